Context: an optimization exercise on an open-source flow, tuned for small area. The choices shown serve that exercise and are no tape-out recipe.
RTL that was checked went through simulation tests only; none was proved equivalent to the original.
Order is by start time. A run may have started before the one above it ended, and the first run may already hold edits.
Some runs may be left out. An edit can pass the tests and still lose a function that they never use.
Function not checked in runs 1 and 7: the RTL went through the layout flow alone.
Power is estimated from default activity; no workload was simulated.

--- flow/config.mk ---
export PLATFORM = sky130hd
export DESIGN_NAME = fcb_core
export DESIGN_NICKNAME = fcb_core
export VERILOG_FILES = /design/flow/design.v
export SDC_FILE = /design/flow/constraint.sdc
export NUM_CORES = 4
export LEC_CHECK = 0
export CAP_MARGIN = 20
export CORE_MARGIN = 2
export CORE_UTILIZATION = 40
export SLEW_MARGIN = 20
--- flow/constraint.sdc ---
create_clock -name core_clock -period 10.0 [get_ports {clk}]
set_input_delay 2.0000 -clock core_clock [delete_from_list [all_inputs] [get_ports {clk}]]
set_output_delay 2.0000 -clock core_clock [all_outputs]
set_load 0.01 [all_outputs]
--- flow/design.v ---
module fcb_core (
    input  wire        clk,
    input  wire        rst,
    input  wire        op_valid,
    output wire        op_ready,
    input  wire [7:0]  op_code,
    input  wire [23:0] op_arg,
    output reg         res_valid,
    output reg  [7:0]  res_code,
    output reg  [63:0] res_data,
    input  wire        rx_valid,
    output wire        rx_ready,
    input  wire [7:0]  rx_data,
    input  wire        rx_err
);
    localparam [7:0]  ACK        = 8'h06;
    localparam [7:0]  START      = 8'hF2;
    localparam [7:0]  END_MARK   = 8'h03;
    localparam [7:0]  CMT        = 8'h43;
    localparam [7:0]  PMT        = 8'h50;
    localparam [7:0]  ACTRL1     = 8'h60;
    localparam [7:0]  ACTRL2     = 8'h34;
    localparam        ACK_ABSENT = 1'b0;       
    localparam [7:0]  OFF_ST0    = 8'd7;
    localparam [7:0]  OFF_ST1    = 8'd8;
    localparam [7:0]  OFF_ST2    = 8'd9;
    localparam [7:0]  OFF_E1     = 8'd7;
    localparam [7:0]  OFF_E0     = 8'd8;
    localparam        RX_CAP     = 64;
    localparam [31:0] CRC_POLY   = 32'hEDB88320;
    localparam [31:0] CRC_INIT   = 32'hFFFFFFFF;
    localparam [7:0] OP_BCC_CLR    = 8'h10;
    localparam [7:0] OP_BCC_UPD    = 8'h11;
    localparam [7:0] OP_BCC_RD     = 8'h12;
    localparam [7:0] OP_CRC_INIT   = 8'h20;
    localparam [7:0] OP_CRC_UPD    = 8'h21;
    localparam [7:0] OP_CRC_RD     = 8'h22;
    localparam [7:0] OP_CRC_BREV   = 8'h23;
    localparam [7:0] OP_DEC        = 8'h40;
    localparam [7:0] OP_RX_LEN     = 8'h41;
    localparam [7:0] OP_RX_RD      = 8'h42;
    localparam [7:0] OP_CLS_TSUCC  = 8'h50;
    localparam [7:0] OP_CLS_ASUCC  = 8'h51;
    localparam [7:0] OP_CLS_ADESC  = 8'h52;
    localparam [7:0] OP_CLS_STAT   = 8'h53;
    localparam [7:0] OP_CLS_ERR    = 8'h54;
    localparam [7:0] OP_CLS_FIELDS = 8'h55;
    localparam [7:0] OP_REG_RD     = 8'h60;
    localparam [7:0] R_OK          = 8'h00;
    localparam [7:0] R_BAD_START   = 8'h01;
    localparam [7:0] R_ACK_MISSING = 8'h02;
    localparam [7:0] R_SHORT_LEN   = 8'h03;
    localparam [7:0] R_TOO_LONG    = 8'h04;
    localparam [7:0] R_BAD_END     = 8'h05;
    localparam [7:0] R_CHECKSUM    = 8'h08;
    localparam [7:0] R_UNDOC_SW    = 8'h10;
    localparam [7:0] R_UNK_STATUS  = 8'h11;
    localparam [7:0] R_UNK_ERROR   = 8'h12;
    localparam [7:0] R_CHANNEL_IO  = 8'h18;
    localparam [7:0] R_ILLEGAL_OP  = 8'h20;
    localparam [7:0] R_NO_FRAME    = 8'h22;
    localparam [7:0] R_SHORT_FRAME = 8'h23;
    localparam [7:0] R_BAD_INDEX   = 8'h24;
    localparam [7:0] R_BAD_REG     = 8'h25;
    localparam [2:0] DPH_IDLE = 3'd0;
    localparam [2:0] DPH_HDR  = 3'd1;
    localparam [2:0] DPH_TAIL = 3'd2;
    localparam [2:0] DPH_DONE = 3'd3;
    localparam [2:0] DPH_FAIL = 3'd4;
    reg [7:0]  bcc;
    reg [31:0] crc;
    reg [7:0]  rxbuf [0:RX_CAP-1];
    reg [16:0] rxlen;
    reg [2:0]  dph;
    reg [16:0] dcnt;
    reg        dack;
    reg [7:0]  derr;
    reg [7:0]  dsum;       
    wire busy  = (dph == DPH_HDR) || (dph == DPH_TAIL);
    wire quiet = !busy;
    assign op_ready = quiet;
    assign rx_ready = busy;
    wire op_fire = op_valid && op_ready;
    wire rx_fire = rx_valid && rx_ready;
    function [31:0] crc_byte;
        input [31:0] r;
        input [7:0]  b;
        integer i;
        reg [31:0] v;
        begin
            v = r ^ {24'd0, b};
            for (i = 0; i < 8; i = i + 1)
                v = v[0] ? ((v >> 1) ^ CRC_POLY) : (v >> 1);
            crc_byte = v;
        end
    endfunction
    function [8:0] disp_table;
        input [7:0] c;
        case (c)
            8'h30:   disp_table = {1'b1, 8'd0};
            8'h31:   disp_table = {1'b1, 8'd1};
            8'h32:   disp_table = {1'b1, 8'd2};
            default: disp_table = {1'b0, 8'd0};
        endcase
    endfunction
    function [8:0] stack_table;
        input [7:0] c;
        case (c)
            8'h30:   stack_table = {1'b1, 8'd0};
            8'h31:   stack_table = {1'b1, 8'd1};
            8'h32:   stack_table = {1'b1, 8'd2};
            default: stack_table = {1'b0, 8'd0};
        endcase
    endfunction
    function [8:0] capt_table;
        input [7:0] c;
        case (c)
            8'h30:   capt_table = {1'b1, 8'd0};
            8'h31:   capt_table = {1'b1, 8'd1};
            default: capt_table = {1'b0, 8'd0};
        endcase
    endfunction
    function [8:0] err_table;
        input [15:0] c;
        case (c)
            16'h3030: err_table = {1'b1, 8'd0};
            16'h3031: err_table = {1'b1, 8'd1};
            16'h3130: err_table = {1'b1, 8'd2};
            default:  err_table = {1'b0, 8'd0};
        endcase
    endfunction
    function [8:0] apdu_table;
        input [15:0] c;
        case (c)
            16'h9000: apdu_table = {1'b1, 8'd0};
            16'h9100: apdu_table = {1'b1, 8'd1};
            16'h91AE: apdu_table = {1'b1, 8'd2};
            16'h91AF: apdu_table = {1'b1, 8'd3};
            default:  apdu_table = {1'b0, 8'd0};
        endcase
    endfunction
    wire [15:0] frame_len = {rxbuf[2], rxbuf[3]};
    wire [7:0]  frame_end = rxbuf[rxlen - 17'd2];
    wire [7:0]  frame_chk = rxbuf[rxlen - 17'd1];
    wire [15:0] sw        = {rxbuf[rxlen - 17'd4], rxbuf[rxlen - 17'd3]};
    wire        frame_pos = (rxbuf[4] == PMT);
    wire [8:0]  apdu_hit  = apdu_table(sw);
    wire [8:0]  disp_hit  = disp_table(rxbuf[OFF_ST0]);
    wire [8:0]  stack_hit = stack_table(rxbuf[OFF_ST1]);
    wire [8:0]  capt_hit  = capt_table(rxbuf[OFF_ST2]);
    wire [15:0] err_code  = {rxbuf[OFF_E1], rxbuf[OFF_E0]};
    wire [8:0]  err_hit   = err_table(err_code);
    wire [15:0] status_reg = {derr, 4'd0, dack, dph};
    reg [7:0]  op_res_code;
    reg [63:0] op_res_data;
    always @(*) begin
        op_res_code = R_OK;
        op_res_data = 64'd0;
        case (op_code)
            OP_BCC_CLR, OP_BCC_UPD, OP_CRC_INIT, OP_CRC_UPD: ;
            OP_BCC_RD:  op_res_data = {56'd0, bcc};
            OP_CRC_RD:  op_res_data = {32'd0, crc};
            OP_CRC_BREV: begin
                op_res_data[31:0] = crc;
                if (crc[31:24] != 8'd0)      op_res_data[39:32] = 8'd4;
                else if (crc[23:16] != 8'd0) op_res_data[39:32] = 8'd3;
                else if (crc[15:8] != 8'd0)  op_res_data[39:32] = 8'd2;
                else                         op_res_data[39:32] = 8'd1;
            end
            OP_RX_LEN:  op_res_data = {47'd0, rxlen};
            OP_RX_RD: begin
                if (dph != DPH_DONE)
                    op_res_code = R_NO_FRAME;
                else if ({7'd0, op_arg} >= {14'd0, rxlen})
                    op_res_code = R_BAD_INDEX;
                else
                    op_res_data = {56'd0, rxbuf[op_arg]};
            end
            OP_CLS_TSUCC: begin
                if (dph != DPH_DONE)
                    op_res_code = R_NO_FRAME;
                else
                    op_res_data = {63'd0, frame_pos};
            end
            OP_CLS_ASUCC: begin
                if (dph != DPH_DONE)
                    op_res_code = R_NO_FRAME;
                else if (!frame_pos)
                    op_res_data = 64'd0;
                else if (rxlen < 17'd11)
                    op_res_code = R_SHORT_FRAME;
                else
                    op_res_data = {62'd0, sw == 16'h91AF,
                                   (sw == 16'h9100) || (sw == 16'h9000) || (sw == 16'h91AF)};
            end
            OP_CLS_ADESC: begin
                if (dph != DPH_DONE)
                    op_res_code = R_NO_FRAME;
                else if (rxlen < 17'd11)
                    op_res_code = R_SHORT_FRAME;
                else if (!apdu_hit[8]) begin
                    op_res_code = R_UNDOC_SW;
                    op_res_data = {48'd0, sw};
                end else
                    op_res_data = {56'd0, apdu_hit[7:0]};
            end
            OP_CLS_STAT: begin
                if (dph != DPH_DONE)
                    op_res_code = R_NO_FRAME;
                else if ({9'd0, OFF_ST0} > rxlen - 17'd3 || {9'd0, OFF_ST1} > rxlen - 17'd3 ||
                         {9'd0, OFF_ST2} > rxlen - 17'd3)
                    op_res_code = R_SHORT_FRAME;
                else if (!disp_hit[8]) begin
                    op_res_code = R_UNK_STATUS;
                    op_res_data = {48'd0, 8'd0, rxbuf[OFF_ST0]};
                end else if (!stack_hit[8]) begin
                    op_res_code = R_UNK_STATUS;
                    op_res_data = {48'd0, 8'd1, rxbuf[OFF_ST1]};
                end else if (!capt_hit[8]) begin
                    op_res_code = R_UNK_STATUS;
                    op_res_data = {48'd0, 8'd2, rxbuf[OFF_ST2]};
                end else
                    op_res_data = {40'd0, capt_hit[7:0], stack_hit[7:0], disp_hit[7:0]};
            end
            OP_CLS_ERR: begin
                if (dph != DPH_DONE)
                    op_res_code = R_NO_FRAME;
                else if ({9'd0, OFF_E1} > rxlen - 17'd3 || {9'd0, OFF_E0} > rxlen - 17'd3)
                    op_res_code = R_SHORT_FRAME;
                else if (!err_hit[8]) begin
                    op_res_code = R_UNK_ERROR;
                    op_res_data = {48'd0, err_code};
                end else
                    op_res_data = {40'd0, err_hit[7:0], err_code};
            end
            OP_CLS_FIELDS: begin
                if (dph != DPH_DONE)
                    op_res_code = R_NO_FRAME;
                else
                    op_res_data = {frame_chk, frame_end, frame_len,
                                   rxbuf[6], rxbuf[5], rxbuf[4], rxbuf[1]};
            end
            OP_REG_RD: begin
                case (op_arg[7:0])
                    8'd0: op_res_data = {48'd0, status_reg};
                    8'd1: op_res_data = {56'd0, bcc};
                    8'd2: op_res_data = {32'd0, crc};
                    8'd3: op_res_data = {47'd0, rxlen};
                    8'd4: op_res_data = {47'd0, dcnt};
                    8'd5: op_res_data = {32'd0, PMT, CMT, END_MARK, START};
                    8'd6: op_res_data = {32'd0, 7'd0, ACK_ABSENT, ACTRL2, ACTRL1, ACK};
                    8'd7: op_res_data = {32'd0, 8'd0, OFF_ST2, OFF_ST1, OFF_ST0};
                    8'd8: op_res_data = {32'd0, 16'd0, OFF_E0, OFF_E1};
                    8'd9: op_res_data = RX_CAP;
                    default: op_res_code = R_BAD_REG;
                endcase
            end
            default: op_res_code = R_ILLEGAL_OP;
        endcase
    end
    wire [7:0] h0 = rxbuf[0];
    wire [7:0] h1 = rxbuf[1];
    wire [7:0] h2 = rxbuf[2];
    wire [7:0] h3 = rxbuf[3];
    wire [7:0] h4 = rx_data;
    wire        hdr_ack   = (h0 == ACK);
    wire [7:0]  c_start   = hdr_ack ? h1 : h0;
    wire [15:0] c_len     = hdr_ack ? {h3, h4} : {h2, h3};
    wire [16:0] c_rxlen   = hdr_ack ? 17'd4 : 17'd5;
    wire [16:0] c_total   = {1'b0, c_len} + 17'd6;
    task automatic dec_fail;
        input [7:0] code;
        begin
            dph       <= DPH_FAIL;
            derr      <= code;
            rxlen     <= 17'd0;
            dcnt      <= 17'd0;
            res_valid <= 1'b1;
            res_code  <= code;
            res_data  <= 64'd0;
        end
    endtask
    always @(posedge clk) begin
        if (rst) begin
            bcc       <= 8'h00;
            crc       <= CRC_INIT;
            rxlen     <= 17'd0;
            dph       <= DPH_IDLE;
            dcnt      <= 17'd0;
            dack      <= 1'b0;
            derr      <= 8'h00;
            dsum      <= 8'h00;
            res_valid <= 1'b0;
            res_code  <= 8'h00;
            res_data  <= 64'd0;
        end else begin
            res_valid <= 1'b0;
            if (op_fire) begin
                case (op_code)
                    OP_BCC_CLR:  bcc <= 8'h00;
                    OP_BCC_UPD:  bcc <= bcc ^ op_arg[7:0];
                    OP_CRC_INIT: crc <= CRC_INIT;
                    OP_CRC_UPD:  crc <= crc_byte(crc, op_arg[7:0]);
                    default: ;
                endcase
                if (op_code == OP_DEC) begin
                    dph   <= DPH_HDR;
                    dcnt  <= 17'd5;
                    rxlen <= 17'd0;
                    dack  <= 1'b0;
                    derr  <= 8'h00;
                    dsum  <= 8'h00;
                end else begin
                    res_valid <= 1'b1;
                    res_code  <= op_res_code;
                    res_data  <= op_res_data;
                end
            end
            if (rx_fire) begin
                if (rx_err) begin
                    dec_fail(R_CHANNEL_IO);
                end else if (dph == DPH_HDR) begin
                    rxbuf[rxlen] <= rx_data;
                    rxlen        <= rxlen + 17'd1;
                    dcnt         <= dcnt - 17'd1;
                    dsum         <= dsum ^ rx_data;
                    if (dcnt == 17'd1) begin
                        if (hdr_ack) begin
                            rxbuf[0] <= h1;
                            rxbuf[1] <= h2;
                            rxbuf[2] <= h3;
                            rxbuf[3] <= h4;
                            dack     <= 1'b1;
                            dsum     <= dsum ^ rx_data ^ ACK;
                        end else begin
                            dack     <= 1'b0;
                        end
                        if (c_start != START)
                            dec_fail(R_BAD_START);
                        else if (!hdr_ack && !ACK_ABSENT)
                            dec_fail(R_ACK_MISSING);
                        else if (c_len < 16'd3)
                            dec_fail(R_SHORT_LEN);
                        else if (c_total > RX_CAP)
                            dec_fail(R_TOO_LONG);
                        else begin
                            rxlen <= c_rxlen;
                            dcnt  <= c_total - c_rxlen;
                            dph   <= DPH_TAIL;
                        end
                    end
                end else begin
                    rxbuf[rxlen] <= rx_data;
                    rxlen        <= rxlen + 17'd1;
                    dcnt         <= dcnt - 17'd1;
                    dsum         <= dsum ^ rx_data;
                    if (dcnt == 17'd1) begin
                        if (rxbuf[rxlen - 17'd1] != END_MARK)
                            dec_fail(R_BAD_END);
                        else if (dsum != rx_data)
                            dec_fail(R_CHECKSUM);
                        else begin
                            dph       <= DPH_DONE;
                            res_valid <= 1'b1;
                            res_code  <= R_OK;
                            res_data  <= {47'd0, rxlen + 17'd1};
                        end
                    end
                end
            end
        end
    end
endmodule
--- flow/run.sh ---
#!/bin/bash
# synth_recipe.tcl (not shown) runs the flow's synth.tcl, then flattens the netlist and writes it again
# the make line also repeats each setting of config.mk as NAME=value (left out here)
make -C /OpenROAD-flow-scripts/flow DESIGN_CONFIG=/design/flow/config.mk WORK_HOME=/design/flow/orfs CLKGATE_MAP_FILE= SYNTH_SCRIPT=/design/flow/synth_recipe.tcl finish
==> summary.txt, run 1 <==
R2R cell count: 12
Clock transition at path regs: 60 ps
final worst slack: 2852 ps
Hold Fails Final Rpt: 0
Layout Skew: 43.78 ps
Rows: 128
Initial DRC Count: 7,235
Max Freq: 0.1399 GHz
Post-Place Worst Slack: 2866 ps
setup violators final: 0
Comb pwr share: 6.3%
ys flop type: edfxtp_1
hold_buf cts: 0
CTS tree: built
Worst R2R End: dcnt[4]
RSZ-0062 raised after global routing: no
H-tree depth: 3
Cells after DPL: 5,466
grt total ovfl: 0
critical path data arrival time: 7780 ps
status: no timing/DRC/antenna violations
clk buf depth: 3
Core Region: 121,900 sq um
Post-synth EDFFs: 512
DR pass1 iterations: 8
area share of fa/ha/maj cells after synthesis: 0.8650%
post_cts resized: 0
final critical-path share of the clock period: 71.48%
share of layout cells above drive strength 1: 25.78%
hold_sp: res_data[41]
startpoint types: register
Post-Syn Area: 49,180 sq um
share of power burned in registers: 46.3%
DR WL/cell: 38.55 um
fin. max-slew vios: 0
hpwl dp: 154.7 mm
Post-Synthesis Cells: 3,933
I/O pin cnt: 120
Worst Hold Path EP: res_data[41]
post-route minimum period: 7148 ps
area grow syn2layout: 11.42%
CP max FO: 55
hold slack: 454.2 ps
Leak Pwr: 16.81 nW
R2R Setup Slk: 2850 ps
Total GRT Usage: 33.88%
Vias per Instance: 7.255
main combinational cell family by area after synthesis: multiplexers
Hold Path Class: reg -> reg
Seq/Total Area, Yosys: 38.06%
global placement routability congestion: 1.096
Worst-Skew Late Latency: 730 ps
Die W: 354.7 um
crit path capture type: register
Slew @ Worst Pin: 1235 ps
syn avg cell area: 12.51 sq um
Clk Tree Root Cell: clkbuf_16
Clock Power Share: 47.4%
worst path required time: 10,630 ps
Synth async-reset ratio: 0%
setup TNS: 0 ps
initial antenna violation count: 10
Reg-to-Reg Start: rxlen[0]
final core utilization: 44.96%
global-route wire length before repair: 300.6 mm
xor and xnor area share after synthesis: 2.791%
max_slew headroom: 17.48%
#FFs+latches synth: 679
P_int: 4.979 mW
vias: 40,793
Simple-Gate Fraction of Synth Area: 10.43%
pwr/cell area: 119.5 nW/um^2
Post-Route WL: 216.8 mm
height of the die: 354.7 um
remaining antenna violation count after routing: 0
commonest non-fill, non-tap cell in the layout: mux4_2
largest net degree at the start of global routing: 122
Crit Path Class: reg -> reg
Max-Cap Viols: 0
Starting Density: 40.35%
Netlist cell types: 104
proportion of synthesized area in mux cells: 34.17%
die area: 125,800 sq um
Layout Cells excl Fill: 5,623
WHS Path Cells: 2
synth warn: 1
# port buffers: 119
switching power: 1.566 mW
CTS Buf Count: 80
Peak VDD IR: 0.0001635 V
nets@finish: 4,005
DRC Markers: 0
Sink Count: 679
compound-cell area share of the yosys netlist: 9.647%
most frequent cells in the layout: 636 x mux4_2, 512 x edfxtp_1, 345 x nand2_1, 265 x nor2_1, 201 x mux2i_1
switch share: 23.93%
Post-CTS Setup Inserts: 0
vias in the first global route: 37,522
==> worst max-delay path: stages (launching register included) <==
cell and delay [ps]:
dfxtp_4 850, buf_4 810, buf_4 720, buf_4 780, mux4_1 650, mux4_2 460
mux2_2 300, nor4b_2 420, a22oi_2 350, o31ai_4 420, nand3_2 630, o21ai_0 420
o2bb2ai_1 140
==> worst max-delay path by stage <==
stage	start	end
after CTS	rxlen[0]	dcnt[4]
final	rxlen[0]	dcnt[4]
after global routing	rxlen[0]	dcnt[4]
after floorplan	op_arg[0]	res_data[5]
after detailed placement	rxlen[0]	dcnt[4]
after global placement	rxlen[0]	rxlen[3]
==> metal layers <==
metal,GRT usage [%],part of all wire [%],vias up
met3,10.54,14,608
met5,0,0.019,-
met2,48.11,42,3527
met4,20.94,7.5,6
li1,-,-,15949
met1,45.18,37,20703
==> cell usage after synthesis (all sizes together), types with 19 or more instances <==
cell type | count | area share (%)
inv | 47 | 0.36
nor3 | 83 | 0.86
o21ai | 156 | 1.6
mux2 | 25 | 0.57
a22oi | 51 | 0.79
dfxtp | 167 | 6.8
o22ai | 39 | 0.50
a21oi | 162 | 1.7
xor2 | 37 | 0.67
nor2 | 274 | 2.1
mux4 | 643 | 29
ha | 34 | 0.86
nand3 | 121 | 1.3
and2 | 19 | 0.24
nand4 | 50 | 0.64
o211ai | 37 | 0.56
and3 | 19 | 0.24
edfxtp | 512 | 31
clkbuf | 186 | 1.4
mux2i | 202 | 4.1
buf | 176 | 2.2
nand2 | 348 | 2.7
a31oi | 28 | 0.39
xnor2 | 118 | 2.1
nor4 | 38 | 0.55
a221oi | 25 | 0.45
a211oi | 36 | 0.61
a21o | 19 | 0.29
nor2b | 29 | 0.37
==> registers in the layout, summed over array words and instances (netlist names) <==
signal and count:
dcnt 17, dsum 8, bcc 8, dack 1, res_code 8, rxlen 17
res_valid 1, rxbuf 512, crc 32, dph 3, derr 8, res_data 64
==> final cells by class <==
type / instances / area (sq um)
clock inverter: 44 / 508.0
sequential: 679 / 18730
fill: 10936 / 67080
antenna: 7 / 17.52
inverter: 49 / 183.9
clock buffer: 103 / 2233
timing repair buffer: 273 / 2392
tap: 1625 / 2033
multi-input combinational: 2843 / 28700
==> logic make-up (layout without fill, tap and decap cells) <==
| family | after synthesis | after routing |
|---|---|---|
| adder cells (fa/ha/maj) | 34 | 34 |
| AND/OR/NAND/NOR | 1078 | 1078 |
| AO/OA/AOI/OAI | 706 | 706 |
| multiplexers | 870 | 870 |
| flip-flops | 679 | 679 |
| buffers and inverters | 411 | 469 |
| XOR/XNOR | 155 | 155 |
| other | 0 | 7 |
==> power by group through the flow <==
| stage | Sequential (mW) | Clock, mW | Combinational (mW) |
|---|---|---|---|
| floorplan | 3.09 | 0 | 0.223 |
| global placement | 3.09 | 0 | 0.397 |
| detailed placement | 3.09 | 0 | 0.398 |
| CTS | 3.03 | 3.12 | 0.400 |
| global route | 3.03 | 3.23 | 0.424 |
| finish | 3.03 | 3.10 | 0.411 |
==> per-stage QoR <==
step,power [mW],instance area (sq um)
floorplan,3.318,49180
global placement,3.491,51960
detailed placement,3.492,51980
CTS,6.552,54720
global route,6.684,54790
finish,6.546,54800
==> run 2: changes to the inputs <==
==> flow/design.v (replaced) <==
module fcb_core (
    input  wire        clk,
    input  wire        rst,
    input  wire        op_valid,
    output wire        op_ready,
    input  wire [7:0]  op_code,
    input  wire [23:0] op_arg,
    output reg         res_valid,
    output reg  [7:0]  res_code,
    output reg  [63:0] res_data,
    input  wire        rx_valid,
    output wire        rx_ready,
    input  wire [7:0]  rx_data,
    input  wire        rx_err
);
    localparam [7:0]  ACK      = 8'h06;
    localparam [7:0]  START    = 8'hF2;
    localparam [7:0]  END_MARK = 8'h03;
    localparam [7:0]  PMT      = 8'h50;
    localparam [31:0] CRC_POLY = 32'hEDB88320;
    localparam [4:0] K_C00 = 5'd0,  K_C20 = 5'd1,  K_C22 = 5'd2,  K_C23 = 5'd3,
                     K_C24 = 5'd4,  K_C25 = 5'd5,  K_DEC = 5'd6,  K_N   = 5'd7,
                     K_BCC = 5'd8,  K_CRC = 5'd9,  K_BRV = 5'd10, K_W   = 5'd11,
                     K_F2  = 5'd12, K_L   = 5'd13, K_03  = 5'd14, K_DS  = 5'd15,
                     K_PMT = 5'd16, K_AS  = 5'd17, K_AD  = 5'd18, K_ST  = 5'd19,
                     K_ER  = 5'd20, K_FL  = 5'd21, K_R0  = 5'd22, K_R5  = 5'd23,
                     K_R6  = 5'd24, K_R7  = 5'd25, K_R8  = 5'd26, K_R9  = 5'd27,
                     K_B   = 5'd28, K_F1  = 5'd29, K_SWH = 5'd30, K_SWL = 5'd31;
    reg [7:0]  f1;                
    reg [7:0]  wr8 [0:7];         
    reg [7:0]  br [0:47];         
    reg [15:0] sw;                
    reg [5:0]  ub;                
    reg [31:0] crc;
    reg [7:0]  bcc;
    reg [6:0]  nlen;              
    reg [7:0]  dsum;              
    reg [2:0]  de;                
    reg        dack;
    reg        pmt;               
    reg        dec;               
    reg        h0d;               
    reg        ec;                
    reg [5:0]  cnt;               
    reg [4:0]  kind;
    wire       done  = |nlen[6:3];
    wire       fail  = |de;
    wire [7:0] dcode = {3'b000, de == 3'd7, de[2] & de[1],
                        de[2] & ~de[1], de[1] & ~de[2], de[0] & ~(de[2] & de[1])};
    wire [5:0] nm1   = nlen[5:0] - 6'd1;
    wire [5:0] nm2   = nlen[5:0] - 6'd2;
    wire [5:0] nm3   = nlen[5:0] - 6'd3;
    wire [5:0] nm4   = nlen[5:0] - 6'd4;
    wire [5:0] lval  = nlen[5:0] - 6'd6;
    wire idle   = ~dec;
    wire [7:0]  oc  = op_code;
    wire [23:0] idx = op_arg;
    wire [2:0] t3  = dec ? cnt[2:0] : (oc == 8'h42) ? idx[2:0] : 3'd4;
    wire       lo_eq = (ub[2:0] == t3);
    wire tail  = |cnt[5:2];
    wire isend = tail & ~ec & (cnt == nm2);
    wire data  = tail & ~ec & ~isend;
    wire in_w  = ~cnt[5] & ~cnt[4] & ~(cnt[3] & cnt[2]);      
    wire needw = h0d & data & (in_w | (cnt < nm4));
    assign rx_ready = dec & (~needw | lo_eq);
    wire rx_fire = rx_valid & rx_ready;
    wire wr      = rx_fire & needw;
    wire [3:0] dq  = {1'b0, cnt[5:3]} - {1'b0, ub[5:3]};
    wire [2:0] tap = dq[3] ? dq[2:0] + 3'd6 : dq[2:0];
    reg       go;
    reg [4:0] knext;
    wire      big_idx = (|idx[23:6]) || ({1'b0, idx[5:0]} >= nlen);
    wire      short11 = nlen < 7'd11;
    wire      short12 = nlen < 7'd12;
    wire [5:0] i6 = idx[5:0];
    wire      i_w = ~i6[5] & ~i6[4] & ~(i6[3] & i6[2]);
    always @(*) begin
        go    = 1'b1;
        knext = K_C20;
        case (oc)
            8'h10, 8'h11: knext = K_C00;
            8'h12: knext = K_BCC;
            8'h20, 8'h21: knext = K_C00;
            8'h22: knext = K_CRC;
            8'h23: knext = K_BRV;
            8'h40: knext = K_DEC;
            8'h41: knext = K_N;
            8'h42: begin
                if (!done)             knext = K_C22;
                else if (big_idx)      knext = K_C24;
                else if (i6 == 6'd0)   knext = K_F2;
                else if (i6 == 6'd1)   knext = K_F1;
                else if (i6 == 6'd2)   knext = K_C00;
                else if (i6 == 6'd3)   knext = K_L;
                else if (i6 == nm1)    knext = K_DS;
                else if (i6 == nm2)    knext = K_03;
                else if (i6 == nm3)    knext = K_SWL;
                else if (i6 == nm4)    knext = K_SWH;
                else if (i_w) begin    knext = K_W; go = lo_eq; end
                else begin             knext = K_B; go = lo_eq & (ub[5:3] == i6[5:3]); end
            end
            8'h50: knext = done ? K_PMT : K_C22;
            8'h51: begin
                if (!done)        knext = K_C22;
                else if (!pmt)    knext = K_C00;
                else if (short11) knext = K_C23;
                else              knext = K_AS;
            end
            8'h52: begin
                if (!done)        knext = K_C22;
                else if (short11) knext = K_C23;
                else              knext = K_AD;
            end
            8'h53: begin
                if (!done)        knext = K_C22;
                else if (short12) knext = K_C23;
                else begin        knext = K_ST; go = lo_eq; end
            end
            8'h54: begin
                if (!done)        knext = K_C22;
                else if (short11) knext = K_C23;
                else begin        knext = K_ER; go = lo_eq; end
            end
            8'h55: begin
                if (!done)        knext = K_C22;
                else begin        knext = K_FL; go = lo_eq; end
            end
            8'h60: begin
                case (op_arg[7:0])
                    8'd0: knext = K_R0;
                    8'd1: knext = K_BCC;
                    8'd2: knext = K_CRC;
                    8'd3: knext = K_N;
                    8'd4: knext = K_C00;
                    8'd5: knext = K_R5;
                    8'd6: knext = K_R6;
                    8'd7: knext = K_R7;
                    8'd8: knext = K_R8;
                    8'd9: knext = K_R9;
                    default: knext = K_C25;
                endcase
            end
            default: ;
        endcase
    end
    assign op_ready = idle & (~op_valid | go);
    wire acc = op_valid & op_ready;
    function [31:0] crc_byte;
        input [31:0] r;
        input [7:0]  b;
        integer i;
        reg [31:0] v;
        begin
            v = r ^ {24'd0, b};
            for (i = 0; i < 8; i = i + 1)
                v = v[0] ? ((v >> 1) ^ CRC_POLY) : (v >> 1);
            crc_byte = v;
        end
    endfunction
    reg [2:0] de_n;
    reg       fin;
    always @(*) begin
        de_n = de;
        fin  = 1'b0;
        if (!h0d) begin
            de_n = (rx_data == ACK) ? 3'd0 : (rx_data == START) ? 3'd2 : 3'd1;
        end else if (!tail) begin
            case (cnt[1:0])
                2'd0: if (dack && rx_data != START) de_n = 3'd1;
                2'd1: ;
                2'd2: if (de == 3'd0 && rx_data != 8'd0) de_n = 3'd4;
                2'd3: begin
                    if (de == 3'd0) begin
                        if (rx_data < 8'd3)       de_n = 3'd3;
                        else if (rx_data > 8'd58) de_n = 3'd4;
                    end
                    fin = (de_n != 3'd0);
                end
            endcase
        end else if (isend) begin
            if (rx_data != END_MARK) de_n = 3'd5;
        end else if (ec) begin
            if (de == 3'd0 && rx_data != dsum) de_n = 3'd6;
            fin = 1'b1;
        end
        if (rx_err) begin
            de_n = 3'd7;
            fin  = 1'b1;
        end
    end
    integer j;
    always @(posedge clk) begin
        for (j = 0; j < 7; j = j + 1)
            wr8[j] <= wr8[j + 1];
        wr8[7] <= wr8[0];
        for (j = 0; j < 47; j = j + 1)
            br[j] <= br[j + 1];
        br[47] <= br[0];
        if (wr && in_w)
            wr8[0] <= rx_data;
        for (j = 0; j < 6; j = j + 1)
            if (wr && !in_w && tap == j)
                br[8 * j] <= rx_data;
        ub <= (rst || ub == 6'd59) ? 6'd12 : ub + 6'd1;
        if (acc)
            kind <= knext;
        if (rst) begin
            bcc       <= 8'h00;
            crc       <= 32'hFFFFFFFF;
            nlen      <= 7'd0;
            de        <= 3'd0;
            dack      <= 1'b0;
            dec       <= 1'b0;
            res_valid <= 1'b0;
        end else begin
            res_valid <= acc & (oc != 8'h40);
            if (acc && oc == 8'h10) bcc <= 8'h00;
            if (acc && oc == 8'h11) bcc <= bcc ^ op_arg[7:0];
            if (acc && oc == 8'h20) crc <= 32'hFFFFFFFF;
            if (acc && oc == 8'h21) crc <= crc_byte(crc, op_arg[7:0]);
            if (dec) begin
                if (rx_fire) begin
                    h0d <= 1'b1;
                    if (h0d) cnt <= cnt + 6'd1;
                    de <= de_n;
                    if (!h0d) begin
                        dack <= ~rx_err & (rx_data == ACK);
                        nlen <= 7'd0;
                        dsum <= 8'h00;
                    end else begin
                        if (!tail && rx_err) dack <= 1'b0;
                        if (!ec) dsum <= dsum ^ rx_data;
                    end
                    if (h0d && !tail && cnt[1:0] == 2'd1) f1 <= rx_data;
                    if (h0d && !tail && cnt[1:0] == 2'd3 && de_n == 3'd0)
                        nlen <= {1'b0, rx_data[5:0]} + 7'd6;
                    if (data) sw <= {sw[7:0], rx_data};
                    if (cnt == 6'd4) pmt <= (rx_data == PMT);
                    if (isend) ec <= 1'b1;
                    if (fin) begin
                        dec       <= 1'b0;
                        res_valid <= 1'b1;
                        if (de_n != 3'd0) nlen <= 7'd0;
                    end
                end
            end else if (acc && oc == 8'h40) begin
                dec <= 1'b1;
                h0d <= 1'b0;
                ec  <= 1'b0;
                cnt <= 6'd0;
            end
        end
    end
    wire [7:0]  f4 = wr8[0], f5 = wr8[1], f6 = wr8[2];
    wire [7:0]  f7 = wr8[3], f8 = wr8[4], f9 = wr8[5];
    wire d_hit = (f7[7:2] == 6'b001100) && (f7[1:0] != 2'b11);
    wire s_hit = (f8[7:2] == 6'b001100) && (f8[1:0] != 2'b11);
    wire c_hit = (f9[7:1] == 7'b0011000);
    wire [15:0] ecode = {f7, f8};
    wire e_hit = (ecode == 16'h3030) || (ecode == 16'h3031) || (ecode == 16'h3130);
    wire [1:0] e_idx = (ecode == 16'h3030) ? 2'd0 : (ecode == 16'h3031) ? 2'd1 : 2'd2;
    reg        a_hit;
    reg [1:0]  a_idx;
    always @(*) begin
        a_hit = 1'b1;
        a_idx = 2'd0;
        case (sw)
            16'h9000: a_idx = 2'd0;
            16'h9100: a_idx = 2'd1;
            16'h91AE: a_idx = 2'd2;
            16'h91AF: a_idx = 2'd3;
            default:  a_hit = 1'b0;
        endcase
    end
    wire [2:0] kbrev = (|crc[31:24]) ? 3'd4 : (|crc[23:16]) ? 3'd3 : (|crc[15:8]) ? 3'd2 : 3'd1;
    wire [2:0] dph   = done ? 3'd3 : fail ? 3'd4 : 3'd0;
    always @(*) begin
        res_code = 8'h00;
        res_data = 64'd0;
        case (kind)
            K_C00: ;
            K_C20: res_code = 8'h20;
            K_C22: res_code = 8'h22;
            K_C23: res_code = 8'h23;
            K_C24: res_code = 8'h24;
            K_C25: res_code = 8'h25;
            K_DEC: begin res_code = dcode; res_data[6:0] = nlen; end
            K_N:   res_data[6:0] = nlen;
            K_BCC: res_data[7:0] = bcc;
            K_CRC: res_data[31:0] = crc;
            K_BRV: begin res_data[31:0] = crc; res_data[34:32] = kbrev; end
            K_W:   res_data[7:0] = wr8[0];
            K_B:   res_data[7:0] = br[0];
            K_F1:  res_data[7:0] = f1;
            K_SWH: res_data[7:0] = sw[15:8];
            K_SWL: res_data[7:0] = sw[7:0];
            K_F2:  res_data[7:0] = START;
            K_L:   res_data[5:0] = lval;
            K_03:  res_data[7:0] = END_MARK;
            K_DS:  res_data[7:0] = dsum;
            K_PMT: res_data[0] = pmt;
            K_AS:  res_data[1:0] = {sw == 16'h91AF,
                                    (sw == 16'h9100) || (sw == 16'h9000) || (sw == 16'h91AF)};
            K_AD: begin
                if (!a_hit) begin res_code = 8'h10; res_data[15:0] = sw; end
                else res_data[1:0] = a_idx;
            end
            K_ST: begin
                if (!d_hit)      begin res_code = 8'h11; res_data[15:0] = {8'd0, f7}; end
                else if (!s_hit) begin res_code = 8'h11; res_data[15:0] = {8'd1, f8}; end
                else if (!c_hit) begin res_code = 8'h11; res_data[15:0] = {8'd2, f9}; end
                else res_data[23:0] = {7'd0, f9[0], 6'd0, f8[1:0], 6'd0, f7[1:0]};
            end
            K_ER: begin
                res_data[15:0] = ecode;
                if (!e_hit) res_code = 8'h12;
                else res_data[17:16] = e_idx;
            end
            K_FL:  res_data = {dsum, END_MARK, 8'd0, 2'd0, lval, f6, f5, f4, f1};
            K_R0:  res_data[15:0] = {dcode, 4'd0, dack, dph};
            K_R5:  res_data[31:0] = 32'h504303F2;
            K_R6:  res_data[31:0] = 32'h00346006;
            K_R7:  res_data[31:0] = 32'h00090807;
            K_R8:  res_data[31:0] = 32'h00000807;
            K_R9:  res_data[31:0] = 32'd64;
            default: ;
        endcase
    end
endmodule
==> summary.txt, run 2 <==
status: no timing/DRC/antenna violations
Post-DP Area: 20,670 sq um
P_int: 3.485 mW
Leak Pwr: 8.361 nW
final core utilization: 47.34%
Peak VDD IR: 0.0001750 V
Clock Power Share: 44.6%
Netlist cell types: 88
# fillers: 4,412
die area: 49,450 sq um
global placement routability congestion: 0.9073
Slew @ Worst Pin: 1065 ps
Clock transition at path regs: 70 ps
Max Freq: 0.1326 GHz
Largest regs: br (384), wr8 (64), crc (32)
Max-Cap Viols: 0
Vias per Instance: 5.370
vias in the first global route: 12,778
global-route wire length before repair: 80.10 mm
Initial DRC Count: 1,256
synth warn: 3
CP dominant cell by count: clkdlybuf4s50_1
hold slack: 310.4 ps
CTS Buf Count: 52
largest area contributor in the netlist: dfxtp_1
Post-Syn Area: 19,070 sq um
crit path capture type: output port
vias: 13,188
Layout Skew: 17.93 ps
top post-synthesis cells by area: dfxtp_1 53%, edfxtp_1 7.2%, xnor2_1 3.4%, ha_1 2.4%, mux2_2 2.4%
# port buffers: 101
total power: 4.482 mW
height of the die: 222.4 um
most frequent cells in the layout: 507 x dfxtp_1, 101 x clkdlybuf4s50_1, 96 x nor2_1, 90 x nand2_1, 83 x a21oi_1
setup TNS: 0 ps
post_cts resized: 0
RSZ-0062 raised after global routing: no
Hold Path Class: reg -> reg
Total GRT Usage: 21.21%
hpwl dp: 37.89 mm
Worst path max stage delay: 640 ps
CP max FO: 6
max_slew headroom: 28.46%
worst path required time: 8000 ps
Post-Route WL: 53.15 mm
hold_buf cts: 0
largest net degree at the start of global routing: 56
critical path data arrival time: 5540 ps
final critical-path share of the clock period: 75.43%
Clk Tree Root Cell: clkbuf_16
clk buf depth: 3
Post-synth top cells: 507 x dfxtp_1, 97 x nor2_1, 90 x nand2_1, 83 x a21oi_1, 74 x xnor2_1
H-tree depth: 2
CTS tree: built
startpoint types: input pin
Seq/Total Area, Yosys: 60.45%
Core Region: 47,450 sq um
grt total ovfl: 0
area grow syn2layout: 17.76%
Detail Route met3 WL: 3.007 mm
DR pass1 iterations: 8
Sink Count: 553
Post-CTS Setup Inserts: 0
Top Metal Used: met4
Comb pwr share: 5.5%
DRC Markers: 0
Synth async-reset ratio: 0%
share of power burned in registers: 49.9%
commonest non-fill, non-tap cell in the layout: dfxtp_1
Hold Fails Final Rpt: 0
WHS Path Cells: 0
Post-Synthesis Cells: 1,701
setup violators final: 0
syn avg cell area: 11.21 sq um
Post-synth EDFFs: 46
pwr/cell area: 199.5 nW/um^2
Worst-Skew Late Latency: 600 ps
antenna cells: 0
initial antenna violation count: 0
share of layout cells above drive strength 1: 9.669%
Largest register FFs: 384
R2R cell count: 9
ys flop type: dfxtp_1
switch share: 22.25%
switching power: 997.2 uW
Rows: 80
Reg with most FFs: br
Cell Chain, Critical Path: clkdlybuf4s50_1 > inv_1 > ha_1 > nand2b_1 > a21o_1 > a211oi_1 > o21ai_0 > a2111oi_0 > a31oi_1 > nor3_1 > nor2_1 > clkdlybuf4s50_1
Worst Hold Path EP: br[21][2]
DR WL/cell: 21.64 um
remaining antenna violation count after routing: 0
R2R Setup Slk: 5730 ps
Die W: 222.4 um
met1 wire length: 24.63 mm
I/O pin cnt: 120
metal2 WL: 23.89 mm
nets@finish: 1,883
post-route minimum period: 7543 ps
#FFs+latches synth: 553
fin. max-slew vios: 0
Reg-to-Reg Start: nlen[1]
Worst R2R End: wr8[0][0]
hold_sp: br[22][2]
post-layout instance area: 22,460 sq um
Synth top area share: 53.21%
Starting Density: 40.20%
most numerous cell in the Yosys netlist: dfxtp_1
CP max stage cell: clkdlybuf4s50_1
Crit Path Class: in -> out
run 2: worst max-delay path, delay by kind of cell:
| kind | cells | cell delay [ps] |
|---|---|---|
| adders and majority gates | 1 | 390 |
| and+or+nand+nor | 3 | 620 |
| AOI/OAI and AO/OA | 5 | 1150 |
| buffers and inverters | 3 | 1380 |
run 2: cell families (layout without fill, tap and decap cells):
logic type / Yosys count / after routing / share of synthesized area (%)
adder cells (fa/ha/maj): 37 / 37 / 2.466
XOR/XNOR: 121 / 121 / 5.595
AO/OA/AOI/OAI: 347 / 347 / 12.25
buffers and inverters: 134 / 257 / 3.103
multiplexers: 64 / 64 / 3.732
AND/OR/NAND/NOR: 444 / 444 / 12.38
other: 1 / 18 / 0.01966
flip-flops: 553 / 553 / 60.45
run 2: routing by layer:
metal / vias up / global-route usage, %
met2: 424 / 33.45
met1: 6468 / 29.53
met5: - / 0
met3: 96 / 3.213
li1: 6200 / -
met4: 0 / 7.859
run 2: cell type report:
| class | instances | area [sq um] | area share (%) |
|---|---|---|---|
| Clock buffer | 72 | 1520 | 6.768 |
| Multi-Input combinational cell | 1031 | 7047 | 31.37 |
| Inverter | 37 | 138.9 | 0.6183 |
| Sequential cell | 553 | 11530 | 51.33 |
| Timing Repair Buffer | 126 | 1199 | 5.336 |
| Clock inverter | 22 | 257.7 | 1.147 |
| Tap cell | 615 | 769.5 | 3.426 |
run 2: metrics by stage:
step | cells | worst slack (ps)
2_1_floorplan | 1718 | 4116
3_3_place_gp | 2362 | 2484
3_5_place_dp | 2362 | 2453
4_1_cts | 2456 | 2444
5_1_grt | 2456 | 2215
6_report | 2456 | 2457
run 2: worst max-delay path by stage:
stage | start | to | slack (ps)
after floorplan | op_arg[0] | op_ready | 4120
after global placement | op_arg[0] | op_ready | 2480
final | op_arg[0] | op_ready | 2460
after detailed placement | op_arg[0] | op_ready | 2450
after CTS | op_arg[0] | op_ready | 2440
after global routing | op_arg[0] | op_ready | 2220
run 2: power by group through the flow:
| stage | registers, mW | clock network, mW | logic [mW] |
|---|---|---|---|
| global route | 2.24 | 2.13 | 0.264 |
| finish | 2.24 | 2.00 | 0.246 |
| floorplan | 2.28 | 0 | 0.155 |
| detailed placement | 2.29 | 0 | 0.243 |
| CTS | 2.24 | 2.04 | 0.244 |
| global placement | 2.29 | 0 | 0.243 |
==> run 3: changes to the inputs <==
--- a/flow/design.v
+++ b/flow/design.v
@@ -42,3 +42,3 @@
     reg        h0d;               
-    reg        ec;                
+    reg        ch;                
     reg [5:0]  cnt;               
@@ -49,6 +49,2 @@
                         de[2] & ~de[1], de[1] & ~de[2], de[0] & ~(de[2] & de[1])};
-    wire [5:0] nm1   = nlen[5:0] - 6'd1;
-    wire [5:0] nm2   = nlen[5:0] - 6'd2;
-    wire [5:0] nm3   = nlen[5:0] - 6'd3;
-    wire [5:0] nm4   = nlen[5:0] - 6'd4;
     wire [5:0] lval  = nlen[5:0] - 6'd6;
@@ -57,2 +53,4 @@
     wire [23:0] idx = op_arg;
+    wire [5:0] fx  = dec ? cnt : idx[5:0];
+    wire [6:0] rem = nlen - {1'b0, fx} - 7'd1;      
     wire [2:0] t3  = dec ? cnt[2:0] : (oc == 8'h42) ? idx[2:0] : 3'd4;
@@ -60,6 +58,7 @@
     wire tail  = |cnt[5:2];
-    wire isend = tail & ~ec & (cnt == nm2);
-    wire data  = tail & ~ec & ~isend;
+    wire isend = tail & (rem[5:0] == 6'd1);
+    wire ischk = tail & (rem[5:0] == 6'd0);
+    wire data  = tail & (rem[5:1] != 5'd0);
     wire in_w  = ~cnt[5] & ~cnt[4] & ~(cnt[3] & cnt[2]);      
-    wire needw = h0d & data & (in_w | (cnt < nm4));
+    wire needw = h0d & data & (in_w | (rem[5:2] != 4'd0));
     assign rx_ready = dec & (~needw | lo_eq);
@@ -71,3 +70,3 @@
     reg [4:0] knext;
-    wire      big_idx = (|idx[23:6]) || ({1'b0, idx[5:0]} >= nlen);
+    wire      big_idx = (|idx[23:6]) || rem[6];
     wire      short11 = nlen < 7'd11;
@@ -82,3 +81,4 @@
             8'h12: knext = K_BCC;
-            8'h20, 8'h21: knext = K_C00;
+            8'h20: knext = K_C00;
+            8'h21: begin knext = K_C00; go = ch; end
             8'h22: knext = K_CRC;
@@ -94,6 +94,10 @@
                 else if (i6 == 6'd3)   knext = K_L;
-                else if (i6 == nm1)    knext = K_DS;
-                else if (i6 == nm2)    knext = K_03;
-                else if (i6 == nm3)    knext = K_SWL;
-                else if (i6 == nm4)    knext = K_SWH;
+                else if (rem[5:2] == 4'd0) begin
+                    case (rem[1:0])
+                        2'd0: knext = K_DS;
+                        2'd1: knext = K_03;
+                        2'd2: knext = K_SWL;
+                        2'd3: knext = K_SWH;
+                    endcase
+                end
                 else if (i_w) begin    knext = K_W; go = lo_eq; end
@@ -147,5 +151,5 @@
     wire acc = op_valid & op_ready;
-    function [31:0] crc_byte;
+    function [31:0] crc_nib;
         input [31:0] r;
-        input [7:0]  b;
+        input [3:0]  b;
         integer i;
@@ -153,8 +157,9 @@
         begin
-            v = r ^ {24'd0, b};
-            for (i = 0; i < 8; i = i + 1)
+            v = r ^ {28'd0, b};
+            for (i = 0; i < 4; i = i + 1)
                 v = v[0] ? ((v >> 1) ^ CRC_POLY) : (v >> 1);
-            crc_byte = v;
+            crc_nib = v;
         end
     endfunction
+    wire cupd = op_valid & idle & (oc == 8'h21);
     reg [2:0] de_n;
@@ -181,3 +186,3 @@
             if (rx_data != END_MARK) de_n = 3'd5;
-        end else if (ec) begin
+        end else if (ischk) begin
             if (de == 3'd0 && rx_data != dsum) de_n = 3'd6;
@@ -204,4 +209,4 @@
         ub <= (rst || ub == 6'd59) ? 6'd12 : ub + 6'd1;
-        if (acc)
-            kind <= knext;
+        kind <= (dec || oc == 8'h40) ? K_DEC : knext;
+        ch   <= ~rst & cupd & ~ch;
         if (rst) begin
@@ -219,3 +224,3 @@
             if (acc && oc == 8'h20) crc <= 32'hFFFFFFFF;
-            if (acc && oc == 8'h21) crc <= crc_byte(crc, op_arg[7:0]);
+            if (cupd) crc <= crc_nib(crc, ch ? op_arg[7:4] : op_arg[3:0]);
             if (dec) begin
@@ -231,3 +236,3 @@
                         if (!tail && rx_err) dack <= 1'b0;
-                        if (!ec) dsum <= dsum ^ rx_data;
+                        if (!ischk) dsum <= dsum ^ rx_data;
                     end
@@ -238,3 +243,2 @@
                     if (cnt == 6'd4) pmt <= (rx_data == PMT);
-                    if (isend) ec <= 1'b1;
                     if (fin) begin
@@ -248,3 +252,2 @@
                 h0d <= 1'b0;
-                ec  <= 1'b0;
                 cnt <= 6'd0;
--- a/flow/config.mk
+++ b/flow/config.mk
@@ -7,2 +7,3 @@
 export LEC_CHECK = 0
+export ABC_AREA = 1
 export CAP_MARGIN = 20
==> summary.txt, run 3 <==
status: no timing/DRC/antenna violations
hold_sp: wr8[7][7]
post_cts resized: 0
hold slack: 302.6 ps
clk buf depth: 3
largest net degree at the start of global routing: 55
CTS tree: built
Leak Pwr: 9.143 nW
R2R cell count: 20
WHS Path Cells: 0
total power: 4.328 mW
max_slew headroom: 22.84%
ys flop type: dfxtp_1
Die W: 218.8 um
Comb pwr share: 2.9%
Rows: 78
worst path required time: 8000 ps
Post-CTS Setup Inserts: 0
Post-Synthesis Cells: 1,967
H-tree depth: 2
share of power burned in registers: 51.7%
largest area contributor in the netlist: dfxtp_1
DR pass1 iterations: 5
Synth async-reset ratio: 0%
global placement routability congestion: 1.005
crit path capture type: output port
most frequent cells in the layout: 513 x dfxtp_1, 406 x nand2_1, 198 x inv_1, 134 x nor2_1, 129 x nand3_1
Netlist cell types: 51
#FFs+latches synth: 553
fin. max-slew vios: 0
top post-synthesis cells by area: dfxtp_1 56%, nand2_1 8.3%, edfxtp_1 6.5%, inv_1 4.0%, nand3_1 3.5%
Layout Cells excl Fill: 2,728
# port buffers: 101
nets@finish: 2,157
share of layout cells above drive strength 1: 6.115%
Clk Tree Root Cell: clkbuf_16
Hold Path Class: reg -> reg
die area: 47,870 sq um
Worst R2R End: br[24][6]
P_int: 3.398 mW
synth warn: 3
Reg with most FFs: br
R2R Setup Slk: 5030 ps
Peak VDD IR: 0.0001649 V
vias in the first global route: 13,609
global-route wire length before repair: 81.20 mm
Post-synth EDFFs: 40
Reg-to-Reg Start: dec
grt total ovfl: 0
hold_buf cts: 0
RSZ-0062 raised after global routing: no
Seq/Total Area, Yosys: 62.16%
Max-Cap Viols: 0
Initial DRC Count: 1,225
Clock Power Share: 45.4%
final critical-path share of the clock period: 76.06%
most numerous cell in the Yosys netlist: dfxtp_1
vias: 13,993
height of the die: 218.8 um
Vias per Instance: 5.129
I/O pin cnt: 120
hpwl dp: 38.93 mm
Largest regs: br (384), wr8 (64), crc (32)
Core Region: 45,480 sq um
initial antenna violation count: 7
Slew @ Worst Pin: 1154 ps
Post-synth top cells: 513 x dfxtp_1, 406 x nand2_1, 198 x inv_1, 134 x nor2_1, 129 x nand3_1
final worst slack: 2394 ps
remaining antenna violation count after routing: 0
area grow syn2layout: 17.84%
switch share: 21.49%
setup TNS: 0 ps
critical path data arrival time: 5610 ps
Post-Route WL: 53.89 mm
Synth top area share: 55.65%
commonest non-fill, non-tap cell in the layout: dfxtp_1
Crit Path Class: in -> out
CTS Buf Count: 54
CP max FO: 6
post-route minimum period: 7606 ps
Worst Hold Path EP: wr8[6][7]
Post-Syn Area: 18,460 sq um
Sink Count: 553
Starting Density: 40.58%
switching power: 929.8 uW
Layout Skew: 37.02 ps
Cells after DPL: 2,630
DRC Markers: 0
Max Freq: 0.1315 GHz
startpoint types: input pin
pwr/cell area: 199.0 nW/um^2
Total GRT Usage: 22.52%
Largest register FFs: 384
Clock transition at path regs: 60 ps
Hold Fails Final Rpt: 0
Post-Place Worst Slack: 2392 ps
DR WL/cell: 19.75 um
Worst-Skew Late Latency: 610 ps
setup violators final: 0
syn avg cell area: 9.382 sq um
==> run 3: changes by cell type after synthesis, moves of 16 or more <==
cell,before,now
mux2_1,17,0
nand2b_1,43,0
nor2_1,97,134
o21ai_0,66,101
nand3_1,38,129
mux2_2,40,0
and2_1,26,1
clkbuf_1,58,32
inv_1,36,198
nand2_1,90,406
xnor2_1,74,17
nor2b_1,16,0
==> run 3: final cells by class <==
class / instances / area, sq um
Fill cell: 4391 / 23730
Sequential cell: 553 / 11470
Multi-Input combinational cell: 1159 / 5924
Clock buffer: 80 / 1540
Timing Repair Buffer: 113 / 1096
Inverter: 205 / 769.5
Tap cell: 600 / 750.7
Clock inverter: 16 / 191.4
Antenna cell: 2 / 5.005
==> run 3: layer usage <==
metal | share of wire (%) | global-route usage [%]
met1 | 45 | 30.92
met2 | 45 | 35.70
met3 | 6.9 | 3.909
met4 | 3.1 | 8.086
met5 | 0.085 | 0
==> run 3: worst max-delay path: stages <==
cell and delay (ps):
clkdlybuf4s50_1 650, inv_1 160, a21oi_1 210, inv_1 70, ha_1 230, fa_1 420, nand3_1 130, nand3b_1 80
nand2_1 70, nand3_1 120, nor2_2 220, nand2_1 130, nand2_1 130, nor3_2 80, a21oi_1 290, clkdlybuf4s50_1 610
==> run 3: cells by family after synthesis <==
kind of cell,synth area share [%]
XOR/XNOR,2.373
other,0.02032
buffers and inverters,6.149
adder cells (fa/ha/maj),1.844
AO/OA/AOI/OAI,9.153
AND/OR/NAND/NOR,18.31
flip-flops,62.16
==> run 3: worst max path at each step <==
stage | from | end | slack (ps) | cells after the start
6_report | op_arg[0] | rx_ready | 2390 | 16
5_1_grt | op_arg[0] | op_ready | 2080 | 19
4_1_cts | op_arg[0] | rx_ready | 2380 | 16
3_5_place_dp | op_arg[0] | op_ready | 2390 | 19
3_3_place_gp | op_arg[0] | rx_ready | 2440 | 16
2_1_floorplan | op_arg[0] | sw[0] | 3710 | 17
==> run 3: power by group through the flow <==
stage	Sequential [mW]	Combinational, mW	Clock [mW]
finish	2.24	0.126	1.97
global route	2.23	0.138	2.10
CTS	2.24	0.126	2.01
detailed placement	2.28	0.125	0
global placement	2.28	0.124	0
floorplan	2.28	0.0745	0
==> run 3: per-stage QoR <==
stage | util, % | cell area [sq um]
4_1_cts | 47.81 | 21740
6_report | 47.82 | 21750
2_1_floorplan | - | 18520
3_3_place_gp | 44.00 | 20010
3_5_place_dp | 44.00 | 20010
5_1_grt | 47.81 | 21740
==> run 4: changes to the inputs <==
--- a/flow/config.mk
+++ b/flow/config.mk
@@ -10,3 +10,6 @@
 export CORE_MARGIN = 2
-export CORE_UTILIZATION = 40
+export CORE_UTILIZATION = 65
+export CTS_BUF_LIST = sky130_fd_sc_hd__clkbuf_16
+export CTS_CLUSTER_DIAMETER = 80
+export CTS_CLUSTER_SIZE = 30
 export SLEW_MARGIN = 20
==> summary.txt, run 4 <==
status: no timing/DRC/antenna violations
global placement routability congestion: 0.9913
share of layout cells above drive strength 1: 3.736%
Clock transition at path regs: 120 ps
Max Freq: 0.1314 GHz
nets@finish: 2,122
Die W: 172.5 um
remaining antenna violation count after routing: 0
RSZ-0062 raised after global routing: no
worst path required time: 8000 ps
die area: 29,760 sq um
post-route minimum period: 7613 ps
Post-Route WL: 56.77 mm
grt total ovfl: 0
Sink Count: 553
setup violators final: 0
DR pass1 iterations: 6
global-route wire length before repair: 85.82 mm
Post-Syn Area: 18,460 sq um
H-tree depth: 1
Post-Synthesis Cells: 1,967
Peak VDD IR: 0.0001135 V
Starting Density: 66.25%
final critical-path share of the clock period: 76.13%
Netlist cell types: 51
setup TNS: 0 ps
Clk Tree Root Cell: clkbuf_16
Reg with most FFs: br
Largest register FFs: 384
largest net degree at the start of global routing: 55
fin. max-slew vios: 0
DR WL/cell: 23.28 um
height of the die: 172.5 um
Max-Cap Viols: 0
Leak Pwr: 8.658 nW
hold_buf cts: 0
vias: 14,624
CP max stage cell: clkdlybuf4s50_1
I/O pin cnt: 120
synth warn: 3
CP dominant cell by count: nand2_1
most frequent cells in the layout: 513 x dfxtp_1, 406 x nand2_1, 203 x inv_1, 134 x nor2_1, 129 x nand3_1
Layout Skew: 38.59 ps
pwr/cell area: 173.3 nW/um^2
Hold Fails Final Rpt: 0
commonest non-fill, non-tap cell in the layout: dfxtp_1
CTS Buf Count: 24
Hold Path Class: reg -> reg
# port buffers: 101
Initial DRC Count: 2,011
startpoint types: input pin
Vias per Instance: 5.996
Worst-Skew Late Latency: 570 ps
Synth async-reset ratio: 0%
top post-synthesis cells by area: dfxtp_1 56%, nand2_1 8.3%, edfxtp_1 6.5%, inv_1 4.0%, nand3_1 3.5%
initial antenna violation count: 3
Largest regs: br (384), wr8 (64), crc (32)
Post-synth EDFFs: 40
Seq/Total Area, Yosys: 62.16%
Post-Place Worst Slack: 2470 ps
post_cts resized: 0
Slew @ Worst Pin: 1198 ps
final worst slack: 2387 ps
Cell Chain, Critical Path: clkdlybuf4s50_1 > inv_1 > a21oi_1 > inv_1 > ha_1 > fa_1 > nand3_1 > nand3b_1 > nand2_1 > nand3_1 > nor2_2 > nand2_1 > nand2_1 > nor3_2 > a21oi_1 > clkdlybuf4s50_1
most numerous cell in the Yosys netlist: dfxtp_1
DRC Markers: 0
CP max FO: 6
area grow syn2layout: 10.79%
Total GRT Usage: 37.57%
largest area contributor in the netlist: dfxtp_1
clk buf depth: 3
Crit Path Class: in -> out
critical path data arrival time: 5610 ps
Core Region: 27,860 sq um
Worst path max stage delay: 620 ps
crit path capture type: output port
CTS tree: built
Post-synth top cells: 513 x dfxtp_1, 406 x nand2_1, 198 x inv_1, 134 x nor2_1, 129 x nand3_1
hold slack: 331.5 ps
antenna cells: 0
Post-CTS Setup Inserts: 0
Synth top area share: 55.65%
max_slew headroom: 19.89%
total power: 3.543 mW
Rows: 61
syn avg cell area: 9.382 sq um
vias in the first global route: 14,541
#FFs+latches synth: 553
hpwl dp: 40.04 mm
ys flop type: dfxtp_1
-- run 4: cells by family after synthesis --
logic type                 share of synthesized area [%]
AOI/OAI and AO/OA                                  9.153
xor gates and xnor gates                           2.373
adders and majority gates                          1.844
buffers and inverters                              6.149
DFF                                                62.16
other                                            0.02032
and+or+nand+nor                                    18.31
-- run 4: final cells by class --
class                           count  area, sq um
Tap cell                          378        473.0
Multi-Input combinational cell   1159         5924
Fill cell                        1832         7411
Clock inverter                     11        120.1
Sequential cell                   553        11470
Clock buffer                       25        625.6
Timing Repair Buffer              108         1064
Inverter                          205        769.5
-- run 4: per-stage QoR --
stage	utilization (%)	std cells	area, sq um
final	73.40	2439	20450
after global routing	73.40	2439	20450
after CTS	73.38	2439	20440
after detailed placement	70.70	2403	19700
after global placement	70.70	2403	19700
after floorplan	-	1984	18520
-- run 4: worst paths after layout --
| check | slack (ps) | depth (start not counted) | end | startpoint |
|---|---|---|---|---|
| setup reg to reg | 4760 | 20 | br[16][3] | dec |
| setup / recovery | 2390 | 16 | rx_ready | op_arg[0] |
| hold reg to reg | 330 | 0 | br[45][6] | br[46][6] |
| hold / removal | 330 | 0 | br[45][6] | br[46][6] |
-- run 4: metal layers --
layer  part of all wire (%)  track usage (%)  wire length [um]  up-vias
met5                  0.023                0                13        -
met3                    9.3            7.007              5287      220
met4                    6.1            19.69              3470        2
li1                       -                -                 -     6572
met2                     47            62.73             26870      896
met1                     37            46.52             21130     6934
-- run 4: power breakdown --
part / internal (mW) / switching [mW]
combinational: 0.0420 / 0.0860
sequential: 2.23 / 0.00487
clock: 0.475 / 0.705
-- run 4: worst max-delay path, delay by kind of cell --
family / cells / cell delay [ps]
buf+inv: 4 / 1450
fa+ha+maj: 2 / 650
simple gates: 8 / 1030
compound gates: 2 / 490
==> run 5: changes to the inputs <==
==> flow/flow/run.sh (new file) <==
#!/bin/bash
# Standard layout with two changes: port buffers use the smallest buffer cell,
# and clock tree synthesis inserts no dummy loads.
set -euo pipefail
export BUFFER_PORTS_ARGS="-buffer_cell sky130_fd_sc_hd__buf_1"
export CTS_ARGS="-sink_clustering_enable -repair_clock_nets -dont_use_dummy_load -buf_list sky130_fd_sc_hd__clkbuf_16 -sink_clustering_size 30 -sink_clustering_max_diameter 80"
bash standard.sh > orfs_make.log 2>&1
==> flow/standard.sh (new file) <==
#!/bin/bash
# synth_recipe.tcl (not shown) runs the flow's synth.tcl, then flattens the netlist and writes it again
# the make line also repeats each setting of config.mk as NAME=value (left out here)
make -C /OpenROAD-flow-scripts/flow DESIGN_CONFIG=/design/flow/config.mk WORK_HOME=/design/flow/orfs CLKGATE_MAP_FILE= SYNTH_SCRIPT=/design/flow/synth_recipe.tcl "${@:-finish}"
--- a/flow/config.mk
+++ b/flow/config.mk
@@ -11,5 +11,2 @@
 export CORE_UTILIZATION = 65
-export CTS_BUF_LIST = sky130_fd_sc_hd__clkbuf_16
-export CTS_CLUSTER_DIAMETER = 80
-export CTS_CLUSTER_SIZE = 30
 export SLEW_MARGIN = 20
removed: flow/run.sh
==> summary.txt, run 5 <==
status: no timing/DRC/antenna violations
Post-DP Area: 19,110 sq um
top post-synthesis cells by area: dfxtp_1 56%, nand2_1 8.3%, edfxtp_1 6.5%, inv_1 4.0%, nand3_1 3.5%
post-layout instance area: 19,720 sq um
Largest register FFs: 384
total power: 3.420 mW
synth warn: 3
hpwl dp: 37.08 mm
Clock transition at path regs: 100 ps
final critical-path share of the clock period: 67.40%
CTS Buf Count: 24
crit path capture type: output port
Die W: 172.5 um
ys flop type: dfxtp_1
Seq/Total Area, Yosys: 62.16%
main combinational cell family by area after synthesis: simple AND/OR/NAND/NOR gates
Simple-Gate Fraction of Synth Area: 18.31%
Reg with most FFs: br
hold slack: 312.0 ps
post-route minimum period: 6740 ps
initial antenna violation count: 0
Hold Path Class: reg -> reg
Synth top area share: 55.65%
Netlist cell types: 51
pwr/cell area: 173.4 nW/um^2
die area: 29,760 sq um
syn avg cell area: 9.382 sq um
hold_buf cts: 0
vias: 14,214
Peak VDD IR: 0.0001208 V
area grow syn2layout: 6.854%
vias in the first global route: 13,861
nets@finish: 2,129
Initial DRC Count: 1,423
#FFs+latches synth: 553
commonest non-fill, non-tap cell in the layout: dfxtp_1
Post-Syn Area: 18,460 sq um
clk buf depth: 3
# port buffers: 101
share of layout cells above drive strength 1: 3.696%
critical path data arrival time: 4740 ps
Worst-Skew Late Latency: 570 ps
DR WL/cell: 21.51 um
global placement routability congestion: 1.053
I/O pin cnt: 120
Max-Cap Viols: 0
proportion of synthesized area in mux cells: 0%
Total GRT Usage: 34.69%
Max Freq: 0.1484 GHz
area share of fa/ha/maj cells after synthesis: 1.844%
Vias per Instance: 5.835
Post-Synthesis Cells: 1,967
Hold Fails Final Rpt: 0
Post-Route WL: 52.40 mm
post_cts resized: 0
Sink Count: 553
remaining antenna violation count after routing: 0
worst path required time: 8000 ps
Post-CTS Setup Inserts: 0
Rows: 61
Leak Pwr: 8.360 nW
Post-synth EDFFs: 40
max_slew headroom: 35.33%
RSZ-0062 raised after global routing: no
fin. max-slew vios: 0
CP max FO: 6
DRC Markers: 0
setup violators final: 0
Layout Skew: 64.00 ps
setup TNS: 0 ps
global-route wire length before repair: 79.86 mm
largest net degree at the start of global routing: 55
Starting Density: 66.25%
height of the die: 172.5 um
xor and xnor area share after synthesis: 2.373%
startpoint types: input pin
Crit Path Class: in -> out
DR pass1 iterations: 6
CTS tree: built
Largest regs: br (384), wr8 (64), crc (32)
compound-cell area share of the yosys netlist: 9.153%
Core Region: 27,860 sq um
H-tree depth: 1
largest area contributor in the netlist: dfxtp_1
Slew @ Worst Pin: 967.8 ps
most frequent cells in the layout: 513 x dfxtp_1, 406 x nand2_1, 198 x inv_1, 134 x nor2_1, 129 x nand3_1
grt total ovfl: 0
Post-synth top cells: 513 x dfxtp_1, 406 x nand2_1, 198 x inv_1, 134 x nor2_1, 129 x nand3_1
Synth async-reset ratio: 0%
most numerous cell in the Yosys netlist: dfxtp_1
Clk Tree Root Cell: clkbuf_16
==> run 5: changes by cell type in the layout (fill, tap and decap cells not counted), sizes merged <==
cell	previous run	this run
diode	0	2
buf	7	114
clkinv	3	0
clkdlybuf4s50	101	0
inv	213	205
==> run 5: per-layer routing <==
layer | up-vias | GRT usage (%) | wire, um
li1 | 6582 | - | -
met1 | 6679 | 44.16 | 20480
met2 | 783 | 58.08 | 24690
met3 | 170 | 5.504 | 4482
met4 | 0 | 16.49 | 2750
met5 | - | 0 | 0
==> run 5: power by group <==
part           leakage, nW  internal, mW  switching (mW)
Combinational         3.56        0.0305          0.0848
Sequential            4.51          2.23         0.00461
Clock                0.296         0.432           0.639
==> run 5: kinds of logic after synthesis <==
| kind of cell | Yosys count |
|---|---|
| flip-flops | 553 |
| XOR/XNOR | 50 |
| other | 1 |
| AND/OR/NAND/NOR | 780 |
| AO/OA/AOI/OAI | 285 |
| adder cells (fa/ha/maj) | 26 |
| buffers and inverters | 272 |
==> run 5: worst paths after layout <==
check	startpoint	end	slack, ps	cells after the start
max reg2reg	dec	br[32][7]	5090	20
min	br[7][4]	br[6][4]	310	0
min reg2reg	br[7][4]	br[6][4]	310	0
max	op_arg[0]	op_ready	3260	19
==> run 5: critical path, cell delays in order <==
cell and delay (ps):
buf_1 250, inv_1 160, a21oi_1 200, inv_1 60, ha_1 230, fa_1 430, nand3_1 130, nand2_1 60
nand2_1 80, nand2_1 50, a21oi_1 190, nor2_1 80, nor2_1 220, nand3_1 110, nand2_1 90, nand3_1 90
nand2_1 130, inv_1 50, buf_1 120
==> run 5: metrics by stage <==
step	std cells	setup slack, ps	utilization, %
2_1_floorplan	1984	3714	-
3_3_place_gp	2409	3372	68.60
3_5_place_dp	2409	3313	68.60
4_1_cts	2433	3304	70.75
5_1_grt	2434	2965	70.77
6_report	2436	3260	70.79
==> run 5: cell type report <==
| class | instances | area (sq um) |
|---|---|---|
| Inverter | 205 | 769.5 |
| Multi-Input combinational cell | 1159 | 5919 |
| Tap cell | 378 | 473.0 |
| Fill cell | 2062 | 8138 |
| Antenna cell | 2 | 5.005 |
| Timing Repair Buffer | 115 | 481.7 |
| Sequential cell | 553 | 11470 |
| Clock buffer | 24 | 600.6 |
==> run 6: changes to the inputs <==
--- a/flow/design.v
+++ b/flow/design.v
@@ -42,3 +42,3 @@
     reg        h0d;               
-    reg        ch;                
+    reg [1:0]  ch;                
     reg [5:0]  cnt;               
@@ -57,2 +57,3 @@
     wire       lo_eq = (ub[2:0] == t3);
+    wire       lo4_eq = lo_eq & (ub[3] == cnt[3]);
     wire tail  = |cnt[5:2];
@@ -63,7 +64,7 @@
     wire needw = h0d & data & (in_w | (rem[5:2] != 4'd0));
-    assign rx_ready = dec & (~needw | lo_eq);
+    assign rx_ready = dec & (~needw | (in_w ? lo_eq : lo4_eq));
     wire rx_fire = rx_valid & rx_ready;
     wire wr      = rx_fire & needw;
-    wire [3:0] dq  = {1'b0, cnt[5:3]} - {1'b0, ub[5:3]};
-    wire [2:0] tap = dq[3] ? dq[2:0] + 3'd6 : dq[2:0];
+    wire [2:0] dq  = {1'b0, cnt[5:4]} - {1'b0, ub[5:4]};
+    wire [1:0] tap = dq[2] ? dq[1:0] + 2'd3 : dq[1:0];
     reg       go;
@@ -82,3 +83,3 @@
             8'h20: knext = K_C00;
-            8'h21: begin knext = K_C00; go = ch; end
+            8'h21: begin knext = K_C00; go = &ch; end
             8'h22: knext = K_CRC;
@@ -157,4 +158,4 @@
         begin
-            v = r ^ {28'd0, b};
-            for (i = 0; i < 4; i = i + 1)
+            v = r ^ {30'd0, b};
+            for (i = 0; i < 2; i = i + 1)
                 v = v[0] ? ((v >> 1) ^ CRC_POLY) : (v >> 1);
@@ -205,8 +206,8 @@
             wr8[0] <= rx_data;
-        for (j = 0; j < 6; j = j + 1)
+        for (j = 0; j < 3; j = j + 1)
             if (wr && !in_w && tap == j)
-                br[8 * j] <= rx_data;
+                br[16 * j] <= rx_data;
         ub <= (rst || ub == 6'd59) ? 6'd12 : ub + 6'd1;
         kind <= (dec || oc == 8'h40) ? K_DEC : knext;
-        ch   <= ~rst & cupd & ~ch;
+        ch   <= (~rst & cupd) ? ch + 2'd1 : 2'd0;
         if (rst) begin
@@ -224,3 +225,3 @@
             if (acc && oc == 8'h20) crc <= 32'hFFFFFFFF;
-            if (cupd) crc <= crc_nib(crc, ch ? op_arg[7:4] : op_arg[3:0]);
+            if (cupd) crc <= crc_nib(crc, op_arg[2*ch +: 2]);
             if (dec) begin
==> flow/flow/run.sh (replaced) <==
#!/bin/bash
# The standard layout (standard.sh) with three changes:
# - synthesis maps logic with a stronger ABC area script (three rounds of
#   choice computation, area-oriented mapping and don't-care resynthesis);
#   registers are mapped before ABC runs, so they are the standard ones;
# - port buffers use the smallest buffer cell;
# - clock tree synthesis inserts no dummy loads.
set -euo pipefail
work=$(pwd)
rm -rf "$work/scripts"
cp -r "$FLOW_HOME/scripts" "$work/scripts"
cp "$work/flow/abc_area.script" "$work/scripts/abc_area.script"
export SCRIPTS_DIR="$work/scripts"
export BUFFER_PORTS_ARGS="-buffer_cell sky130_fd_sc_hd__buf_1"
export CTS_ARGS="-sink_clustering_enable -repair_clock_nets -dont_use_dummy_load -buf_list sky130_fd_sc_hd__clkbuf_16 -sink_clustering_size 30 -sink_clustering_max_diameter 80"
bash standard.sh > "$work/orfs_make.log" 2>&1
==> flow/flow/abc_area.script (new file) <==
strash
dch
map -a
mfs2
strash
dch
map -a
mfs2
strash
dch
map -a
topo
==> summary.txt, run 6 <==
Synth async-reset ratio: 0%
Layout Skew: 53.36 ps
Post-synth EDFFs: 40
Initial DRC Count: 1,590
max_slew headroom: 40.95%
Crit Path Class: in -> out
Clk Tree Root Cell: clkbuf_16
Die W: 165.9 um
antenna cells: 0
Post-Route WL: 46.87 mm
post_cts resized: 0
worst path required time: 8000 ps
Hold Fails Final Rpt: 0
largest area contributor in the netlist: dfxtp_1
Rows: 59
Post-synth top cells: 514 x dfxtp_1, 195 x clkinv_1, 176 x nand2_1, 165 x nor2_1, 115 x o21ai_0
final critical-path share of the clock period: 67.38%
status: no timing/DRC/antenna violations
global placement routability congestion: 1.050
hold_sp: br[8][3]
Sink Count: 554
# port buffers: 101
DRC Markers: 0
Cell Chain, Critical Path: buf_1 > o21bai_1 > ha_1 > clkinv_1 > fa_1 > nor2_1 > or2_2 > a21oi_1 > o21bai_1 > a21oi_1 > or2_2 > nand3_1 > nor2_1 > nand2_1 > nor3_1 > o2111ai_1 > nand2_1 > clkinv_1 > buf_1
Vias per Instance: 5.948
area grow syn2layout: 7.949%
CP max FO: 7
post-route minimum period: 6738 ps
Max Freq: 0.1484 GHz
Reg with most FFs: br
Netlist cell types: 38
R2R Setup Slk: 4220 ps
H-tree depth: 1
startpoint types: input pin
RSZ-0062 raised after global routing: no
clk buf depth: 3
CP max stage cell: fa_1
most frequent cells in the layout: 514 x dfxtp_1, 195 x clkinv_1, 176 x nand2_1, 165 x nor2_1, 115 x o21ai_0
Post-Synthesis Cells: 1,641
grt total ovfl: 0
most numerous cell in the Yosys netlist: dfxtp_1
Largest regs: br (384), wr8 (64), crc (32)
Worst path max stage delay: 400 ps
largest net degree at the start of global routing: 32
Reg-to-Reg Start: dec
Post-CTS Setup Inserts: 0
critical path data arrival time: 4740 ps
I/O pin cnt: 120
Post-Syn Area: 17,050 sq um
final worst slack: 3262 ps
hpwl dp: 33.64 mm
ys flop type: dfxtp_1
Hold Path Class: reg -> reg
die area: 27,540 sq um
initial antenna violation count: 1
setup violators final: 0
pwr/cell area: 182.5 nW/um^2
fin. max-slew vios: 0
remaining antenna violation count after routing: 0
Starting Density: 65.79%
Post-Place Worst Slack: 3287 ps
Synth top area share: 60.36%
Worst Hold Path EP: br[7][3]
share of layout cells above drive strength 1: 1.976%
setup TNS: 0 ps
Worst R2R End: br[0][1]
global-route wire length before repair: 71.13 mm
#FFs+latches synth: 554
Peak VDD IR: 0.0002862 V
Total GRT Usage: 33.41%
DR pass1 iterations: 6
Max-Cap Viols: 0
crit path capture type: output port
CTS tree: built
Slew @ Worst Pin: 876.4 ps
nets@finish: 1,843
DR WL/cell: 22.25 um
vias in the first global route: 12,023
Core Region: 25,910 sq um
R2R cell count: 22
Clock transition at path regs: 100 ps
syn avg cell area: 10.39 sq um
Worst-Skew Late Latency: 560 ps
hold_buf cts: 0
WHS Path Cells: 0
synth warn: 3
vias: 12,526
commonest non-fill, non-tap cell in the layout: dfxtp_1
Seq/Total Area, Yosys: 67.41%
height of the die: 165.9 um
CTS Buf Count: 23
Leak Pwr: 6.762 nW
Largest register FFs: 384
top post-synthesis cells by area: dfxtp_1 60%, edfxtp_1 7.0%, clkinv_1 4.3%, nand2_1 3.9%, nor2_1 3.6%
==> run 6: changes by cell type after synthesis, sizes merged, moves of 20 or more <==
cell	previous run	this run
nand3	129	39
inv	205	0
clkbuf	32	0
a21oi	82	102
nor2	142	165
a22oi	2	51
clkinv	0	195
nand2	412	176
==> run 6: worst max path at each step <==
| stage | from | end | slack, ps |
|---|---|---|---|
| final | op_arg[0] | op_ready | 3260 |
| after detailed placement | op_arg[0] | op_ready | 3290 |
| after global placement | op_arg[0] | op_ready | 3300 |
| after floorplan | op_arg[0] | op_ready | 3890 |
| after global routing | op_arg[0] | op_ready | 2920 |
| after CTS | op_arg[0] | op_ready | 3290 |
==> run 6: worst max-delay path: cells and delay by family <==
family / cells / cell delay (ps)
and+or+nand+nor: 8 / 940
AOI/OAI and AO/OA: 5 / 720
adders and majority gates: 2 / 600
buffers and inverters: 4 / 470
==> run 6: cell type report <==
cell class / instances / area, sq um
inverter: 195 / 732.0
multi-input combinational: 890 / 4745
fill: 1810 / 7510
tap: 335 / 419.2
sequential: 554 / 11490
clock buffer: 23 / 575.6
timing repair buffer: 109 / 439.2
==> run 6: layer usage <==
layer  vias up  GRT usage [%]  routed length [um]
met5         -              0                   0
met2       695          55.02               21740
met4         0          11.91                1985
met1      5906          46.10               19660
li1       5788              -                   -
met3       137          3.980                3484
==> run 6: kinds of logic (layout without fill, tap and decap cells) <==
kind of cell | Yosys count | in the layout | share of synthesized area [%]
AO/OA/AOI/OAI | 357 | 357 | 12.78
XOR/XNOR | 23 | 23 | 1.182
adder cells (fa/ha/maj) | 25 | 25 | 1.923
buffers and inverters | 214 | 327 | 5.131
flip-flops | 554 | 554 | 67.41
other | 1 | 18 | 0.02200
AND/OR/NAND/NOR | 467 | 467 | 11.55
==> run 6: where the power goes <==
part | internal, mW | switching [mW]
sequential | 2.23 | 0.00386
combinational | 0.0200 | 0.0575
clock | 0.414 | 0.631
total | 2.67 | 0.693
==> run 6: per-stage QoR <==
| step | area, sq um | utilization [%] | hold slack [ps] | power [mW] | std cells |
|---|---|---|---|---|---|
| floorplan | 17110 | - | 309.6 | 2.332 | 1658 |
| global placement | 17830 | 68.80 | 309.6 | 2.359 | 2083 |
| detailed placement | 17830 | 68.80 | 312.1 | 2.360 | 2083 |
| CTS | 18400 | 71.02 | 277.2 | 3.359 | 2106 |
| global route | 18400 | 71.02 | 278.4 | 3.437 | 2106 |
| finish | 18400 | 71.02 | 292.2 | 3.359 | 2106 |
==> run 7: changes to the inputs <==
--- a/flow/design.v
+++ b/flow/design.v
@@ -20,10 +20,10 @@
     localparam [31:0] CRC_POLY = 32'hEDB88320;
-    localparam [4:0] K_C00 = 5'd0,  K_C20 = 5'd1,  K_C22 = 5'd2,  K_C23 = 5'd3,
-                     K_C24 = 5'd4,  K_C25 = 5'd5,  K_DEC = 5'd6,  K_N   = 5'd7,
-                     K_BCC = 5'd8,  K_CRC = 5'd9,  K_BRV = 5'd10, K_W   = 5'd11,
-                     K_F2  = 5'd12, K_L   = 5'd13, K_03  = 5'd14, K_DS  = 5'd15,
-                     K_PMT = 5'd16, K_AS  = 5'd17, K_AD  = 5'd18, K_ST  = 5'd19,
-                     K_ER  = 5'd20, K_FL  = 5'd21, K_R0  = 5'd22, K_R5  = 5'd23,
-                     K_R6  = 5'd24, K_R7  = 5'd25, K_R8  = 5'd26, K_R9  = 5'd27,
-                     K_B   = 5'd28, K_F1  = 5'd29, K_SWH = 5'd30, K_SWL = 5'd31;
+    localparam [4:0] K_C20 = 5'b00000, K_W   = 5'b00001, K_C22 = 5'b00010, K_C23 = 5'b00011,
+                     K_C24 = 5'b00100, K_C25 = 5'b00101, K_B   = 5'b00110, K_PMT = 5'b00111,
+                     K_F2  = 5'b01000, K_F1  = 5'b01001, K_C00 = 5'b01010, K_L   = 5'b01011,
+                     K_DS  = 5'b01100, K_03  = 5'b01101, K_SWL = 5'b01110, K_SWH = 5'b01111,
+                     K_R0  = 5'b10000, K_BCC = 5'b10001, K_CRC = 5'b10010, K_N   = 5'b10011,
+                     K_AS  = 5'b10100, K_R5  = 5'b10101, K_R6  = 5'b10110, K_R7  = 5'b10111,
+                     K_R8  = 5'b11000, K_R9  = 5'b11001, K_BRV = 5'b11010, K_DEC = 5'b11011,
+                     K_FL  = 5'b11100, K_ST  = 5'b11101, K_ER  = 5'b11110, K_AD  = 5'b11111;
     reg [7:0]  f1;                
@@ -91,14 +91,4 @@
                 else if (big_idx)      knext = K_C24;
-                else if (i6 == 6'd0)   knext = K_F2;
-                else if (i6 == 6'd1)   knext = K_F1;
-                else if (i6 == 6'd2)   knext = K_C00;
-                else if (i6 == 6'd3)   knext = K_L;
-                else if (rem[5:2] == 4'd0) begin
-                    case (rem[1:0])
-                        2'd0: knext = K_DS;
-                        2'd1: knext = K_03;
-                        2'd2: knext = K_SWL;
-                        2'd3: knext = K_SWH;
-                    endcase
-                end
+                else if (i6[5:2] == 4'd0)  knext = {3'b010, i6[1:0]};     
+                else if (rem[5:2] == 4'd0) knext = {3'b011, rem[1:0]};    
                 else if (i_w) begin    knext = K_W; go = lo_eq; end
@@ -133,15 +123,5 @@
             8'h60: begin
-                case (op_arg[7:0])
-                    8'd0: knext = K_R0;
-                    8'd1: knext = K_BCC;
-                    8'd2: knext = K_CRC;
-                    8'd3: knext = K_N;
-                    8'd4: knext = K_C00;
-                    8'd5: knext = K_R5;
-                    8'd6: knext = K_R6;
-                    8'd7: knext = K_R7;
-                    8'd8: knext = K_R8;
-                    8'd9: knext = K_R9;
-                    default: knext = K_C25;
-                endcase
+                if (op_arg[7:0] > 8'd9)        knext = K_C25;
+                else if (op_arg[3:0] == 4'd4)  knext = K_C00;
+                else                           knext = {1'b1, op_arg[3:0]};
             end
@@ -281,11 +261,6 @@
     always @(*) begin
-        res_code = 8'h00;
+        res_code = (kind[4:3] == 2'b00 && kind[2:0] != 3'd1 && kind[2:1] != 2'b11) ?
+                   {5'b00100, kind[2:0]} : 8'h00;
         res_data = 64'd0;
         case (kind)
-            K_C00: ;
-            K_C20: res_code = 8'h20;
-            K_C22: res_code = 8'h22;
-            K_C23: res_code = 8'h23;
-            K_C24: res_code = 8'h24;
-            K_C25: res_code = 8'h25;
             K_DEC: begin res_code = dcode; res_data[6:0] = nlen; end
--- a/flow/flow/run.sh
+++ b/flow/flow/run.sh
@@ -14,3 +14,3 @@
 export BUFFER_PORTS_ARGS="-buffer_cell sky130_fd_sc_hd__buf_1"
-export CTS_ARGS="-sink_clustering_enable -repair_clock_nets -dont_use_dummy_load -buf_list sky130_fd_sc_hd__clkbuf_16 -sink_clustering_size 30 -sink_clustering_max_diameter 80"
+export CTS_ARGS="-sink_clustering_enable -repair_clock_nets -dont_use_dummy_load -buf_list sky130_fd_sc_hd__clkbuf_8 -sink_clustering_size 16 -sink_clustering_max_diameter 60"
 bash standard.sh > "$work/orfs_make.log" 2>&1
==> summary.txt, run 7 <==
status: no timing/DRC/antenna violations
#FFs+latches synth: 554
I/O pin cnt: 120
vias: 12,389
largest net degree at the start of global routing: 28
Reg-to-Reg Start: dec
CTS tree: built
startpoint types: input pin
largest area contributor in the netlist: dfxtp_1
DR pass1 iterations: 6
Synth async-reset ratio: 0%
Reg area: 11,490 sq um
most numerous cell in the Yosys netlist: dfxtp_1
ys flop type: dfxtp_1
Reg with most FFs: br
DRC Markers: 0
Die W: 164.6 um
Max-Cap Viols: 0
Post-Route WL: 46.25 mm
hold_buf cts: 0
Largest regs: br (384), wr8 (64), crc (32)
setup violators final: 0
share of power burned in registers: 66.7%
hpwl dp: 34.08 mm
nets@finish: 1,813
CP max stage cell: o21ai_0
Post-Place Worst Slack: 3367 ps
setup TNS: 0 ps
Synth top area share: 61.35%
Clock transition at path regs: 100 ps
crit path capture type: output port
switching power: 710.2 uW
Crit Path Class: in -> out
Seq/Total Area, Yosys: 68.51%
worst setup path startpoint: op_arg[1]
Slew @ Worst Pin: 982.8 ps
Layout Skew: 79.22 ps
Netlist cell types: 41
grt total ovfl: 0
Peak VDD IR: 0.0002044 V
# port buffers: 101
Clk Tree Root Cell: clkbuf_8
top post-synthesis cells by area: dfxtp_1 61%, edfxtp_1 7.2%, clkinv_1 4.3%, nand2_1 3.7%, nor2_1 3.6%
Worst-Skew Late Latency: 600 ps
Post-CTS Setup Inserts: 0
max_slew headroom: 33.79%
Starting Density: 66.42%
# fillers: 1,772
switch share: 21.22%
metal2 WL: 20.61 mm
met1 wire length: 18.88 mm
initial antenna violation count: 3
worst path required time: 8000 ps
share of layout cells above drive strength 1: 3.434%
Leak Pwr: 6.784 nW
delay-heaviest family, CP: compound AO/OA/AOI/OAI gates
Post-synth top cells: 514 x dfxtp_1, 190 x clkinv_1, 164 x nand2_1, 162 x nor2_1, 106 x a21oi_1
Post-Syn Area: 16,770 sq um
die area: 27,110 sq um
DR WL/cell: 22.24 um
Largest register FFs: 384
P_int: 2.637 mW
Worst Path Buf+Inv: 4
clk buf depth: 3
Rows: 58
vias in the first global route: 11,889
Worst path max stage delay: 420 ps
RSZ-0062 raised after global routing: no
syn avg cell area: 10.52 sq um
hold slack: 269.6 ps
Comb pwr share: 2.4%
Post-synth EDFFs: 40
commonest non-fill, non-tap cell in the layout: dfxtp_1
H-tree depth: 2
height of the die: 164.6 um
Cell Chain, Critical Path: buf_1 > o21ai_0 > fa_1 > a21oi_1 > o21bai_1 > a21oi_1 > nor2_1 > nor3_1 > nor4_1 > nand2_1 > clkinv_1 > o2111ai_1 > a211oi_1 > o21ai_0 > nand2_1 > clkinv_1 > buf_1
Total GRT Usage: 34.40%
Clock Power Share: 30.8%
Vias per Instance: 5.956
CP max FO: 5
Detail Route met3 WL: 4.904 mm
Top Metal Used: met5
remaining antenna violation count after routing: 0
critical path data arrival time: 4670 ps
area grow syn2layout: 8.339%
post_cts resized: 0
fin. max-slew vios: 0
most frequent cells in the layout: 514 x dfxtp_1, 190 x clkinv_1, 164 x nand2_1, 162 x nor2_1, 106 x a21oi_1
Sink Count: 554
pwr/cell area: 184.2 nW/um^2
global-route wire length before repair: 69.24 mm
post-route minimum period: 6674 ps
hold_sp: wr8[7][4]
area of the multi-input gates: 4502 sq um
Max Freq: 0.1498 GHz
global placement routability congestion: 1.030
CTS Buf Count: 43
Initial DRC Count: 1,698
final worst slack: 3326 ps
Hold Path Class: reg -> reg
Hold Fails Final Rpt: 0
Core Region: 25,250 sq um
Post-Synthesis Cells: 1,595
final critical-path share of the clock period: 66.74%
synth warn: 3
==> run 7: cell count changes in the layout (fill, tap and decap cells not counted), sizes merged, moves of 9 or more <==
cell    before  now
clkbuf      23   43
o21ai      115   99
a22oi       51   37
nand2      176  164
nand3       39   48
==> run 7: final timing paths <==
path                            slack [ps]   endpoint  cells after the start
worst max-delay path                  3330   op_ready                     17
worst min-delay path                   270  wr8[6][4]                      0
worst max register to register        4500     bcc[4]                     24
worst min register to register         270  wr8[6][4]                      0
==> run 7: area by class of cell <==
type	instances	share of cell area, %
clock buffer	43	3.257
tap	330	2.272
multi-input combinational	849	24.77
timing repair buffer	111	2.499
sequential	554	63.23
inverter	190	3.925
antenna	3	0.04131
==> run 7: per-stage QoR <==
step / instance area, sq um / util (%) / std cells / power, mW
2_1_floorplan: 16840 / - / 1612 / 2.332
3_3_place_gp: 17570 / 69.57 / 2034 / 2.360
3_5_place_dp: 17570 / 69.57 / 2034 / 2.362
4_1_cts: 18160 / 71.91 / 2077 / 3.360
5_1_grt: 18160 / 71.93 / 2077 / 3.437
6_report: 18170 / 71.96 / 2080 / 3.347
==> run 7: power by group through the flow <==
stage	Sequential (mW)	Clock (mW)	Combinational, mW
after floorplan	2.28	0	0.0478
after global placement	2.29	0	0.0754
after detailed placement	2.29	0	0.0772
after CTS	2.23	1.05	0.0776
after global routing	2.23	1.12	0.0871
final	2.23	1.03	0.0809
==> run 7: routing by layer <==
layer	global-route usage (%)	vias up
met5	0	-
met4	11.70	2
met3	7.911	154
met2	54.26	770
met1	47.17	5789
li1	-	5674
==> run 7: kinds of logic after synthesis <==
group / Yosys count / synth area share (%)
buf+inv: 209 / 5.102
flops: 554 / 68.51
simple gates: 451 / 11.35
other cells: 1 / 0.02236
compound gates: 340 / 12.41
fa+ha+maj: 19 / 1.507
xor+xnor: 21 / 1.097
==> run 8: changes to the inputs <==
--- a/flow/design.v
+++ b/flow/design.v
@@ -28,9 +28,9 @@
                      K_FL  = 5'b11100, K_ST  = 5'b11101, K_ER  = 5'b11110, K_AD  = 5'b11111;
-    reg [7:0]  f1;                
+    reg [7:0]  a2 [0:1];          
+    reg [7:0]  s2 [0:1];          
+    reg        bz;                
     reg [7:0]  wr8 [0:7];         
     reg [7:0]  br [0:47];         
-    reg [15:0] sw;                
     reg [5:0]  ub;                
     reg [31:0] crc;
-    reg [7:0]  bcc;
     reg [6:0]  nlen;              
@@ -50,3 +50,3 @@
     wire [5:0] lval  = nlen[5:0] - 6'd6;
-    wire idle   = ~dec;
+    wire idle   = ~dec & ~bz;
     wire [7:0]  oc  = op_code;
@@ -55,3 +55,3 @@
     wire [6:0] rem = nlen - {1'b0, fx} - 7'd1;      
-    wire [2:0] t3  = dec ? cnt[2:0] : (oc == 8'h42) ? idx[2:0] : 3'd4;
+    wire [2:0] t3  = dec ? cnt[2:0] : (oc == 8'h42) ? idx[2:0] : (oc == 8'h55) ? 3'd4 : 3'd7;
     wire       lo_eq = (ub[2:0] == t3);
@@ -63,4 +63,9 @@
     wire in_w  = ~cnt[5] & ~cnt[4] & ~(cnt[3] & cnt[2]);      
-    wire needw = h0d & data & (in_w | (rem[5:2] != 4'd0));
-    assign rx_ready = dec & (~needw | (in_w ? lo_eq : lo4_eq));
+    wire needw = h0d & data & (in_w | (rem[5:2] != 4'd0));      
+    wire is_sw = h0d & data & (rem[5:2] == 4'd0);                
+    wire is_f1 = h0d & ~tail & (cnt[1:0] == 2'd1);               
+    wire wait_rx = (needw & ~(in_w ? lo_eq : lo4_eq)) |
+                   (is_sw & (ub[0] ^ cnt[0])) |
+                   (is_f1 & ub[0]);
+    assign rx_ready = dec & ~wait_rx;
     wire rx_fire = rx_valid & rx_ready;
@@ -80,4 +85,4 @@
         case (oc)
-            8'h10, 8'h11: knext = K_C00;
-            8'h12: knext = K_BCC;
+            8'h10, 8'h11: begin knext = K_C00; go = ub[0]; end
+            8'h12: begin knext = K_BCC; go = ub[0]; end
             8'h20: knext = K_C00;
@@ -91,4 +96,9 @@
                 else if (big_idx)      knext = K_C24;
-                else if (i6[5:2] == 4'd0)  knext = {3'b010, i6[1:0]};     
-                else if (rem[5:2] == 4'd0) knext = {3'b011, rem[1:0]};    
+                else if (i6[5:2] == 4'd0) begin    
+                    knext = {3'b010, i6[1:0]};
+                    go = ~(i6[1:0] == 2'd1 && ub[0]);
+                end else if (rem[5:2] == 4'd0) begin    
+                    knext = {3'b011, rem[1:0]};
+                    go = ~rem[1] | (ub[0] == i6[0]);
+                end
                 else if (i_w) begin    knext = K_W; go = lo_eq; end
@@ -101,3 +111,3 @@
                 else if (short11) knext = K_C23;
-                else              knext = K_AS;
+                else begin        knext = K_AS; go = (ub[0] == nlen[0]); end
             end
@@ -106,3 +116,3 @@
                 else if (short11) knext = K_C23;
-                else              knext = K_AD;
+                else begin        knext = K_AD; go = (ub[0] == nlen[0]); end
             end
@@ -125,3 +135,6 @@
                 else if (op_arg[3:0] == 4'd4)  knext = K_C00;
-                else                           knext = {1'b1, op_arg[3:0]};
+                else begin
+                    knext = {1'b1, op_arg[3:0]};
+                    if (op_arg[3:0] == 4'd1) go = ub[0];
+                end
             end
@@ -190,2 +203,15 @@
         ub <= (rst || ub == 6'd59) ? 6'd12 : ub + 6'd1;
+        a2[1] <= a2[0];
+        if (rx_fire && is_f1)
+            a2[0] <= rx_data;
+        else if ((bz || (acc && (oc == 8'h10 || oc == 8'h11))) && ub[0])
+            a2[0] <= (bz || oc == 8'h10) ? 8'h00 : a2[1] ^ op_arg[7:0];
+        else
+            a2[0] <= a2[1];
+        s2[1] <= s2[0];
+        s2[0] <= (rx_fire && is_sw) ? rx_data : s2[1];
+        if (rst)
+            bz <= 1'b1;
+        else if (ub[0])
+            bz <= 1'b0;
         kind <= (dec || oc == 8'h40) ? K_DEC : knext;
@@ -193,3 +219,2 @@
         if (rst) begin
-            bcc       <= 8'h00;
             crc       <= 32'hFFFFFFFF;
@@ -202,4 +227,2 @@
             res_valid <= acc & (oc != 8'h40);
-            if (acc && oc == 8'h10) bcc <= 8'h00;
-            if (acc && oc == 8'h11) bcc <= bcc ^ op_arg[7:0];
             if (acc && oc == 8'h20) crc <= 32'hFFFFFFFF;
@@ -219,6 +242,4 @@
                     end
-                    if (h0d && !tail && cnt[1:0] == 2'd1) f1 <= rx_data;
                     if (h0d && !tail && cnt[1:0] == 2'd3 && de_n == 3'd0)
                         nlen <= {1'b0, rx_data[5:0]} + 7'd6;
-                    if (data) sw <= {sw[7:0], rx_data};
                     if (cnt == 6'd4) pmt <= (rx_data == PMT);
@@ -237,4 +258,6 @@
     end
+    wire [7:0]  f1 = a2[0];
+    wire [15:0] sw = {s2[0], s2[1]};
     wire [7:0]  f4 = wr8[0], f5 = wr8[1], f6 = wr8[2];
-    wire [7:0]  f7 = wr8[3], f8 = wr8[4], f9 = wr8[5];
+    wire [7:0]  f7 = wr8[0], f8 = wr8[1], f9 = wr8[2];
     wire d_hit = (f7[7:2] == 6'b001100) && (f7[1:0] != 2'b11);
@@ -267,3 +290,3 @@
             K_N:   res_data[6:0] = nlen;
-            K_BCC: res_data[7:0] = bcc;
+            K_BCC: res_data[7:0] = a2[0];
             K_CRC: res_data[31:0] = crc;
@@ -273,4 +296,4 @@
             K_F1:  res_data[7:0] = f1;
-            K_SWH: res_data[7:0] = sw[15:8];
-            K_SWL: res_data[7:0] = sw[7:0];
+            K_SWH: res_data[7:0] = s2[0];
+            K_SWL: res_data[7:0] = s2[0];
             K_F2:  res_data[7:0] = START;
--- a/flow/flow/run.sh
+++ b/flow/flow/run.sh
@@ -14,3 +14,3 @@
 export BUFFER_PORTS_ARGS="-buffer_cell sky130_fd_sc_hd__buf_1"
-export CTS_ARGS="-sink_clustering_enable -repair_clock_nets -dont_use_dummy_load -buf_list sky130_fd_sc_hd__clkbuf_8 -sink_clustering_size 16 -sink_clustering_max_diameter 60"
+export CTS_ARGS="-sink_clustering_enable -repair_clock_nets -dont_use_dummy_load -buf_list sky130_fd_sc_hd__clkbuf_16 -sink_clustering_size 30 -sink_clustering_max_diameter 80"
 bash standard.sh > "$work/orfs_make.log" 2>&1
==> summary.txt, run 8 <==
RSZ-0062 raised after global routing: no
hold slack: 315.8 ps
DRC Markers: 0
global placement routability congestion: 1.018
Cell Chain, Critical Path: buf_1 > o21ai_0 > ha_1 > a21oi_1 > clkinv_1 > a21oi_1 > nor2_1 > nor2_1 > nor2_1 > o21ai_0 > nand3_1 > nor4_1 > o221ai_1 > and3_2 > buf_1
Clk Tree Root Cell: clkbuf_16
R2R Setup Slk: 4020 ps
Post-DP Area: 17,490 sq um
I/O pin cnt: 120
Starting Density: 66.25%
# port buffers: 101
hold_sp: br[45][0]
Leak Pwr: 6.744 nW
Layout Skew: 64.68 ps
Clock Power Share: 31.5%
Synth async-reset ratio: 0%
DR pass1 iterations: 6
Hold Fails Final Rpt: 0
Netlist cell types: 43
post-layout instance area: 18,100 sq um
Crit Path Class: in -> out
H-tree depth: 1
hold_buf cts: 0
Worst-Skew Late Latency: 570 ps
Max Freq: 0.1450 GHz
DR WL/cell: 22.41 um
met1 wire length: 19.20 mm
total power: 3.424 mW
synth warn: 5
most numerous cell in the Yosys netlist: dfxtp_1
Vias per Instance: 6.024
setup TNS: 0 ps
CTS Buf Count: 24
post_cts resized: 0
Seq/Total Area, Yosys: 67.37%
crit path capture type: output port
Largest register FFs: 384
Comb pwr share: 2.7%
Post-Syn Area: 16,730 sq um
initial antenna violation count: 2
Slew @ Worst Pin: 1116 ps
fin. max-slew vios: 0
Hold Path Class: reg -> reg
P_int: 2.695 mW
Detail Route met3 WL: 4.970 mm
hpwl dp: 32.30 mm
Initial DRC Count: 1,619
switch share: 21.28%
#FFs+latches synth: 555
Rows: 58
Clock transition at path regs: 110 ps
R2R cell count: 19
CP max FO: 7
share of power burned in registers: 65.8%
startpoint types: input pin
commonest non-fill, non-tap cell in the layout: dfxtp_1
Reg with most FFs: br
syn avg cell area: 10.23 sq um
Total GRT Usage: 34.98%
Post-synth EDFFs: 16
Post-Synthesis Cells: 1,635
WHS Path Cells: 0
Reg-to-Reg Start: dec
final critical-path share of the clock period: 68.97%
Die W: 164.4 um
Largest regs: br (384), wr8 (64), crc (32)
setup violators final: 0
largest net degree at the start of global routing: 31
area grow syn2layout: 8.219%
pwr/cell area: 189.1 nW/um^2
top post-synthesis cells by area: dfxtp_1 64%, clkinv_1 4.3%, nor2_1 4.2%, a21oi_1 3.4%, nand2_1 3.4%
CTS tree: built
max_slew headroom: 25.42%
Peak VDD IR: 0.0002444 V
metal2 WL: 21.04 mm
Sink Count: 555
remaining antenna violation count after routing: 0
vias in the first global route: 12,049
CP max stage cell: o21ai_0
status: no timing/DRC/antenna violations
switching power: 728.5 uW
most frequent cells in the layout: 539 x dfxtp_1, 191 x clkinv_1, 185 x nor2_1, 153 x nand2_1, 115 x a21oi_1
Core Region: 25,250 sq um
largest area contributor in the netlist: dfxtp_1
share of layout cells above drive strength 1: 2.723%
vias: 12,615
Post-Route WL: 46.94 mm
CP dominant cell by count: nor2_1
Cells after DPL: 2,069
Max-Cap Viols: 0
die area: 27,040 sq um
Synth top area share: 64.50%
grt total ovfl: 0
post-route minimum period: 6897 ps
worst path required time: 8000 ps
Worst R2R End: br[0][3]
nets@finish: 1,830
Layout Cells excl Fill: 2,094
critical path data arrival time: 4900 ps
Post-synth top cells: 539 x dfxtp_1, 191 x clkinv_1, 185 x nor2_1, 153 x nand2_1, 115 x a21oi_1
ys flop type: dfxtp_1
height of the die: 164.4 um
global-route wire length before repair: 70.93 mm
Post-CTS Setup Inserts: 0
Top Metal Used: met4
clk buf depth: 3
Worst path max stage delay: 460 ps
Worst Hold Path EP: br[44][0]
==> run 8: cell types whose count changed after synthesis, sizes merged, moves of 11 or more <==
cell    previous run  this run
dfxtp            514       539
edfxtp            40        16
nor2             162       185
a22oi             37        15
o22ai              8        23
o21ai             99       112
nand2            164       153
==> run 8: worst max path at each step <==
stage	start	endpoint	slack, ps	cells after the start
finish	op_arg[2]	op_ready	3100	15
global placement	op_arg[0]	op_ready	3280	15
global route	op_arg[2]	op_ready	2860	15
floorplan	op_arg[0]	br[16][0]	3060	18
detailed placement	op_arg[2]	op_ready	3210	15
CTS	op_arg[2]	op_ready	3200	15
==> run 8: cell type report <==
cell class                      count  area, sq um
Antenna cell                        1        2.502
Clock buffer                       24        600.6
Inverter                          191        716.9
Timing Repair Buffer              106        416.7
Multi-Input combinational cell    887         4684
Tap cell                          330        412.9
Sequential cell                   555        11270
Fill cell                        1799         7149
==> run 8: routing by layer <==
| metal | vias up | track usage [%] |
|---|---|---|
| met4 | 0 | 12.21 |
| met3 | 139 | 6.328 |
| li1 | 5747 | - |
| met1 | 5863 | 48.75 |
| met5 | - | 0 |
| met2 | 866 | 55.38 |
==> run 8: through the flow <==
stage / worst slack (ps) / util (%)
2_1_floorplan: 3057 / -
3_3_place_gp: 3283 / 69.24
3_5_place_dp: 3208 / 69.24
4_1_cts: 3200 / 71.62
5_1_grt: 2858 / 71.68
6_report: 3103 / 71.69
==> run 8: cell families (layout without fill, tap and decap cells) <==
logic type / count (synthesis) / after routing / share of synthesized area (%)
AOI/OAI and AO/OA: 357 / 357 / 12.74
xor gates and xnor gates: 22 / 22 / 1.152
adders and majority gates: 20 / 20 / 1.586
buffers and inverters: 210 / 321 / 5.138
DFF: 555 / 555 / 67.37
other: 1 / 19 / 0.02242
and+or+nand+nor: 470 / 470 / 11.99
==> run 8: worst max-delay path: cells and delay by family <==
family          cells  cell delay [ps]
buf+inv             3              420
compound gates      5             1220
simple gates        6              910
fa+ha+maj           1              340
==> run 8: power by group through the flow <==
stage                     sequential (mW)  combinational, mW  clock (mW)
after floorplan                      2.30             0.0587           0
after global placement               2.30             0.0864           0
after detailed placement             2.30             0.0890           0
after CTS                            2.25             0.0901        1.08
after global routing                 2.25              0.102        1.15
final                                2.25             0.0934        1.08
==> run 9: changes to the inputs <==
--- a/flow/design.v
+++ b/flow/design.v
@@ -41,6 +41,5 @@
     reg        dec;               
-    reg        h0d;               
     reg [1:0]  ch;                
     reg [5:0]  cnt;               
-    reg [4:0]  kind;
+    wire [4:0] kind = cnt[4:0];
     wire       done  = |nlen[6:3];
@@ -58,3 +57,4 @@
     wire       lo4_eq = lo_eq & (ub[3] == cnt[3]);
-    wire tail  = |cnt[5:2];
+    wire tail  = done;                    
+    wire h0d   = tail | (cnt != 6'd63);   
     wire isend = tail & (rem[5:0] == 6'd1);
@@ -216,3 +216,2 @@
             bz <= 1'b0;
-        kind <= (dec || oc == 8'h40) ? K_DEC : knext;
         ch   <= (~rst & cupd) ? ch + 2'd1 : 2'd0;
@@ -231,4 +230,3 @@
                 if (rx_fire) begin
-                    h0d <= 1'b1;
-                    if (h0d) cnt <= cnt + 6'd1;
+                    cnt <= fin ? {1'b0, K_DEC} : cnt + 6'd1;
                     de <= de_n;
@@ -236,3 +234,2 @@
                         dack <= ~rx_err & (rx_data == ACK);
-                        nlen <= 7'd0;
                         dsum <= 8'h00;
@@ -251,6 +248,8 @@
                 end
-            end else if (acc && oc == 8'h40) begin
-                dec <= 1'b1;
-                h0d <= 1'b0;
-                cnt <= 6'd0;
+            end else begin
+                cnt <= (oc == 8'h40) ? 6'd63 : {1'b0, knext};
+                if (acc && oc == 8'h40) begin
+                    dec  <= 1'b1;
+                    nlen <= 7'd0;
+                end
             end
==> summary.txt, run 9 <==
Total GRT Usage: 37.38%
Post-Synthesis Cells: 1,587
# fillers: 1,703
clk buf depth: 3
DR WL/cell: 24.40 um
Post-Syn Area: 16,520 sq um
vias in the first global route: 12,219
Max-Cap Viols: 0
Synth async-reset ratio: 0%
Clk Tree Root Cell: clkbuf_16
vias: 12,766
global-route wire length before repair: 74.44 mm
Sink Count: 549
Post-Route WL: 49.90 mm
R2R Setup Slk: 3730 ps
DR pass1 iterations: 6
syn avg cell area: 10.41 sq um
hold_buf cts: 0
post-route minimum period: 7166 ps
total power: 3.439 mW
Post-synth EDFFs: 15
H-tree depth: 1
RSZ-0062 raised after global routing: no
setup violators final: 0
Max Freq: 0.1395 GHz
CTS Buf Count: 23
pwr/cell area: 192.4 nW/um^2
worst path required time: 8000 ps
grt total ovfl: 0
startpoint types: input pin
crit path capture type: output port
status: no timing/DRC/antenna violations
largest area contributor in the netlist: dfxtp_1
Post-synth top cells: 534 x dfxtp_1, 189 x clkinv_1, 164 x nand2_1, 148 x nor2_1, 97 x o21ai_0
most frequent cells in the layout: 534 x dfxtp_1, 189 x clkinv_1, 164 x nand2_1, 148 x nor2_1, 101 x buf_1
critical path data arrival time: 5170 ps
Peak VDD IR: 0.0001775 V
post_cts resized: 0
synth warn: 5
Hold Path Class: reg -> reg
nets@finish: 1,782
die area: 26,710 sq um
Hold Fails Final Rpt: 0
commonest non-fill, non-tap cell in the layout: dfxtp_1
global placement routability congestion: 1.037
setup TNS: 0 ps
Worst-Skew Late Latency: 560 ps
CP max FO: 7
Seq/Total Area, Yosys: 67.43%
Post-CTS Setup Inserts: 0
Core Region: 25,040 sq um
DRC Markers: 0
Starting Density: 65.99%
Clock transition at path regs: 120 ps
largest net degree at the start of global routing: 33
ys flop type: dfxtp_1
#FFs+latches synth: 549
Largest register FFs: 384
hpwl dp: 33.86 mm
Leak Pwr: 6.653 nW
Largest regs: br (384), wr8 (64), crc (32)
area grow syn2layout: 8.201%
Layout Skew: 68.75 ps
most numerous cell in the Yosys netlist: dfxtp_1
Slew @ Worst Pin: 1264 ps
Synth top area share: 64.70%
Die W: 163.4 um
share of layout cells above drive strength 1: 2.160%
Netlist cell types: 41
fin. max-slew vios: 0
CTS tree: built
I/O pin cnt: 120
Initial DRC Count: 1,883
final critical-path share of the clock period: 71.66%
top post-synthesis cells by area: dfxtp_1 65%, clkinv_1 4.3%, nand2_1 3.7%, nor2_1 3.4%, o21ai_0 2.9%
initial antenna violation count: 2
max_slew headroom: 14.85%
remaining antenna violation count after routing: 0
Vias per Instance: 6.243
Crit Path Class: in -> out
height of the die: 163.4 um
Rows: 58
# port buffers: 101
Reg with most FFs: br
-- run 9: cell types whose count changed after synthesis, sizes merged, moves of 6 or more --
cell and change:
a21oi -33, a22oi +25, nand2 +11, a211oi +6, nor2 -37, a31oi -12
nor3 +8, o21ai -15, o32ai +8
-- run 9: critical path, stage by stage --
cell	delay (ps)
buf_1	330
o21ai_0	270
fa_1	520
a21oi_1	170
o21bai_1	120
a21oi_1	140
o21bai_1	90
a2111oi_0	360
o21ai_0	270
nor4_1	410
o221ai_1	210
nand2_1	100
nor2_1	50
buf_1	120
-- run 9: power by group --
part / internal, mW / switching [mW]
Combinational: 0.0399 / 0.100
Clock: 0.415 / 0.648
Sequential: 2.21 / 0.0237
Total: 2.67 / 0.771
-- run 9: final timing paths --
kind	startpoint	to	depth (start not counted)
max	op_arg[1]	op_ready	14
min	br[37][5]	br[36][5]	0
max reg2reg	dec	a2[0][5]	18
min reg2reg	br[37][5]	br[36][5]	0
-- run 9: logic make-up after synthesis --
| family | synth area share [%] |
|---|---|
| AO/OA/AOI/OAI | 12.76 |
| XOR/XNOR | 1.060 |
| adder cells (fa/ha/maj) | 1.757 |
| buffers and inverters | 5.157 |
| flip-flops | 67.43 |
| other | 0.02270 |
| AND/OR/NAND/NOR | 11.81 |
-- run 9: final cells by class --
type / instances / area (sq um) / share of cell area [%]
clock buffers: 23 / 575.6 / 3.219
inverters: 189 / 709.4 / 3.968
well taps: 330 / 412.9 / 2.310
multi-input cells: 847 / 4624 / 25.87
repair buffers: 105 / 409.1 / 2.289
flip-flops and latches: 549 / 11140 / 62.32
diodes: 2 / 5.005 / 0.02800
-- run 9: stage by stage --
| step | hold WS (ps) | util, % | cells | setup WS (ps) | instance area (sq um) |
|---|---|---|---|---|---|
| 3_3_place_gp | 309.6 | 69.05 | 2020 | 3051 | 17290 |
| 3_5_place_dp | 312.1 | 69.05 | 2020 | 2905 | 17290 |
| 5_1_grt | 335.1 | 71.40 | 2045 | 2449 | 17880 |
| 4_1_cts | 332.3 | 71.34 | 2043 | 2895 | 17860 |
| 2_1_floorplan | 309.6 | - | 1604 | 3661 | 16590 |
| 6_report | 331.1 | 71.40 | 2045 | 2834 | 17880 |
-- run 9: per-layer routing --
layer,up-vias,track usage (%),part of all wire (%)
met5,-,0,0
met3,236,7.034,10
met2,958,59.09,45
li1,5606,-,-
met4,0,17.14,6.3
met1,5966,50.18,38
==> run 10: changes to the inputs <==
--- a/flow/flow/run.sh
+++ b/flow/flow/run.sh
@@ -14,3 +14,3 @@
 export BUFFER_PORTS_ARGS="-buffer_cell sky130_fd_sc_hd__buf_1"
-export CTS_ARGS="-sink_clustering_enable -repair_clock_nets -dont_use_dummy_load -buf_list sky130_fd_sc_hd__clkbuf_16 -sink_clustering_size 30 -sink_clustering_max_diameter 80"
+export CTS_ARGS="-sink_clustering_enable -repair_clock_nets -dont_use_dummy_load -buf_list sky130_fd_sc_hd__clkbuf_16 -sink_clustering_size 36 -sink_clustering_max_diameter 50"
 bash standard.sh > "$work/orfs_make.log" 2>&1
==> summary.txt, run 10 <==
status: no timing/DRC/antenna violations
CP max stage cell: fa_1
Post-Synthesis Cells: 1,587
Simple-Gate Fraction of Synth Area: 11.81%
Layout Cells excl Fill: 2,052
ys flop type: dfxtp_1
max_slew headroom: 21.82%
Max-Cap Viols: 0
Vias per Instance: 6.313
hold slack: 279.4 ps
Peak VDD IR: 0.0001958 V
startpoint types: input pin
compound-cell area share of the yosys netlist: 12.76%
Seq/Total Area, Yosys: 67.43%
delay-heaviest family, CP: compound AO/OA/AOI/OAI gates
Clock transition at path regs: 120 ps
Die W: 163.4 um
vias: 12,954
WHS Path Cells: 0
Post-Route WL: 50.58 mm
Sink Count: 549
Reg with most FFs: br
Leak Pwr: 6.752 nW
H-tree depth: 1
setup TNS: 0 ps
height of the die: 163.4 um
largest net degree at the start of global routing: 37
Total GRT Usage: 37.96%
Post-synth top cells: 534 x dfxtp_1, 189 x clkinv_1, 164 x nand2_1, 148 x nor2_1, 97 x o21ai_0
post-route minimum period: 7162 ps
initial antenna violation count: 2
syn avg cell area: 10.41 sq um
CTS Buf Count: 31
R2R cell count: 20
Cell Chain, Critical Path: buf_1 > o21ai_0 > fa_1 > a21oi_1 > o21bai_1 > a21oi_1 > o21bai_1 > a2111oi_0 > o21ai_0 > nor4_1 > o221ai_1 > nand2_1 > nor2_1 > buf_1
hold_buf cts: 0
Initial DRC Count: 1,955
CP max FO: 7
nets@finish: 1,790
critical path depth in cells: 14
CTS tree: built
DRC Markers: 0
Max Freq: 0.1396 GHz
global placement routability congestion: 1.037
top post-synthesis cells by area: dfxtp_1 65%, clkinv_1 4.3%, nand2_1 3.7%, nor2_1 3.4%, o21ai_0 2.9%
Layout Skew: 88.99 ps
Crit Path Class: in -> out
remaining antenna violation count after routing: 0
Rows: 58
Worst path max stage delay: 520 ps
share of layout cells above drive strength 1: 2.615%
global-route wire length before repair: 75.84 mm
post_cts resized: 0
fin. max-slew vios: 0
die area: 26,710 sq um
Hold Fails Final Rpt: 0
area share of fa/ha/maj cells after synthesis: 1.757%
Largest regs: br (384), wr8 (64), crc (32)
critical path data arrival time: 5160 ps
xor and xnor area share after synthesis: 1.060%
Synth top area share: 64.70%
Worst Path Buf+Inv: 2
proportion of synthesized area in mux cells: 0%
most frequent cells in the layout: 534 x dfxtp_1, 189 x clkinv_1, 164 x nand2_1, 148 x nor2_1, 101 x buf_1
Post-Syn Area: 16,520 sq um
Cells after DPL: 2,020
#FFs+latches synth: 549
RSZ-0062 raised after global routing: no
area grow syn2layout: 9.398%
# port buffers: 101
main combinational cell family by area after synthesis: compound AO/OA/AOI/OAI gates
clk buf depth: 3
crit path capture type: output port
Post-CTS Setup Inserts: 0
largest area contributor in the netlist: dfxtp_1
Slew @ Worst Pin: 1164 ps
Hold Path Class: reg -> reg
setup violators final: 0
synth warn: 5
hpwl dp: 33.86 mm
Worst-Skew Late Latency: 620 ps
Starting Density: 65.99%
Post-synth EDFFs: 15
Core Region: 25,040 sq um
Netlist cell types: 41
DR WL/cell: 24.65 um
worst path required time: 8000 ps
grt total ovfl: 0
final critical-path share of the clock period: 71.62%
I/O pin cnt: 120
most numerous cell in the Yosys netlist: dfxtp_1
Clk Tree Root Cell: clkbuf_16
commonest non-fill, non-tap cell in the layout: dfxtp_1
Synth async-reset ratio: 0%
Largest register FFs: 384
vias in the first global route: 12,601
DR pass1 iterations: 11
pwr/cell area: 199.4 nW/um^2
-- run 10: worst reg2reg max path: cells and delay by family (launching register included) --
| kind | cells | cell delay (ps) |
|---|---|---|
| buf+inv | 3 | 910 |
| simple gates | 7 | 2450 |
| compound gates | 7 | 1110 |
| xor+xnor | 1 | 180 |
| fa+ha+maj | 2 | 630 |
| flops | 1 | 830 |
-- run 10: path summary, 6_finish.rpt --
check             slack [ps]      start   endpoint
setup reg to reg        3850        dec  wr8[0][5]
setup / recovery        2840  op_arg[1]   op_ready
hold reg to reg          280  br[12][0]  br[11][0]
hold / removal           280  br[12][0]  br[11][0]
-- run 10: layer usage --
metal / track usage [%] / wire length, um / part of all wire [%] / vias to the layer above
li1: - / - / - / 5635
met1: 49.61 / 19050 / 38 / 6016
met2: 58.88 / 22220 / 44 / 1012
met3: 9.548 / 5922 / 12 / 291
met4: 19.19 / 3395 / 6.7 / 0
met5: 0 / 0 / 0 / -
-- run 10: layout make-up --
cell class / instances / area, sq um
repair buffers: 105 / 409.1
diodes: 1 / 2.502
inverters: 189 / 709.4
flip-flops and latches: 549 / 11140
well taps: 330 / 412.9
multi-input cells: 847 / 4624
fillers: 1653 / 6962
clock buffers: 31 / 775.7
-- run 10: where the power goes --
part	leakage (nW)	switching (mW)	internal, mW	total, mW
clock	0.382	0.676	0.547	1.22
combinational	1.91	0.102	0.0399	0.142
sequential	4.45	0.0265	2.21	2.24
total	6.75	0.804	2.80	3.60
-- run 10: kinds of logic after synthesis --
| logic type | after synthesis |
|---|---|
| and+or+nand+nor | 453 |
| xor gates and xnor gates | 20 |
| AOI/OAI and AO/OA | 334 |
| other | 1 |
| DFF | 549 |
| adders and majority gates | 22 |
| buffers and inverters | 208 |
-- run 10: metrics by stage --
stage | power, mW | area [sq um] | util [%] | worst slack (ps)
floorplan | 2.354 | 16590 | - | 3661
global placement | 2.408 | 17290 | 69.05 | 3051
detailed placement | 2.411 | 17290 | 69.05 | 2905
CTS | 3.578 | 18060 | 72.14 | 2895
global route | 3.679 | 18070 | 72.19 | 2450
finish | 3.604 | 18070 | 72.19 | 2838
==> run 11: changes to the inputs <==
--- a/flow/flow/run.sh
+++ b/flow/flow/run.sh
@@ -14,3 +14,3 @@
 export BUFFER_PORTS_ARGS="-buffer_cell sky130_fd_sc_hd__buf_1"
-export CTS_ARGS="-sink_clustering_enable -repair_clock_nets -dont_use_dummy_load -buf_list sky130_fd_sc_hd__clkbuf_16 -sink_clustering_size 36 -sink_clustering_max_diameter 50"
+export CTS_ARGS="-sink_clustering_enable -repair_clock_nets -dont_use_dummy_load -buf_list sky130_fd_sc_hd__clkbuf_16 -sink_clustering_size 30 -sink_clustering_max_diameter 80"
 bash standard.sh > "$work/orfs_make.log" 2>&1
--- a/flow/config.mk
+++ b/flow/config.mk
@@ -8,5 +8,5 @@
 export ABC_AREA = 1
-export CAP_MARGIN = 20
+export CAP_MARGIN = 5
 export CORE_MARGIN = 2
 export CORE_UTILIZATION = 65
-export SLEW_MARGIN = 20
+export SLEW_MARGIN = 5
==> summary.txt, run 11 <==
nets@finish: 1,783
post-layout instance area: 17,870 sq um
Starting Density: 65.99%
Comb pwr share: 4.1%
P_int: 2.668 mW
delay-heaviest family, CP: simple AND/OR/NAND/NOR gates
Leak Pwr: 6.656 nW
RSZ-0062 raised after global routing: no
Die W: 163.4 um
crit path capture type: output port
hold_buf cts: 0
most frequent cells in the layout: 534 x dfxtp_1, 189 x clkinv_1, 164 x nand2_1, 148 x nor2_1, 101 x buf_1
ys flop type: dfxtp_1
setup TNS: 0 ps
global placement routability congestion: 1.037
max_slew headroom: 14.70%
Post-Synthesis Cells: 1,587
Rows: 58
Clk Tree Root Cell: clkbuf_16
Post-Syn Area: 16,520 sq um
vias: 12,802
switching power: 772.4 uW
DR WL/cell: 24.39 um
share of layout cells above drive strength 1: 2.100%
Max Freq: 0.1391 GHz
Layout Skew: 64.68 ps
Cells after DPL: 2,020
Hold Fails Final Rpt: 0
largest net degree at the start of global routing: 33
fin. max-slew vios: 0
Post-Place Worst Slack: 2905 ps
share of power burned in registers: 65.0%
Synth top area share: 64.70%
die area: 26,710 sq um
remaining antenna violation count after routing: 0
Cell Chain, Critical Path: buf_1 > clkinv_1 > nor2_1 > nand2_1 > nor4_1 > clkinv_1 > nor2_1 > clkinv_1 > nand2_1 > o311ai_0 > xor2_1 > nand3_1 > clkinv_1 > nand2_1 > a221oi_1 > nor4_1 > o221ai_1 > nand2_1 > nor2_1 > buf_1
# port buffers: 101
final critical-path share of the clock period: 71.88%
DRC Markers: 0
commonest non-fill, non-tap cell in the layout: dfxtp_1
Crit Path Class: in -> out
Largest register FFs: 384
grt total ovfl: 0
Post-Route WL: 49.90 mm
Total GRT Usage: 37.38%
height of the die: 163.4 um
Seq/Total Area, Yosys: 67.43%
most numerous cell in the Yosys netlist: dfxtp_1
Max-Cap Viols: 0
Initial DRC Count: 1,794
post_cts resized: 0
Largest regs: br (384), wr8 (64), crc (32)
Clock Power Share: 31.0%
#FFs+latches synth: 549
global-route wire length before repair: 74.44 mm
pwr/cell area: 192.5 nW/um^2
Reg with most FFs: br
Slew @ Worst Pin: 1270 ps
Hold Path Class: reg -> reg
Worst Path Buf+Inv: 6
Core Region: 25,040 sq um
initial antenna violation count: 2
clk buf depth: 3
Synth async-reset ratio: 0%
Worst-Skew Late Latency: 560 ps
Post-DP Area: 17,290 sq um
largest area contributor in the netlist: dfxtp_1
total power: 3.441 mW
post-route minimum period: 7188 ps
Layout Cells excl Fill: 2,046
hpwl dp: 33.86 mm
Post-synth EDFFs: 15
final worst slack: 2812 ps
Post-synth top cells: 534 x dfxtp_1, 189 x clkinv_1, 164 x nand2_1, 148 x nor2_1, 97 x o21ai_0
CP max FO: 4
Peak VDD IR: 0.0001774 V
Post-CTS Setup Inserts: 0
Worst path max stage delay: 390 ps
critical path data arrival time: 5190 ps
worst path required time: 8000 ps
R2R Setup Slk: 3740 ps
startpoint types: input pin
Vias per Instance: 6.257
CTS tree: built
synth warn: 5
CTS Buf Count: 23
status: no timing/DRC/antenna violations
DR pass1 iterations: 8
vias in the first global route: 12,219
Netlist cell types: 41
syn avg cell area: 10.41 sq um
top post-synthesis cells by area: dfxtp_1 65%, clkinv_1 4.3%, nand2_1 3.7%, nor2_1 3.4%, o21ai_0 2.9%
area grow syn2layout: 8.171%
CP max stage cell: nor4_1
H-tree depth: 1
switch share: 22.45%
setup violators final: 0
I/O pin cnt: 120
Sink Count: 549
Clock transition at path regs: 120 ps
==> run 11: kinds of logic after synthesis <==
| kind of cell | synth area share (%) |
|---|---|
| adder cells (fa/ha/maj) | 1.757 |
| other | 0.02270 |
| XOR/XNOR | 1.060 |
| AO/OA/AOI/OAI | 12.76 |
| buffers and inverters | 5.157 |
| flip-flops | 67.43 |
| AND/OR/NAND/NOR | 11.81 |
==> run 11: power by group through the flow <==
stage               combinational [mW]  sequential (mW)  clock (mW)
finish                           0.140             2.24        1.06
global route                     0.149             2.24        1.13
CTS                              0.134             2.23        1.05
detailed placement               0.131             2.28           0
global placement                 0.127             2.28           0
floorplan                       0.0842             2.27           0
==> run 11: layout make-up <==
| cell class | instances | area [sq um] |
|---|---|---|
| Sequential cell | 549 | 11140 |
| Timing Repair Buffer | 106 | 414.1 |
| Tap cell | 330 | 412.9 |
| Fill cell | 1705 | 7164 |
| Multi-Input combinational cell | 847 | 4614 |
| Inverter | 189 | 709.4 |
| Clock buffer | 23 | 575.6 |
| Antenna cell | 2 | 5.005 |
==> run 11: worst register-to-register path, cell delays in order (launching register included) <==
cell	delay, ps
dfxtp_1	900
clkinv_1	570
nor2_1	360
a21oi_1	90
ha_1	220
fa_1	420
xor2_1	180
nor2_1	80
o211ai_1	90
a21oi_1	130
nand2_1	160
clkinv_1	110
a21oi_1	100
o21bai_1	180
a21oi_1	280
nand2_1	390
clkinv_1	250
nand2_1	150
nor4_4	880
nand2_1	420
o21ai_0	240
==> run 11: worst paths after layout <==
check / from / endpoint / depth (start not counted)
max: op_code[6] / op_ready / 20
min: br[37][5] / br[36][5] / 0
min reg2reg: br[37][5] / br[36][5] / 0
max reg2reg: dec / wr8[0][5] / 20
==> run 11: layer usage <==
metal	track usage [%]	vias to the layer above	part of all wire (%)
li1	-	5596	-
met1	50.18	5977	38
met2	59.09	971	45
met3	7.034	258	11
met4	17.14	0	6.4
met5	0	-	0
==> run 11: through the flow <==
step	hold WS (ps)	utilization (%)
global route	335.1	71.38
CTS	332.3	71.34
detailed placement	312.1	69.05
finish	332.9	71.38
floorplan	309.6	-
global placement	309.6	69.05
==> run 12: changes to the inputs <==
--- a/flow/design.v
+++ b/flow/design.v
@@ -145,5 +145,5 @@
     wire acc = op_valid & op_ready;
-    function [31:0] crc_nib;
+    function [31:0] crc_2b;
         input [31:0] r;
-        input [3:0]  b;
+        input [1:0]  b;
         integer i;
@@ -154,3 +154,3 @@
                 v = v[0] ? ((v >> 1) ^ CRC_POLY) : (v >> 1);
-            crc_nib = v;
+            crc_2b = v;
         end
@@ -227,3 +227,3 @@
             if (acc && oc == 8'h20) crc <= 32'hFFFFFFFF;
-            if (cupd) crc <= crc_nib(crc, op_arg[2*ch +: 2]);
+            if (cupd) crc <= crc_2b(crc, op_arg[2*ch +: 2]);
             if (dec) begin
--- a/flow/config.mk
+++ b/flow/config.mk
@@ -8,5 +8,5 @@
 export ABC_AREA = 1
-export CAP_MARGIN = 5
+export CAP_MARGIN = 20
 export CORE_MARGIN = 2
 export CORE_UTILIZATION = 65
-export SLEW_MARGIN = 5
+export SLEW_MARGIN = 20
==> summary.txt, run 12 <==
pwr/cell area: 192.4 nW/um^2
nets@finish: 1,782
CP max FO: 7
post_cts resized: 0
Synth async-reset ratio: 0%
proportion of synthesized area in mux cells: 0%
Post-CTS Setup Inserts: 0
R2R cell count: 18
Netlist cell types: 41
Cells after DPL: 2,020
Simple-Gate Fraction of Synth Area: 11.81%
Worst Path Buf+Inv: 2
Clock transition at path regs: 120 ps
hpwl dp: 33.86 mm
Largest regs: br (384), wr8 (64), crc (32)
Core Region: 25,040 sq um
Starting Density: 65.99%
largest area contributor in the netlist: dfxtp_1
Hold Fails Final Rpt: 0
Total GRT Usage: 37.38%
syn avg cell area: 10.41 sq um
I/O pin cnt: 120
Hold Path Class: reg -> reg
post-layout instance area: 17,880 sq um
Seq/Total Area, Yosys: 67.43%
Worst-Skew Late Latency: 560 ps
Rows: 58
DRC Markers: 0
Post-synth top cells: 534 x dfxtp_1, 189 x clkinv_1, 164 x nand2_1, 148 x nor2_1, 97 x o21ai_0
Initial DRC Count: 1,883
most frequent cells in the layout: 534 x dfxtp_1, 189 x clkinv_1, 164 x nand2_1, 148 x nor2_1, 101 x buf_1
delay-heaviest family, CP: compound AO/OA/AOI/OAI gates
Layout Cells excl Fill: 2,045
CP max stage cell: fa_1
hold_buf cts: 0
setup TNS: 0 ps
area of the multi-input gates: 4624 sq um
Post-Synthesis Cells: 1,587
final critical-path share of the clock period: 71.66%
Synth top area share: 64.70%
die area: 26,710 sq um
synth warn: 5
Cell Chain, Critical Path: buf_1 > o21ai_0 > fa_1 > a21oi_1 > o21bai_1 > a21oi_1 > o21bai_1 > a2111oi_0 > o21ai_0 > nor4_1 > o221ai_1 > nand2_1 > nor2_1 > buf_1
# port buffers: 101
Leak Pwr: 6.653 nW
Worst Hold Path EP: br[36][5]
commonest non-fill, non-tap cell in the layout: dfxtp_1
largest net degree at the start of global routing: 33
critical path data arrival time: 5170 ps
H-tree depth: 1
DR WL/cell: 24.40 um
global placement routability congestion: 1.037
Crit Path Class: in -> out
clk buf depth: 3
Sink Count: 549
hold_sp: br[37][5]
status: no timing/DRC/antenna violations
startpoint types: input pin
remaining antenna violation count after routing: 0
height of the die: 163.4 um
R2R Setup Slk: 3730 ps
area share of fa/ha/maj cells after synthesis: 1.757%
Post-DP Area: 17,290 sq um
Largest register FFs: 384
ys flop type: dfxtp_1
hold slack: 331.1 ps
Max-Cap Viols: 0
Post-Syn Area: 16,520 sq um
setup violators final: 0
vias: 12,766
initial antenna violation count: 2
DR pass1 iterations: 6
Die W: 163.4 um
Max Freq: 0.1395 GHz
vias in the first global route: 12,219
fin. max-slew vios: 0
Reg area: 11,140 sq um
global-route wire length before repair: 74.44 mm
Worst path max stage delay: 520 ps
most numerous cell in the Yosys netlist: dfxtp_1
compound-cell area share of the yosys netlist: 12.76%
Peak VDD IR: 0.0001775 V
grt total ovfl: 0
Clk Tree Root Cell: clkbuf_16
crit path capture type: output port
Worst R2R End: a2[0][5]
WHS Path Cells: 0
area grow syn2layout: 8.201%
CTS tree: built
share of layout cells above drive strength 1: 2.160%
# fillers: 1,703
#FFs+latches synth: 549
Layout Skew: 68.75 ps
Reg with most FFs: br
RSZ-0062 raised after global routing: no
main combinational cell family by area after synthesis: compound AO/OA/AOI/OAI gates
Post-Route WL: 49.90 mm
post-route minimum period: 7166 ps
top post-synthesis cells by area: dfxtp_1 65%, clkinv_1 4.3%, nand2_1 3.7%, nor2_1 3.4%, o21ai_0 2.9%
Vias per Instance: 6.243
CTS Buf Count: 23
Reg-to-Reg Start: dec
Post-synth EDFFs: 15
worst path required time: 8000 ps
Slew @ Worst Pin: 1264 ps
xor and xnor area share after synthesis: 1.060%
max_slew headroom: 14.85%
==> run 12: cell counts after synthesis <==
No cell type changed its count.
==> run 12: stage by stage <==
stage               util [%]  power [mW]  setup WS [ps]
floorplan                  -       2.354           3661
global placement       69.05       2.408           3051
global route           71.40       3.513           2449
detailed placement     69.05       2.411           2905
CTS                    71.34       3.416           2895
finish                 71.40       3.439           2834
==> run 12: worst max path at each step <==
stage / startpoint / end / slack, ps / cells past startpoint
6_report: op_arg[1] / op_ready / 2830 / 14
5_1_grt: op_code[6] / op_ready / 2450 / 20
4_1_cts: op_code[6] / op_ready / 2900 / 20
3_5_place_dp: op_arg[1] / op_ready / 2900 / 14
3_3_place_gp: op_code[6] / op_ready / 3050 / 20
2_1_floorplan: op_code[4] / op_ready / 3660 / 18
==> run 12: kinds of logic after synthesis <==
family,Yosys count
buffers and inverters,208
xor gates and xnor gates,20
adders and majority gates,22
AOI/OAI and AO/OA,334
other,1
DFF,549
and+or+nand+nor,453
==> run 12: cell type report <==
class                      count  area share, %
timing repair buffer         105          2.289
antenna                        2        0.02800
clock buffer                  23          3.219
tap                          330          2.310
sequential                   549          62.32
inverter                     189          3.968
multi-input combinational    847          25.87
==> run 12: power by group <==
group	switching [mW]	internal [mW]	total [mW]
clock network	0.648	0.415	1.06
logic	0.100	0.0399	0.140
registers	0.0237	2.21	2.24
total	0.771	2.67	3.44
==> run 12: layer usage <==
metal	routed length [um]	share of wire (%)	track usage, %	vias up
met3	5223	10	7.034	236
met1	19090	38	50.18	5966
met4	3148	6.3	17.14	0
met2	22440	45	59.09	958
li1	-	-	-	5606
met5	0	0	0	-
==> run 12: worst reg2reg max path, cell delays in order, from the launching register on <==
cell and delay [ps]:
dfxtp_1 890, clkinv_1 560, nor2_1 350, a21oi_1 90, ha_1 220, fa_1 420, a21oi_1 170, o21bai_1 120
xnor2_1 140, nand2_1 180, clkinv_1 140, a21oi_1 250, o21bai_1 170, a21oi_1 140, nand2_1 440, clkinv_1 320
nand3_1 460, o21ai_0 610, o32ai_1 510
==> run 13: changes to the inputs <==
--- a/flow/flow/run.sh
+++ b/flow/flow/run.sh
@@ -14,3 +14,3 @@
 export BUFFER_PORTS_ARGS="-buffer_cell sky130_fd_sc_hd__buf_1"
-export CTS_ARGS="-sink_clustering_enable -repair_clock_nets -dont_use_dummy_load -buf_list sky130_fd_sc_hd__clkbuf_16 -sink_clustering_size 30 -sink_clustering_max_diameter 80"
+export CTS_ARGS="-sink_clustering_enable -repair_clock_nets -dont_use_dummy_load -buf_list sky130_fd_sc_hd__clkbuf_16 -sink_clustering_size 30 -sink_clustering_max_diameter 80 -root_buf sky130_fd_sc_hd__clkbuf_8"
 bash standard.sh > "$work/orfs_make.log" 2>&1
==> summary.txt, run 13 <==
status: no timing/DRC/antenna violations
Crit Path Class: reg -> out
grt total ovfl: 0
crit path capture type: output port
Post-Route WL: 50.48 mm
hpwl dp: 33.86 mm
startpoint types: register
# port buffers: 101
DR pass1 iterations: 12
Hold Path Class: reg -> reg
hold slack: 320.5 ps
compound-cell area share of the yosys netlist: 12.76%
synth warn: 5
clk buf depth: 3
largest net degree at the start of global routing: 33
Sink Count: 549
Worst-Skew Late Latency: 650 ps
post-route minimum period: 7179 ps
Clk Tree Root Cell: clkbuf_8
Post-DP Area: 17,290 sq um
Layout Skew: 67.36 ps
CTS tree: built
height of the die: 163.4 um
Die W: 163.4 um
CP max stage cell: dfxtp_1
critical path data arrival time: 5180 ps
final worst slack: 2821 ps
Core Region: 25,040 sq um
Post-synth EDFFs: 15
Post-Syn Area: 16,520 sq um
Leak Pwr: 6.638 nW
commonest non-fill, non-tap cell in the layout: dfxtp_1
area grow syn2layout: 7.997%
R2R Setup Slk: 3830 ps
hold_buf cts: 0
CP max FO: 21
proportion of synthesized area in mux cells: 0%
#FFs+latches synth: 549
pwr/cell area: 191.2 nW/um^2
Largest register FFs: 384
DR WL/cell: 24.69 um
most numerous cell in the Yosys netlist: dfxtp_1
xor and xnor area share after synthesis: 1.060%
Netlist cell types: 41
I/O pin cnt: 120
setup TNS: 0 ps
initial antenna violation count: 2
Initial DRC Count: 1,779
remaining antenna violation count after routing: 0
nets@finish: 1,782
DRC Markers: 0
fin. max-slew vios: 0
share of layout cells above drive strength 1: 2.160%
setup violators final: 0
die area: 26,710 sq um
Post-Synthesis Cells: 1,587
Max-Cap Viols: 0
ys flop type: dfxtp_1
Cells after DPL: 2,020
Synth async-reset ratio: 0%
vias: 12,834
max_slew headroom: 24.31%
H-tree depth: 1
Layout Cells excl Fill: 2,045
Worst path max stage delay: 870 ps
main combinational cell family by area after synthesis: compound AO/OA/AOI/OAI gates
area share of fa/ha/maj cells after synthesis: 1.757%
Reg with most FFs: br
worst path required time: 8000 ps
Vias per Instance: 6.276
Rows: 58
Peak VDD IR: 0.0002319 V
RSZ-0062 raised after global routing: no
vias in the first global route: 12,422
CTS Buf Count: 23
Synth top area share: 64.70%
global-route wire length before repair: 74.73 mm
syn avg cell area: 10.41 sq um
post-layout instance area: 17,840 sq um
global placement routability congestion: 1.037
final critical-path share of the clock period: 71.79%
delay-heaviest family, CP: compound AO/OA/AOI/OAI gates
Post-synth top cells: 534 x dfxtp_1, 189 x clkinv_1, 164 x nand2_1, 148 x nor2_1, 97 x o21ai_0
CP dominant cell by count: a21oi_1
Simple-Gate Fraction of Synth Area: 11.81%
Total GRT Usage: 37.55%
post_cts resized: 0
Post-Place Worst Slack: 2905 ps
Worst Path Buf+Inv: 2
Largest regs: br (384), wr8 (64), crc (32)
top post-synthesis cells by area: dfxtp_1 65%, clkinv_1 4.3%, nand2_1 3.7%, nor2_1 3.4%, o21ai_0 2.9%
Post-CTS Setup Inserts: 0
most frequent cells in the layout: 534 x dfxtp_1, 189 x clkinv_1, 164 x nand2_1, 148 x nor2_1, 101 x buf_1
Clock transition at path regs: 110 ps
Slew @ Worst Pin: 1124 ps
Seq/Total Area, Yosys: 67.43%
Max Freq: 0.1393 GHz
Hold Fails Final Rpt: 0
largest area contributor in the netlist: dfxtp_1
Cell Chain, Critical Path: clkinv_1 > nor2_1 > a21oi_1 > ha_1 > fa_1 > a21oi_1 > o21bai_1 > a21oi_1 > o21bai_1 > a2111oi_0 > o21ai_0 > nor4_1 > o221ai_1 > nand2_1 > nor2_1 > buf_1
Starting Density: 65.99%
[run 13: cell types whose count changed in the layout (fill, tap and decap cells not counted)]
cell / previous run / this run
clkbuf_8: 0 / 3
clkbuf_16: 23 / 20
[run 13: report_power, final]
part / internal (mW) / total [mW] / switching, mW / leakage (nW)
clock network: 0.384 / 1.03 / 0.650 / 0.268
logic: 0.0399 / 0.141 / 0.101 / 1.91
registers: 2.21 / 2.24 / 0.0234 / 4.45
[run 13: through the flow]
stage,total power [mW],util (%)
after global placement,2.408,69.05
after global routing,3.483,71.27
after floorplan,2.354,-
after CTS,3.391,71.21
final,3.411,71.27
after detailed placement,2.411,69.05
[run 13: layout make-up]
type | instances | area, sq um
diodes | 2 | 5.005
inverters | 189 | 709.4
multi-input cells | 847 | 4624
fillers | 1715 | 7193
repair buffers | 105 | 409.1
well taps | 330 | 412.9
clock buffers | 23 | 541.8
flip-flops and latches | 549 | 11140
[run 13: cells by family after synthesis]
logic type | Yosys count
AOI/OAI and AO/OA | 334
xor gates and xnor gates | 20
and+or+nand+nor | 453
buffers and inverters | 208
adders and majority gates | 22
DFF | 549
other | 1
[run 13: per-layer routing]
layer  track usage, %  share of wire [%]  vias to the layer above
li1                 -                  -                     5615
met1            49.74                 38                     6018
met2            59.57                 45                      953
met3            6.831                 10                      248
met4            18.79                6.2                        0
met5                0                  0                        -
[run 13: path summary, 6_finish.rpt]
path                  start         to  cells after the start
hold reg to reg   br[26][0]  br[25][0]                      0
setup / recovery        dec   op_ready                     16
hold / removal    br[26][0]  br[25][0]                      0
setup reg to reg        dec   br[0][0]                     22
==> run 14: changes to the inputs <==
--- a/flow/flow/run.sh
+++ b/flow/flow/run.sh
@@ -6,3 +6,3 @@
 # - port buffers use the smallest buffer cell;
-# - clock tree synthesis inserts no dummy loads.
+# - clock tree synthesis inserts no dummy loads and uses a smaller root buffer.
 set -euo pipefail
==> summary.txt, run 14 <==
status: no timing/DRC/antenna violations
Largest regs: br (384), wr8 (64), crc (32)
Post-Synthesis Cells: 1,587
syn avg cell area: 10.41 sq um
switching power: 774.2 uW
Clk Tree Root Cell: clkbuf_8
Max-Cap Viols: 0
Layout Skew: 67.36 ps
worst path required time: 8000 ps
Post-CTS Setup Inserts: 0
Worst Hold Path EP: br[25][0]
startpoint types: register
Rows: 58
Vias per Instance: 6.276
critical path data arrival time: 5180 ps
hpwl dp: 33.86 mm
initial antenna violation count: 2
Synth top area share: 64.70%
Slew @ Worst Pin: 1124 ps
Core Region: 25,040 sq um
setup violators final: 0
share of layout cells above drive strength 1: 2.160%
commonest non-fill, non-tap cell in the layout: dfxtp_1
Sink Count: 549
# fillers: 1,715
R2R Setup Slk: 3830 ps
proportion of synthesized area in mux cells: 0%
main combinational cell family by area after synthesis: compound AO/OA/AOI/OAI gates
CTS tree: built
Synth async-reset ratio: 0%
largest net degree at the start of global routing: 33
Netlist cell types: 41
Reg with most FFs: br
Post-Route WL: 50.48 mm
compound-cell area share of the yosys netlist: 12.76%
Seq/Total Area, Yosys: 67.43%
Post-Place Worst Slack: 2905 ps
post-route minimum period: 7179 ps
Initial DRC Count: 1,779
area share of fa/ha/maj cells after synthesis: 1.757%
Post-Syn Area: 16,520 sq um
H-tree depth: 1
Cells after DPL: 2,020
synth warn: 5
remaining antenna violation count after routing: 0
Simple-Gate Fraction of Synth Area: 11.81%
Clock transition at path regs: 110 ps
DRC Markers: 0
global placement routability congestion: 1.037
WHS Path Cells: 0
Die W: 163.4 um
largest area contributor in the netlist: dfxtp_1
share of power burned in registers: 65.6%
Peak VDD IR: 0.0002319 V
max_slew headroom: 24.31%
ys flop type: dfxtp_1
DR pass1 iterations: 12
total power: 3.411 mW
Worst R2R End: br[0][0]
#FFs+latches synth: 549
setup TNS: 0 ps
Max Freq: 0.1393 GHz
die area: 26,710 sq um
vias: 12,834
Post-synth EDFFs: 15
Comb pwr share: 4.1%
Clock Power Share: 30.3%
hold_buf cts: 0
Crit Path Class: reg -> out
pwr/cell area: 191.2 nW/um^2
Leak Pwr: 6.638 nW
DR WL/cell: 24.69 um
vias in the first global route: 12,422
switch share: 22.70%
crit path capture type: output port
Total GRT Usage: 37.55%
Layout Cells excl Fill: 2,045
xor and xnor area share after synthesis: 1.060%
area grow syn2layout: 7.997%
Hold Path Class: reg -> reg
I/O pin cnt: 120
fin. max-slew vios: 0
final worst slack: 2821 ps
R2R cell count: 22
P_int: 2.637 mW
CTS Buf Count: 23
Starting Density: 65.99%
RSZ-0062 raised after global routing: no
Hold Fails Final Rpt: 0
nets@finish: 1,782
Reg-to-Reg Start: dec
Post-synth top cells: 534 x dfxtp_1, 189 x clkinv_1, 164 x nand2_1, 148 x nor2_1, 97 x o21ai_0
hold_sp: br[26][0]
hold slack: 320.5 ps
# port buffers: 101
CP max FO: 21
post_cts resized: 0
Largest register FFs: 384
grt total ovfl: 0
height of the die: 163.4 um
clk buf depth: 3
top post-synthesis cells by area: dfxtp_1 65%, clkinv_1 4.3%, nand2_1 3.7%, nor2_1 3.4%, o21ai_0 2.9%
global-route wire length before repair: 74.73 mm
most numerous cell in the Yosys netlist: dfxtp_1
Worst-Skew Late Latency: 650 ps
final critical-path share of the clock period: 71.79%
most frequent cells in the layout: 534 x dfxtp_1, 189 x clkinv_1, 164 x nand2_1, 148 x nor2_1, 101 x buf_1
run 14: cell counts in the layout (fill, tap and decap cells not counted):
Identical to the previous run, type by type.
run 14: how the worst max path moves through the flow:
stage,from,to,slack (ps),depth (start not counted)
finish,dec,op_ready,2820,16
global route,op_code[6],op_ready,2450,20
CTS,op_code[6],op_ready,2900,20
detailed placement,op_arg[1],op_ready,2900,14
global placement,op_code[6],op_ready,3050,20
floorplan,op_code[4],op_ready,3660,18
run 14: cells by family after synthesis:
| kind of cell | count (synthesis) |
|---|---|
| fa+ha+maj | 22 |
| flops | 549 |
| other cells | 1 |
| simple gates | 453 |
| buf+inv | 208 |
| xor+xnor | 20 |
| compound gates | 334 |
run 14: power groups by stage:
stage          sequential [mW]  combinational (mW)  clock (mW)
2_1_floorplan             2.27              0.0842           0
4_1_cts                   2.23               0.134        1.03
3_5_place_dp              2.28               0.131           0
6_report                  2.24               0.141        1.03
3_3_place_gp              2.28               0.127           0
5_1_grt                   2.24               0.149        1.10
run 14: critical path: stages (launching register included):
cell and delay (ps):
dfxtp_1 870, clkinv_1 560, nor2_1 350, a21oi_1 80
ha_1 220, fa_1 420, a21oi_1 170, o21bai_1 130
a21oi_1 150, o21bai_1 90, a2111oi_0 360, o21ai_0 280
nor4_1 390, o221ai_1 220, nand2_1 100, nor2_1 50
buf_1 120
run 14: stage by stage:
step                      util (%)  cell area, sq um
final                        71.27             17840
after global routing         71.27             17840
after CTS                    71.21             17830
after detailed placement     69.05             17290
after global placement       69.05             17290
after floorplan                  -             16590
run 14: layout make-up:
class	instances	area, sq um	area share, %
Sequential cell	549	11140	62.44
Multi-Input combinational cell	847	4624	25.92
Clock buffer	23	541.8	3.036
Timing Repair Buffer	105	409.1	2.293
Antenna cell	2	5.005	0.02805
Inverter	189	709.4	3.976
Tap cell	330	412.9	2.314
run 14: layer usage:
layer	vias up	track usage (%)	wire [um]
met5	-	0	0
met4	0	18.79	3141
met3	248	6.831	5243
met2	953	59.57	22870
met1	6018	49.74	19230
li1	5615	-	-
==> run 15: changes to the inputs <==
--- a/flow/design.v
+++ b/flow/design.v
@@ -39,7 +39,6 @@
     reg        dack;
-    reg        pmt;               
     reg        dec;               
-    reg [1:0]  ch;                
     reg [5:0]  cnt;               
     wire [4:0] kind = cnt[4:0];
+    wire [1:0] ch   = cnt[5] ? cnt[1:0] : 2'd0;    
     wire       done  = |nlen[6:3];
@@ -54,3 +53,4 @@
     wire [6:0] rem = nlen - {1'b0, fx} - 7'd1;      
-    wire [2:0] t3  = dec ? cnt[2:0] : (oc == 8'h42) ? idx[2:0] : (oc == 8'h55) ? 3'd4 : 3'd7;
+    wire [2:0] t3  = dec ? cnt[2:0] : (oc == 8'h42) ? idx[2:0] :
+                     (oc == 8'h55) ? 3'd4 : (oc[2:1] == 2'b00) ? (nlen[0] ? 3'd3 : 3'd4) : 3'd7;
     wire       lo_eq = (ub[2:0] == t3);
@@ -106,8 +106,9 @@
             end
-            8'h50: knext = done ? K_PMT : K_C22;
+            8'h50: begin
+                if (!done)        knext = K_C22;
+                else begin        knext = K_PMT; go = lo_eq; end
+            end
             8'h51: begin
                 if (!done)        knext = K_C22;
-                else if (!pmt)    knext = K_C00;
-                else if (short11) knext = K_C23;
-                else begin        knext = K_AS; go = (ub[0] == nlen[0]); end
+                else begin        knext = K_AS; go = lo_eq; end
             end
@@ -216,3 +217,2 @@
             bz <= 1'b0;
-        ch   <= (~rst & cupd) ? ch + 2'd1 : 2'd0;
         if (rst) begin
@@ -241,3 +241,2 @@
                         nlen <= {1'b0, rx_data[5:0]} + 7'd6;
-                    if (cnt == 6'd4) pmt <= (rx_data == PMT);
                     if (fin) begin
@@ -249,3 +248,4 @@
             end else begin
-                cnt <= (oc == 8'h40) ? 6'd63 : {1'b0, knext};
+                cnt <= (op_valid && oc == 8'h40) ? 6'd63 :
+                       (cupd && !go) ? {4'b1000, ch + 2'd1} : {1'b0, knext};
                 if (acc && oc == 8'h40) begin
@@ -258,2 +258,3 @@
     wire [7:0]  f1 = a2[0];
+    wire        pmt = ((nlen[0] ? wr8[1] : wr8[0]) == PMT);      
     wire [15:0] sw = {s2[0], s2[1]};
@@ -302,4 +303,7 @@
             K_PMT: res_data[0] = pmt;
-            K_AS:  res_data[1:0] = {sw == 16'h91AF,
-                                    (sw == 16'h9100) || (sw == 16'h9000) || (sw == 16'h91AF)};
+            K_AS: begin
+                if (pmt && short11) res_code = 8'h23;
+                else res_data[1:0] = {pmt & (sw == 16'h91AF),
+                                      pmt & ((sw == 16'h9100) || (sw == 16'h9000) || (sw == 16'h91AF))};
+            end
             K_AD: begin
==> summary.txt, run 15 <==
status: no timing/DRC/antenna violations
ys flop type: dfxtp_1
Synth top area share: 64.56%
most frequent cells in the layout: 532 x dfxtp_1, 188 x nor2_1, 176 x clkinv_1, 160 x nand2_1, 101 x buf_1
CTS tree: built
nets@finish: 1,800
R2R Setup Slk: 4280 ps
DR WL/cell: 23.24 um
Post-Synthesis Cells: 1,601
remaining antenna violation count after routing: 0
vias: 12,590
Hold Path Class: reg -> reg
Reg with most FFs: br
Sink Count: 546
Post-Syn Area: 16,500 sq um
Worst-Skew Late Latency: 660 ps
syn avg cell area: 10.30 sq um
RSZ-0062 raised after global routing: no
Initial DRC Count: 1,580
Post-CTS Setup Inserts: 0
commonest non-fill, non-tap cell in the layout: dfxtp_1
Cells after DPL: 2,039
fin. max-slew vios: 0
top post-synthesis cells by area: dfxtp_1 65%, nor2_1 4.3%, clkinv_1 4.0%, nand2_1 3.6%, o21ai_0 2.9%
Clock transition at path regs: 100 ps
worst path required time: 8000 ps
height of the die: 163.3 um
Worst Hold Path EP: br[40][1]
share of layout cells above drive strength 1: 2.829%
Max-Cap Viols: 0
global placement routability congestion: 1.019
#FFs+latches synth: 546
initial antenna violation count: 1
final critical-path share of the clock period: 73.04%
Largest regs: br (384), wr8 (64), crc (32)
Post-synth top cells: 532 x dfxtp_1, 189 x nor2_1, 176 x clkinv_1, 160 x nand2_1, 96 x o21ai_0
Synth async-reset ratio: 0%
Crit Path Class: in -> out
busiest grt layer: met2
Post-synth EDFFs: 14
synth warn: 5
Post-DP Area: 17,290 sq um
hold_sp: br[41][1]
Leak Pwr: 6.642 nW
DR pass1 iterations: 7
grt met2 use: 57.84%
R2R cell count: 16
CP max FO: 7
Worst R2R End: s2[0][5]
Max Freq: 0.1369 GHz
Slew @ Worst Pin: 1132 ps
Netlist cell types: 39
H-tree depth: 1
Post-Route WL: 47.97 mm
WHS Path Cells: 0
setup TNS: 0 ps
I/O pin cnt: 120
setup violators final: 0
die area: 26,670 sq um
met1 usage: 47.66%
area grow syn2layout: 8.146%
Reg-to-Reg Start: dec
Layout Skew: 57.92 ps
Die W: 163.3 um
Clk Tree Root Cell: clkbuf_8
post-route minimum period: 7304 ps
Hold Fails Final Rpt: 0
startpoint types: input pin
hold_buf cts: 0
vias in the first global route: 12,132
met3 global-route usage: 7.009%
Total GRT Usage: 35.97%
largest net degree at the start of global routing: 40
most numerous cell in the Yosys netlist: dfxtp_1
# port buffers: 101
Peak VDD IR: 0.0001981 V
critical path data arrival time: 5300 ps
CTS Buf Count: 23
largest area contributor in the netlist: dfxtp_1
global-route wire length before repair: 72.28 mm
max_slew headroom: 23.98%
post_cts resized: 0
Largest register FFs: 384
DRC Markers: 0
Rows: 58
Starting Density: 65.89%
Core Region: 25,040 sq um
hold slack: 298.7 ps
Layout Cells excl Fill: 2,064
clk buf depth: 3
final core utilization: 71.25%
post-layout instance area: 17,840 sq um
crit path capture type: output port
grt total ovfl: 0
hpwl dp: 32.64 mm
Seq/Total Area, Yosys: 67.11%
pwr/cell area: 189.5 nW/um^2
Vias per Instance: 6.100
[run 15: how the worst max path moves through the flow]
stage	startpoint	to	slack, ps	depth (start not counted)
floorplan	op_arg[1]	op_ready	3750	15
global placement	op_arg[1]	op_ready	2910	17
detailed placement	op_arg[1]	op_ready	2840	17
CTS	op_arg[1]	op_ready	2800	19
global route	op_arg[1]	op_ready	2320	19
finish	op_arg[1]	op_ready	2700	19
[run 15: power breakdown]
part	switching [mW]	internal (mW)
registers	0.0200	2.20
logic	0.0990	0.0396
clock network	0.638	0.384
[run 15: cell families (layout without fill, tap and decap cells)]
| logic type | count (synthesis) | in the layout | share of synthesized area, % |
|---|---|---|---|
| and+or+nand+nor | 478 | 478 | 12.33 |
| xor gates and xnor gates | 26 | 26 | 1.380 |
| DFF | 546 | 546 | 67.11 |
| other | 1 | 20 | 0.02273 |
| buffers and inverters | 195 | 309 | 4.870 |
| AOI/OAI and AO/OA | 334 | 334 | 12.60 |
| adders and majority gates | 21 | 21 | 1.684 |
[run 15: final cells by class]
class | count | area [sq um]
Antenna cell | 2 | 5.005
Clock buffer | 23 | 541.8
Fill cell | 1706 | 7197
Inverter | 176 | 660.6
Multi-Input combinational cell | 877 | 4705
Sequential cell | 546 | 11070
Tap cell | 330 | 412.9
Timing Repair Buffer | 110 | 444.2
[run 15: metrics by stage]
| stage | total power, mW | setup WS, ps |
|---|---|---|
| 3_5_place_dp | 2.400 | 2840 |
| 5_1_grt | 3.463 | 2320 |
| 2_1_floorplan | 2.344 | 3750 |
| 6_report | 3.381 | 2696 |
| 4_1_cts | 3.368 | 2798 |
| 3_3_place_gp | 2.395 | 2910 |
[run 15: per-layer routing]
layer	routed length [um]	part of all wire, %	vias to the layer above
met3	4647	9.7	187
met5	0	0	-
met2	22220	46	771
met1	18810	39	5966
met4	2291	4.8	0
li1	-	-	5666
[run 15: critical path, cell delays in order]
cell and delay [ps]:
buf_1 280, clkinv_1 180, nand2_1 110, o21ai_0 190, ha_1 330, a21oi_1 70
o21bai_1 230, a21oi_1 120, nor2_1 130, o21ai_0 100, nand3_1 220, clkinv_1 210
a21oi_1 170, nor3_1 70, o21ai_0 190, o211ai_1 170, o21ai_0 280, clkinv_1 100
buf_1 130

-- what the ideal ports hide --
How much do the figures lean on ideal ports? The routed layouts below were timed once more, with nothing changed but the port constraints. Step 1: set_driving_cell puts a clkbuf_16 on clk and a buf_2 on each other input, an assumption about the parent block. Step 2 moves the port delays by t, midway between the first and last clock arrival at a register: inputs arrive t later, outputs are due t later. That takes back most of the time a late clock gives input paths. Slacks: ideal / step 1 / step 2; pairs: ideal / step 1.
run	shift t [ns]	slack for setup (ns)	worst setup path at the end	latest minus earliest clock arrival (ns)
run 1	0.778	2.852 / 2.852 / 2.852	register to register	0.045 / 0.045
run 2	0.649	2.457 / 2.420 / 2.420	input to output	0.021 / 0.021
run 3	0.647	2.394 / 2.370 / 2.370	input to output	0.038 / 0.038
run 4	0.611	2.387 / 2.354 / 2.354	input to output	0.043 / 0.043
run 5	0.595	3.260 / 3.237 / 3.237	input to output	0.065 / 0.065
run 6	0.588	3.262 / 3.233 / 3.233	input to output	0.055 / 0.054
run 7	0.607	3.326 / 3.304 / 3.304	input to output	0.085 / 0.085
run 8	0.591	3.103 / 3.081 / 3.081	input to output	0.076 / 0.076
run 9	0.579	2.834 / 2.810 / 2.810	input to output	0.069 / 0.068
run 10	0.623	2.838 / 2.815 / 2.815	input to output	0.096 / 0.097
run 11	0.578	2.812 / 2.789 / 2.789	input to output	0.066 / 0.066
run 12	0.579	2.834 / 2.810 / 2.810	input to output	0.069 / 0.068
run 13	0.666	2.821 / 2.770 / 2.805	input to output	0.068 / 0.067
run 14	0.666	2.821 / 2.770 / 2.805	input to output	0.068 / 0.067
run 15	0.676	2.696 / 2.671 / 2.671	input to output	0.058 / 0.058
After both steps setup and hold are still met in every run listed. The setup slack of run 2, which loses most, moves by -0.037 ns with the drivers and by -0.037 ns with both steps.
